Context: an optimization exercise on an open-source flow, tuned for small area, a short achievable clock period and few clock cycles. The choices shown serve that exercise and are no tape-out recipe. The RTL was checked by simulation tests, not by an equivalence proof against the original design. The runs stand in the order in which they began. Some may have run side by side, so a run need not build on the results above it, and the first need not be the original design. The series may have gaps, and a smaller design here may also do less where the tests do not look. Power is estimated from default activity; no workload was simulated.

[config.mk]
export PLATFORM = sky130hd
export DESIGN_NAME = bitcopy_core
export DESIGN_NICKNAME = bitcopy_core
export VERILOG_FILES = /design/flow/design.v
export SDC_FILE = /design/flow/constraint.sdc
export NUM_CORES = 4
export LEC_CHECK = 0
export CAP_MARGIN = 20
export CORE_MARGIN = 2
export CORE_UTILIZATION = 40
export SLEW_MARGIN = 20
[constraint.sdc]
create_clock -name core_clock -period 12.0 [get_ports {clk}]
set_input_delay 2.4000 -clock core_clock [delete_from_list [all_inputs] [get_ports {clk}]]
set_output_delay 2.4000 -clock core_clock [all_outputs]
set_load 0.01 [all_outputs]
[design.v]
module bitcopy_f16pack (
    input  wire [31:0] f,
    output reg  [15:0] h
);
    reg  [30:0] a;
    reg  [31:0] m;
    reg  [7:0]  e;
    reg  [31:0] p;
    reg  [31:0] q;
    reg  [6:0]  k;
    reg  [23:0] n;
    reg  [23:0] t;
    reg  [23:0] r;
    reg  [23:0] half;
    reg  [23:0] lowmask;
    always @* begin
        a = f[30:0];
        m = {1'b0, a[30:12], 12'b0};
        e = m[30:23];
        k = 7'd0;
        n = 24'd0;
        t = 24'd0;
        r = 24'd0;
        half = 24'd0;
        lowmask = 24'd0;
        p = 32'd0;
        if (e >= 8'd113) begin
            p = m - 32'h38000000;
        end else if (e == 8'd0) begin
            p = 32'd0;
        end else begin
            k = 7'd113 - {1'b0, e[6:0]};
            if (k <= 7'd24) begin
                n = {1'b1, m[22:0]};
                t = n >> k;
                lowmask = (24'd1 << k) - 24'd1;
                r = n & lowmask;
                half = 24'd1 << (k - 7'd1);
                if ((r > half) || ((r == half) && t[0]))
                    p = {8'd0, t} + 32'd1;
                else
                    p = {8'd0, t};
            end
        end
        q = p + 32'h00001000;
        if (q > 32'h0F800000)
            q = 32'h0F800000;
        if (a >= 31'h7F800000)
            h = {f[31], (a[22:0] != 23'd0) ? 15'h7E00 : 15'h7C00};
        else
            h = {f[31], q[27:13]};
    end
endmodule
module bitcopy_f16unpack (
    input  wire [15:0] h,
    output reg  [31:0] f
);
    reg [4:0]  e;
    reg [9:0]  m;
    reg [3:0]  k;
    reg [30:0] r;
    reg [22:0] frac;
    integer i;
    always @* begin
        e = h[14:10];
        m = h[9:0];
        k = 4'd0;
        for (i = 0; i < 10; i = i + 1)
            if (m[i]) k = i[3:0];
        frac = ({13'd0, m} << (5'd23 - {1'b0, k}));
        if (e == 5'd0 && m == 10'd0)
            r = 31'd0;
        else if (e == 5'd0)
            r = {({4'd0, k} + 8'd103), frac};
        else if (e != 5'd31)
            r = {({3'd0, e} + 8'd112), m, 13'd0};
        else
            r = {8'hFF, m, 13'd0};
        f = {h[15], r};
    end
endmodule
module bitcopy_core (
    input  wire        clk,
    input  wire        rst,
    input  wire        host_we,
    input  wire [3:0]  host_addr,
    input  wire [63:0] host_wdata,
    output wire        busy,
    output reg         done,
    output reg  [7:0]  status,
    output reg  [63:0] res,
    output reg  [31:0] mem_addr,
    output reg         mem_re,
    output reg         mem_we,
    output reg  [7:0]  mem_wdata,
    input  wire [7:0]  mem_rdata
);
    localparam [3:0] R_CMD = 4'd0, R_DBASE = 4'd2, R_DOFF = 4'd3, R_SBASE = 4'd4,
                     R_SOFF = 4'd5, R_CLEN = 4'd6, R_CAP = 4'd7, R_VAL = 4'd8;
    localparam [4:0] OP_COPY = 5'h01, OP_SATLEN = 5'h02, OP_SETBIT = 5'h03,
                     OP_SETU = 5'h04, OP_SETI = 5'h05, OP_SETF16 = 5'h06,
                     OP_SETF32 = 5'h07, OP_SETF64 = 5'h08, OP_GETBIT = 5'h09,
                     OP_GETU8 = 5'h0A, OP_GETU16 = 5'h0B, OP_GETU32 = 5'h0C,
                     OP_GETU64 = 5'h0D, OP_GETF16 = 5'h0E, OP_GETF32 = 5'h0F,
                     OP_GETF64 = 5'h10, OP_F16PACK = 5'h11, OP_F16UNPACK = 5'h12;
    localparam [7:0] ST_SUCCESS = 8'd0, ST_INVALID = 8'd2, ST_TOO_SMALL = 8'd3;
    localparam [2:0] S_IDLE = 3'd0, S_START = 3'd1, S_STEP = 3'd2, S_GOT_SRC = 3'd3,
                     S_MERGE = 3'd4, S_BULK_RD = 3'd5, S_BULK_WR = 3'd6, S_FIN = 3'd7;
    reg [31:0] cmd;
    reg [31:0] dbase, doff, sbase, soff, clen, cap;
    reg [63:0] val;
    reg [2:0]  state;
    reg [33:0] so, dpos, last;      
    reg        src_mem, dst_mem;    
    reg [7:0]  sdata;               
    reg [63:0] acc;                 
    reg [33:0] bidx, bcnt;          
    reg        bfwd;
    reg [31:0] ps, pd;              
    assign busy = (state != S_IDLE);
    wire [4:0] op  = cmd[4:0];
    wire [6:0] len = cmd[14:8];
    reg       legal;
    reg [6:0] flen;      
    always @* begin
        flen  = 7'd0;
        legal = (cmd[7:5] == 3'd0) && (cmd[31:15] == 17'd0);
        case (op)
            OP_COPY, OP_SATLEN, OP_F16PACK, OP_F16UNPACK: legal = legal && (len == 7'd0);
            OP_SETBIT, OP_GETBIT: begin legal = legal && (len == 7'd0); flen = 7'd1;  end
            OP_SETF16, OP_GETF16: begin legal = legal && (len == 7'd0); flen = 7'd16; end
            OP_SETF32, OP_GETF32: begin legal = legal && (len == 7'd0); flen = 7'd32; end
            OP_SETF64, OP_GETF64: begin legal = legal && (len == 7'd0); flen = 7'd64; end
            OP_SETU, OP_SETI, OP_GETU64: begin legal = legal && (len <= 7'd64); flen = len; end
            OP_GETU8:  begin legal = legal && (len <= 7'd8);  flen = len; end
            OP_GETU16: begin legal = legal && (len <= 7'd16); flen = len; end
            OP_GETU32: begin legal = legal && (len <= 7'd32); flen = len; end
            default: legal = 1'b0;
        endcase
    end
    wire is_set = (op >= OP_SETBIT) && (op <= OP_SETF64);
    wire is_get = (op >= OP_GETBIT) && (op <= OP_GETF64);
    wire [15:0] pack_out;
    wire [31:0] unpack_val, unpack_acc;
    bitcopy_f16pack   u_pack   (.f(val[31:0]), .h(pack_out));
    bitcopy_f16unpack u_unpack (.h(val[15:0]), .f(unpack_val));
    bitcopy_f16unpack u_getf16 (.h(acc[15:0]), .f(unpack_acc));
    reg [63:0] wval;
    always @* begin
        case (op)
            OP_SETBIT: wval = {63'd0, (val != 64'd0)};
            OP_SETF16: wval = {48'd0, pack_out};
            OP_SETF32: wval = {32'd0, val[31:0]};
            default:   wval = val;
        endcase
    end
    wire [34:0] cap_bits = {cap, 3'b000};
    wire [34:0] doff_x   = {3'd0, doff};
    wire [34:0] wr_end   = doff_x + {28'd0, flen};
    wire        too_small = (wr_end > cap_bits);
    wire [34:0] avail    = (doff_x >= cap_bits) ? 35'd0 : (cap_bits - doff_x);
    wire [34:0] sat_get  = (avail < {28'd0, flen}) ? avail : {28'd0, flen};
    wire [34:0] sat_clen = (avail < {3'd0, clen}) ? avail : {3'd0, clen};
    wire        copy_aligned = (soff[2:0] == 3'd0) && (doff[2:0] == 3'd0);
    wire [31:0] copy_ps = sbase + {3'd0, soff[31:3]};
    wire [31:0] copy_pd = dbase + {3'd0, doff[31:3]};
    wire [28:0] copy_nb = clen[31:3];
    wire [2:0]  sm = so[2:0];
    wire [2:0]  dm = dpos[2:0];
    wire [3:0]  room = 4'd8 - {1'b0, (sm > dm) ? sm : dm};
    wire [33:0] remain = last - so;
    wire [3:0]  step = (remain < {30'd0, room}) ? remain[3:0] : room;
    wire [7:0]  mask = ((8'd1 << step) - 8'd1) << dm;    
    wire [7:0]  vbyte = wval[{so[5:3], 3'b000} +: 8];
    wire [7:0]  src_unit = (state == S_GOT_SRC) ? mem_rdata : sdata;
    wire [7:0]  shifted = (src_unit >> sm) << dm;
    wire [31:0] src_base = (op == OP_COPY) ? sbase : dbase;
    wire [31:0] src_addr = src_base + so[34-1:3];
    wire [31:0] dst_addr = dbase + dpos[34-1:3];
    wire [63:0] acc_mask = {56'd0, mask} << {dpos[5:3], 3'b000};
    wire [63:0] acc_in   = {56'd0, shifted} << {dpos[5:3], 3'b000};
    wire [31:0] bulk_src = ps + bidx[31:0];
    wire [31:0] bulk_dst = pd + bidx[31:0];
    always @* begin
        mem_addr  = 32'd0;
        mem_re    = 1'b0;
        mem_we    = 1'b0;
        mem_wdata = 8'd0;
        case (state)
            S_STEP: if (so < last) begin
                mem_re   = 1'b1;
                mem_addr = src_mem ? src_addr : dst_addr;
            end
            S_GOT_SRC: if (dst_mem) begin
                mem_re   = 1'b1;
                mem_addr = dst_addr;
            end
            S_MERGE: begin
                mem_we    = 1'b1;
                mem_addr  = dst_addr;
                mem_wdata = (mem_rdata & ~mask) | (shifted & mask);
            end
            S_BULK_RD: begin
                mem_re   = 1'b1;
                mem_addr = bulk_src;
            end
            S_BULK_WR: begin
                mem_we    = 1'b1;
                mem_addr  = bulk_dst;
                mem_wdata = mem_rdata;
            end
            default: ;
        endcase
    end
    always @(posedge clk) begin
        if (host_we && !busy) begin
            case (host_addr)
                R_DBASE: dbase <= host_wdata[31:0];
                R_DOFF:  doff  <= host_wdata[31:0];
                R_SBASE: sbase <= host_wdata[31:0];
                R_SOFF:  soff  <= host_wdata[31:0];
                R_CLEN:  clen  <= host_wdata[31:0];
                R_CAP:   cap   <= host_wdata[31:0];
                R_VAL:   val   <= host_wdata;
                default: ;
            endcase
        end
    end
    always @(posedge clk) begin
        if (rst) begin
            state  <= S_IDLE;
            cmd    <= 32'd0;
            status <= ST_SUCCESS;
            done   <= 1'b0;
        end else begin
            done <= 1'b0;
            case (state)
                S_IDLE: begin
                    if (host_we && host_addr == R_CMD) begin
                        cmd   <= host_wdata[31:0];
                        state <= S_START;
                    end
                end
                S_START: begin
                    acc     <= 64'd0;
                    src_mem <= 1'b1;
                    dst_mem <= 1'b1;
                    if (!legal) begin
                        status <= ST_INVALID;
                        done   <= 1'b1;
                        state  <= S_IDLE;
                    end else if (op == OP_SATLEN) begin
                        res    <= {29'd0, sat_clen};
                        status <= ST_SUCCESS;
                        done   <= 1'b1;
                        state  <= S_IDLE;
                    end else if (op == OP_F16PACK) begin
                        res    <= {48'd0, pack_out};
                        status <= ST_SUCCESS;
                        done   <= 1'b1;
                        state  <= S_IDLE;
                    end else if (op == OP_F16UNPACK) begin
                        res    <= {32'd0, unpack_val};
                        status <= ST_SUCCESS;
                        done   <= 1'b1;
                        state  <= S_IDLE;
                    end else if (is_set) begin
                        if (too_small) begin
                            status <= ST_TOO_SMALL;
                            done   <= 1'b1;
                            state  <= S_IDLE;
                        end else begin
                            src_mem <= 1'b0;
                            so      <= 34'd0;
                            dpos    <= {2'd0, doff};
                            last    <= {27'd0, flen};
                            state   <= S_STEP;
                        end
                    end else if (is_get) begin
                        dst_mem <= 1'b0;
                        so      <= {2'd0, doff};
                        dpos    <= 34'd0;
                        last    <= {2'd0, doff} + sat_get[33:0];
                        state   <= S_STEP;
                    end else begin
                        so   <= {2'd0, soff};
                        dpos <= {2'd0, doff};
                        last <= {2'd0, soff} + {2'd0, clen};
                        if (copy_aligned && copy_nb != 29'd0) begin
                            ps    <= copy_ps;
                            pd    <= copy_pd;
                            bfwd  <= (copy_pd <= copy_ps);
                            bidx  <= (copy_pd <= copy_ps) ? 34'd0 : {5'd0, copy_nb} - 34'd1;
                            bcnt  <= {5'd0, copy_nb};
                            state <= S_BULK_RD;
                        end else begin
                            state <= S_STEP;
                        end
                    end
                end
                S_BULK_RD: state <= S_BULK_WR;
                S_BULK_WR: begin
                    bidx <= bfwd ? bidx + 34'd1 : bidx - 34'd1;
                    bcnt <= bcnt - 34'd1;
                    if (bcnt == 34'd1) begin
                        so    <= {2'd0, soff} + {2'd0, clen[31:3], 3'b000};
                        dpos  <= {2'd0, doff} + {2'd0, clen[31:3], 3'b000};
                        state <= S_STEP;
                    end else begin
                        state <= S_BULK_RD;
                    end
                end
                S_STEP: begin
                    if (so >= last) begin
                        state <= S_FIN;
                    end else if (src_mem) begin
                        state <= S_GOT_SRC;
                    end else begin
                        sdata <= vbyte;
                        state <= S_MERGE;
                    end
                end
                S_GOT_SRC: begin
                    sdata <= mem_rdata;
                    if (dst_mem) begin
                        state <= S_MERGE;
                    end else begin
                        acc   <= (acc & ~acc_mask) | (acc_in & acc_mask);
                        so    <= so + {30'd0, step};
                        dpos  <= dpos + {30'd0, step};
                        state <= S_STEP;
                    end
                end
                S_MERGE: begin
                    so    <= so + {30'd0, step};
                    dpos  <= dpos + {30'd0, step};
                    state <= S_STEP;
                end
                S_FIN: begin
                    status <= ST_SUCCESS;
                    done   <= 1'b1;
                    state  <= S_IDLE;
                    if (is_get) begin
                        if (op == OP_GETF16)
                            res <= {32'd0, unpack_acc};
                        else
                            res <= acc;
                    end
                end
                default: state <= S_IDLE;
            endcase
        end
    end
endmodule
[run.sh]
#!/bin/bash
# synth_recipe.tcl (not shown) runs the flow's synth.tcl, then flattens the netlist and writes it again
# the make line also repeats each setting of config.mk as NAME=value (left out here)
make -C /OpenROAD-flow-scripts/flow DESIGN_CONFIG=/design/flow/config.mk WORK_HOME=/design/flow/orfs CLKGATE_MAP_FILE= SYNTH_SCRIPT=/design/flow/synth_recipe.tcl finish
==> key figures, run 1 <==
Outcome
  • Status: timing/DRC/antenna clean

Cells and area
  • Post-route design area: between 0.06 and 0.07 mm²
  • Most common cell after layout, fill and taps aside: nand2_1
  • Synth-to-layout area growth: 12.2%
  • Most frequent cells in the layout: nand2_1 (657), edfxtp_1 (627), ha_1 (491)
  • Nets: 7,048
  • Layout cell share with drive strength beyond 1: 6.35%
  • Final core utilization: 45.2%

Placed design
  • DPL Wire Length: 181,000 µm
  • Placed Area: 0.0609 mm²
  • GP Congestion: 1.02
  • PortBufs: between 150 and 200

Logic synthesis
  • Yosys warns: 3
  • Syn Inst Count: 6,350
  • Synth top area cells: edfxtp_1 (33%), ha_1 (11%), xnor2_1 (4.8%), nand2_1 (4.4%), a21oi_1 (4.0%)
  • Register area share after synthesis: 34.5%
  • Number of synthesized flops with an enable pin: 627
  • Leading area contributor after synthesis: edfxtp_1
  • Mapped Area: 0.0568 mm²
  • Distinct cells, synth: 123
  • Top FF cell, synth: edfxtp_1
  • Syn avg cell area: 8.95 µm²
  • Count of state elements after synthesis: 665
  • Async SR Flop Fraction: 0%
  • Synth top area share: around 33%

STA
  • Worst clock skew: 0.0400 ns
  • Worst Tran Pin Value: 1.20 ns
  • RSZ-0062 raised after global routing: false
  • Slew HR: around a fifth
  • Final Hold Fails: 0
  • WHS: 0.457 ns
  • Fin crit period: 11.51 ns
  • Max Transition Viols Final: 0
  • Period Utilization, post-route: 95.9%
  • TNS Setup: 0 ns
  • Finish-stage setup viols: 0
  • FMAX: 86.9 MHz

Clock network
  • Clock Sinks: 665
  • CTS H-Tree Depth: 3
  • Clock transition at path regs: 0.06 ns
  • Clock Tree Root: clkbuf_16
  • Clk buf depth: 3
  • Clock latency on the worst-skew pair: roughly 0.73 ns
  • CTS buffer count: 84
  • CTS tree: built

Routing
  • DRC violations left: 0
  • Number of antenna-violating nets in the routed design: 0
  • DR pass1 iterations: 7
  • Vias: 52,600
  • Routed WL: 231,000 µm
  • Wirelength per Cell: 27.4 µm
  • Via density: between 6 and 7
  • Iteration-0 DRC Markers: ~7,000

Pwr
  • Pwr Density: 88.5 mW/mm²
  • Leakage: 24.5 nW
  • Maximum VDD drop: 0.0852 mV
  • Tot Pwr: 5.65 mW

Floorplan
  • DIE HEIGHT: 381 µm
  • Rows: roughly 140
  • Die width: 381 µm
  • Number of I/O pins: 195
  • Starting density of the core: between 40 and 50%
  • Die ar.: 0.145 mm²
  • Core box area: 0.141 mm²

Global route
  • GRT overflow: 0
  • Largest net degree at the start of global routing: 74
  • Number of global-route vias before repair: 47,800
  • Initial antenna violation count: 17
  • First-pass GRT wire length: 330,000 µm
  • Total global routing track utilization: 30.5%

Setup path
  • Worst-path fanout max: 14
  • Worst path max stage delay: 0.70 ns
  • Setup crit start kind: register
  • CP required: 9.60 ns
  • Crit path top cell by count: ha_1
  • Crit path kind: register to output port
  • Slowest CP cell: or4_1
  • CP arrival: roughly 9 ns
  • CP endpoint kind: output port

Min path
  • HP Class: register to register

Job
  • Max-Cap Viols: 0
## metal layers
metal  GRT usage, %  vias up  wire length [µm]
met2           45.7     2651             99300
met4           10.6       10              8710
li1               -    24000                 -
met3           6.49      413             22500
met5              0        -                60
met1           43.1    25600            101000
## per-stage QoR
step / setup WS [ns] / std cells
floorplan: 1.51 / 6381
CTS: 0.456 / 8424
global route: 0.000338 / 8425
detailed placement: 1.29 / 8267
finish: 0.491 / 8429
global placement: 1.17 / 8266
## cell type report
type	count	area [µm²]
Antenna cell	4	10.0
Tap cell	1890	2360
Clock inverter	56	628
Timing Repair Buffer	282	2610
Multi-Input combinational cell	5114	35200
Fill cell	13800	77500
Inverter	317	1190
Sequential cell	665	19600
Clock buffer	101	2210
## cell families after synthesis
kind of cell	count (synthesis)	synth area share [%]
adder cells (fa/ha/maj)	505	11.3
buffers and inverters	602	4.20
AO/OA/AOI/OAI	1841	21.6
XOR/XNOR	460	7.09
other	1	0.00660
flip-flops	665	34.5
multiplexers	166	3.40
AND/OR/NAND/NOR	2110	17.9
## Yosys cell counts (all sizes together) (96+ instances only)
cell type  instances
xor2             148
inv              312
clkbuf           230
nand4             96
nand3            142
nor3             163
nand2            662
nand2b            98
edfxtp           627
a21o             164
o21ai            382
ha               491
a21oi            458
xnor2            312
mux2i            103
nor2             487
## path summary, 6_finish.rpt
check	startpoint	endpoint	slack, ns	cells after the start
hold reg to reg	cmd[24]	cmd[24]	0.46	2
setup / recovery	dpos[2]	mem_wdata[6]	0.49	28
hold / removal	cmd[24]	cmd[24]	0.46	2
setup reg to reg	doff[3]	last[28]	1.62	35
## worst max-delay path, delay by kind of cell, from the launching register on
kind	cells	cell delay (ns)
AND/OR/NAND/NOR	7	2.35
adder cells (fa/ha/maj)	4	1.13
XOR/XNOR	1	0.21
flip-flops	1	0.39
AO/OA/AOI/OAI	9	2.39
buffers and inverters	5	1.31
multiplexers	2	0.57
## what timing repair did
item,in CTS,in global routing
resized for setup,0,2
setup endpoints to repair,0,2
hold buffers,0,0
hold endpoints to repair,0,0
setup buffers,0,1
## power by group
group | total (mW) | internal [mW] | switching [mW] | leakage, nW
registers | 2.56 | 2.54 | 0.0195 | 6.09
clock network | 2.68 | 1.53 | 1.15 | 1.35
logic | 0.412 | 0.147 | 0.266 | 17.1
total | 5.65 | 4.21 | 1.44 | 24.5
## sequential cells by signal (all words and copies together), names as in the netlist, 3 cells and up
signal,count
res,64
last,34
acc,64
pd,32
sdata,8
cap,32
so,34
doff,32
clen,32
state,3
bidx,32
sbase,32
dpos,34
dbase,32
bcnt,34
cmd,32
ps,32
val,64
soff,32
Testbench counts, summed over its fixed seeds: cycles 70,499.
==> run 2: changes to the inputs <==
==> design.v (replaced) <==
module bitcopy_f16pack (
    input  wire [31:0] f,
    output reg  [15:0] h
);
    wire [7:0]  e = f[30:23];
    wire [11:0] n = {1'b1, f[22:12]};
    wire [3:0]  k = 4'd113 - e[3:0];           
    reg  [14:0] base;
    reg         rb;
    reg  [11:0] sh;
    always @* begin
        sh = n >> k;                             
        if (e > 8'd113) begin
            base = {e[4:0] - 5'd16, f[22:13]};   
            rb   = f[12];
        end else begin
            base = {4'd0, sh[11:1]};
            rb   = sh[0];
        end
        if (e == 8'hFF)
            h = {f[31], (f[22:0] != 23'd0) ? 15'h7E00 : 15'h7C00};
        else if (e >= 8'd143)
            h = {f[31], 15'h7C00};
        else if (e < 8'd101)
            h = {f[31], 15'd0};
        else
            h = {f[31], base + {14'd0, rb}};
    end
endmodule
module bitcopy_f16unpack (
    input  wire [15:0] h,
    output reg  [31:0] f
);
    wire [4:0] e = h[14:10];
    wire [9:0] m = h[9:0];
    reg  [3:0] k;
    reg  [9:0] frac;
    integer i;
    always @* begin
        k = 4'd0;
        for (i = 0; i < 10; i = i + 1)
            if (m[i]) k = i[3:0];
        frac = m << (4'd10 - k);
        if (e == 5'd0 && m == 10'd0)
            f = {h[15], 31'd0};
        else if (e == 5'd0)
            f = {h[15], {4'd0, k} + 8'd103, frac, 13'd0};
        else if (e != 5'd31)
            f = {h[15], {3'd0, e} + 8'd112, m, 13'd0};
        else
            f = {h[15], 8'hFF, m, 13'd0};
    end
endmodule
module bitcopy_core (
    input  wire        clk,
    input  wire        rst,
    input  wire        host_we,
    input  wire [3:0]  host_addr,
    input  wire [63:0] host_wdata,
    output reg         busy,
    output reg         done,
    output reg  [7:0]  status,
    output reg  [63:0] res,
    output wire [31:0] mem_addr,
    output reg         mem_re,
    output reg         mem_we,
    output wire [7:0]  mem_wdata,
    input  wire [7:0]  mem_rdata
);
    localparam [3:0] R_CMD = 4'd0, R_DBASE = 4'd2, R_DOFF = 4'd3, R_SBASE = 4'd4,
                     R_SOFF = 4'd5, R_CLEN = 4'd6, R_CAP = 4'd7, R_VAL = 4'd8;
    localparam [4:0] OP_COPY = 5'h01, OP_SATLEN = 5'h02, OP_SETBIT = 5'h03,
                     OP_SETU = 5'h04, OP_SETI = 5'h05, OP_SETF16 = 5'h06,
                     OP_SETF32 = 5'h07, OP_SETF64 = 5'h08, OP_GETBIT = 5'h09,
                     OP_GETU8 = 5'h0A, OP_GETU16 = 5'h0B, OP_GETU32 = 5'h0C,
                     OP_GETU64 = 5'h0D, OP_GETF16 = 5'h0E, OP_GETF32 = 5'h0F,
                     OP_GETF64 = 5'h10, OP_F16PACK = 5'h11, OP_F16UNPACK = 5'h12;
    localparam [1:0] ST_SUCCESS = 2'd0, ST_INVALID = 2'd2, ST_TOO_SMALL = 2'd3;
    localparam [2:0] S_IDLE = 3'd0, S_SETUP = 3'd1, S_RUN = 3'd2, S_BLOAD = 3'd3,
                     S_BDEC = 3'd4, S_TAIL = 3'd5, S_F16 = 3'd6;
    localparam [1:0] T_NONE = 2'd0, T_SRC = 2'd1, T_DH = 2'd2, T_DT = 2'd3;
    reg [31:0] dbase, doff, sbase, soff, clen, cap;
    reg [63:0] val;
    reg [4:0]  op;
    reg [6:0]  len;
    reg        rsv;           
    reg [2:0]  state;
    reg       legal;
    reg [6:0] flen;      
    always @* begin
        flen  = 7'd0;
        legal = !rsv;
        case (op)
            OP_COPY, OP_SATLEN, OP_F16PACK, OP_F16UNPACK: legal = legal && (len == 7'd0);
            OP_SETBIT, OP_GETBIT: begin legal = legal && (len == 7'd0); flen = 7'd1;  end
            OP_SETF16, OP_GETF16: begin legal = legal && (len == 7'd0); flen = 7'd16; end
            OP_SETF32, OP_GETF32: begin legal = legal && (len == 7'd0); flen = 7'd32; end
            OP_SETF64, OP_GETF64: begin legal = legal && (len == 7'd0); flen = 7'd64; end
            OP_SETU, OP_SETI, OP_GETU64: begin legal = legal && (len <= 7'd64); flen = len; end
            OP_GETU8:  begin legal = legal && (len <= 7'd8);  flen = len; end
            OP_GETU16: begin legal = legal && (len <= 7'd16); flen = len; end
            OP_GETU32: begin legal = legal && (len <= 7'd32); flen = len; end
            default: legal = 1'b0;
        endcase
    end
    wire is_copy = (op == OP_COPY);
    wire is_set  = (op >= OP_SETBIT) && (op <= OP_SETF64);
    wire is_get  = (op >= OP_GETBIT) && (op <= OP_GETF64);
    wire [35:0] avail_d  = {1'b0, cap, 3'b000} - {4'd0, doff};
    wire        av_neg   = avail_d[35];
    wire [36:0] sat_d    = {2'b0, cap, 3'b000} - {5'd0, doff} - {5'd0, clen};
    wire [31:0] satlen   = !sat_d[36] ? clen : av_neg ? 32'd0 : avail_d[31:0];
    wire [2:0]  cl_t     = clen[2:0] - 3'd1;
    wire [3:0]  cl_dt    = {1'b0, cl_t} + {1'b0, doff[2:0]};
    wire [29:0] nd_copy  = (clen == 32'd0) ? 30'd0 :
                           {1'b0, clen[31:3]} + {29'd0, (clen[2:0] != 3'd0) || (doff[2:0] != 3'd0)}
                           + {29'd0, (clen[2:0] != 3'd0) && cl_dt[3]};
    reg         av_negq, av_bigq;
    reg  [6:0]  av_loq;
    wire        fits     = av_bigq || (av_loq >= flen);
    wire        too_small = av_negq || !fits;
    wire [6:0]  sget     = fits ? flen : av_loq;
    wire [15:0] pack_out;
    wire [31:0] unpack_out;
    bitcopy_f16pack   u_pack   (.f(val[31:0]), .h(pack_out));
    bitcopy_f16unpack u_unpack (.h((state == S_F16) ? res[15:0] : val[15:0]), .f(unpack_out));
    reg [31:0] sp, dp;            
    reg        bwd;               
    reg        src_mem, dst_mem;  
    reg        tail_src;          
    reg [29:0] dleft;             
    reg        last;              
    reg [1:0]  b_r, b_v;          
    reg        e_q, c_q;
    reg [2:0]  sh_q, dm_q, tb_q;
    reg        pf_q, pl_q;        
    reg        first;
    reg [7:0]  w0, w1, w2;        
    reg [7:0]  dold_h, dold_t;
    reg        dvh, dvt, dqh, dqt;
    reg [1:0]  rtag;
    reg [2:0]  vidx, lane;
    reg        tail_pend;         
    wire        in_tail = (state == S_TAIL);
    wire [6:0]  slen7   = is_get ? sget : flen;
    wire [2:0]  p_sm    = in_tail ? 3'd0 : is_copy ? soff[2:0] : is_get ? doff[2:0] : 3'd0;
    wire [2:0]  p_dm    = in_tail ? 3'd0 : (is_copy || is_set) ? doff[2:0] : 3'd0;
    wire [2:0]  p_l3    = is_copy ? clen[2:0] : slen7[2:0];
    wire [2:0]  s_t     = p_l3 - 3'd1;
    wire [3:0]  s_dt    = {1'b0, s_t} + {1'b0, p_dm};
    wire [3:0]  s_st    = {1'b0, s_t} + {1'b0, p_sm};
    wire [3:0]  nd_fld  = (slen7 == 7'd0) ? 4'd0 :
                          {1'b0, slen7[6:3]} + {3'd0, (slen7[2:0] != 3'd0) || (p_dm != 3'd0)}
                          + {3'd0, (slen7[2:0] != 3'd0) && s_dt[3]};
    wire        p_nd0   = in_tail ? 1'b0 : is_copy ? (dleft == 30'd0) : (nd_fld == 4'd0);
    wire        p_nd1   = in_tail ? 1'b1 : is_copy ? (dleft == 30'd1) : (nd_fld == 4'd1);
    wire        s_e     = (p_sm < p_dm);
    wire        s_c     = s_e ? !s_dt[3] || s_st[3] : s_st[3] && !s_dt[3];
    wire [2:0]  s_tb    = p_dm + p_l3;
    wire        idle    = (state == S_IDLE);
    wire [28:0] nb      = clen[31:3];
    wire [3:0]  set_tail = ({1'b0, doff[2:0]} + {1'b0, flen[2:0]} - 4'd1) >> 3;
    wire [31:0] sa_x    = idle ? sbase : (state == S_SETUP) ? dp : sp;
    wire [31:0] sa_y    = idle ? {3'd0, soff[31:3]} :
                          (state == S_SETUP) ? {28'd0, set_tail} + {28'd0, flen[6:3]} : {3'd0, nb};
    wire [31:0] sa      = sa_x + sa_y + {31'd0, in_tail};
    wire [31:0] da_x    = idle ? dbase : dp;
    wire [31:0] da_y    = idle ? {3'd0, doff[31:3]} : {3'd0, nb};
    wire [31:0] da      = da_x + da_y + {31'd0, in_tail};
    reg  a_wr, a_rs, a_rh, a_rt, a_fv, sel_sp;
    wire running   = (state == S_RUN);
    wire need_hi   = e_q || (sh_q != 3'd0);
    wire        n_running = running && !(a_wr && last);
    wire        n_first   = first && !a_wr;
    wire        n_last    = a_wr ? (dleft == 30'd2) : last;
    wire [1:0]  n_b_r     = b_r - {1'b0, a_wr} + {1'b0, a_rs || a_fv};
    wire [1:0]  n_b_v     = b_v - {1'b0, a_wr} + {1'b0, (rtag == T_SRC) || a_fv};
    wire        n_dvh     = dvh || (rtag == T_DH);
    wire        n_dvt     = dvt || (rtag == T_DT);
    wire        n_dqh     = dqh || a_rh;
    wire        n_dqt     = dqt || a_rt;
    wire        le3       = (dleft[29:2] == 28'd0);
    wire        le4       = le3 || (dleft == 30'd4);
    wire [1:0]  n_dl      = dleft[1:0] - {1'b0, a_wr};
    wire [2:0]  n_dlc     = {1'b0, n_dl} + {2'd0, c_q};
    wire        n_iss     = (a_wr ? le4 : le3) && (n_dlc == {1'b0, n_b_r});
    wire d_srcok = n_b_v[1] || ((n_b_v == 2'd1) && (!need_hi || (n_iss && !a_rs)));
    wire d_ndh   = n_first && pf_q;
    wire d_ndt   = n_last && !n_first && pl_q;
    wire d_oldok = (!d_ndh || n_dvh) && (!d_ndt || n_dvt);
    wire d_wr    = n_running && d_srcok && d_oldok;
    wire d_wrm   = d_wr && dst_mem;
    wire d_rh    = n_running && !d_wrm && d_ndh && !n_dqh;
    wire d_rt    = n_running && !d_wrm && !d_rh && pl_q && !n_dqt && (tail_src || d_ndt);
    wire [1:0] d_bre = n_b_r - {1'b0, d_wr};
    wire d_want  = n_running && !n_iss && (d_bre != 2'd3);
    wire d_rs    = d_want && src_mem && !d_wrm && !d_rh && !d_rt;
    wire d_fv    = d_want && !src_mem;
    reg [7:0] vbyte;
    always @* begin
        case (op)
            OP_SETBIT: vbyte = {7'd0, (val != 64'd0)};
            OP_SETF16: vbyte = vidx[0] ? pack_out[15:8] : pack_out[7:0];
            default:   vbyte = val[{vidx, 3'b000} +: 8];
        endcase
    end
    reg [7:0] lo, hi;
    always @* begin
        case (b_v)
            2'd3:    begin lo = w0; hi = w1; end
            2'd2:    begin lo = w1; hi = w2; end
            default: begin lo = w2; hi = w2; end
        endcase
    end
    wire [15:0] fpair  = {hi, lo} >> sh_q;
    wire [7:0]  fbyte  = fpair[7:0];
    wire [7:0]  mask_h = 8'hFF << dm_q;
    wire [7:0]  mask_t = (tb_q == 3'd0) ? 8'hFF : ~(8'hFF << tb_q);
    wire [7:0]  mask   = (first ? mask_h : 8'hFF) & (last ? mask_t : 8'hFF);
    wire [7:0]  dold   = first ? dold_h : dold_t;
    wire [7:0]  wbyte  = (dold & ~mask) | (fbyte & mask);
    assign mem_addr  = sel_sp ? sp : dp;
    assign mem_wdata = wbyte;
    always @(posedge clk) begin
        if (host_we && !busy) begin
            case (host_addr)
                R_DBASE: dbase <= host_wdata[31:0];
                R_DOFF:  doff  <= host_wdata[31:0];
                R_SBASE: sbase <= host_wdata[31:0];
                R_SOFF:  soff  <= host_wdata[31:0];
                R_CLEN:  clen  <= host_wdata[31:0];
                R_CAP:   cap   <= host_wdata[31:0];
                R_VAL:   val   <= host_wdata;
                default: ;
            endcase
        end
    end
    wire go_copy_bwd_w;
    wire go_run = in_tail || (legal && !p_nd0 &&
                  (is_copy ? !go_copy_bwd_w : is_set ? !too_small : is_get));
    assign go_copy_bwd_w = go_copy_bwd;
    wire go_copy_bwd = (soff[2:0] == 3'd0) && (doff[2:0] == 3'd0) && (nb != 29'd0) &&
                       (dp > sp);
    always @(posedge clk) begin
        if (rtag == T_SRC) begin
            w0 <= w1; w1 <= w2; w2 <= mem_rdata;
        end else if (a_fv) begin
            w0 <= w1; w1 <= w2; w2 <= vbyte;
        end
        if (rtag == T_DH) dold_h <= mem_rdata;
        if (rtag == T_DT) dold_t <= mem_rdata;
        if (rst) begin
            state  <= S_IDLE;
            busy   <= 1'b0;
            done   <= 1'b0;
            status <= 8'd0;
            rtag   <= T_NONE;
            a_wr   <= 1'b0;
            a_rs   <= 1'b0;
            a_rh   <= 1'b0;
            a_rt   <= 1'b0;
            a_fv   <= 1'b0;
            mem_re <= 1'b0;
            mem_we <= 1'b0;
            sel_sp <= 1'b0;
        end else begin
            done <= 1'b0;
            rtag <= a_rs ? T_SRC : a_rh ? T_DH : a_rt ? T_DT : T_NONE;
            a_wr   <= d_wr;
            a_rs   <= d_rs;
            a_rh   <= d_rh;
            a_rt   <= d_rt;
            a_fv   <= d_fv;
            mem_re <= d_rs || d_rh || d_rt;
            mem_we <= d_wrm;
            sel_sp <= d_rs || (d_rt && tail_src);
            case (state)
                S_IDLE: begin
                    if (host_we && host_addr == R_CMD) begin
                        op      <= host_wdata[4:0];
                        len     <= host_wdata[14:8];
                        rsv     <= (host_wdata[7:5] != 3'd0) || (host_wdata[31:15] != 17'd0);
                        state   <= S_SETUP;
                        busy    <= 1'b1;
                        sp      <= sa;
                        dp      <= da;
                        dleft   <= nd_copy;
                        av_negq <= av_neg;
                        av_bigq <= !av_neg && (avail_d[34:7] != 28'd0);
                        av_loq  <= av_neg ? 7'd0 : avail_d[6:0];
                    end
                end
                S_SETUP, S_TAIL: begin
                    bwd      <= 1'b0;
                    src_mem  <= !is_set;
                    dst_mem  <= !is_get;
                    tail_src <= is_set && !in_tail;
                    if (in_tail) begin
                        sp    <= sa;
                        dp    <= da;
                        dleft <= 30'd1;
                    end else if (is_get) begin
                        sp    <= dp;
                        dleft <= {26'd0, nd_fld};
                    end else if (is_set) begin
                        sp    <= sa;
                        dleft <= {26'd0, nd_fld};
                    end
                    last    <= p_nd1;
                    b_r     <= {1'b0, s_e};
                    b_v     <= {1'b0, s_e};
                    e_q     <= s_e;
                    c_q     <= s_c;
                    sh_q    <= p_sm - p_dm;
                    dm_q    <= p_dm;
                    tb_q    <= s_tb;
                    pf_q    <= !is_get && ((p_dm != 3'd0) || (p_nd1 && (s_tb != 3'd0)));
                    pl_q    <= !is_get && !p_nd1 && (s_tb != 3'd0);
                    first   <= 1'b1;
                    dvh     <= 1'b0;
                    dvt     <= 1'b0;
                    dqh     <= 1'b0;
                    dqt     <= 1'b0;
                    vidx    <= 3'd0;
                    lane    <= 3'd0;
                    tail_pend <= 1'b0;
                    state   <= S_RUN;
                    a_rs    <= go_run && !is_set;
                    mem_re  <= go_run && (!is_set || (doff[2:0] != 3'd0));
                    sel_sp  <= go_run && !is_set;
                    a_rh    <= go_run && is_set && (doff[2:0] != 3'd0);
                    a_fv    <= go_run && is_set;
                    if (!in_tail) begin
                        if (!legal) begin
                            status <= {6'd0, ST_INVALID};
                            done   <= 1'b1;
                            busy   <= 1'b0;
                            state  <= S_IDLE;
                        end else if (op == OP_SATLEN) begin
                            res    <= {32'd0, satlen};
                            status <= {6'd0, ST_SUCCESS};
                            done   <= 1'b1;
                            busy   <= 1'b0;
                            state  <= S_IDLE;
                        end else if (op == OP_F16PACK) begin
                            res    <= {48'd0, pack_out};
                            status <= {6'd0, ST_SUCCESS};
                            done   <= 1'b1;
                            busy   <= 1'b0;
                            state  <= S_IDLE;
                        end else if (op == OP_F16UNPACK) begin
                            res    <= {32'd0, unpack_out};
                            status <= {6'd0, ST_SUCCESS};
                            done   <= 1'b1;
                            busy   <= 1'b0;
                            state  <= S_IDLE;
                        end else if (is_set && too_small) begin
                            status <= {6'd0, ST_TOO_SMALL};
                            done   <= 1'b1;
                            busy   <= 1'b0;
                            state  <= S_IDLE;
                        end else begin
                            if (is_get) res <= 64'd0;
                            if (is_copy && go_copy_bwd) begin
                                state <= S_BLOAD;
                            end else if (p_nd0) begin
                                status <= {6'd0, ST_SUCCESS};
                                done   <= 1'b1;
                                busy   <= 1'b0;
                                state  <= S_IDLE;
                            end
                        end
                    end
                end
                S_BLOAD: begin
                    sp        <= sa;
                    dp        <= da;
                    bwd       <= 1'b1;
                    dleft     <= {1'b0, nb};
                    last      <= (nb == 29'd1);
                    c_q       <= 1'b0;
                    tb_q      <= 3'd0;
                    pf_q      <= 1'b0;
                    pl_q      <= 1'b0;
                    tail_pend <= (clen[2:0] != 3'd0);
                    state     <= S_BDEC;
                end
                S_BDEC: begin
                    sp    <= sp - 32'd1;
                    dp    <= dp - 32'd1;
                    state <= S_RUN;
                    a_rs   <= 1'b1;
                    mem_re <= 1'b1;
                    sel_sp <= 1'b1;
                end
                S_RUN: begin
                    if (a_wr) begin
                        dleft <= dleft - 30'd1;
                        last  <= n_last;
                        first <= 1'b0;
                        if (dst_mem) dp <= bwd ? dp - 32'd1 : dp + 32'd1;
                        else res[{lane, 3'b000} +: 8] <= fbyte & mask;
                        lane  <= lane + 3'd1;
                        if (last) begin
                            if (tail_pend) begin
                                state <= S_TAIL;
                            end else if (op == OP_GETF16) begin
                                state <= S_F16;
                            end else begin
                                status <= {6'd0, ST_SUCCESS};
                                done   <= 1'b1;
                                busy   <= 1'b0;
                                state  <= S_IDLE;
                            end
                        end
                    end
                    if (a_rs) sp <= bwd ? sp - 32'd1 : sp + 32'd1;
                    if (a_fv) vidx <= vidx + 3'd1;
                    b_r <= n_b_r;
                    b_v <= n_b_v;
                    dqh <= n_dqh;
                    dqt <= n_dqt;
                    dvh <= n_dvh;
                    dvt <= n_dvt;
                end
                S_F16: begin
                    res    <= {32'd0, unpack_out};
                    status <= {6'd0, ST_SUCCESS};
                    done   <= 1'b1;
                    busy   <= 1'b0;
                    state  <= S_IDLE;
                end
                default: begin
                    state <= S_IDLE;
                    busy  <= 1'b0;
                end
            endcase
        end
    end
endmodule
==> key figures, run 2 <==
Clock network
  • Clock Tree Root: clkbuf_16
  • Post-CTS setup buffers: 0
  • Post-CTS Resized: 0
  • Clock latency on the worst-skew pair: 0.68 ns
  • Clk buf depth: 3
  • Clock transition at path regs: ~0.060 ns
  • CTS buffer count: 60
  • CTS tree: built
  • Clock Sinks: 526
  • CTS H-Tree Depth: 2
  • # hold bufs at CTS: 0

Placed design
  • Placed Area: between 0.04 and 0.05 mm²
  • GP Congestion: about 1
  • DPL Wire Length: around 100,000 µm
  • PortBufs: ~190

Min path
  • Hold worst-path end: w0[7]
  • Hold_sp: w1[7]
  • HP Class: register to register
  • Hold path cells: 0

STA
  • Period Utilization, post-route: 57.7%
  • Fin crit period: 6.93 ns
  • Finish-stage setup viols: 0
  • Slew HR: 22.5%
  • TNS Setup: 0 ns
  • Max Transition Viols Final: 0
  • FMAX: 144 MHz
  • Final Hold Fails: 0
  • RSZ-0062 raised after global routing: false
  • Worst clock skew: 0.0506 ns
  • Worst Tran Pin Value: 1.16 ns

Floorplan
  • Number of I/O pins: 195
  • Core box area: 0.0950 mm²
  • Die width: 314 µm
  • Starting density of the core: 40.3%
  • Rows: about 110
  • Die ar.: 0.0983 mm²
  • DIE HEIGHT: roughly 310 µm

Global route
  • First-pass GRT wire length: 205,000 µm
  • Initial antenna violation count: 3
  • Largest net degree at the start of global routing: 77
  • Number of global-route vias before repair: between 30,000 and 40,000
  • Total global routing track utilization: 27.4%
  • GRT overflow: 0

Routing
  • DRC violations left: 0
  • Number of antenna-violating nets in the routed design: 0
  • DR pass1 iterations: 5
  • Vias: 34,200
  • Iteration-0 DRC Markers: 4,269
  • Wirelength per Cell: 25.5 µm
  • Via density: about 6.3
  • Routed WL: approximately 140,000 µm

Logic synthesis
  • Number of synthesized flops with an enable pin: 509
  • Count of state elements after synthesis: 526
  • Post-synth top cells: edfxtp_1 (509), nand2_1 (448), nor2_1 (324)
  • Top-count cell post-synth: edfxtp_1
  • Yosys warns: 4
  • Synth top area cells: edfxtp_1 (40%), ha_1 (6.9%), nand2_1 (4.4%), o21ai_0 (3.6%), nor2_1 (3.2%)
  • Mapped Area: around 0.038 mm²
  • Register area share after synthesis: about two fifths
  • Synth top area share: 39.9%
  • Syn avg cell area: 9.43 µm²
  • Async SR Flop Fraction: 0%
  • Leading area contributor after synthesis: edfxtp_1
  • Syn Inst Count: 4,064
  • Top FF cell, synth: edfxtp_1
  • Distinct cells, synth: 106

Setup path
  • RR Startpoint: op[1]
  • R2R depth: 26
  • CP endpoint kind: register
  • Setup slack, reg-to-reg: just over 5 ns
  • Worst-path fanout max: 19
  • Setup crit start kind: register
  • CP required: 12.60 ns
  • Crit path kind: register to register
  • CP arrival: 7.53 ns
  • Reg2reg end: status[1]

Cells and area
  • Post-route design area: ~0.044 mm²
  • Layout cell share with drive strength beyond 1: 7.52%
  • Most common cell after layout, fill and taps aside: edfxtp_1
  • Top flop regs: res: 64 flops, val: 64 flops
  • Most frequent cells in the layout: edfxtp_1 (509), nand2_1 (448), nor2_1 (320)
  • Nets: 4,447
  • Synth-to-layout area growth: 13.7%

Job
  • Max-Cap Viols: 0

Outcome
  • Status: timing/DRC/antenna clean

Pwr
  • Leakage: 15.9 nW
  • Maximum VDD drop: 0.117 mV
  • Pwr Density: 118 mW/mm²
-- run 2: logic make-up (layout without fill, tap and decap cells) --
| family | after synthesis | in the layout | synth area share [%] |
|---|---|---|---|
| xor gates and xnor gates | 166 | 166 | 3.83 |
| DFF | 526 | 526 | 40.8 |
| buffers and inverters | 426 | 557 | 4.31 |
| AOI/OAI and AO/OA | 1138 | 1138 | 20.0 |
| muxes | 188 | 188 | 5.93 |
| other | 1 | 8 | 0.00978 |
| adders and majority gates | 220 | 220 | 7.33 |
| and+or+nand+nor | 1399 | 1399 | 17.9 |
-- run 2: where the power goes --
group / switching, mW / internal (mW)
logic: 0.599 / 0.398
clock network: 0.826 / 1.14
registers: 0.0792 / 2.10
-- run 2: routing by layer --
metal / GRT usage (%) / wire length [µm]
met1: 39.1 / 60700
met2: 42.3 / 62000
met3: 4.54 / 11800
met4: 8.60 / 4630
met5: 0 / 0
-- run 2: stage by stage --
step	worst slack, ns	utilization (%)	power, mW	hold WS, ns	std cells
final	5.07	45.9	5.14	0.473	5467
after global routing	4.47	45.9	5.34	0.482	5465
after CTS	5.17	45.8	5.16	0.472	5463
after detailed placement	5.23	43.6	3.19	0.453	5350
after global placement	5.24	43.6	3.19	0.436	5350
after floorplan	2.16	-	2.86	0.422	4069
-- run 2: cell type report --
class	instances	area, µm²
fill	9142	51400
antenna	2	5.00
clock inverter	44	551
tap	1265	1580
clock buffer	69	1540
inverter	199	747
timing repair buffer	245	2320
sequential	526	15600
multi-input combinational	3117	21200
-- run 2: worst max-delay path by stage --
stage	startpoint	end	slack [ns]	depth (start not counted)
floorplan	op[1]	res[0]	2.16	12
global placement	op[1]	status[1]	5.24	26
detailed placement	op[1]	status[1]	5.23	26
CTS	op[1]	status[1]	5.17	26
global route	op[1]	status[1]	4.47	26
finish	op[1]	status[1]	5.07	26
-- run 2: worst max-delay path, cell delays in order (launching register included) --
cell       delay, ns
edfxtp_1        0.65
or4b_2          0.74
o22ai_1         0.31
nor2_1          0.21
ha_1            0.35
a211oi_1        0.30
o21ai_0         0.17
a211oi_1        0.26
buf_4           0.22
nor2_1          0.06
a221o_1         0.31
inv_1           0.08
ha_1            0.16
xor2_1          0.10
ha_1            0.31
a21o_1          0.15
nand2_1         0.09
fa_1            0.48
inv_1           0.15
and4_1          0.20
o2111ai_1       0.12
o211ai_1        0.16
nor3b_2         0.11
nor4_2          0.47
o211ai_1        0.19
a21oi_1         0.29
mux2i_1         0.22
Testbench counts for the RTL of run 2, summed over its fixed seeds: cycles 44,238.
==> run 3: changes to the inputs <==
--- a/design.v
+++ b/design.v
@@ -64,7 +64,7 @@
     output wire [31:0] mem_addr,
     output reg         mem_re,
     output reg         mem_we,
-    output wire [7:0]  mem_wdata,
+    output reg  [7:0]  mem_wdata,
     input  wire [7:0]  mem_rdata
 );
     localparam [3:0] R_CMD = 4'd0, R_DBASE = 4'd2, R_DOFF = 4'd3, R_SBASE = 4'd4,
@@ -81,40 +81,43 @@
     localparam [1:0] T_NONE = 2'd0, T_SRC = 2'd1, T_DH = 2'd2, T_DT = 2'd3;
     reg [31:0] dbase, doff, sbase, soff, clen, cap;
     reg [63:0] val;
-    reg [4:0]  op;
-    reg [6:0]  len;
-    reg        rsv;           
     reg [2:0]  state;
-    reg       legal;
-    reg [6:0] flen;      
+    wire [4:0] c_op  = host_wdata[4:0];
+    wire [6:0] c_len = host_wdata[14:8];
+    reg        c_legal;
+    reg  [6:0] c_flen;      
     always @* begin
-        flen  = 7'd0;
-        legal = !rsv;
-        case (op)
-            OP_COPY, OP_SATLEN, OP_F16PACK, OP_F16UNPACK: legal = legal && (len == 7'd0);
-            OP_SETBIT, OP_GETBIT: begin legal = legal && (len == 7'd0); flen = 7'd1;  end
-            OP_SETF16, OP_GETF16: begin legal = legal && (len == 7'd0); flen = 7'd16; end
-            OP_SETF32, OP_GETF32: begin legal = legal && (len == 7'd0); flen = 7'd32; end
-            OP_SETF64, OP_GETF64: begin legal = legal && (len == 7'd0); flen = 7'd64; end
-            OP_SETU, OP_SETI, OP_GETU64: begin legal = legal && (len <= 7'd64); flen = len; end
-            OP_GETU8:  begin legal = legal && (len <= 7'd8);  flen = len; end
-            OP_GETU16: begin legal = legal && (len <= 7'd16); flen = len; end
-            OP_GETU32: begin legal = legal && (len <= 7'd32); flen = len; end
-            default: legal = 1'b0;
+        c_flen  = 7'd0;
+        c_legal = (host_wdata[7:5] == 3'd0) && (host_wdata[31:15] == 17'd0);
+        case (c_op)
+            OP_COPY, OP_SATLEN, OP_F16PACK, OP_F16UNPACK: c_legal = c_legal && (c_len == 7'd0);
+            OP_SETBIT, OP_GETBIT: begin c_legal = c_legal && (c_len == 7'd0); c_flen = 7'd1;  end
+            OP_SETF16, OP_GETF16: begin c_legal = c_legal && (c_len == 7'd0); c_flen = 7'd16; end
+            OP_SETF32, OP_GETF32: begin c_legal = c_legal && (c_len == 7'd0); c_flen = 7'd32; end
+            OP_SETF64, OP_GETF64: begin c_legal = c_legal && (c_len == 7'd0); c_flen = 7'd64; end
+            OP_SETU, OP_SETI, OP_GETU64: begin c_legal = c_legal && (c_len <= 7'd64); c_flen = c_len; end
+            OP_GETU8:  begin c_legal = c_legal && (c_len <= 7'd8);  c_flen = c_len; end
+            OP_GETU16: begin c_legal = c_legal && (c_len <= 7'd16); c_flen = c_len; end
+            OP_GETU32: begin c_legal = c_legal && (c_len <= 7'd32); c_flen = c_len; end
+            default: c_legal = 1'b0;
         endcase
     end
-    wire is_copy = (op == OP_COPY);
-    wire is_set  = (op >= OP_SETBIT) && (op <= OP_SETF64);
-    wire is_get  = (op >= OP_GETBIT) && (op <= OP_GETF64);
+    reg       legal;
+    reg [6:0] flen;
+    reg       flen_z, av_lo_z, cnd0, cnd1;
+    reg       is_copy, is_set, is_get, k_sat, k_pack, k_unpack, k_setbit, k_setf16, k_getf16;
     wire [35:0] avail_d  = {1'b0, cap, 3'b000} - {4'd0, doff};
     wire        av_neg   = avail_d[35];
     wire [36:0] sat_d    = {2'b0, cap, 3'b000} - {5'd0, doff} - {5'd0, clen};
-    wire [31:0] satlen   = !sat_d[36] ? clen : av_neg ? 32'd0 : avail_d[31:0];
+    reg         sat_okq;      
+    wire [31:0] satlen   = sat_okq ? clen : av_negq ? 32'd0 : avail_d[31:0];
     wire [2:0]  cl_t     = clen[2:0] - 3'd1;
     wire [3:0]  cl_dt    = {1'b0, cl_t} + {1'b0, doff[2:0]};
+    wire [1:0]  nd_inc   = {1'b0, (clen[2:0] != 3'd0) || (doff[2:0] != 3'd0)}
+                           + {1'b0, (clen[2:0] != 3'd0) && cl_dt[3]};
+    wire [2:0]  nd_lo    = {1'b0, clen[4:3]} + {1'b0, nd_inc};
     wire [29:0] nd_copy  = (clen == 32'd0) ? 30'd0 :
-                           {1'b0, clen[31:3]} + {29'd0, (clen[2:0] != 3'd0) || (doff[2:0] != 3'd0)}
-                           + {29'd0, (clen[2:0] != 3'd0) && cl_dt[3]};
+                           {{1'b0, clen[31:5]} + {27'd0, nd_lo[2]}, nd_lo[1:0]};
     reg         av_negq, av_bigq;
     reg  [6:0]  av_loq;
     wire        fits     = av_bigq || (av_loq >= flen);
@@ -142,31 +145,52 @@
     reg [2:0]  vidx, lane;
     reg        tail_pend;         
     wire        in_tail = (state == S_TAIL);
-    wire [6:0]  slen7   = is_get ? sget : flen;
-    wire [2:0]  p_sm    = in_tail ? 3'd0 : is_copy ? soff[2:0] : is_get ? doff[2:0] : 3'd0;
-    wire [2:0]  p_dm    = in_tail ? 3'd0 : (is_copy || is_set) ? doff[2:0] : 3'd0;
-    wire [2:0]  p_l3    = is_copy ? clen[2:0] : slen7[2:0];
-    wire [2:0]  s_t     = p_l3 - 3'd1;
-    wire [3:0]  s_dt    = {1'b0, s_t} + {1'b0, p_dm};
-    wire [3:0]  s_st    = {1'b0, s_t} + {1'b0, p_sm};
-    wire [3:0]  nd_fld  = (slen7 == 7'd0) ? 4'd0 :
-                          {1'b0, slen7[6:3]} + {3'd0, (slen7[2:0] != 3'd0) || (p_dm != 3'd0)}
-                          + {3'd0, (slen7[2:0] != 3'd0) && s_dt[3]};
-    wire        p_nd0   = in_tail ? 1'b0 : is_copy ? (dleft == 30'd0) : (nd_fld == 4'd0);
-    wire        p_nd1   = in_tail ? 1'b1 : is_copy ? (dleft == 30'd1) : (nd_fld == 4'd1);
-    wire        s_e     = (p_sm < p_dm);
-    wire        s_c     = s_e ? !s_dt[3] || s_st[3] : s_st[3] && !s_dt[3];
-    wire [2:0]  s_tb    = p_dm + p_l3;
+    wire        use_a   = is_get && !fits;
+    wire [2:0]  f_sm    = is_get ? doff[2:0] : 3'd0;
+    wire [2:0]  f_dm    = is_set ? doff[2:0] : 3'd0;
+    wire [2:0]  f_t     = flen[2:0] - 3'd1;
+    wire [3:0]  f_dt    = {1'b0, f_t} + {1'b0, f_dm};
+    wire [3:0]  f_st    = {1'b0, f_t} + {1'b0, f_sm};
+    wire [3:0]  f_nd    = flen_z ? 4'd0 :
+                          {1'b0, flen[6:3]} + {3'd0, (flen[2:0] != 3'd0) || (f_dm != 3'd0)}
+                          + {3'd0, (flen[2:0] != 3'd0) && f_dt[3]};
+    wire        f_e     = (f_sm < f_dm);
+    wire        f_c     = f_e ? !f_dt[3] || f_st[3] : f_st[3] && !f_dt[3];
+    wire [2:0]  f_tb    = f_dm + flen[2:0];
+    wire [2:0]  a_t     = av_loq[2:0] - 3'd1;
+    wire [3:0]  a_st    = {1'b0, a_t} + {1'b0, doff[2:0]};
+    wire [3:0]  a_nd    = {1'b0, av_loq[6:3]} + {3'd0, av_loq[2:0] != 3'd0};
+    wire        a_c     = a_st[3];
+    wire [2:0]  k_t     = clen[2:0] - 3'd1;
+    wire [3:0]  k_dt    = {1'b0, k_t} + {1'b0, doff[2:0]};
+    wire [3:0]  k_st    = {1'b0, k_t} + {1'b0, soff[2:0]};
+    wire        k_e     = (soff[2:0] < doff[2:0]);
+    wire        k_c     = k_e ? !k_dt[3] || k_st[3] : k_st[3] && !k_dt[3];
+    wire [2:0]  p_sm    = in_tail ? 3'd0 : is_copy ? soff[2:0] : f_sm;
+    wire [2:0]  p_dm    = in_tail ? 3'd0 : is_copy ? doff[2:0] : f_dm;
+    wire        p_nd0   = is_copy ? cnd0 : is_set ? flen_z : (flen_z || (!fits && av_lo_z));
+    wire        p_nd1   = in_tail ? 1'b1 : is_copy ? cnd1 : use_a ? (a_nd == 4'd1) : (f_nd == 4'd1);
+    wire        s_e     = in_tail ? 1'b0 : is_copy ? k_e : f_e;
+    wire        s_c     = in_tail ? 1'b0 : is_copy ? k_c : use_a ? a_c : f_c;
+    wire [2:0]  s_tb    = in_tail ? clen[2:0] : is_copy ? doff[2:0] + clen[2:0] :
+                          use_a ? av_loq[2:0] : f_tb;
+    wire [3:0]  nd_fld  = use_a ? a_nd : f_nd;
     wire        idle    = (state == S_IDLE);
     wire [28:0] nb      = clen[31:3];
     wire [3:0]  set_tail = ({1'b0, doff[2:0]} + {1'b0, flen[2:0]} - 4'd1) >> 3;
-    wire [31:0] sa_x    = idle ? sbase : (state == S_SETUP) ? dp : sp;
-    wire [31:0] sa_y    = idle ? {3'd0, soff[31:3]} :
-                          (state == S_SETUP) ? {28'd0, set_tail} + {28'd0, flen[6:3]} : {3'd0, nb};
-    wire [31:0] sa      = sa_x + sa_y + {31'd0, in_tail};
-    wire [31:0] da_x    = idle ? dbase : dp;
-    wire [31:0] da_y    = idle ? {3'd0, doff[31:3]} : {3'd0, nb};
-    wire [31:0] da      = da_x + da_y + {31'd0, in_tail};
+    reg         blq;          
+    wire        cin     = in_tail;
+    wire [31:0] sa_x    = blq ? sp : sbase;
+    wire [31:0] sa_y    = blq ? {3'd0, nb} : {3'd0, soff[31:3]};
+    wire [32:0] sa_s    = {sa_x, 1'b1} + {sa_y, cin};
+    wire [31:0] sa      = sa_s[32:1];
+    wire [31:0] da_x    = blq ? dp : dbase;
+    wire [31:0] da_y    = blq ? {3'd0, nb} : {3'd0, doff[31:3]};
+    wire [32:0] da_s    = {da_x, 1'b1} + {da_y, cin};
+    wire [31:0] da      = da_s[32:1];
+    wire [3:0]  st_k    = {3'd0, set_tail[0]} + flen[6:3];
+    wire [4:0]  st_lo   = {1'b0, dp[3:0]} + {1'b0, st_k};
+    wire [31:0] st      = {dp[31:4] + {27'd0, st_lo[4]}, st_lo[3:0]};
     reg  a_wr, a_rs, a_rh, a_rt, a_fv, sel_sp;
     wire running   = (state == S_RUN);
     wire need_hi   = e_q || (sh_q != 3'd0);
@@ -198,29 +222,45 @@
     wire d_fv    = d_want && !src_mem;
     reg [7:0] vbyte;
     always @* begin
-        case (op)
-            OP_SETBIT: vbyte = {7'd0, (val != 64'd0)};
-            OP_SETF16: vbyte = vidx[0] ? pack_out[15:8] : pack_out[7:0];
-            default:   vbyte = val[{vidx, 3'b000} +: 8];
-        endcase
-    end
-    reg [7:0] lo, hi;
-    always @* begin
-        case (b_v)
-            2'd3:    begin lo = w0; hi = w1; end
-            2'd2:    begin lo = w1; hi = w2; end
-            default: begin lo = w2; hi = w2; end
-        endcase
+        if (k_setbit)
+            vbyte = {7'd0, (val != 64'd0)};
+        else if (k_setf16)
+            vbyte = vidx[0] ? pack_out[15:8] : pack_out[7:0];
+        else
+            vbyte = val[{vidx, 3'b000} +: 8];
     end
-    wire [15:0] fpair  = {hi, lo} >> sh_q;
-    wire [7:0]  fbyte  = fpair[7:0];
-    wire [7:0]  mask_h = 8'hFF << dm_q;
-    wire [7:0]  mask_t = (tb_q == 3'd0) ? 8'hFF : ~(8'hFF << tb_q);
-    wire [7:0]  mask   = (first ? mask_h : 8'hFF) & (last ? mask_t : 8'hFF);
-    wire [7:0]  dold   = first ? dold_h : dold_t;
-    wire [7:0]  wbyte  = (dold & ~mask) | (fbyte & mask);
+    function [7:0] funnel(input [1:0] bv, input [7:0] x0, input [7:0] x1, input [7:0] x2,
+                          input [2:0] sh);
+        reg [15:0] pr;
+        begin
+            case (bv)
+                2'd3:    pr = {x1, x0};
+                2'd2:    pr = {x2, x1};
+                default: pr = {x2, x2};
+            endcase
+            pr = pr >> sh;
+            funnel = pr[7:0];
+        end
+    endfunction
+    function [7:0] umask(input fst, input lst, input [2:0] dm, input [2:0] tb);
+        begin
+            umask = (fst ? (8'hFF << dm) : 8'hFF) &
+                    ((lst && tb != 3'd0) ? ~(8'hFF << tb) : 8'hFF);
+        end
+    endfunction
+    wire [7:0]  mask   = umask(first, last, dm_q, tb_q);
+    wire        cap_s  = (rtag == T_SRC);
+    wire        cap_n  = cap_s || a_fv;
+    wire [7:0]  n_w2   = cap_s ? mem_rdata : a_fv ? vbyte : w2;
+    wire [7:0]  n_w1   = cap_n ? w2 : w1;
+    wire [7:0]  n_w0   = cap_n ? w1 : w0;
+    wire [7:0]  n_dh   = (rtag == T_DH) ? mem_rdata : dold_h;
+    wire [7:0]  n_dt   = (rtag == T_DT) ? mem_rdata : dold_t;
+    wire [7:0]  n_fb   = funnel(n_b_v, n_w0, n_w1, n_w2, sh_q);
+    wire [7:0]  n_mask = umask(n_first, n_last, dm_q, tb_q);
+    wire [7:0]  n_dold = n_first ? n_dh : n_dt;
+    wire [7:0]  n_wb   = (n_dold & ~n_mask) | (n_fb & n_mask);
     assign mem_addr  = sel_sp ? sp : dp;
-    assign mem_wdata = wbyte;
     always @(posedge clk) begin
         if (host_we && !busy) begin
             case (host_addr)
@@ -242,19 +282,19 @@
     wire go_copy_bwd = (soff[2:0] == 3'd0) && (doff[2:0] == 3'd0) && (nb != 29'd0) &&
                        (dp > sp);
     always @(posedge clk) begin
-        if (rtag == T_SRC) begin
-            w0 <= w1; w1 <= w2; w2 <= mem_rdata;
-        end else if (a_fv) begin
-            w0 <= w1; w1 <= w2; w2 <= vbyte;
-        end
-        if (rtag == T_DH) dold_h <= mem_rdata;
-        if (rtag == T_DT) dold_t <= mem_rdata;
+        w0 <= n_w0;
+        w1 <= n_w1;
+        w2 <= n_w2;
+        dold_h <= n_dh;
+        dold_t <= n_dt;
+        mem_wdata <= n_wb;
         if (rst) begin
             state  <= S_IDLE;
             busy   <= 1'b0;
             done   <= 1'b0;
             status <= 8'd0;
             rtag   <= T_NONE;
+            blq    <= 1'b0;
             a_wr   <= 1'b0;
             a_rs   <= 1'b0;
             a_rh   <= 1'b0;
@@ -265,6 +305,7 @@
             sel_sp <= 1'b0;
         end else begin
             done <= 1'b0;
+            blq  <= 1'b0;
             rtag <= a_rs ? T_SRC : a_rh ? T_DH : a_rt ? T_DT : T_NONE;
             a_wr   <= d_wr;
             a_rs   <= d_rs;
@@ -277,9 +318,22 @@
             case (state)
                 S_IDLE: begin
                     if (host_we && host_addr == R_CMD) begin
-                        op      <= host_wdata[4:0];
-                        len     <= host_wdata[14:8];
-                        rsv     <= (host_wdata[7:5] != 3'd0) || (host_wdata[31:15] != 17'd0);
+                        legal    <= c_legal;
+                        flen     <= c_flen;
+                        flen_z   <= (c_flen == 7'd0);
+                        av_lo_z  <= av_neg || (avail_d[6:0] == 7'd0);
+                        cnd0     <= (clen == 32'd0);
+                        cnd1     <= (nd_copy == 30'd1);
+                        is_copy  <= (c_op == OP_COPY);
+                        is_set   <= (c_op >= OP_SETBIT) && (c_op <= OP_SETF64);
+                        is_get   <= (c_op >= OP_GETBIT) && (c_op <= OP_GETF64);
+                        k_sat    <= (c_op == OP_SATLEN);
+                        k_pack   <= (c_op == OP_F16PACK);
+                        k_unpack <= (c_op == OP_F16UNPACK);
+                        k_setbit <= (c_op == OP_SETBIT);
+                        k_setf16 <= (c_op == OP_SETF16);
+                        k_getf16 <= (c_op == OP_GETF16);
+                        sat_okq  <= !sat_d[36];
                         state   <= S_SETUP;
                         busy    <= 1'b1;
                         sp      <= sa;
@@ -303,7 +357,7 @@
                         sp    <= dp;
                         dleft <= {26'd0, nd_fld};
                     end else if (is_set) begin
-                        sp    <= sa;
+                        sp    <= st;
                         dleft <= {26'd0, nd_fld};
                     end
                     last    <= p_nd1;
@@ -336,19 +390,19 @@
                             done   <= 1'b1;
                             busy   <= 1'b0;
                             state  <= S_IDLE;
-                        end else if (op == OP_SATLEN) begin
+                        end else if (k_sat) begin
                             res    <= {32'd0, satlen};
                             status <= {6'd0, ST_SUCCESS};
                             done   <= 1'b1;
                             busy   <= 1'b0;
                             state  <= S_IDLE;
-                        end else if (op == OP_F16PACK) begin
+                        end else if (k_pack) begin
                             res    <= {48'd0, pack_out};
                             status <= {6'd0, ST_SUCCESS};
                             done   <= 1'b1;
                             busy   <= 1'b0;
                             state  <= S_IDLE;
-                        end else if (op == OP_F16UNPACK) begin
+                        end else if (k_unpack) begin
                             res    <= {32'd0, unpack_out};
                             status <= {6'd0, ST_SUCCESS};
                             done   <= 1'b1;
@@ -363,6 +417,7 @@
                             if (is_get) res <= 64'd0;
                             if (is_copy && go_copy_bwd) begin
                                 state <= S_BLOAD;
+                                blq   <= 1'b1;
                             end else if (p_nd0) begin
                                 status <= {6'd0, ST_SUCCESS};
                                 done   <= 1'b1;
@@ -399,12 +454,13 @@
                         last  <= n_last;
                         first <= 1'b0;
                         if (dst_mem) dp <= bwd ? dp - 32'd1 : dp + 32'd1;
-                        else res[{lane, 3'b000} +: 8] <= fbyte & mask;
+                        else res[{lane, 3'b000} +: 8] <= mem_wdata & mask;
                         lane  <= lane + 3'd1;
                         if (last) begin
                             if (tail_pend) begin
                                 state <= S_TAIL;
-                            end else if (op == OP_GETF16) begin
+                                blq   <= 1'b1;
+                            end else if (k_getf16) begin
                                 state <= S_F16;
                             end else begin
                                 status <= {6'd0, ST_SUCCESS};
==> key figures, run 3 <==
Routing
  • Vias: 34,700
  • DR pass1 iterations: 6
  • Routed WL: 143,000 µm
  • Number of antenna-violating nets in the routed design: 0
  • Via density: approximately 6.3
  • Wirelength per Cell: 25.9 µm
  • DRC violations left: 0
  • Iteration-0 DRC Markers: 4,080

Cells and area
  • Top flop regs: res: 64 flops, val: 64 flops
  • Most frequent cells in the layout: edfxtp_1 (479), nand2_1 (317), nor2_1 (299)
  • Synth-to-layout area growth: 13.6%
  • Most common cell after layout, fill and taps aside: edfxtp_1
  • Nets: approximately 4,500
  • Layout cell share with drive strength beyond 1: just over 9%

Setup path
  • R2R depth: 27
  • CP arrival: 6.51 ns
  • RR Startpoint: doff[2]
  • CP endpoint kind: register
  • CP required: 12.47 ns
  • Worst-path fanout max: 11
  • Setup crit start kind: register
  • Reg2reg end: sp[30]
  • Crit path kind: register to register
  • Setup slack, reg-to-reg: 5.96 ns

Logic synthesis
  • Number of synthesized flops with an enable pin: 479
  • Top FF cell, synth: edfxtp_1
  • Leading area contributor after synthesis: edfxtp_1
  • Distinct cells, synth: between 100 and 150
  • Register area share after synthesis: 40.1%
  • Async SR Flop Fraction: 0%
  • Post-synth top cells: edfxtp_1 (479), nand2_1 (318), nor2_1 (307)
  • Count of state elements after synthesis: roughly 540
  • Syn Inst Count: 4,115
  • Top-count cell post-synth: edfxtp_1
  • Synth top area share: 36.8%
  • Syn avg cell area: between 9 and 10 µm²
  • Mapped Area: 0.0391 mm²
  • Yosys warns: 4
  • Synth top area cells: edfxtp_1 (37%), ha_1 (7.4%), mux2_2 (3.7%), o21ai_0 (3.6%), dfxtp_1 (3.3%)

STA
  • Fin crit period: ~6.0 ns
  • WHS: 0.462 ns
  • Worst clock skew: 0.0325 ns
  • Max Transition Viols Final: 0
  • Worst Tran Pin Value: about 1.1 ns
  • TNS Setup: 0 ns
  • Final Hold Fails: 0
  • Finish-stage setup viols: 0
  • Slew HR: 28.2%
  • RSZ-0062 raised after global routing: false
  • FMAX: approximately 170 MHz
  • Period Utilization, post-route: approximately 50%

Clock network
  • CTS tree: built
  • Clk buf depth: 3
  • Clock Tree Root: clkbuf_16
  • Clock Sinks: 544
  • Clock latency on the worst-skew pair: between 0.6 and 0.7 ns
  • CTS H-Tree Depth: 3
  • Post-CTS Resized: 0
  • Post-CTS setup buffers: 0
  • CTS buffer count: 66
  • # hold bufs at CTS: 0
  • Clock transition at path regs: 0.06 ns

Floorplan
  • Number of I/O pins: about 200
  • Core box area: ~0.097 mm²
  • Die width: 317 µm
  • DIE HEIGHT: roughly 320 µm
  • Starting density of the core: ~40%
  • Rows: roughly 110
  • Die ar.: between 0.1 and 0.15 mm²

Pwr
  • Seq pwr share: 46.6%
  • Clock Power Share: a little over two fifths
  • Sw power: approximately 1.3 mW
  • Sw frac: 27.1%
  • Maximum VDD drop: approximately 0.10 mV
  • Int Pwr: 3.42 mW
  • Pwr Density: 106 mW/mm²
  • Leakage: 16.3 nW
  • Comb pwr share: between 10% and 20%

Global route
  • Total global routing track utilization: about 28%
  • Number of global-route vias before repair: 32,300
  • Largest net degree at the start of global routing: 89
  • GRT overflow: 0
  • Initial antenna violation count: 4
  • First-pass GRT wire length: 212,000 µm

Min path
  • Hold path cells: 2
  • Hold worst-path end: status[1]
  • Hold_sp: status[1]
  • HP Class: register to register

Outcome
  • Status: timing/DRC/antenna clean

Placed design
  • GP Congestion: approximately 0.97
  • DPL Wire Length: approximately 110,000 µm
  • PortBufs: roughly 190

Job
  • Max-Cap Viols: 0
==> run 3: cell types whose count changed after synthesis, moves of 22 or more <==
cell / previous run / this run
mux2_2: 52 / 128
clkbuf_1: 179 / 201
mux2i_1: 110 / 67
dfxtp_1: 17 / 65
nand2_1: 448 / 318
edfxtp_1: 509 / 479
inv_1: 195 / 231
a22oi_1: 75 / 106
==> run 3: per-stage QoR <==
step                util, %  total power [mW]  std cells  setup WS [ns]  instance area [µm²]
detailed placement     43.7              2.74       5415           6.01                42200
finish                 45.9              4.69       5537           5.96                44400
CTS                    45.8              4.70       5533           6.00                44300
global placement       43.7              2.73       5415           6.13                42200
global route           45.9              4.83       5536           5.27                44400
floorplan                 -              2.51       4120           4.28                39100
==> run 3: power groups by stage <==
stage | combinational [mW] | clock [mW] | sequential (mW)
3_5_place_dp | 0.512 | 0 | 2.22
3_3_place_gp | 0.508 | 0 | 2.22
6_report | 0.524 | 1.98 | 2.19
2_1_floorplan | 0.323 | 0 | 2.19
4_1_cts | 0.515 | 2.00 | 2.18
5_1_grt | 0.567 | 2.07 | 2.19
==> run 3: critical path: stages (launching register included) <==
cell,delay (ns)
edfxtp_1,0.55
inv_1,0.17
ha_1,0.31
inv_1,0.04
ha_1,0.27
inv_1,0.04
a211oi_1,0.15
nor2_1,0.07
xnor2_1,0.15
ha_1,0.22
ha_1,0.31
inv_1,0.06
fa_1,0.39
nor2b_1,0.16
o21ai_0,0.09
nand2b_1,0.12
ha_1,0.21
ha_1,0.14
nor2b_1,0.32
nor4b_1,0.28
buf_4,0.20
nor2b_1,0.41
nand2_1,0.20
or3_1,0.35
a21oi_1,0.16
nor3_1,0.08
and3_1,0.22
o21ai_0,0.18
==> run 3: logic make-up (layout without fill, tap and decap cells) <==
kind of cell    Yosys count  in the layout  share of synthesized area [%]
simple gates           1259           1259                           15.8
fa+ha+maj               241            241                           7.86
xor+xnor                190            190                           4.30
other cells               1              7                        0.00960
buf+inv                 477            617                           4.76
mux                     224            224                           6.99
flops                   544            544                           40.1
compound gates         1179           1179                           20.1
==> run 3: metal layers <==
| layer | track usage, % | wire length (µm) |
|---|---|---|
| met1 | 39.6 | 62900 |
| met2 | 42.8 | 63300 |
| met3 | 5.70 | 12600 |
| met4 | 8.77 | 4590 |
| met5 | 0 | 27 |
==> run 3: worst max-delay path by stage <==
| stage | startpoint | to | slack [ns] | depth (start not counted) |
|---|---|---|---|---|
| floorplan | rst | res[0] | 4.28 | 3 |
| global placement | doff[2] | sp[30] | 6.13 | 27 |
| detailed placement | doff[2] | sp[30] | 6.01 | 27 |
| CTS | doff[2] | sp[30] | 6.00 | 27 |
| global route | doff[2] | sp[30] | 5.27 | 27 |
| finish | doff[2] | sp[30] | 5.96 | 27 |
==> run 3: final cells by class <==
| class | instances | area, µm² |
|---|---|---|
| fillers | 9236 | 52300 |
| multi-input cells | 3099 | 21700 |
| flip-flops and latches | 544 | 15700 |
| repair buffers | 258 | 2430 |
| clock buffers | 87 | 1800 |
| well taps | 1276 | 1600 |
| inverters | 241 | 918 |
| clock inverters | 31 | 283 |
| diodes | 1 | 2.50 |
Testbench counts for the RTL of run 3, summed over its fixed seeds: cycles 44,238.
==> run 4: changes to the inputs <==
==> flow/run.sh (new file) <==
#!/bin/bash
# Standard layout (standard.sh, unchanged), with the resizer's
# timing repair asked to aim 8 ns below the clock period.
set -e
export SETUP_SLACK_MARGIN=8
bash standard.sh > standard.log 2>&1
==> standard.sh (new file) <==
#!/bin/bash
# synth_recipe.tcl (not shown) runs the flow's synth.tcl, then flattens the netlist and writes it again
# the make line also repeats each setting of config.mk as NAME=value (left out here)
make -C /OpenROAD-flow-scripts/flow DESIGN_CONFIG=/design/flow/config.mk WORK_HOME=/design/flow/orfs CLKGATE_MAP_FILE= SYNTH_SCRIPT=/design/flow/synth_recipe.tcl "${@:-finish}"
removed: run.sh
==> key figures, run 4 <==
Outcome
  • Status: timing/DRC/antenna clean

Setup path
  • Reg2reg end: sp[31]
  • CP arrival: 5.22 ns
  • Crit path top cell by count: ha_4
  • Crit path kind: register to register
  • Worst path max stage delay: just over 0.4 ns
  • CP required: 12.37 ns
  • Worst-path fanout max: 3
  • Setup slack, reg-to-reg: 7.15 ns
  • Setup crit start kind: register
  • R2R depth: 26
  • Slowest CP cell: edfxtp_1
  • RR Startpoint: doff[2]
  • CP endpoint kind: register

Min path
  • Hold path cells: 2
  • HP Class: register to register
  • Hold worst-path end: status[1]
  • Hold_sp: status[1]

STA
  • TNS Setup: 0 ns
  • Worst Tran Pin Value: 1.05 ns
  • Max Transition Viols Final: 0
  • Final Hold Fails: 0
  • FMAX: 206 MHz
  • Worst clock skew: 0.0369 ns
  • Worst setup margin: 7.15 ns
  • RSZ-0062 raised after global routing: true
  • Finish-stage setup viols: 0
  • Fin crit period: 4.85 ns
  • WHS: ~0.46 ns
  • Slew HR: ~30%
  • Period Utilization, post-route: approximately two fifths

Floorplan
  • Starting density of the core: 40.4%
  • Rows: around 110
  • Core box area: 0.0967 mm²
  • Die width: ~320 µm
  • DIE HEIGHT: 317 µm
  • Die ar.: 0.100 mm²
  • Number of I/O pins: 195

Clock network
  • Clock Sinks: 544
  • Clock latency on the worst-skew pair: 0.65 ns
  • CTS buffer count: 66
  • CTS H-Tree Depth: 3
  • Clock Tree Root: clkbuf_16
  • Clock transition at path regs: 0.06 ns
  • CTS tree: built
  • # hold bufs at CTS: 0
  • Clk buf depth: 3

Placed design
  • PortBufs: 188
  • Post-place setup slack: about 6.3 ns
  • DPL Wire Length: 107,000 µm
  • GP Congestion: 0.973

Logic synthesis
  • Top-count cell post-synth: edfxtp_1
  • Syn avg cell area: 9.50 µm²
  • Synth top area share: 36.8%
  • Leading area contributor after synthesis: edfxtp_1
  • Register area share after synthesis: 40.1%
  • Top FF cell, synth: edfxtp_1
  • Number of synthesized flops with an enable pin: around 480
  • Yosys warns: 4
  • Post-synth top cells: edfxtp_1 (479), nand2_1 (318), nor2_1 (307)
  • Mapped Area: just under 0.04 mm²
  • Count of state elements after synthesis: 544
  • Synth top area cells: edfxtp_1 (37%), ha_1 (7.4%), mux2_2 (3.7%), o21ai_0 (3.6%), dfxtp_1 (3.3%)
  • Syn Inst Count: just over 4,000
  • Distinct cells, synth: roughly 100
  • Async SR Flop Fraction: 0%

Pwr
  • Leakage: 19.0 nW
  • Pwr Density: 98.2 mW/mm²
  • Maximum VDD drop: 0.0938 mV

Routing
  • Number of antenna-violating nets in the routed design: 0
  • Wirelength per Cell: between 20 and 30 µm
  • Vias: between 30,000 and 40,000
  • DR pass1 iterations: 6
  • Routed WL: 157,000 µm
  • Via density: 6.30
  • Iteration-0 DRC Markers: 4,554
  • DRC violations left: 0

Cells and area
  • Synth-to-layout area growth: 28.2%
  • Layout cell share with drive strength beyond 1: 23.4%
  • Most common cell after layout, fill and taps aside: edfxtp_1
  • Filler cells: just under 9,000
  • Top flop regs: res: 64 flops, val: 64 flops
  • Nets: 4,837
  • Diode count: 0
  • Most frequent cells in the layout: edfxtp_1 (479), nand2_1 (300), nor2_1 (281)

Job
  • Max-Cap Viols: 0

Global route
  • First-pass GRT wire length: 227,000 µm
  • Number of global-route vias before repair: approximately 34,000
  • Total global routing track utilization: 30.2%
  • GRT overflow: 0
  • Initial antenna violation count: 4
  • Largest net degree at the start of global routing: 65
-- run 4: cell counts after synthesis --
Identical to the previous run, type by type.
-- run 4: worst max path at each step --
stage               depth (start not counted)  endpoint  startpoint  slack, ns
floorplan                                   3    res[0]         rst       7.36
global placement                           17    sp[30]         blq       6.45
detailed placement                         17    sp[30]         blq       6.35
CTS                                        26    sp[31]     doff[2]       7.33
global route                               26    sp[31]     doff[2]       6.99
finish                                     26    sp[31]     doff[2]       7.15
-- run 4: layout make-up --
class	count	area (µm²)	share of cell area [%]
Timing Repair Buffer	562	5530	11.0
Tap cell	1276	1600	3.19
Multi-Input combinational cell	3103	24100	48.1
Sequential cell	544	15700	31.3
Inverter	241	975	1.94
Clock buffer	78	1730	3.45
Clock inverter	39	490	0.979
-- run 4: per-stage QoR --
stage          std cells  power, mW  area [µm²]  util [%]
6_report            5843       4.92       50100      51.8
5_1_grt             5843       5.05       50100      51.8
4_1_cts             5752       4.88       48300      50.0
3_5_place_dp        5413       2.75       42800      44.2
3_3_place_gp        5412       2.75       42800      44.2
2_1_floorplan       4120       2.52       39900         -
-- run 4: what timing repair did --
item / in CTS / in global routing
endpoints found under the setup margin: 474 / 265
setup buffers: 206 / 89
pin swaps: 122 / 113
resized for setup: 508 / 260
cloned: 16 / 2
-- run 4: worst max-delay path: cells and delay by family, from the launching register on --
| kind | cells | cell delay [ns] |
|---|---|---|
| DFF | 1 | 0.41 |
| AOI/OAI and AO/OA | 4 | 0.56 |
| and+or+nand+nor | 10 | 1.61 |
| xor gates and xnor gates | 2 | 0.32 |
| adders and majority gates | 6 | 1.52 |
| buffers and inverters | 4 | 0.16 |
-- run 4: routing by layer --
| metal | wire (µm) | vias up | track usage, % | share of wire [%] |
|---|---|---|---|---|
| li1 | - | 16400 | - | - |
| met1 | 67600 | 18200 | 43.3 | 43 |
| met2 | 69400 | 1883 | 45.8 | 44 |
| met3 | 14600 | 286 | 5.60 | 9.3 |
| met4 | 5410 | 6 | 9.74 | 3.4 |
| met5 | 35 | - | 0 | 0.022 |
-- run 4: where the power goes --
group	switching, mW	internal [mW]
clock network	0.911	1.20
logic	0.374	0.259
registers	0.0615	2.12
total	1.35	3.58
-- run 4: cells by family (layout without fill, tap and decap cells) --
| logic type | count (synthesis) | in the layout | share of synthesized area [%] |
|---|---|---|---|
| xor+xnor | 190 | 191 | 4.30 |
| other cells | 1 | 6 | 0.00960 |
| fa+ha+maj | 241 | 241 | 7.86 |
| mux | 224 | 224 | 6.99 |
| flops | 544 | 544 | 40.1 |
| buf+inv | 477 | 920 | 4.76 |
| simple gates | 1259 | 1262 | 15.8 |
| compound gates | 1179 | 1179 | 20.1 |
==> run 5: changes to the inputs <==
--- a/design.v
+++ b/design.v
@@ -77,7 +77,7 @@
                      OP_GETF64 = 5'h10, OP_F16PACK = 5'h11, OP_F16UNPACK = 5'h12;
     localparam [1:0] ST_SUCCESS = 2'd0, ST_INVALID = 2'd2, ST_TOO_SMALL = 2'd3;
     localparam [2:0] S_IDLE = 3'd0, S_SETUP = 3'd1, S_RUN = 3'd2, S_BLOAD = 3'd3,
-                     S_BDEC = 3'd4, S_TAIL = 3'd5, S_F16 = 3'd6;
+                     S_BDEC = 3'd4, S_TAIL = 3'd5, S_F16 = 3'd6, S_RUN0 = 3'd7;
     localparam [1:0] T_NONE = 2'd0, T_SRC = 2'd1, T_DH = 2'd2, T_DT = 2'd3;
     reg [31:0] dbase, doff, sbase, soff, clen, cap;
     reg [63:0] val;
@@ -118,6 +118,16 @@
     wire [2:0]  nd_lo    = {1'b0, clen[4:3]} + {1'b0, nd_inc};
     wire [29:0] nd_copy  = (clen == 32'd0) ? 30'd0 :
                            {{1'b0, clen[31:5]} + {27'd0, nd_lo[2]}, nd_lo[1:0]};
+    wire        c_copy   = (c_op == OP_COPY);
+    wire        c_set    = (c_op >= OP_SETBIT) && (c_op <= OP_SETF64);
+    wire        c_get    = (c_op >= OP_GETBIT) && (c_op <= OP_GETF64);
+    wire        c_flen_z = (c_flen == 7'd0);
+    wire        c_av_big = !av_neg && (avail_d[34:7] != 28'd0);
+    wire [6:0]  c_av_lo  = av_neg ? 7'd0 : avail_d[6:0];
+    wire        c_fits   = !av_neg && (c_av_big || (c_av_lo >= c_flen));
+    wire        fast_cp  = c_legal && c_copy && (clen != 32'd0);
+    wire        fast_get = c_legal && c_get && !c_flen_z && (c_av_big || (c_av_lo != 7'd0));
+    wire        fast_set = c_legal && c_set && !c_flen_z && c_fits;
     reg         av_negq, av_bigq;
     reg  [6:0]  av_loq;
     wire        fits     = av_bigq || (av_loq >= flen);
@@ -175,6 +185,15 @@
     wire [2:0]  s_tb    = in_tail ? clen[2:0] : is_copy ? doff[2:0] + clen[2:0] :
                           use_a ? av_loq[2:0] : f_tb;
     wire [3:0]  nd_fld  = use_a ? a_nd : f_nd;
+    wire        pf_c    = !is_get && ((p_dm != 3'd0) || (p_nd1 && (s_tb != 3'd0)));
+    wire        pl_c    = !is_get && !p_nd1 && (s_tb != 3'd0);
+    wire [29:0] nd_all  = is_copy ? dleft : {26'd0, nd_fld};
+    wire [2:0]  c0_nc   = {1'b0, nd_all[1:0]} + {2'd0, s_c};
+    wire        c0_iss  = (nd_all[29:2] == 28'd0) && (c0_nc == {1'b0, s_e} + 3'd1);
+    wire        c0_rh   = pf_c && !a_rh;
+    wire        c0_rt   = !c0_rh && is_set && pl_c;
+    wire        c0_rs   = !c0_iss && !is_set && !c0_rh;
+    wire        c0_fv   = !c0_iss && is_set;
     wire        idle    = (state == S_IDLE);
     wire [28:0] nb      = clen[31:3];
     wire [3:0]  set_tail = ({1'b0, doff[2:0]} + {1'b0, flen[2:0]} - 4'd1) >> 3;
@@ -220,6 +239,7 @@
     wire d_want  = n_running && !n_iss && (d_bre != 2'd3);
     wire d_rs    = d_want && src_mem && !d_wrm && !d_rh && !d_rt;
     wire d_fv    = d_want && !src_mem;
+    wire g_wr    = d_wr && !dst_mem;
     reg [7:0] vbyte;
     always @* begin
         if (k_setbit)
@@ -248,7 +268,6 @@
                     ((lst && tb != 3'd0) ? ~(8'hFF << tb) : 8'hFF);
         end
     endfunction
-    wire [7:0]  mask   = umask(first, last, dm_q, tb_q);
     wire        cap_s  = (rtag == T_SRC);
     wire        cap_n  = cap_s || a_fv;
     wire [7:0]  n_w2   = cap_s ? mem_rdata : a_fv ? vbyte : w2;
@@ -307,14 +326,14 @@
             done <= 1'b0;
             blq  <= 1'b0;
             rtag <= a_rs ? T_SRC : a_rh ? T_DH : a_rt ? T_DT : T_NONE;
-            a_wr   <= d_wr;
+            a_wr   <= d_wr && dst_mem;
             a_rs   <= d_rs;
             a_rh   <= d_rh;
             a_rt   <= d_rt;
             a_fv   <= d_fv;
             mem_re <= d_rs || d_rh || d_rt;
             mem_we <= d_wrm;
-            sel_sp <= d_rs || (d_rt && tail_src);
+            sel_sp <= (d_rs && !is_get) || (d_rt && tail_src);
             case (state)
                 S_IDLE: begin
                     if (host_we && host_addr == R_CMD) begin
@@ -334,7 +353,13 @@
                         k_setf16 <= (c_op == OP_SETF16);
                         k_getf16 <= (c_op == OP_GETF16);
                         sat_okq  <= !sat_d[36];
-                        state   <= S_SETUP;
+                        state   <= (fast_cp || fast_get || fast_set) ? S_RUN0 : S_SETUP;
+                        vidx    <= 3'd0;
+                        a_rs    <= fast_cp || fast_get;
+                        a_fv    <= fast_set;
+                        a_rh    <= fast_set && (doff[2:0] != 3'd0);
+                        mem_re  <= fast_cp || fast_get || (fast_set && (doff[2:0] != 3'd0));
+                        sel_sp  <= fast_cp;
                         busy    <= 1'b1;
                         sp      <= sa;
                         dp      <= da;
@@ -344,7 +369,7 @@
                         av_loq  <= av_neg ? 7'd0 : avail_d[6:0];
                     end
                 end
-                S_SETUP, S_TAIL: begin
+                S_SETUP, S_TAIL, S_RUN0: begin
                     bwd      <= 1'b0;
                     src_mem  <= !is_set;
                     dst_mem  <= !is_get;
@@ -353,38 +378,71 @@
                         sp    <= sa;
                         dp    <= da;
                         dleft <= 30'd1;
-                    end else if (is_get) begin
-                        sp    <= dp;
-                        dleft <= {26'd0, nd_fld};
-                    end else if (is_set) begin
-                        sp    <= st;
-                        dleft <= {26'd0, nd_fld};
+                    end else if (state == S_RUN0) begin
+                        if (is_get) begin
+                            dp    <= dp + 32'd1;
+                            dleft <= {26'd0, nd_fld};
+                        end else if (is_set) begin
+                            sp    <= st;
+                            dleft <= {26'd0, nd_fld};
+                        end else if (!go_copy_bwd) begin
+                            sp    <= sp + 32'd1;
+                        end
                     end
                     last    <= p_nd1;
-                    b_r     <= {1'b0, s_e};
-                    b_v     <= {1'b0, s_e};
                     e_q     <= s_e;
                     c_q     <= s_c;
                     sh_q    <= p_sm - p_dm;
                     dm_q    <= p_dm;
                     tb_q    <= s_tb;
-                    pf_q    <= !is_get && ((p_dm != 3'd0) || (p_nd1 && (s_tb != 3'd0)));
-                    pl_q    <= !is_get && !p_nd1 && (s_tb != 3'd0);
+                    pf_q    <= pf_c;
+                    pl_q    <= pl_c;
                     first   <= 1'b1;
                     dvh     <= 1'b0;
                     dvt     <= 1'b0;
-                    dqh     <= 1'b0;
+                    dqh     <= a_rh;
                     dqt     <= 1'b0;
-                    vidx    <= 3'd0;
                     lane    <= 3'd0;
                     tail_pend <= 1'b0;
                     state   <= S_RUN;
-                    a_rs    <= go_run && !is_set;
-                    mem_re  <= go_run && (!is_set || (doff[2:0] != 3'd0));
-                    sel_sp  <= go_run && !is_set;
-                    a_rh    <= go_run && is_set && (doff[2:0] != 3'd0);
-                    a_fv    <= go_run && is_set;
-                    if (!in_tail) begin
+                    if (in_tail) begin
+                        b_r    <= 2'd0;
+                        b_v    <= 2'd0;
+                        vidx   <= 3'd0;
+                        a_rs   <= 1'b1;
+                        mem_re <= 1'b1;
+                        sel_sp <= 1'b1;
+                    end else begin
+                        b_r    <= {1'b0, s_e} + 2'd1;
+                        b_v    <= {1'b0, s_e} + {1'b0, is_set};
+                        if (is_set) vidx <= 3'd1;
+                        if (is_get && state == S_RUN0) res <= 64'd0;
+                        a_wr   <= 1'b0;
+                        a_rs   <= c0_rs;
+                        a_rh   <= c0_rh;
+                        a_rt   <= c0_rt;
+                        a_fv   <= c0_fv;
+                        mem_re <= c0_rs || c0_rh || c0_rt;
+                        mem_we <= 1'b0;
+                        sel_sp <= (c0_rs && !is_get) || c0_rt;
+                        if (state == S_RUN0 && is_copy && go_copy_bwd) begin
+                            a_rs   <= 1'b0;
+                            a_rh   <= 1'b0;
+                            a_rt   <= 1'b0;
+                            a_fv   <= 1'b0;
+                            mem_re <= 1'b0;
+                            sel_sp <= 1'b0;
+                            state  <= S_BLOAD;
+                            blq    <= 1'b1;
+                        end
+                    end
+                    if (state == S_SETUP) begin
+                        a_rs   <= 1'b0;
+                        a_rh   <= 1'b0;
+                        a_rt   <= 1'b0;
+                        a_fv   <= 1'b0;
+                        mem_re <= 1'b0;
+                        sel_sp <= 1'b0;
                         if (!legal) begin
                             status <= {6'd0, ST_INVALID};
                             done   <= 1'b1;
@@ -418,7 +476,7 @@
                             if (is_copy && go_copy_bwd) begin
                                 state <= S_BLOAD;
                                 blq   <= 1'b1;
-                            end else if (p_nd0) begin
+                            end else begin
                                 status <= {6'd0, ST_SUCCESS};
                                 done   <= 1'b1;
                                 busy   <= 1'b0;
@@ -438,6 +496,8 @@
                     pf_q      <= 1'b0;
                     pl_q      <= 1'b0;
                     tail_pend <= (clen[2:0] != 3'd0);
+                    b_r       <= 2'd0;
+                    b_v       <= 2'd0;
                     state     <= S_BDEC;
                 end
                 S_BDEC: begin
@@ -449,12 +509,12 @@
                     sel_sp <= 1'b1;
                 end
                 S_RUN: begin
-                    if (a_wr) begin
+                    if (a_wr || g_wr) begin
                         dleft <= dleft - 30'd1;
-                        last  <= n_last;
+                        last  <= (dleft == 30'd2);
                         first <= 1'b0;
-                        if (dst_mem) dp <= bwd ? dp - 32'd1 : dp + 32'd1;
-                        else res[{lane, 3'b000} +: 8] <= mem_wdata & mask;
+                        if (a_wr) dp <= bwd ? dp - 32'd1 : dp + 32'd1;
+                        else res[{lane, 3'b000} +: 8] <= n_fb & n_mask;
                         lane  <= lane + 3'd1;
                         if (last) begin
                             if (tail_pend) begin
@@ -470,10 +530,13 @@
                             end
                         end
                     end
-                    if (a_rs) sp <= bwd ? sp - 32'd1 : sp + 32'd1;
+                    if (a_rs) begin
+                        if (is_get) dp <= dp + 32'd1;
+                        else sp <= bwd ? sp - 32'd1 : sp + 32'd1;
+                    end
                     if (a_fv) vidx <= vidx + 3'd1;
-                    b_r <= n_b_r;
-                    b_v <= n_b_v;
+                    b_r <= n_b_r - {1'b0, g_wr};
+                    b_v <= n_b_v - {1'b0, g_wr};
                     dqh <= n_dqh;
                     dqt <= n_dqt;
                     dvh <= n_dvh;
==> run.sh (new file) <==
#!/bin/bash
# synth_recipe.tcl (not shown) runs the flow's synth.tcl, then flattens the netlist and writes it again
# the make line also repeats each setting of config.mk as NAME=value (left out here)
make -C /OpenROAD-flow-scripts/flow DESIGN_CONFIG=/design/flow/config.mk WORK_HOME=/design/flow/orfs CLKGATE_MAP_FILE= SYNTH_SCRIPT=/design/flow/synth_recipe.tcl finish
removed: flow/run.sh
removed: standard.sh
==> key figures, run 5 <==
Logic synthesis
  • Number of synthesized flops with an enable pin: between 400 and 500
  • Syn Inst Count: 4,573
  • Async SR Flop Fraction: 0%
  • Post-synth top cells: edfxtp_1 (477), nand2_1 (415), o21ai_0 (357)
  • Distinct cells, synth: 118
  • Synth top area cells: edfxtp_1 (34%), ha_1 (7.3%), o21ai_0 (4.3%), a21oi_1 (3.9%), nand2_1 (3.7%)
  • Count of state elements after synthesis: 541
  • Top-count cell post-synth: edfxtp_1
  • Register area share after synthesis: 37.6%
  • Leading area contributor after synthesis: edfxtp_1
  • Top FF cell, synth: edfxtp_1
  • Syn avg cell area: about 9.1 µm²
  • Synth top area share: between 30% and 40%
  • Mapped Area: 0.0415 mm²
  • Yosys warns: 4

Global route
  • Largest net degree at the start of global routing: 68
  • First-pass GRT wire length: 245,000 µm
  • Total global routing track utilization: a little under a third
  • Initial antenna violation count: 5
  • Number of global-route vias before repair: 35,600
  • GRT overflow: 0

Routing
  • DR pass1 iterations: 6
  • Number of antenna-violating nets in the routed design: 0
  • Vias: between 30,000 and 40,000
  • Via density: 6.31
  • DRC violations left: 0
  • Routed WL: 169,000 µm
  • Wirelength per Cell: 27.6 µm
  • Iteration-0 DRC Markers: 4,886

Pwr
  • Leakage: approximately 17 nW
  • Pwr Density: about 110 mW/mm²
  • Maximum VDD drop: approximately 0.15 mV

Setup path
  • Slowest CP cell: xor2_1
  • Worst path max stage delay: 0.72 ns
  • Crit path top cell by count: ha_1
  • CP cell instances: buf_4 -> inv_2 -> ha_1 -> xor2_1 -> nor2_1 -> o32ai_1 -> a22o_1 -> ha_1 -> ha_1 -> a21boi_0 -> o211ai_1 -> or4_4 -> xor2_1 -> a21oi_1 -> o311ai_1 -> mux2_2 -> nor2_1 -> o32a_1 -> o21ai_1
  • R2R depth: 19
  • CP arrival: between 7 and 8 ns
  • Reg2reg end: res[8]
  • Setup slack, reg-to-reg: 5.37 ns
  • RR Startpoint: val[24]
  • Setup crit start kind: register
  • Crit path kind: register to register
  • Worst-path fanout max: 25
  • CP required: 12.50 ns
  • CP endpoint kind: register

STA
  • Max Transition Viols Final: 0
  • Worst setup margin: 5.37 ns
  • TNS Setup: 0 ns
  • Worst clock skew: 0.0280 ns
  • Slew HR: 15.4%
  • RSZ-0062 raised after global routing: false
  • Finish-stage setup viols: 0
  • Period Utilization, post-route: ~55%
  • Worst Tran Pin Value: 1.26 ns
  • Final Hold Fails: 0
  • FMAX: 151 MHz
  • Fin crit period: 6.63 ns

Placed design
  • GP Congestion: 0.995
  • PortBufs: 188
  • DPL Wire Length: 127,000 µm
  • Placed Cells: approximately 6,000
  • Post-place setup slack: 5.52 ns
  • Placed Area: about 0.045 mm²

Min path
  • Hold path cells: 1
  • Hold_sp: w0[1]
  • HP Class: register to register
  • Hold worst-path end: w0[1]

Cells and area
  • Finished Layout Cells: 6,115
  • Top flop regs: res: 64 flops, val: 64 flops
  • Synth-to-layout area growth: 13.7%
  • Nets: approximately 5,000
  • Most common cell after layout, fill and taps aside: edfxtp_1
  • Final core utilization: 45.8%
  • Most frequent cells in the layout: edfxtp_1 (477), nand2_1 (415), o21ai_0 (355)
  • Filler cells: 9,947
  • Layout cell share with drive strength beyond 1: 9.51%
  • Post-route design area: around 0.047 mm²

Clock network
  • Clock transition at path regs: roughly 0.050 ns
  • Clock Tree Root: clkbuf_16
  • CTS tree: built
  • CTS buffer count: 69
  • CTS H-Tree Depth: 3
  • Clock latency on the worst-skew pair: 0.67 ns
  • Clk buf depth: 3
  • Post-CTS setup buffers: 0
  • Clock Sinks: 541
  • Post-CTS Resized: 0
  • # hold bufs at CTS: 0

Floorplan
  • Number of I/O pins: ~200
  • Die ar.: 0.106 mm²
  • DIE HEIGHT: between 300 and 400 µm
  • Rows: 118
  • Die width: 326 µm
  • Starting density of the core: 40.3%
  • Core box area: 0.103 mm²

Job
  • Max-Cap Viols: 0

Outcome
  • Status: timing/DRC/antenna clean
[run 5: cell types whose count changed after synthesis, sizes merged, moves of 20 or more]
cell	previous run	this run
nand2	318	415
nor2	307	327
a21oi	223	321
inv	231	252
nor3	117	139
a22oi	106	39
o21ai	290	388
xnor2	121	145
[run 5: worst max path at each step]
stage / start / endpoint / cells past startpoint
6_report: val[24] / res[8] / 19
5_1_grt: val[24] / res[9] / 19
4_1_cts: val[24] / res[9] / 19
3_5_place_dp: host_wdata[30] / state[2] / 11
3_3_place_gp: host_wdata[30] / state[2] / 11
2_1_floorplan: host_addr[0] / val[0] / 1
[run 5: kinds of logic after synthesis]
group           after synthesis  synth area share (%)
simple gates               1429                  16.7
xor+xnor                    225                  4.76
buf+inv                     515                  4.81
other cells                   1               0.00903
fa+ha+maj                   254                  7.78
compound gates             1388                  22.0
flops                       541                  37.6
mux                         220                  6.34
[run 5: layout make-up]
cell class              count  area [µm²]  area share (%)
multi-input cells        3522       24100            51.0
flip-flops and latches    541       15600            33.0
repair buffers            282        2590            5.48
clock buffers              84        1830            3.88
well taps                1380        1730            3.65
inverters                 260         976            2.07
clock inverters            42         432           0.914
diodes                      4        10.0          0.0212
[run 5: critical path, delay by kind of cell, from the launching register on]
kind                     cells  cell delay [ns]
AO/OA/AOI/OAI                8             2.56
XOR/XNOR                     2             1.43
adder cells (fa/ha/maj)      3             0.78
AND/OR/NAND/NOR              3             0.65
buffers and inverters        2             0.47
flip-flops                   1             0.32
multiplexers                 1             0.24
[run 5: metrics by stage]
| step | hold slack (ns) | total power [mW] |
|---|---|---|
| 4_1_cts | 0.473 | 5.00 |
| 2_1_floorplan | 0.447 | 2.63 |
| 6_report | 0.473 | 5.00 |
| 5_1_grt | 0.487 | 5.14 |
| 3_3_place_gp | 0.453 | 2.89 |
| 3_5_place_dp | 0.461 | 2.90 |
[run 5: power breakdown]
part           internal, mW  switching, mW  total [mW]  leakage, nW
Sequential             2.14         0.0669        2.21         4.87
Combinational         0.264          0.407       0.671         11.5
Clock                  1.18          0.939        2.12         1.08
Total                  3.58           1.41        5.00         17.4
[run 5: metal layers]
layer,vias up,routed length [µm],global-route usage (%)
met1,19000,73300,43.8
met3,307,15600,5.70
met4,4,6820,11.9
met5,-,27,0
met2,1928,72900,45.9
li1,17400,-,-
Testbench counts for the RTL of run 5, summed over its fixed seeds: cycles 40,934.
==> run 6: changes to the inputs <==
==> flow/run.sh (new file) <==
#!/bin/bash
# Standard layout (standard.sh, unchanged), with the resizer's
# timing repair asked to aim 8 ns below the clock period.
set -e
export SETUP_SLACK_MARGIN=8
bash standard.sh > standard.log 2>&1
==> standard.sh (new file) <==
#!/bin/bash
# synth_recipe.tcl (not shown) runs the flow's synth.tcl, then flattens the netlist and writes it again
# the make line also repeats each setting of config.mk as NAME=value (left out here)
make -C /OpenROAD-flow-scripts/flow DESIGN_CONFIG=/design/flow/config.mk WORK_HOME=/design/flow/orfs CLKGATE_MAP_FILE= SYNTH_SCRIPT=/design/flow/synth_recipe.tcl "${@:-finish}"
removed: run.sh
==> key figures, run 6 <==
Outcome
  • Status: timing/DRC/antenna clean

STA
  • Max Transition Viols Final: 0
  • FMAX: 208 MHz
  • WHS: roughly 0.45 ns
  • TNS Setup: 0 ns
  • Worst clock skew: 0.0419 ns
  • Slew HR: 14.8%
  • Worst Tran Pin Value: 1.27 ns
  • RSZ-0062 raised after global routing: true
  • Fin crit period: 4.80 ns
  • Finish-stage setup viols: 0
  • Worst setup margin: 7.20 ns
  • Period Utilization, post-route: 40.0%
  • Final Hold Fails: 0

Global route
  • First-pass GRT wire length: 262,000 µm
  • Largest net degree at the start of global routing: 86
  • Total global routing track utilization: 32.8%
  • GRT overflow: 0
  • Number of global-route vias before repair: between 30,000 and 40,000
  • Initial antenna violation count: 8

Cells and area
  • Nets: roughly 5,400
  • Top flop regs: res: 64 flops, val: 64 flops
  • Layout cell share with drive strength beyond 1: 24.7%
  • Most common cell after layout, fill and taps aside: edfxtp_1
  • Post-route design area: roughly 0.054 mm²
  • Most frequent cells in the layout: edfxtp_1 (477), nand2_1 (401), buf_4 (316)
  • Synth-to-layout area growth: 29.8%
  • Final core utilization: 52.3%
  • Finished Layout Cells: 6,473

Setup path
  • Slowest CP cell: edfxtp_1
  • Critical path buffers and inverters: 5
  • R2R depth: 27
  • CP endpoint kind: register
  • Worst-path fanout max: 3
  • CP required: between 10 and 15 ns
  • WP depth: 27
  • CP delay by family, top: adder cells
  • CP arrival: 5.18 ns
  • Crit path top cell by count: ha_4
  • Setup slack, reg-to-reg: 7.20 ns
  • Crit path kind: register to register
  • Setup crit start kind: register
  • Worst path max stage delay: roughly 0.47 ns

Routing
  • DRC violations left: 0
  • Number of antenna-violating nets in the routed design: 0
  • Wirelength per Cell: 28.1 µm
  • DR pass1 iterations: 9
  • Vias: 41,300
  • Iteration-0 DRC Markers: ~5,500
  • Routed WL: about 180,000 µm
  • Via density: 6.38

Floorplan
  • Rows: 118
  • Die width: 326 µm
  • DIE HEIGHT: 326 µm
  • Number of I/O pins: 195
  • Die ar.: 0.106 mm²
  • Core box area: 0.103 mm²
  • Starting density of the core: a little over 40%

Logic synthesis
  • Number of synthesized flops with an enable pin: roughly 480
  • Count of state elements after synthesis: roughly 540
  • Leading area contributor after synthesis: edfxtp_1
  • Register area share after synthesis: 37.6%
  • Top-count cell post-synth: edfxtp_1
  • Syn Inst Count: roughly 4,600
  • Async SR Flop Fraction: 0%
  • Yosys warns: 4
  • Mapped Area: around 0.042 mm²
  • Post-synth top cells: edfxtp_1 (477), nand2_1 (415), o21ai_0 (357)
  • Synth top area cells: edfxtp_1 (34%), ha_1 (7.3%), o21ai_0 (4.3%), a21oi_1 (3.9%), nand2_1 (3.7%)
  • Syn avg cell area: 9.09 µm²
  • Top FF cell, synth: edfxtp_1
  • Synth top area share: about a third
  • Distinct cells, synth: 118

Placed design
  • GP Congestion: 0.972
  • Post-place setup slack: between 5 and 6 ns
  • Placed Area: 0.0454 mm²
  • DPL Wire Length: roughly 130,000 µm
  • Placed Cells: 5,979
  • PortBufs: 188

Pwr
  • Comb pwr share: 16.3%
  • Pwr Density: 97.7 mW/mm²
  • Clock Power Share: 41.9%
  • Tot Pwr: 5.27 mW
  • Leakage: ~20 nW
  • Int Pwr: 3.84 mW
  • Sw power: 1.43 mW
  • Seq pwr share: around two fifths
  • Sw frac: 27.1%
  • Maximum VDD drop: 0.0953 mV

Clock network
  • Clock latency on the worst-skew pair: 0.65 ns
  • CTS buffer count: 67
  • Clock Sinks: ~540
  • CTS H-Tree Depth: 3
  • Clk buf depth: 3
  • CTS tree: built
  • Clock transition at path regs: 0.06 ns
  • Clock Tree Root: clkbuf_16

Job
  • Max-Cap Viols: 0

Min path
  • HP Class: register to register
  • Hold path cells: 2
-- run 6: what timing repair did --
item / 4_1_cts / 5_1_grt
hold buffers: 0 / 0
resized for setup: 716 / 252
endpoints found under the setup margin: 570 / 538
cloned: 15 / 1
setup buffers: 253 / 99
pin swaps: 162 / 151
-- run 6: worst paths after layout --
path,end,start
min,status[1],status[1]
max,sp[31],doff[2]
max reg2reg,sp[31],doff[2]
min reg2reg,status[1],status[1]
-- run 6: cells by family after synthesis --
group,Yosys count,share of synthesized area [%]
xor+xnor,225,4.76
fa+ha+maj,254,7.78
other cells,1,0.00903
flops,541,37.6
simple gates,1429,16.7
mux,220,6.34
buf+inv,515,4.81
compound gates,1388,22.0
-- run 6: worst reg2reg max path, cell delays in order (launching register included) --
cell      delay [ns]
edfxtp_1        0.47
inv_4           0.07
ha_4            0.27
inv_4           0.03
ha_4            0.24
inv_2           0.03
a211oi_2        0.16
nor2_2          0.08
xnor2_2         0.17
ha_4            0.19
ha_4            0.26
inv_2           0.04
fa_2            0.36
nor2b_4         0.14
o21ai_2         0.07
nand2b_1        0.13
ha_4            0.18
buf_6           0.10
nand3_4         0.10
nor3_4          0.31
nand2_2         0.15
nor2_4          0.13
nand2_1         0.08
xnor2_1         0.12
a21oi_1         0.14
o221ai_1        0.16
o22ai_1         0.28
a311oi_1        0.07
-- run 6: per-layer routing --
metal | global-route usage (%) | routed length [µm]
met1 | 42.7 | 71000
met2 | 51.2 | 80900
met3 | 6.42 | 18500
met4 | 18.1 | 11400
met5 | 0 | 40
-- run 6: area by class of cell --
| class | instances | area (µm²) |
|---|---|---|
| fill | 9417 | 49300 |
| multi-input combinational | 3529 | 27100 |
| sequential | 541 | 15600 |
| timing repair buffer | 637 | 6140 |
| clock buffer | 84 | 1840 |
| tap | 1380 | 1730 |
| inverter | 260 | 1010 |
| clock inverter | 37 | 509 |
| antenna | 5 | 12.5 |
-- run 6: power by group through the flow --
stage / clock network (mW) / logic [mW] / registers, mW
3_3_place_gp: 0 / 0.664 / 2.24
6_report: 2.21 / 0.861 / 2.20
5_1_grt: 2.29 / 0.908 / 2.21
3_5_place_dp: 0 / 0.670 / 2.24
4_1_cts: 2.23 / 0.795 / 2.20
2_1_floorplan: 0 / 0.426 / 2.22
==> run 7: changes to the inputs <==
--- a/design.v
+++ b/design.v
@@ -76,7 +76,7 @@
                      OP_GETU64 = 5'h0D, OP_GETF16 = 5'h0E, OP_GETF32 = 5'h0F,
                      OP_GETF64 = 5'h10, OP_F16PACK = 5'h11, OP_F16UNPACK = 5'h12;
     localparam [1:0] ST_SUCCESS = 2'd0, ST_INVALID = 2'd2, ST_TOO_SMALL = 2'd3;
-    localparam [2:0] S_IDLE = 3'd0, S_SETUP = 3'd1, S_RUN = 3'd2, S_BLOAD = 3'd3,
+    localparam [2:0] S_IDLE = 3'd0, S_RUN = 3'd2, S_BLOAD = 3'd3,
                      S_BDEC = 3'd4, S_TAIL = 3'd5, S_F16 = 3'd6, S_RUN0 = 3'd7;
     localparam [1:0] T_NONE = 2'd0, T_SRC = 2'd1, T_DH = 2'd2, T_DT = 2'd3;
     reg [31:0] dbase, doff, sbase, soff, clen, cap;
@@ -102,15 +102,13 @@
             default: c_legal = 1'b0;
         endcase
     end
-    reg       legal;
     reg [6:0] flen;
-    reg       flen_z, av_lo_z, cnd0, cnd1;
-    reg       is_copy, is_set, is_get, k_sat, k_pack, k_unpack, k_setbit, k_setf16, k_getf16;
+    reg       flen_z, cnd1;
+    reg       is_copy, is_set, is_get, k_setbit, k_setf16, k_getf16;
     wire [35:0] avail_d  = {1'b0, cap, 3'b000} - {4'd0, doff};
     wire        av_neg   = avail_d[35];
-    wire [36:0] sat_d    = {2'b0, cap, 3'b000} - {5'd0, doff} - {5'd0, clen};
-    reg         sat_okq;      
-    wire [31:0] satlen   = sat_okq ? clen : av_negq ? 32'd0 : avail_d[31:0];
+    wire        sat_ok   = !av_neg && ({3'd0, clen} <= avail_d[34:0]);    
+    wire [31:0] satlen   = sat_ok ? clen : av_neg ? 32'd0 : avail_d[31:0];
     wire [2:0]  cl_t     = clen[2:0] - 3'd1;
     wire [3:0]  cl_dt    = {1'b0, cl_t} + {1'b0, doff[2:0]};
     wire [1:0]  nd_inc   = {1'b0, (clen[2:0] != 3'd0) || (doff[2:0] != 3'd0)}
@@ -128,11 +126,9 @@
     wire        fast_cp  = c_legal && c_copy && (clen != 32'd0);
     wire        fast_get = c_legal && c_get && !c_flen_z && (c_av_big || (c_av_lo != 7'd0));
     wire        fast_set = c_legal && c_set && !c_flen_z && c_fits;
-    reg         av_negq, av_bigq;
+    reg         av_bigq;
     reg  [6:0]  av_loq;
     wire        fits     = av_bigq || (av_loq >= flen);
-    wire        too_small = av_negq || !fits;
-    wire [6:0]  sget     = fits ? flen : av_loq;
     wire [15:0] pack_out;
     wire [31:0] unpack_out;
     bitcopy_f16pack   u_pack   (.f(val[31:0]), .h(pack_out));
@@ -178,7 +174,6 @@
     wire        k_c     = k_e ? !k_dt[3] || k_st[3] : k_st[3] && !k_dt[3];
     wire [2:0]  p_sm    = in_tail ? 3'd0 : is_copy ? soff[2:0] : f_sm;
     wire [2:0]  p_dm    = in_tail ? 3'd0 : is_copy ? doff[2:0] : f_dm;
-    wire        p_nd0   = is_copy ? cnd0 : is_set ? flen_z : (flen_z || (!fits && av_lo_z));
     wire        p_nd1   = in_tail ? 1'b1 : is_copy ? cnd1 : use_a ? (a_nd == 4'd1) : (f_nd == 4'd1);
     wire        s_e     = in_tail ? 1'b0 : is_copy ? k_e : f_e;
     wire        s_c     = in_tail ? 1'b0 : is_copy ? k_c : use_a ? a_c : f_c;
@@ -294,10 +289,6 @@
             endcase
         end
     end
-    wire go_copy_bwd_w;
-    wire go_run = in_tail || (legal && !p_nd0 &&
-                  (is_copy ? !go_copy_bwd_w : is_set ? !too_small : is_get));
-    assign go_copy_bwd_w = go_copy_bwd;
     wire go_copy_bwd = (soff[2:0] == 3'd0) && (doff[2:0] == 3'd0) && (nb != 29'd0) &&
                        (dp > sp);
     always @(posedge clk) begin
@@ -337,39 +328,45 @@
             case (state)
                 S_IDLE: begin
                     if (host_we && host_addr == R_CMD) begin
-                        legal    <= c_legal;
                         flen     <= c_flen;
                         flen_z   <= (c_flen == 7'd0);
-                        av_lo_z  <= av_neg || (avail_d[6:0] == 7'd0);
-                        cnd0     <= (clen == 32'd0);
                         cnd1     <= (nd_copy == 30'd1);
                         is_copy  <= (c_op == OP_COPY);
                         is_set   <= (c_op >= OP_SETBIT) && (c_op <= OP_SETF64);
                         is_get   <= (c_op >= OP_GETBIT) && (c_op <= OP_GETF64);
-                        k_sat    <= (c_op == OP_SATLEN);
-                        k_pack   <= (c_op == OP_F16PACK);
-                        k_unpack <= (c_op == OP_F16UNPACK);
                         k_setbit <= (c_op == OP_SETBIT);
                         k_setf16 <= (c_op == OP_SETF16);
                         k_getf16 <= (c_op == OP_GETF16);
-                        sat_okq  <= !sat_d[36];
-                        state   <= (fast_cp || fast_get || fast_set) ? S_RUN0 : S_SETUP;
+                        if (fast_cp || fast_get || fast_set) begin
+                            state  <= S_RUN0;
+                            busy   <= 1'b1;
+                        end else begin
+                            state  <= S_IDLE;
+                            busy   <= 1'b0;
+                            done   <= 1'b1;
+                            status <= !c_legal ? {6'd0, ST_INVALID} :
+                                      (c_set && !c_fits) ? {6'd0, ST_TOO_SMALL} : {6'd0, ST_SUCCESS};
+                            if (c_legal) begin
+                                if (c_op == OP_SATLEN)         res <= {32'd0, satlen};
+                                else if (c_op == OP_F16PACK)   res <= {48'd0, pack_out};
+                                else if (c_op == OP_F16UNPACK) res <= {32'd0, unpack_out};
+                                else if (c_get)                res <= 64'd0;
+                            end
+                        end
                         vidx    <= 3'd0;
                         a_rs    <= fast_cp || fast_get;
                         a_fv    <= fast_set;
                         a_rh    <= fast_set && (doff[2:0] != 3'd0);
                         mem_re  <= fast_cp || fast_get || (fast_set && (doff[2:0] != 3'd0));
                         sel_sp  <= fast_cp;
-                        busy    <= 1'b1;
                         sp      <= sa;
                         dp      <= da;
                         dleft   <= nd_copy;
-                        av_negq <= av_neg;
                         av_bigq <= !av_neg && (avail_d[34:7] != 28'd0);
                         av_loq  <= av_neg ? 7'd0 : avail_d[6:0];
                     end
                 end
-                S_SETUP, S_TAIL, S_RUN0: begin
+                S_TAIL, S_RUN0: begin
                     bwd      <= 1'b0;
                     src_mem  <= !is_set;
                     dst_mem  <= !is_get;
@@ -436,54 +433,6 @@
                             blq    <= 1'b1;
                         end
                     end
-                    if (state == S_SETUP) begin
-                        a_rs   <= 1'b0;
-                        a_rh   <= 1'b0;
-                        a_rt   <= 1'b0;
-                        a_fv   <= 1'b0;
-                        mem_re <= 1'b0;
-                        sel_sp <= 1'b0;
-                        if (!legal) begin
-                            status <= {6'd0, ST_INVALID};
-                            done   <= 1'b1;
-                            busy   <= 1'b0;
-                            state  <= S_IDLE;
-                        end else if (k_sat) begin
-                            res    <= {32'd0, satlen};
-                            status <= {6'd0, ST_SUCCESS};
-                            done   <= 1'b1;
-                            busy   <= 1'b0;
-                            state  <= S_IDLE;
-                        end else if (k_pack) begin
-                            res    <= {48'd0, pack_out};
-                            status <= {6'd0, ST_SUCCESS};
-                            done   <= 1'b1;
-                            busy   <= 1'b0;
-                            state  <= S_IDLE;
-                        end else if (k_unpack) begin
-                            res    <= {32'd0, unpack_out};
-                            status <= {6'd0, ST_SUCCESS};
-                            done   <= 1'b1;
-                            busy   <= 1'b0;
-                            state  <= S_IDLE;
-                        end else if (is_set && too_small) begin
-                            status <= {6'd0, ST_TOO_SMALL};
-                            done   <= 1'b1;
-                            busy   <= 1'b0;
-                            state  <= S_IDLE;
-                        end else begin
-                            if (is_get) res <= 64'd0;
-                            if (is_copy && go_copy_bwd) begin
-                                state <= S_BLOAD;
-                                blq   <= 1'b1;
-                            end else begin
-                                status <= {6'd0, ST_SUCCESS};
-                                done   <= 1'b1;
-                                busy   <= 1'b0;
-                                state  <= S_IDLE;
-                            end
-                        end
-                    end
                 end
                 S_BLOAD: begin
                     sp        <= sa;
==> flow/run.sh (replaced) <==
#!/bin/bash
# Standard layout (standard.sh, unchanged). The resizer's timing
# repair aims 8 ns below the clock period and works on the worst path
# only (no total-negative-slack pass), so it does not grow the others.
set -e
export SETUP_SLACK_MARGIN=8
export TNS_END_PERCENT=0
bash standard.sh > standard.log 2>&1
==> key figures, run 7 <==
STA
  • TNS Setup: 0 ns
  • FMAX: between 150 and 200 MHz
  • Final Hold Fails: 0
  • RSZ-0062 raised after global routing: true
  • WHS: 0.463 ns
  • Slew HR: 20.7%
  • Period Utilization, post-route: 46.4%
  • Fin crit period: ~5.6 ns
  • Worst Tran Pin Value: 1.17 ns
  • Max Transition Viols Final: 0
  • Worst clock skew: 0.0357 ns
  • Finish-stage setup viols: 0

Setup path
  • CP startpoint: cap[0]
  • CP endpoint kind: register
  • CP required: 12.49 ns
  • CP arrival: roughly 6.1 ns
  • Reg2reg end: res[29]
  • Slowest CP cell: o22ai_1
  • Worst path max stage delay: 0.58 ns
  • Setup crit end: res[29]
  • R2R depth: 19
  • Crit path kind: register to register
  • Setup crit start kind: register
  • Setup slack, reg-to-reg: between 6 and 7 ns
  • Worst-path fanout max: 7
  • CP cell instances: ha_1 -> nor4b_4 -> buf_4 -> buf_4 -> o22ai_1 -> o311a_1 -> nand4b_1 -> ha_1 -> nand4_1 -> nor2_1 -> a211oi_2 -> nand2_1 -> a311oi_2 -> nor3_2 -> o21ai_4 -> or2_2 -> o21ai_0 -> a21boi_0 -> o22ai_1
  • RR Startpoint: cap[0]

Cells and area
  • Nets: 5,091
  • Top flop regs: res: 64 flops, val: 64 flops
  • Final core utilization: 47.3%
  • Synth-to-layout area growth: 17.3%
  • Layout cell share with drive strength beyond 1: 13.2%
  • Finished Layout Cells: 6,196
  • Filler cells: approximately 9,900
  • Most common cell after layout, fill and taps aside: edfxtp_1
  • Most frequent cells in the layout: edfxtp_1 (471), nand2_1 (402), o21ai_0 (338)

Clock network
  • CTS tree: built
  • Clock Sinks: 535
  • # hold bufs at CTS: 0
  • Clock latency on the worst-skew pair: between 0.6 and 0.7 ns
  • Clk buf depth: 3
  • CTS H-Tree Depth: 3
  • Clock transition at path regs: approximately 0.06 ns
  • CTS buffer count: 66
  • Clock Tree Root: clkbuf_16

Floorplan
  • Die ar.: 0.107 mm²
  • Die width: approximately 330 µm
  • Rows: 118
  • Number of I/O pins: slightly below 200
  • Starting density of the core: 40.4%
  • DIE HEIGHT: 327 µm
  • Core box area: ~0.10 mm²

Global route
  • Largest net degree at the start of global routing: 83
  • Total global routing track utilization: 31.9%
  • Initial antenna violation count: 4
  • GRT overflow: 0
  • First-pass GRT wire length: 254,000 µm
  • Number of global-route vias before repair: between 30,000 and 40,000

Logic synthesis
  • Mapped Area: 0.0418 mm²
  • Top FF cell, synth: edfxtp_1
  • Count of state elements after synthesis: 535
  • Synth top area share: roughly 34%
  • Distinct cells, synth: 129
  • Yosys warns: 4
  • Register area share after synthesis: 36.9%
  • Number of synthesized flops with an enable pin: 471
  • Syn avg cell area: 9.09 µm²
  • Syn Inst Count: between 4,000 and 5,000
  • Synth top area cells: edfxtp_1 (34%), ha_1 (7.2%), o21ai_0 (4.2%), a21oi_1 (3.7%), mux2_2 (3.6%)
  • Async SR Flop Fraction: 0%
  • Top-count cell post-synth: edfxtp_1
  • Post-synth top cells: edfxtp_1 (471), nand2_1 (402), o21ai_0 (348)
  • Leading area contributor after synthesis: edfxtp_1

Placed design
  • Placed Cells: 5,999
  • GP Congestion: 0.981
  • PortBufs: 188
  • DPL Wire Length: 130,000 µm

Routing
  • Routed WL: 177,000 µm
  • Number of antenna-violating nets in the routed design: 0
  • DRC violations left: 0
  • Wirelength per Cell: between 20 and 30 µm
  • Vias: around 40,000
  • Via density: roughly 6.4
  • Iteration-0 DRC Markers: 5,170
  • DR pass1 iterations: 8

Outcome
  • Status: timing/DRC/antenna clean

Pwr
  • Pwr Density: 94.6 mW/mm²
  • Maximum VDD drop: 0.107 mV
  • Leakage: between 15 and 20 nW
  • Tot Pwr: 4.64 mW

Min path
  • HP Class: register to register

Job
  • Max-Cap Viols: 0
-- run 7: cell types whose count changed in the layout (fill, tap and decap cells not counted), moves of 29 or more --
cell / change
buf_6: -119
mux2_2: +30
mux2_4: -29
o21ai_2: -48
clkdlybuf4s50_1: +102
o21ai_0: +51
buf_4: -166
dlygate4sd2_1: -50
-- run 7: worst min-delay path by stage --
stage	from	endpoint	slack [ns]	depth (start not counted)
after floorplan	w0[2]	w0[2]	0.43	2
after global placement	w0[4]	w0[4]	0.44	2
after detailed placement	w0[1]	w0[1]	0.45	2
after CTS	w0[4]	w0[4]	0.47	2
after global routing	dold_t[4]	dold_t[4]	0.48	1
final	w0[4]	w0[4]	0.46	2
-- run 7: worst max-delay path, delay by kind of cell, from the launching register on --
kind | cells | cell delay, ns
buf+inv | 2 | 0.27
fa+ha+maj | 2 | 0.86
simple gates | 7 | 1.84
compound gates | 8 | 2.04
flops | 1 | 0.39
-- run 7: area by class of cell --
class,count,area [µm²],share of cell area [%]
Sequential cell,535,15400,31.5
Antenna cell,1,2.50,0.00511
Inverter,249,951,1.94
Clock buffer,82,1740,3.56
Clock inverter,37,405,0.827
Multi-Input combinational cell,3553,25200,51.5
Timing Repair Buffer,359,3490,7.12
Tap cell,1380,1730,3.52
-- run 7: repair_timing --
action,in CTS,in global routing
resized for setup,138,58
endpoints found under the setup margin,684,677
setup buffers,35,26
pin swaps,23,34
cloned,10,5
-- run 7: layer usage --
| layer | routed length, µm | track usage [%] | vias to the layer above |
|---|---|---|---|
| met5 | 13 | 0 | - |
| met4 | 10000 | 15.6 | 2 |
| met2 | 77800 | 49.5 | 2394 |
| li1 | - | - | 17600 |
| met1 | 71300 | 43.0 | 19200 |
| met3 | 18100 | 5.42 | 435 |
-- run 7: cells by family after synthesis --
family / Yosys count / share of synthesized area (%)
multiplexers: 235 / 6.66
AO/OA/AOI/OAI: 1339 / 21.3
buffers and inverters: 517 / 4.84
XOR/XNOR: 235 / 5.01
adder cells (fa/ha/maj): 250 / 7.62
flip-flops: 535 / 36.9
other: 1 / 0.00898
AND/OR/NAND/NOR: 1482 / 17.6
-- run 7: stage by stage --
stage          area [µm²]  setup WS [ns]
2_1_floorplan       41800           5.86
3_3_place_gp        45200           4.61
3_5_place_dp        45200           4.65
4_1_cts             48400           6.63
5_1_grt             49000           6.42
6_report            49000           6.43
-- run 7: where the power goes --
part	total (mW)	switching (mW)	internal, mW
Sequential	2.09	0.0335	2.06
Combinational	0.481	0.290	0.191
Clock	2.06	0.873	1.19
Total	4.64	1.20	3.44
Testbench counts for the RTL of run 7, summed over its fixed seeds: cycles 40,309.
==> run 8: changes to the inputs <==
==> flow/run.sh (replaced) <==
#!/bin/bash
set -e
export SETUP_SLACK_MARGIN=8
bash standard.sh > standard.log 2>&1
--- a/config.mk
+++ b/config.mk
@@ -8,4 +8,7 @@
 export CAP_MARGIN = 20
 export CORE_MARGIN = 2
 export CORE_UTILIZATION = 40
+export CTS_CLUSTER_DIAMETER = 100
+export CTS_CLUSTER_SIZE = 24
 export SLEW_MARGIN = 20
+export TNS_END_PERCENT = 0
==> key figures, run 8 <==
Clock network
  • Clock Sinks: 535
  • Clock latency on the worst-skew pair: around 0.69 ns
  • CTS H-Tree Depth: 1
  • Clock transition at path regs: ~0.11 ns
  • CTS tree: built
  • # hold bufs at CTS: 0
  • Clk buf depth: 3
  • Clock Tree Root: clkbuf_16
  • CTS buffer count: 31

Floorplan
  • Rows: between 100 and 150
  • Core box area: 0.103 mm²
  • DIE HEIGHT: 327 µm
  • Starting density of the core: between 40% and 50%
  • Number of I/O pins: between 150 and 200
  • Die ar.: 0.107 mm²
  • Die width: between 300 and 400 µm

Placed design
  • PortBufs: 188
  • Placed Cells: 5,999
  • GP Congestion: around 0.98
  • Post-place setup slack: 4.65 ns
  • Placed Area: 0.0452 mm²
  • DPL Wire Length: 130,000 µm

Global route
  • Number of global-route vias before repair: 36,300
  • Total global routing track utilization: 31.6%
  • Largest net degree at the start of global routing: between 80 and 90
  • Met3 Resource Use GR: 5.32%
  • GRT Max-Usage Layer: met2
  • GR Util met2: roughly 49%
  • GRT overflow: 0
  • First-pass GRT wire length: 253,000 µm
  • Met1 usage: 42.7%
  • Initial antenna violation count: 6

Setup path
  • CP arrival: 5.83 ns
  • CP startpoint: doff[2]
  • R2R depth: 24
  • Setup crit end: res[31]
  • Setup slack, reg-to-reg: 6.57 ns
  • CP required: 12.40 ns
  • CP endpoint kind: register
  • Worst-path fanout max: 8
  • Setup crit start kind: register
  • Reg2reg end: res[31]
  • Crit path kind: register to register
  • RR Startpoint: doff[2]

Logic synthesis
  • Number of synthesized flops with an enable pin: 471
  • Post-synth top cells: edfxtp_1 (471), nand2_1 (402), o21ai_0 (348)
  • Syn avg cell area: 9.09 µm²
  • Top FF cell, synth: edfxtp_1
  • Syn Inst Count: 4,594
  • Synth top area share: 33.9%
  • Async SR Flop Fraction: 0%
  • Synth top area cells: edfxtp_1 (34%), ha_1 (7.2%), o21ai_0 (4.2%), a21oi_1 (3.7%), mux2_2 (3.6%)
  • Yosys warns: 4
  • Register area share after synthesis: roughly 37%
  • Count of state elements after synthesis: 535
  • Mapped Area: 0.0418 mm²
  • Distinct cells, synth: 129
  • Top-count cell post-synth: edfxtp_1
  • Leading area contributor after synthesis: edfxtp_1

Routing
  • Iteration-0 DRC Markers: approximately 5,200
  • Wirelength per Cell: 28.6 µm
  • Vias: 39,600
  • DRC violations left: 0
  • Number of antenna-violating nets in the routed design: 0
  • Via density: between 6 and 7
  • Routed WL: 175,000 µm
  • DR pass1 iterations: 6

STA
  • Max Transition Viols Final: 0
  • Slew HR: 22.4%
  • Worst Tran Pin Value: 1.16 ns
  • Period Utilization, post-route: approximately 45%
  • Final Hold Fails: 0
  • Worst clock skew: 0.0294 ns
  • TNS Setup: 0 ns
  • FMAX: roughly 180 MHz
  • Worst setup margin: between 6 and 7 ns
  • Finish-stage setup viols: 0
  • Fin crit period: 5.43 ns
  • RSZ-0062 raised after global routing: true
  • WHS: 0.476 ns

Cells and area
  • Register area: 0.0154 mm²
  • Finished Layout Cells: 6,127
  • Post-route design area: 0.0479 mm²
  • Most frequent cells in the layout: edfxtp_1 (471), nand2_1 (402), o21ai_0 (339)
  • Synth-to-layout area growth: 14.6%
  • Layout cell share with drive strength beyond 1: 12.5%
  • Top flop regs: res: 64 flops, val: 64 flops
  • Nets: about 5,100
  • Final core utilization: about 46%
  • Most common cell after layout, fill and taps aside: edfxtp_1
  • Area occupied by multi-input gates: 0.0253 mm²
  • Filler cells: 9,963

Pwr
  • Maximum VDD drop: 0.141 mV
  • Pwr Density: 80.1 mW/mm²
  • Leakage: 17.3 nW
  • Tot Pwr: 3.83 mW

Min path
  • Hold_sp: w0[4]
  • HP Class: register to register

Outcome
  • Status: timing/DRC/antenna clean

Job
  • Max-Cap Viols: 0
## run 8: cell types whose count changed in the layout (fill, tap and decap cells not counted), sizes merged
cell / change
diode: +1
bufinv: -6
or2: -1
clkbuf: -49
clkinv: -19
o211a: -1
inv: +4
buf: +2
## run 8: cell families after synthesis
kind of cell,share of synthesized area (%)
AOI/OAI and AO/OA,21.3
xor gates and xnor gates,5.01
adders and majority gates,7.62
buffers and inverters,4.84
DFF,36.9
muxes,6.66
other,0.00898
and+or+nand+nor,17.6
## run 8: layout make-up
class,count,area share (%)
Timing Repair Buffer,357,7.20
Clock buffer,37,1.71
Inverter,249,1.99
Multi-Input combinational cell,3551,52.9
Tap cell,1380,3.61
Antenna cell,2,0.0105
Clock inverter,16,0.387
Sequential cell,535,32.2
## run 8: worst min path at each step
stage | to | slack [ns] | cells past startpoint
2_1_floorplan | w0[2] | 0.43 | 2
3_3_place_gp | w0[4] | 0.44 | 2
3_5_place_dp | w0[1] | 0.45 | 2
4_1_cts | w0[4] | 0.48 | 2
5_1_grt | dold_t[4] | 0.49 | 1
6_report | w0[4] | 0.48 | 2
## run 8: what timing repair did
item	in CTS	in global routing
pin swaps	36	14
setup buffers	54	7
gates cloned	11	0
endpoints found under the hold margin	0	0
setup endpoints to repair	701	698
resized for setup	181	29
## run 8: worst max-delay path, stage by stage, from the launching register on
cell and delay (ns):
edfxtp_1 0.53, buf_4 0.19, buf_4 0.14, nor4b_4 0.38, o22a_4 0.27, a211oi_4 0.10, o211a_4 0.28, o21a_1 0.25
o211a_4 0.34, nand2b_1 0.20, ha_1 0.30, nand2b_1 0.14, a21o_1 0.16, a21o_1 0.15, a21o_1 0.15, a21o_1 0.15
a21o_1 0.21, a21oi_4 0.20, o32ai_4 0.11, nor3_2 0.15, nor3_2 0.06, buf_4 0.15, nor2_4 0.15, buf_12 0.17
buf_16 0.15
## run 8: report_power, final
| part | switching [mW] | internal, mW | leakage (nW) |
|---|---|---|---|
| Sequential | 0.0336 | 2.05 | 4.79 |
| Combinational | 0.288 | 0.190 | 12.0 |
| Clock | 0.735 | 0.532 | 0.488 |
| Total | 1.06 | 2.78 | 17.3 |
## run 8: routing by layer
layer	wire length [µm]	share of wire, %
met1	70500	40
met2	77000	44
met3	17600	10
met4	10200	5.8
met5	41	0.023
==> run 9: changes to the inputs <==
--- a/design.v
+++ b/design.v
@@ -107,7 +107,8 @@
     reg       is_copy, is_set, is_get, k_setbit, k_setf16, k_getf16;
     wire [35:0] avail_d  = {1'b0, cap, 3'b000} - {4'd0, doff};
     wire        av_neg   = avail_d[35];
-    wire        sat_ok   = !av_neg && ({3'd0, clen} <= avail_d[34:0]);    
+    wire [32:0] dc_end   = {1'b0, doff} + {1'b0, clen};
+    wire        sat_ok   = ({2'd0, dc_end} <= {cap, 3'b000});
     wire [31:0] satlen   = sat_ok ? clen : av_neg ? 32'd0 : avail_d[31:0];
     wire [2:0]  cl_t     = clen[2:0] - 3'd1;
     wire [3:0]  cl_dt    = {1'b0, cl_t} + {1'b0, doff[2:0]};
@@ -330,7 +331,8 @@
                     if (host_we && host_addr == R_CMD) begin
                         flen     <= c_flen;
                         flen_z   <= (c_flen == 7'd0);
-                        cnd1     <= (nd_copy == 30'd1);
+                        cnd1     <= (clen != 32'd0) && (clen[31:4] == 28'd0) &&
+                                    ({1'b0, clen[3:0]} + {2'd0, doff[2:0]} <= 5'd8);
                         is_copy  <= (c_op == OP_COPY);
                         is_set   <= (c_op >= OP_SETBIT) && (c_op <= OP_SETF64);
                         is_get   <= (c_op >= OP_GETBIT) && (c_op <= OP_GETF64);
==> key figures, run 9 <==
STA
  • WHS: 0.479 ns
  • Worst setup margin: 6.41 ns
  • Worst clock skew: ~0.074 ns
  • Worst Tran Pin Value: approximately 1.2 ns
  • FMAX: 179 MHz
  • Final Hold Fails: 0
  • Period Utilization, post-route: 46.6%
  • Max Transition Viols Final: 0
  • Finish-stage setup viols: 0
  • Fin crit period: 5.59 ns
  • TNS Setup: 0 ns
  • RSZ-0062 raised after global routing: true
  • Slew HR: 23.1%

Outcome
  • Status: timing/DRC/antenna clean

Logic synthesis
  • Syn avg cell area: 8.97 µm²
  • Post-synth top cells: edfxtp_1 (471), nand2_1 (464), a21oi_1 (364)
  • Synth top area share: 33.0%
  • Register area share after synthesis: 35.9%
  • Number of synthesized flops with an enable pin: around 470
  • Distinct cells, synth: 117
  • Async SR Flop Fraction: 0%
  • Count of state elements after synthesis: 535
  • Yosys warns: 4
  • Top FF cell, synth: edfxtp_1
  • Leading area contributor after synthesis: edfxtp_1
  • Mapped Area: ~0.043 mm²
  • Synth top area cells: edfxtp_1 (33%), ha_1 (7.8%), a21oi_1 (4.2%), o21ai_0 (4.2%), nand2_1 (4.1%)
  • Syn Inst Count: 4,786
  • Top-count cell post-synth: edfxtp_1

Clock network
  • CTS tree: built
  • Clock latency on the worst-skew pair: 0.68 ns
  • Clock transition at path regs: 0.12 ns
  • Clock Sinks: 535
  • CTS buffer count: 35
  • Clock Tree Root: clkbuf_16
  • CTS H-Tree Depth: 2
  • # hold bufs at CTS: 0
  • Clk buf depth: 3

Floorplan
  • Rows: 120
  • Number of I/O pins: 195
  • Starting density of the core: between 40% and 50%
  • Die width: 332 µm
  • Core box area: around 0.11 mm²
  • Die ar.: between 0.1 and 0.15 mm²
  • DIE HEIGHT: 332 µm

Setup path
  • Worst-path fanout max: 6
  • Critical path buffers and inverters: 4
  • CP delay by family, top: compound AO/OA/AOI/OAI gates
  • Setup crit start kind: register
  • CP endpoint kind: register
  • Slowest CP cell: o31ai_1
  • CP arrival: between 6 and 7 ns
  • CP required: roughly 13 ns
  • Crit path kind: register to register
  • Worst path max stage delay: 0.52 ns

Routing
  • Via density: roughly 6.4
  • Iteration-0 DRC Markers: 5,450
  • Routed WL: between 150,000 and 200,000 µm
  • Vias: 40,900
  • DR pass1 iterations: 6
  • DRC violations left: 0
  • Wirelength per Cell: 28.0 µm
  • Number of antenna-violating nets in the routed design: 0

Cells and area
  • Most frequent cells in the layout: edfxtp_1 (471), nand2_1 (459), a21oi_1 (347)
  • Post-route design area: 0.0493 mm²
  • Synth-to-layout area growth: 14.9%
  • Filler cells: a little over 10,000
  • Layout cell share with drive strength beyond 1: 12.8%
  • Finished Layout Cells: 6,381
  • Nets: 5,308
  • Final core utilization: 46.2%
  • Most common cell after layout, fill and taps aside: edfxtp_1
  • Top flop regs: res: 64 flops, val: 64 flops

Global route
  • Total global routing track utilization: between 30% and 40%
  • Number of global-route vias before repair: 37,500
  • GRT overflow: 0
  • First-pass GRT wire length: 257,000 µm
  • Initial antenna violation count: 7
  • Largest net degree at the start of global routing: 107

Pwr
  • Leakage: 18.0 nW
  • Tot Pwr: 4.00 mW
  • Maximum VDD drop: ~0.086 mV
  • Pwr Density: between 80 and 90 mW/mm²

Placed design
  • Post-place setup slack: 4.93 ns
  • GP Congestion: 1.03
  • Placed Area: between 0.04 and 0.05 mm²
  • DPL Wire Length: ~130,000 µm
  • PortBufs: 188
  • Placed Cells: 6,216

Job
  • Max-Cap Viols: 0

Min path
  • HP Class: register to register
[run 9: final timing paths]
| check | from | to | slack (ns) | cells after the start |
|---|---|---|---|---|
| max | doff[1] | res[10] | 6.41 | 27 |
| max reg2reg | doff[1] | res[10] | 6.41 | 27 |
| min reg2reg | dold_h[7] | dold_h[7] | 0.48 | 1 |
| min | dold_h[7] | dold_h[7] | 0.48 | 1 |
[run 9: routing by layer]
metal	part of all wire [%]	GRT usage (%)	up-vias
met2	43	46.3	2360
met4	4.9	13.1	2
met3	11	7.48	381
met5	0.0073	0	-
met1	41	42.9	19900
li1	-	-	18300
[run 9: worst register-to-register path, stage by stage, from the launching register on]
cell and delay (ns):
edfxtp_1 0.51, ha_1 0.32, a21o_1 0.15, a21oi_4 0.07, o21a_1 0.19, nor3_2 0.17
o31ai_2 0.08, buf_4 0.17, a31oi_4 0.25, o211ai_1 0.15, buf_4 0.18, a31oi_4 0.23
nor4_4 0.07, o31ai_2 0.33, a21oi_2 0.10, xnor2_1 0.13, ha_1 0.35, nand2_1 0.07
nor2_1 0.12, a2111oi_2 0.06, nor2_2 0.24, o21ai_4 0.11, buf_6 0.15, clkbuf_16 0.17
o31ai_1 0.52, a22oi_1 0.20, o21ai_0 0.20, a21o_1 0.15
[run 9: repair_timing]
item,4_1_cts,5_1_grt
setup buffers,69,22
cloned,9,2
gates resized for setup,160,65
pin swaps,40,47
endpoints found under the setup margin,624,674
[run 9: power breakdown]
group,switching (mW),leakage (nW),total [mW],internal (mW)
combinational,0.297,12.6,0.500,0.203
sequential,0.0346,4.79,2.10,2.06
clock,0.800,0.563,1.40,0.602
total,1.13,18.0,4.00,2.87
[run 9: logic make-up (layout without fill, tap and decap cells)]
group	count (synthesis)	count (layout)	share of synthesized area [%]
simple gates	1558	1558	17.6
compound gates	1391	1392	21.0
flops	535	535	35.9
buf+inv	521	703	5.14
fa+ha+maj	278	278	8.24
xor+xnor	271	271	5.58
mux	231	231	6.47
other cells	1	10	0.00874
[run 9: cell type report]
cell class | count | area, µm² | area share (%)
clock buffers | 39 | 891 | 1.81
inverters | 264 | 1010 | 2.04
diodes | 4 | 10.0 | 0.0203
repair buffers | 380 | 3700 | 7.51
clock inverters | 20 | 273 | 0.553
flip-flops and latches | 535 | 15400 | 31.3
multi-input cells | 3736 | 26200 | 53.2
well taps | 1403 | 1760 | 3.56
Testbench counts for the RTL of run 9, summed over its fixed seeds: cycles 40,309.
==> run 10: changes to the inputs <==
==> design.v: back to that of run 5 <==
==> flow/run.sh (replaced) <==
#!/bin/bash
# Standard layout (standard.sh, unchanged). The resizer's timing
# repair aims 8 ns below the clock period and works on the worst path
# only (no total-negative-slack pass), so it does not grow the others.
set -e
export SETUP_SLACK_MARGIN=8
export TNS_END_PERCENT=0
bash standard.sh > standard.log 2>&1
--- a/config.mk
+++ b/config.mk
@@ -8,7 +8,4 @@
 export CAP_MARGIN = 20
 export CORE_MARGIN = 2
 export CORE_UTILIZATION = 40
-export CTS_CLUSTER_DIAMETER = 100
-export CTS_CLUSTER_SIZE = 24
 export SLEW_MARGIN = 20
-export TNS_END_PERCENT = 0
==> key figures, run 10 <==
Logic synthesis
  • Syn Inst Count: about 4,600
  • Count of state elements after synthesis: 541
  • Register area share after synthesis: between 30 and 40%
  • Leading area contributor after synthesis: edfxtp_1
  • Async SR Flop Fraction: 0%
  • Top-count cell post-synth: edfxtp_1
  • Syn avg cell area: 9.09 µm²
  • Synth top area cells: edfxtp_1 (34%), ha_1 (7.3%), o21ai_0 (4.3%), a21oi_1 (3.9%), nand2_1 (3.7%)
  • Mapped Area: 0.0415 mm²
  • Post-synth top cells: edfxtp_1 (477), nand2_1 (415), o21ai_0 (357)
  • Yosys warns: 4
  • Synth top area share: 34.5%
  • Number of synthesized flops with an enable pin: 477
  • Distinct cells, synth: 118
  • Top FF cell, synth: edfxtp_1

Placed design
  • DPL Wire Length: 125,000 µm
  • Placed Cells: 5,978
  • GP Congestion: 0.979
  • PortBufs: roughly 190

Min path
  • HP Class: register to register

Cells and area
  • Filler cells: 9,795
  • Most common cell after layout, fill and taps aside: edfxtp_1
  • Layout cell share with drive strength beyond 1: ~15%
  • Synth-to-layout area growth: 19.4%
  • Finished Layout Cells: 6,229
  • Top flop regs: res: 64 flops, val: 64 flops
  • Nets: 5,121
  • Most frequent cells in the layout: edfxtp_1 (477), nand2_1 (412), o21ai_0 (337)

Pwr
  • Clock Power Share: a little over two fifths
  • Leakage: 18.4 nW
  • Comb pwr share: 14.5%
  • Int Pwr: 3.69 mW
  • Pwr Density: 103 mW/mm²
  • Maximum VDD drop: 0.119 mV
  • Sw frac: 27.7%
  • Seq pwr share: between 40% and 50%
  • Tot Pwr: a little over 5 mW
  • Sw power: 1.41 mW

STA
  • TNS Setup: 0 ns
  • FMAX: 207 MHz
  • Worst Tran Pin Value: 1.11 ns
  • RSZ-0062 raised after global routing: true
  • Finish-stage setup viols: 0
  • Period Utilization, post-route: 40.2%
  • Fin crit period: 4.82 ns
  • Max Transition Viols Final: 0
  • Worst clock skew: 0.0476 ns
  • Slew HR: roughly a quarter
  • Final Hold Fails: 0

Setup path
  • Crit path kind: register to register
  • CP required: 12.36 ns
  • CP endpoint kind: register
  • Worst path max stage delay: 0.51 ns
  • CP arrival: roughly 5.2 ns
  • Slowest CP cell: a2111oi_4
  • Setup crit start kind: register
  • Worst-path fanout max: 4
  • Crit path top cell by count: o21ai_0
  • CP cell instances: inv_2 -> buf_4 -> ha_1 -> and3b_1 -> o221ai_2 -> a2111oi_4 -> o31ai_4 -> a31oi_2 -> o21ai_0 -> and2_1 -> ha_1 -> o21ai_0 -> nand2b_1 -> a21oi_1 -> nor2b_1 -> o21ai_0 -> nand3_1 -> a221oi_1 -> a31oi_2

Routing
  • Wirelength per Cell: between 20 and 30 µm
  • Number of antenna-violating nets in the routed design: 0
  • Vias: 39,300
  • DRC violations left: 0
  • Iteration-0 DRC Markers: 5,272
  • Routed WL: 171,000 µm
  • Via density: 6.32
  • DR pass1 iterations: 6

Floorplan
  • Core box area: 0.103 mm²
  • Starting density of the core: 40.3%
  • Rows: ~120
  • Die ar.: 0.106 mm²
  • DIE HEIGHT: 326 µm
  • Number of I/O pins: 195
  • Die width: 326 µm

Global route
  • Number of global-route vias before repair: 36,700
  • Initial antenna violation count: 10
  • Largest net degree at the start of global routing: 90
  • First-pass GRT wire length: 250,000 µm
  • Total global routing track utilization: 31.2%
  • GRT overflow: 0

Clock network
  • # hold bufs at CTS: 0
  • CTS H-Tree Depth: 3
  • CTS buffer count: 67
  • Clock Sinks: 541
  • Clock latency on the worst-skew pair: 0.67 ns
  • Clock Tree Root: clkbuf_16
  • Clk buf depth: 3
  • Clock transition at path regs: 0.06 ns
  • CTS tree: built

Outcome
  • Status: timing/DRC/antenna clean

Job
  • Max-Cap Viols: 0
==> run 10: cell count changes in the layout (fill, tap and decap cells not counted), sizes merged, moves of 21 or more <==
cell	previous run	this run
nand2	465	415
xnor2	173	145
buf	189	210
nor2	350	327
a21oi	365	321
ha	269	243
clkbuf	40	87
==> run 10: timing repair <==
| item | in CTS | in global routing |
|---|---|---|
| gates resized for setup | 243 | 79 |
| cloned | 2 | 0 |
| pin swaps | 68 | 47 |
| endpoints found under the setup margin | 557 | 595 |
| setup buffers | 93 | 28 |
==> run 10: cells by family after synthesis <==
| logic type | synth area share (%) |
|---|---|
| and+or+nand+nor | 16.7 |
| AOI/OAI and AO/OA | 22.0 |
| DFF | 37.6 |
| buffers and inverters | 4.81 |
| adders and majority gates | 7.78 |
| xor gates and xnor gates | 4.76 |
| muxes | 6.34 |
| other | 0.00903 |
==> run 10: cell type report <==
cell class / count / area, µm² / share of cell area, %
Inverter: 260 / 982 / 1.98
Timing Repair Buffer: 399 / 3690 / 7.44
Sequential cell: 541 / 15600 / 31.5
Clock inverter: 39 / 459 / 0.925
Tap cell: 1380 / 1730 / 3.48
Multi-Input combinational cell: 3522 / 25300 / 51.0
Antenna cell: 3 / 7.51 / 0.0151
Clock buffer: 85 / 1820 / 3.66
==> run 10: worst paths after layout <==
check	startpoint	to	slack, ns	cells past startpoint
setup / recovery	doff[1]	sat_okq	7.18	19
hold / removal	w0[7]	w0[7]	0.47	1
hold reg to reg	w0[7]	w0[7]	0.47	1
setup reg to reg	doff[1]	sat_okq	7.18	19
==> run 10: per-layer routing <==
layer / vias up / track usage, % / share of wire, %
li1: 17600 / - / -
met1: 19300 / 44.0 / 42
met2: 2047 / 46.5 / 43
met3: 384 / 6.29 / 9.8
met4: 6 / 12.9 / 4.6
met5: - / 0 / 0.024
==> run 10: metrics by stage <==
stage	setup slack [ns]	cell area [µm²]	hold WS (ns)	utilization [%]
2_1_floorplan	6.95	41600	0.447	-
3_3_place_gp	5.25	45000	0.454	43.6
3_5_place_dp	5.07	45000	0.458	43.6
4_1_cts	7.30	49100	0.473	47.5
5_1_grt	7.03	49600	0.485	48.1
6_report	7.18	49600	0.474	48.1
==> run 10: power by group through the flow <==
stage	clock [mW]	combinational, mW	sequential, mW
global route	2.24	0.786	2.22
global placement	0	0.646	2.25
finish	2.15	0.738	2.21
detailed placement	0	0.651	2.25
floorplan	0	0.413	2.22
CTS	2.17	0.700	2.21
==> run 10: worst max-delay path, delay by kind of cell, from the launching register on <==
kind                     cells  cell delay (ns)
AO/OA/AOI/OAI               10             2.41
flip-flops                   1             0.50
buffers and inverters        2             0.33
adder cells (fa/ha/maj)      2             0.53
AND/OR/NAND/NOR              5             0.77
Testbench counts for the RTL of run 10, summed over its fixed seeds: cycles 40,934.
==> run 11: changes to the inputs <==
--- a/design.v
+++ b/design.v
@@ -76,7 +76,7 @@
                      OP_GETU64 = 5'h0D, OP_GETF16 = 5'h0E, OP_GETF32 = 5'h0F,
                      OP_GETF64 = 5'h10, OP_F16PACK = 5'h11, OP_F16UNPACK = 5'h12;
     localparam [1:0] ST_SUCCESS = 2'd0, ST_INVALID = 2'd2, ST_TOO_SMALL = 2'd3;
-    localparam [2:0] S_IDLE = 3'd0, S_SETUP = 3'd1, S_RUN = 3'd2, S_BLOAD = 3'd3,
+    localparam [2:0] S_IDLE = 3'd0, S_SAT = 3'd1, S_RUN = 3'd2, S_BLOAD = 3'd3,
                      S_BDEC = 3'd4, S_TAIL = 3'd5, S_F16 = 3'd6, S_RUN0 = 3'd7;
     localparam [1:0] T_NONE = 2'd0, T_SRC = 2'd1, T_DH = 2'd2, T_DT = 2'd3;
     reg [31:0] dbase, doff, sbase, soff, clen, cap;
@@ -102,15 +102,15 @@
             default: c_legal = 1'b0;
         endcase
     end
-    reg       legal;
     reg [6:0] flen;
-    reg       flen_z, av_lo_z, cnd0, cnd1;
-    reg       is_copy, is_set, is_get, k_sat, k_pack, k_unpack, k_setbit, k_setf16, k_getf16;
+    reg       flen_z, cnd1;
+    reg       is_copy, is_set, is_get, k_setbit, k_setf16, k_getf16;
     wire [35:0] avail_d  = {1'b0, cap, 3'b000} - {4'd0, doff};
     wire        av_neg   = avail_d[35];
-    wire [36:0] sat_d    = {2'b0, cap, 3'b000} - {5'd0, doff} - {5'd0, clen};
-    reg         sat_okq;      
-    wire [31:0] satlen   = sat_okq ? clen : av_negq ? 32'd0 : avail_d[31:0];
+    wire [32:0] dc_end   = {1'b0, doff} + {1'b0, clen};
+    wire        sat_ok   = ({2'd0, dc_end} <= {cap, 3'b000});
+    reg         sat_okq;
+    wire [31:0] satlen   = sat_okq ? clen : av_neg ? 32'd0 : avail_d[31:0];
     wire [2:0]  cl_t     = clen[2:0] - 3'd1;
     wire [3:0]  cl_dt    = {1'b0, cl_t} + {1'b0, doff[2:0]};
     wire [1:0]  nd_inc   = {1'b0, (clen[2:0] != 3'd0) || (doff[2:0] != 3'd0)}
@@ -124,15 +124,13 @@
     wire        c_flen_z = (c_flen == 7'd0);
     wire        c_av_big = !av_neg && (avail_d[34:7] != 28'd0);
     wire [6:0]  c_av_lo  = av_neg ? 7'd0 : avail_d[6:0];
-    wire        c_fits   = !av_neg && (c_av_big || (c_av_lo >= c_flen));
     wire        fast_cp  = c_legal && c_copy && (clen != 32'd0);
     wire        fast_get = c_legal && c_get && !c_flen_z && (c_av_big || (c_av_lo != 7'd0));
-    wire        fast_set = c_legal && c_set && !c_flen_z && c_fits;
-    reg         av_negq, av_bigq;
+    wire        fast_set = c_legal && c_set && !c_flen_z;
+    wire        sure_fit = c_av_big || c_av_lo[6];
+    reg         av_bigq;
     reg  [6:0]  av_loq;
     wire        fits     = av_bigq || (av_loq >= flen);
-    wire        too_small = av_negq || !fits;
-    wire [6:0]  sget     = fits ? flen : av_loq;
     wire [15:0] pack_out;
     wire [31:0] unpack_out;
     bitcopy_f16pack   u_pack   (.f(val[31:0]), .h(pack_out));
@@ -178,7 +176,6 @@
     wire        k_c     = k_e ? !k_dt[3] || k_st[3] : k_st[3] && !k_dt[3];
     wire [2:0]  p_sm    = in_tail ? 3'd0 : is_copy ? soff[2:0] : f_sm;
     wire [2:0]  p_dm    = in_tail ? 3'd0 : is_copy ? doff[2:0] : f_dm;
-    wire        p_nd0   = is_copy ? cnd0 : is_set ? flen_z : (flen_z || (!fits && av_lo_z));
     wire        p_nd1   = in_tail ? 1'b1 : is_copy ? cnd1 : use_a ? (a_nd == 4'd1) : (f_nd == 4'd1);
     wire        s_e     = in_tail ? 1'b0 : is_copy ? k_e : f_e;
     wire        s_c     = in_tail ? 1'b0 : is_copy ? k_c : use_a ? a_c : f_c;
@@ -194,30 +191,28 @@
     wire        c0_rt   = !c0_rh && is_set && pl_c;
     wire        c0_rs   = !c0_iss && !is_set && !c0_rh;
     wire        c0_fv   = !c0_iss && is_set;
-    wire        idle    = (state == S_IDLE);
     wire [28:0] nb      = clen[31:3];
-    wire [3:0]  set_tail = ({1'b0, doff[2:0]} + {1'b0, flen[2:0]} - 4'd1) >> 3;
-    reg         blq;          
     wire        cin     = in_tail;
-    wire [31:0] sa_x    = blq ? sp : sbase;
-    wire [31:0] sa_y    = blq ? {3'd0, nb} : {3'd0, soff[31:3]};
-    wire [32:0] sa_s    = {sa_x, 1'b1} + {sa_y, cin};
-    wire [31:0] sa      = sa_s[32:1];
-    wire [31:0] da_x    = blq ? dp : dbase;
-    wire [31:0] da_y    = blq ? {3'd0, nb} : {3'd0, doff[31:3]};
-    wire [32:0] da_s    = {da_x, 1'b1} + {da_y, cin};
-    wire [31:0] da      = da_s[32:1];
-    wire [3:0]  st_k    = {3'd0, set_tail[0]} + flen[6:3];
-    wire [4:0]  st_lo   = {1'b0, dp[3:0]} + {1'b0, st_k};
-    wire [31:0] st      = {dp[31:4] + {27'd0, st_lo[4]}, st_lo[3:0]};
+    wire [31:0] sa      = sbase + {3'd0, soff[31:3]};
+    wire [31:0] da      = dbase + {3'd0, doff[31:3]};
+    wire [32:0] sb_s    = {sp, 1'b1} + {3'd0, nb, cin};
+    wire [31:0] sb      = sb_s[32:1];
+    wire [32:0] db_s    = {dp, 1'b1} + {3'd0, nb, cin};
+    wire [31:0] db      = db_s[32:1];
+    wire        st_cy   = ({1'b0, doff[2:0]} + {1'b0, flen[2:0]}) > 4'd8;
+    wire [4:0]  st_lo   = {1'b0, dp[3:0]} + {1'b0, flen[6:3]} + {4'd0, st_cy};
+    wire [27:0] dp_hi1  = dp[31:4] + 28'd1;
+    wire [31:0] st      = {st_lo[4] ? dp_hi1 : dp[31:4], st_lo[3:0]};
     reg  a_wr, a_rs, a_rh, a_rt, a_fv, sel_sp;
+    reg  fv_q;           
+    reg  [7:0] vq;
     wire running   = (state == S_RUN);
     wire need_hi   = e_q || (sh_q != 3'd0);
     wire        n_running = running && !(a_wr && last);
     wire        n_first   = first && !a_wr;
     wire        n_last    = a_wr ? (dleft == 30'd2) : last;
     wire [1:0]  n_b_r     = b_r - {1'b0, a_wr} + {1'b0, a_rs || a_fv};
-    wire [1:0]  n_b_v     = b_v - {1'b0, a_wr} + {1'b0, (rtag == T_SRC) || a_fv};
+    wire [1:0]  n_b_v     = b_v - {1'b0, a_wr} + {1'b0, (rtag == T_SRC) || fv_q};
     wire        n_dvh     = dvh || (rtag == T_DH);
     wire        n_dvt     = dvt || (rtag == T_DT);
     wire        n_dqh     = dqh || a_rh;
@@ -227,7 +222,7 @@
     wire [1:0]  n_dl      = dleft[1:0] - {1'b0, a_wr};
     wire [2:0]  n_dlc     = {1'b0, n_dl} + {2'd0, c_q};
     wire        n_iss     = (a_wr ? le4 : le3) && (n_dlc == {1'b0, n_b_r});
-    wire d_srcok = n_b_v[1] || ((n_b_v == 2'd1) && (!need_hi || (n_iss && !a_rs)));
+    wire d_srcok = n_b_v[1] || ((n_b_v == 2'd1) && (!need_hi || (n_iss && !a_rs && !a_fv)));
     wire d_ndh   = n_first && pf_q;
     wire d_ndt   = n_last && !n_first && pl_q;
     wire d_oldok = (!d_ndh || n_dvh) && (!d_ndt || n_dvt);
@@ -269,8 +264,8 @@
         end
     endfunction
     wire        cap_s  = (rtag == T_SRC);
-    wire        cap_n  = cap_s || a_fv;
-    wire [7:0]  n_w2   = cap_s ? mem_rdata : a_fv ? vbyte : w2;
+    wire        cap_n  = cap_s || fv_q;
+    wire [7:0]  n_w2   = cap_s ? mem_rdata : fv_q ? vq : w2;
     wire [7:0]  n_w1   = cap_n ? w2 : w1;
     wire [7:0]  n_w0   = cap_n ? w1 : w0;
     wire [7:0]  n_dh   = (rtag == T_DH) ? mem_rdata : dold_h;
@@ -294,10 +289,6 @@
             endcase
         end
     end
-    wire go_copy_bwd_w;
-    wire go_run = in_tail || (legal && !p_nd0 &&
-                  (is_copy ? !go_copy_bwd_w : is_set ? !too_small : is_get));
-    assign go_copy_bwd_w = go_copy_bwd;
     wire go_copy_bwd = (soff[2:0] == 3'd0) && (doff[2:0] == 3'd0) && (nb != 29'd0) &&
                        (dp > sp);
     always @(posedge clk) begin
@@ -307,13 +298,14 @@
         dold_h <= n_dh;
         dold_t <= n_dt;
         mem_wdata <= n_wb;
+        vq <= vbyte;
         if (rst) begin
             state  <= S_IDLE;
             busy   <= 1'b0;
             done   <= 1'b0;
             status <= 8'd0;
             rtag   <= T_NONE;
-            blq    <= 1'b0;
+            fv_q   <= 1'b0;
             a_wr   <= 1'b0;
             a_rs   <= 1'b0;
             a_rh   <= 1'b0;
@@ -324,8 +316,8 @@
             sel_sp <= 1'b0;
         end else begin
             done <= 1'b0;
-            blq  <= 1'b0;
             rtag <= a_rs ? T_SRC : a_rh ? T_DH : a_rt ? T_DT : T_NONE;
+            fv_q <= a_fv;
             a_wr   <= d_wr && dst_mem;
             a_rs   <= d_rs;
             a_rh   <= d_rh;
@@ -337,46 +329,56 @@
             case (state)
                 S_IDLE: begin
                     if (host_we && host_addr == R_CMD) begin
-                        legal    <= c_legal;
                         flen     <= c_flen;
                         flen_z   <= (c_flen == 7'd0);
-                        av_lo_z  <= av_neg || (avail_d[6:0] == 7'd0);
-                        cnd0     <= (clen == 32'd0);
-                        cnd1     <= (nd_copy == 30'd1);
+                        cnd1     <= (clen != 32'd0) && (clen[31:4] == 28'd0) &&
+                                    ({1'b0, clen[3:0]} + {2'd0, doff[2:0]} <= 5'd8);
                         is_copy  <= (c_op == OP_COPY);
                         is_set   <= (c_op >= OP_SETBIT) && (c_op <= OP_SETF64);
                         is_get   <= (c_op >= OP_GETBIT) && (c_op <= OP_GETF64);
-                        k_sat    <= (c_op == OP_SATLEN);
-                        k_pack   <= (c_op == OP_F16PACK);
-                        k_unpack <= (c_op == OP_F16UNPACK);
                         k_setbit <= (c_op == OP_SETBIT);
                         k_setf16 <= (c_op == OP_SETF16);
                         k_getf16 <= (c_op == OP_GETF16);
-                        sat_okq  <= !sat_d[36];
-                        state   <= (fast_cp || fast_get || fast_set) ? S_RUN0 : S_SETUP;
+                        sat_okq  <= sat_ok;
+                        if (fast_cp || fast_get || fast_set) begin
+                            state  <= S_RUN0;
+                            busy   <= 1'b1;
+                        end else if (c_legal && c_op == OP_SATLEN) begin
+                            state  <= S_SAT;
+                            busy   <= 1'b1;
+                        end else begin
+                            state  <= S_IDLE;
+                            busy   <= 1'b0;
+                            done   <= 1'b1;
+                            status <= !c_legal ? {6'd0, ST_INVALID} :
+                                      (c_set && av_neg) ? {6'd0, ST_TOO_SMALL} : {6'd0, ST_SUCCESS};
+                            if (c_legal) begin
+                                if (c_op == OP_F16PACK)        res <= {48'd0, pack_out};
+                                else if (c_op == OP_F16UNPACK) res <= {32'd0, unpack_out};
+                                else if (c_get)                res <= 64'd0;
+                            end
+                        end
                         vidx    <= 3'd0;
                         a_rs    <= fast_cp || fast_get;
                         a_fv    <= fast_set;
-                        a_rh    <= fast_set && (doff[2:0] != 3'd0);
-                        mem_re  <= fast_cp || fast_get || (fast_set && (doff[2:0] != 3'd0));
+                        a_rh    <= fast_set && sure_fit && (doff[2:0] != 3'd0);
+                        mem_re  <= fast_cp || fast_get || (fast_set && sure_fit && (doff[2:0] != 3'd0));
                         sel_sp  <= fast_cp;
-                        busy    <= 1'b1;
                         sp      <= sa;
                         dp      <= da;
                         dleft   <= nd_copy;
-                        av_negq <= av_neg;
                         av_bigq <= !av_neg && (avail_d[34:7] != 28'd0);
                         av_loq  <= av_neg ? 7'd0 : avail_d[6:0];
                     end
                 end
-                S_SETUP, S_TAIL, S_RUN0: begin
+                S_TAIL, S_RUN0: begin
                     bwd      <= 1'b0;
                     src_mem  <= !is_set;
                     dst_mem  <= !is_get;
                     tail_src <= is_set && !in_tail;
                     if (in_tail) begin
-                        sp    <= sa;
-                        dp    <= da;
+                        sp    <= sb;
+                        dp    <= db;
                         dleft <= 30'd1;
                     end else if (state == S_RUN0) begin
                         if (is_get) begin
@@ -414,7 +416,7 @@
                         sel_sp <= 1'b1;
                     end else begin
                         b_r    <= {1'b0, s_e} + 2'd1;
-                        b_v    <= {1'b0, s_e} + {1'b0, is_set};
+                        b_v    <= {1'b0, s_e};
                         if (is_set) vidx <= 3'd1;
                         if (is_get && state == S_RUN0) res <= 64'd0;
                         a_wr   <= 1'b0;
@@ -425,69 +427,39 @@
                         mem_re <= c0_rs || c0_rh || c0_rt;
                         mem_we <= 1'b0;
                         sel_sp <= (c0_rs && !is_get) || c0_rt;
-                        if (state == S_RUN0 && is_copy && go_copy_bwd) begin
+                        if (state == S_RUN0 && is_set && !fits) begin
                             a_rs   <= 1'b0;
                             a_rh   <= 1'b0;
                             a_rt   <= 1'b0;
                             a_fv   <= 1'b0;
                             mem_re <= 1'b0;
                             sel_sp <= 1'b0;
-                            state  <= S_BLOAD;
-                            blq    <= 1'b1;
-                        end
-                    end
-                    if (state == S_SETUP) begin
-                        a_rs   <= 1'b0;
-                        a_rh   <= 1'b0;
-                        a_rt   <= 1'b0;
-                        a_fv   <= 1'b0;
-                        mem_re <= 1'b0;
-                        sel_sp <= 1'b0;
-                        if (!legal) begin
-                            status <= {6'd0, ST_INVALID};
-                            done   <= 1'b1;
-                            busy   <= 1'b0;
-                            state  <= S_IDLE;
-                        end else if (k_sat) begin
-                            res    <= {32'd0, satlen};
-                            status <= {6'd0, ST_SUCCESS};
-                            done   <= 1'b1;
-                            busy   <= 1'b0;
-                            state  <= S_IDLE;
-                        end else if (k_pack) begin
-                            res    <= {48'd0, pack_out};
-                            status <= {6'd0, ST_SUCCESS};
-                            done   <= 1'b1;
-                            busy   <= 1'b0;
-                            state  <= S_IDLE;
-                        end else if (k_unpack) begin
-                            res    <= {32'd0, unpack_out};
-                            status <= {6'd0, ST_SUCCESS};
-                            done   <= 1'b1;
-                            busy   <= 1'b0;
-                            state  <= S_IDLE;
-                        end else if (is_set && too_small) begin
                             status <= {6'd0, ST_TOO_SMALL};
                             done   <= 1'b1;
                             busy   <= 1'b0;
                             state  <= S_IDLE;
-                        end else begin
-                            if (is_get) res <= 64'd0;
-                            if (is_copy && go_copy_bwd) begin
-                                state <= S_BLOAD;
-                                blq   <= 1'b1;
-                            end else begin
-                                status <= {6'd0, ST_SUCCESS};
-                                done   <= 1'b1;
-                                busy   <= 1'b0;
-                                state  <= S_IDLE;
-                            end
+                        end
+                        if (state == S_RUN0 && is_copy && go_copy_bwd) begin
+                            a_rs   <= 1'b0;
+                            a_rh   <= 1'b0;
+                            a_rt   <= 1'b0;
+                            a_fv   <= 1'b0;
+                            mem_re <= 1'b0;
+                            sel_sp <= 1'b0;
+                            state  <= S_BLOAD;
                         end
                     end
                 end
+                S_SAT: begin
+                    res    <= {32'd0, satlen};
+                    status <= {6'd0, ST_SUCCESS};
+                    done   <= 1'b1;
+                    busy   <= 1'b0;
+                    state  <= S_IDLE;
+                end
                 S_BLOAD: begin
-                    sp        <= sa;
-                    dp        <= da;
+                    sp        <= sb;
+                    dp        <= db;
                     bwd       <= 1'b1;
                     dleft     <= {1'b0, nb};
                     last      <= (nb == 29'd1);
@@ -519,7 +491,6 @@
                         if (last) begin
                             if (tail_pend) begin
                                 state <= S_TAIL;
-                                blq   <= 1'b1;
                             end else if (k_getf16) begin
                                 state <= S_F16;
                             end else begin
==> flow/run.sh (replaced) <==
#!/bin/bash
set -e
export SETUP_SLACK_MARGIN=8
bash standard.sh > standard.log 2>&1
--- a/config.mk
+++ b/config.mk
@@ -8,4 +8,7 @@
 export CAP_MARGIN = 20
 export CORE_MARGIN = 2
 export CORE_UTILIZATION = 40
+export CTS_CLUSTER_DIAMETER = 100
+export CTS_CLUSTER_SIZE = 24
 export SLEW_MARGIN = 20
+export TNS_END_PERCENT = 0
==> key figures, run 11 <==
Outcome
  • Status: timing/DRC/antenna clean

STA
  • FMAX: 203 MHz
  • Fin crit period: 4.93 ns
  • Worst clock skew: 0.0375 ns
  • Max Transition Viols Final: 0
  • Final Hold Fails: 0
  • Finish-stage setup viols: 0
  • RSZ-0062 raised after global routing: true
  • Period Utilization, post-route: just over 40%
  • Slew HR: between 10% and 20%
  • Worst Tran Pin Value: approximately 1.3 ns
  • TNS Setup: 0 ns

Floorplan
  • Rows: 120
  • Starting density of the core: 40.4%
  • Die ar.: 0.111 mm²
  • DIE HEIGHT: 333 µm
  • Die width: 333 µm
  • Number of I/O pins: 195
  • Core box area: 0.107 mm²

Global route
  • Total global routing track utilization: 30.6%
  • GRT overflow: 0
  • Number of global-route vias before repair: 37,400
  • Initial antenna violation count: 12
  • First-pass GRT wire length: ~260,000 µm
  • Largest net degree at the start of global routing: 65

Clock network
  • Clock Sinks: 544
  • Clock Tree Root: clkbuf_16
  • Clock transition at path regs: 0.09 ns
  • # hold bufs at CTS: 0
  • CTS H-Tree Depth: 2
  • CTS tree: built
  • Clock latency on the worst-skew pair: around 0.65 ns
  • Clk buf depth: 3
  • CTS buffer count: 34

Logic synthesis
  • Top FF cell, synth: edfxtp_1
  • Yosys warns: 4
  • Distinct cells, synth: between 100 and 150
  • Syn avg cell area: 9.02 µm²
  • Synth top area cells: edfxtp_1 (33%), ha_1 (9.1%), a21oi_1 (4.0%), nand2_1 (3.9%), xnor2_1 (3.6%)
  • Top-count cell post-synth: edfxtp_1
  • Synth top area share: 32.7%
  • Async SR Flop Fraction: 0%
  • Mapped Area: 0.0434 mm²
  • Syn Inst Count: between 4,000 and 5,000
  • Post-synth top cells: edfxtp_1 (472), nand2_1 (450), nor2_1 (390)
  • Register area share after synthesis: a little over a third
  • Count of state elements after synthesis: 544
  • Leading area contributor after synthesis: edfxtp_1
  • Number of synthesized flops with an enable pin: 472

Routing
  • Via density: between 6 and 7
  • Number of antenna-violating nets in the routed design: 0
  • Vias: slightly above 40,000
  • Routed WL: approximately 180,000 µm
  • DR pass1 iterations: 6
  • DRC violations left: 0
  • Wirelength per Cell: 27.7 µm
  • Iteration-0 DRC Markers: 5,904

Setup path
  • CP required: 12.40 ns
  • Worst-path fanout max: 16
  • CP endpoint kind: register
  • Crit path top cell by count: buf_4
  • Worst path max stage delay: 0.68 ns
  • CP cell instances: clkdlybuf4s50_1 -> nor4_1 -> nand2_1 -> a2111oi_2 -> nand3_2 -> buf_4 -> buf_4 -> nor3_2 -> nor2_1 -> a31oi_2 -> nor3b_4 -> buf_12 -> clkbuf_16
  • Crit path kind: input pin to register
  • Setup crit start kind: input pin
  • Critical path buffers and inverters: 5
  • CP delay by family, top: buffers and inverters
  • CP arrival: 5.33 ns
  • Setup slack, reg-to-reg: between 7 and 8 ns
  • Slowest CP cell: clkdlybuf4s50_1

Job
  • Max-Cap Viols: 0

Cells and area
  • Top flop regs: res: 64 flops, val: 64 flops
  • Synth-to-layout area growth: 12.7%
  • Most common cell after layout, fill and taps aside: edfxtp_1
  • Nets: between 5,000 and 6,000
  • Most frequent cells in the layout: edfxtp_1 (472), nand2_1 (448), nor2_1 (381)
  • Post-route design area: 0.0489 mm²
  • Layout cell share with drive strength beyond 1: 8.27%

Pwr
  • Comb pwr share: between 10% and 20%
  • Maximum VDD drop: between 0.1 and 0.15 mV
  • Leakage: 18.2 nW
  • Int Pwr: 2.91 mW
  • Clock Power Share: between 30% and 40%
  • Sw power: 1.16 mW
  • Sw frac: 28.5%
  • Pwr Density: 83.3 mW/mm²
  • Seq pwr share: 52.8%

Placed design
  • Placed Area: 0.0469 mm²
  • PortBufs: 188
  • DPL Wire Length: 134,000 µm
  • GP Congestion: approximately 1.0

Min path
  • HP Class: register to register
## run 11: changes by cell type after synthesis, moves of 34 or more
cell,previous run,this run
ha_1,243,316
xnor2_1,144,178
o21ai_0,357,306
nand2_1,415,450
nor2_1,326,390
mux2_2,132,60
## run 11: path summary, 6_finish.rpt
path / start / to / cells past startpoint
setup / recovery: host_wdata[26] / res[24] / 13
hold / removal: dold_h[5] / dold_h[5] / 2
setup reg to reg: cap[0] / res[24] / 14
hold reg to reg: dold_h[5] / dold_h[5] / 2
## run 11: kinds of logic after synthesis
logic type	synth area share [%]
XOR/XNOR	5.93
multiplexers	5.03
AND/OR/NAND/NOR	18.0
adder cells (fa/ha/maj)	9.71
AO/OA/AOI/OAI	21.2
buffers and inverters	4.15
flip-flops	36.0
other	0.00864
## run 11: layout make-up
| class | instances | area [µm²] |
|---|---|---|
| fillers | 10300 | 58500 |
| multi-input cells | 3799 | 26600 |
| flip-flops and latches | 544 | 15600 |
| repair buffers | 309 | 2860 |
| well taps | 1403 | 1760 |
| inverters | 244 | 925 |
| clock buffers | 44 | 910 |
| clock inverters | 16 | 209 |
| diodes | 3 | 7.51 |
## run 11: worst min-delay path, cell delays in order (launching register included)
cell,delay (ns)
dfxtp_1,0.31
nand2_1,0.05
nand2_1,0.06
## run 11: power by group through the flow
stage               combinational, mW  sequential [mW]  clock [mW]
detailed placement              0.552             2.19           0
global route                    0.631             2.15        1.42
finish                          0.588             2.15        1.34
global placement                0.547             2.19           0
CTS                             0.567             2.15        1.36
floorplan                       0.352             2.17           0
## run 11: repair_timing
| action | CTS | global route |
|---|---|---|
| hold endpoints to repair | 0 | 0 |
| gates resized for setup | 110 | 58 |
| pin swaps | 14 | 13 |
| setup endpoints to repair | 691 | 709 |
| gates cloned | 1 | 2 |
| setup buffers | 32 | 6 |
## run 11: layer usage
| layer | vias up | global-route usage [%] | routed length [µm] |
|---|---|---|---|
| met5 | - | 0 | 191 |
| met4 | 8 | 14.4 | 8950 |
| met3 | 389 | 6.81 | 20300 |
| met2 | 2316 | 43.7 | 73000 |
| met1 | 19700 | 43.7 | 74100 |
| li1 | 18400 | - | - |
## run 11: through the flow
stage | cells | setup slack (ns) | utilization (%) | hold WS (ns) | total power [mW]
final | 6362 | 7.07 | 45.5 | 0.451 | 4.07
after global routing | 6359 | 7.01 | 45.5 | 0.474 | 4.20
after CTS | 6350 | 7.11 | 45.3 | 0.455 | 4.07
after detailed placement | 6257 | 4.91 | 43.7 | 0.434 | 2.75
after global placement | 6257 | 5.05 | 43.7 | 0.428 | 2.74
after floorplan | 4814 | 5.90 | - | 0.418 | 2.52
Testbench counts for the RTL of run 11, summed over its fixed seeds: cycles 40,773.
==> run 12: changes to the inputs <==
--- a/config.mk
+++ b/config.mk
@@ -7,7 +7,7 @@
 export LEC_CHECK = 0
 export CAP_MARGIN = 20
 export CORE_MARGIN = 2
-export CORE_UTILIZATION = 40
+export CORE_UTILIZATION = 55
 export CTS_CLUSTER_DIAMETER = 100
 export CTS_CLUSTER_SIZE = 24
 export SLEW_MARGIN = 20
==> key figures, run 12 <==
Logic synthesis
  • Leading area contributor after synthesis: edfxtp_1
  • Synth top area share: 32.7%
  • Distinct cells, synth: slightly above 100
  • Async SR Flop Fraction: 0%
  • Top FF cell, synth: edfxtp_1
  • Syn Inst Count: 4,809
  • Number of synthesized flops with an enable pin: roughly 470
  • Yosys warns: 4
  • Register area share after synthesis: 36.0%
  • Syn avg cell area: 9.02 µm²
  • Synth top area cells: edfxtp_1 (33%), ha_1 (9.1%), a21oi_1 (4.0%), nand2_1 (3.9%), xnor2_1 (3.6%)
  • Top-count cell post-synth: edfxtp_1
  • Simple-gate share of the synthesized area: 18.0%
  • Post-synth top cells: edfxtp_1 (472), nand2_1 (450), nor2_1 (390)
  • XOR/XNOR share of the synthesized area: 5.93%
  • Compound-Gate Fraction of Synth Area: 21.2%
  • Mapped Area: 0.0434 mm²
  • Count of state elements after synthesis: 544
  • Mux cell area share after synthesis: 5.03%
  • Main combinational cell family by area after synthesis: compound AO/OA/AOI/OAI gates
  • Adder-Cell Fraction of Synth Area: approximately a tenth

Outcome
  • Status: timing/DRC/antenna clean

Clock network
  • Clk buf depth: 3
  • # hold bufs at CTS: 0
  • CTS H-Tree Depth: 1
  • Clock Tree Root: clkbuf_16
  • Clock Sinks: 544
  • CTS tree: built
  • CTS buffer count: 31
  • Clock latency on the worst-skew pair: 0.68 ns
  • Clock transition at path regs: 0.10 ns

STA
  • TNS Setup: 0 ns
  • Period Utilization, post-route: approximately two fifths
  • Worst Tran Pin Value: 1.15 ns
  • Finish-stage setup viols: 0
  • FMAX: ~200 MHz
  • Max Transition Viols Final: 0
  • RSZ-0062 raised after global routing: true
  • Slew HR: between 20% and 30%
  • Worst clock skew: 0.0394 ns
  • Final Hold Fails: 0
  • Fin crit period: 5.00 ns

Routing
  • Via density: 6.89
  • Vias: 41,700
  • Iteration-0 DRC Markers: between 5,000 and 6,000
  • Routed WL: 177,000 µm
  • Wirelength per Cell: 29.3 µm
  • DRC violations left: 0
  • Number of antenna-violating nets in the routed design: 0
  • DR pass1 iterations: 8

Placed design
  • GP Congestion: 1.05
  • DPL Wire Length: 130,000 µm
  • PortBufs: 188
  • Placed Area: 0.0466 mm²

Floorplan
  • Starting density of the core: roughly 55%
  • Number of I/O pins: 195
  • Rows: ~100
  • Die width: 285 µm
  • Core box area: 0.0785 mm²
  • DIE HEIGHT: 285 µm
  • Die ar.: 0.0812 mm²

Cells and area
  • Nets: 5,382
  • Post-route design area: 0.0489 mm²
  • Most frequent cells in the layout: edfxtp_1 (472), nand2_1 (448), nor2_1 (378)
  • Filler cells: 6,815
  • Top flop regs: res: 64 flops, val: 64 flops
  • Layout cell share with drive strength beyond 1: under 10%
  • Final core utilization: ~62%
  • Most common cell after layout, fill and taps aside: edfxtp_1
  • Synth-to-layout area growth: 12.6%

Min path
  • Hold path cells: 2
  • Hold_sp: dold_h[7]
  • HP Class: register to register
  • Hold worst-path end: dold_h[7]

Setup path
  • CP arrival: 5.43 ns
  • CP endpoint kind: register
  • Crit path kind: input pin to register
  • Setup crit start kind: input pin
  • CP required: 12.43 ns
  • Reg2reg end: res[48]
  • Worst-path fanout max: 8
  • Setup slack, reg-to-reg: around 7 ns
  • RR Startpoint: cap[0]
  • R2R depth: 14

Pwr
  • Maximum VDD drop: 0.138 mV
  • Tot Pwr: 4.04 mW
  • Pwr Density: 82.6 mW/mm²
  • Leakage: 18.6 nW

Global route
  • Number of global-route vias before repair: 38,300
  • Total global routing track utilization: 42.1%
  • Largest net degree at the start of global routing: 65
  • Initial antenna violation count: 16
  • First-pass GRT wire length: 255,000 µm
  • GRT overflow: 0

Job
  • Max-Cap Viols: 0
## run 12: cell counts after synthesis
Identical to the previous run, type by type.
## run 12: final cells by class
class,instances,area [µm²],share of cell area (%)
multi-input combinational,3799,26600,54.4
timing repair buffer,355,3370,6.90
clock inverter,13,235,0.481
tap,1050,1310,2.69
antenna,6,15.0,0.0307
inverter,244,917,1.88
sequential,544,15600,32.0
clock buffer,40,820,1.68
## run 12: cell families after synthesis
group,count (synthesis)
DFF,544
AOI/OAI and AO/OA,1400
other,1
muxes,177
buffers and inverters,471
and+or+nand+nor,1594
adders and majority gates,330
xor gates and xnor gates,292
## run 12: critical path, cell delays in order
cell,delay [ns]
clkdlybuf4s15_1,0.18
buf_6,0.14
or4_4,0.48
or2_4,0.27
o21ai_2,0.12
nand3b_1,0.09
o211ai_1,0.28
nand3_4,0.17
a2111oi_4,0.42
o41ai_4,0.17
a31oi_2,0.27
nor3b_4,0.08
buf_12,0.17
buf_16,0.17
## run 12: power breakdown
part	total, mW	internal (mW)	switching [mW]
clock network	1.28	0.568	0.714
logic	0.612	0.233	0.379
registers	2.14	2.10	0.0422
## run 12: stage by stage
stage | hold WS (ns) | setup WS, ns | std cells
finish | 0.456 | 7.00 | 6051
global route | 0.476 | 6.95 | 6045
CTS | 0.455 | 7.12 | 6024
detailed placement | 0.435 | 5.29 | 5926
global placement | 0.429 | 5.34 | 5926
floorplan | 0.418 | 5.90 | 4814
## run 12: worst max path at each step
stage	slack, ns	from	endpoint
floorplan	5.90	host_wdata[0]	res[0]
global placement	5.34	host_wdata[16]	res[21]
detailed placement	5.29	host_wdata[3]	res[35]
CTS	7.12	cap[0]	res[3]
global route	6.95	host_wdata[1]	res[3]
finish	7.00	host_wdata[9]	res[48]
## run 12: metal layers
| metal | wire (µm) | vias to the layer above | share of wire [%] | global-route usage [%] |
|---|---|---|---|---|
| met2 | 73300 | 2758 | 41 | 61.0 |
| met3 | 24800 | 538 | 14 | 14.3 |
| met1 | 68500 | 20000 | 39 | 56.3 |
| met4 | 10300 | 16 | 5.8 | 20.3 |
| li1 | - | 18400 | - | - |
| met5 | 115 | - | 0.065 | 0 |
## run 12: timing repair
action / in CTS / in global routing
cloned: 7 / 1
gates resized for setup: 90 / 60
setup endpoints to repair: 485 / 526
pin swaps: 15 / 21
setup buffers: 38 / 20
==> run 13: changes to the inputs <==
==> flow/run.sh (replaced) <==
#!/bin/bash
set -e
export SETUP_SLACK_MARGIN=8
export BUFFER_PORTS_ARGS="-buffer_cell sky130_fd_sc_hd__buf_2"
bash standard.sh > standard.log 2>&1
--- a/config.mk
+++ b/config.mk
@@ -7,7 +7,7 @@
 export LEC_CHECK = 0
 export CAP_MARGIN = 20
 export CORE_MARGIN = 2
-export CORE_UTILIZATION = 55
+export CORE_UTILIZATION = 40
 export CTS_CLUSTER_DIAMETER = 100
 export CTS_CLUSTER_SIZE = 24
 export SLEW_MARGIN = 20
==> key figures, run 13 <==
Clock network
  • CTS H-Tree Depth: 2
  • Clock latency on the worst-skew pair: 0.65 ns
  • Clock Tree Root: clkbuf_16
  • Clk buf depth: 3
  • CTS tree: built
  • CTS buffer count: 37
  • Clock Sinks: about 540
  • Clock transition at path regs: 0.10 ns

Setup path
  • CP cell instances: ha_1 -> o21ai_0 -> o21ai_0 -> o2111ai_1 -> a31o_2 -> o22ai_1 -> a211o_1 -> a21o_1 -> o21ai_0 -> xor2_1 -> o21ai_0 -> a21o_1
  • Crit path top cell by count: o21ai_0
  • Crit path kind: register to register
  • Setup crit start kind: register
  • Setup slack, reg-to-reg: 7.06 ns
  • R2R depth: 12
  • CP startpoint: sbase[2]
  • Reg2reg end: sp[29]
  • Slowest CP cell: o22ai_1
  • CP endpoint kind: register
  • CP required: 12.38 ns
  • CP arrival: approximately 5.3 ns
  • RR Startpoint: sbase[2]
  • Worst path max stage delay: approximately 0.85 ns
  • Worst-path fanout max: 4

Logic synthesis
  • Synth top area share: 32.7%
  • Syn Inst Count: about 4,800
  • Synth top area cells: edfxtp_1 (33%), ha_1 (9.1%), a21oi_1 (4.0%), nand2_1 (3.9%), xnor2_1 (3.6%)
  • Mapped Area: 0.0434 mm²
  • Number of synthesized flops with an enable pin: about 470
  • Leading area contributor after synthesis: edfxtp_1
  • Top-count cell post-synth: edfxtp_1
  • Syn avg cell area: 9.02 µm²
  • Register area share after synthesis: 36.0%
  • Post-synth top cells: edfxtp_1 (472), nand2_1 (450), nor2_1 (390)
  • Yosys warns: 4
  • Async SR Flop Fraction: 0%
  • Count of state elements after synthesis: 544
  • Top FF cell, synth: edfxtp_1
  • Distinct cells, synth: 101

Cells and area
  • Filler cells: 10,400
  • Synth-to-layout area growth: 11.4%
  • Most frequent cells in the layout: edfxtp_1 (472), nand2_1 (448), nor2_1 (378)
  • Final core utilization: 45.0%
  • Top flop regs: res: 64 flops, val: 64 flops
  • Nets: 5,363
  • Layout cell share with drive strength beyond 1: about an eighth
  • Most common cell after layout, fill and taps aside: edfxtp_1

Pwr
  • Leakage: 18.4 nW
  • Tot Pwr: roughly 4.1 mW
  • Maximum VDD drop: 0.0994 mV
  • Pwr Density: between 80 and 90 mW/mm²

Global route
  • Number of global-route vias before repair: 37,000
  • Initial antenna violation count: 9
  • GRT Max-Usage Layer: met2
  • Largest net degree at the start of global routing: 65
  • GR Util met2: 45.9%
  • GRT overflow: 0
  • Total global routing track utilization: between 30% and 40%
  • Met3 Resource Use GR: between 6 and 7%
  • First-pass GRT wire length: 256,000 µm
  • Met1 usage: 44.2%

STA
  • Worst Tran Pin Value: between 1 and 1.5 ns
  • Fin crit period: between 4 and 5 ns
  • Worst clock skew: 0.0524 ns
  • Max Transition Viols Final: 0
  • Finish-stage setup viols: 0
  • FMAX: 202 MHz
  • TNS Setup: 0 ns
  • RSZ-0062 raised after global routing: true
  • Slew HR: 12.5%
  • Worst setup margin: 7.06 ns
  • Period Utilization, post-route: about 40%
  • Final Hold Fails: 0

Placed design
  • GP Congestion: 1.00
  • PortBufs: about 190
  • DPL Wire Length: 135,000 µm
  • Post-place setup slack: between 5 and 6 ns

Routing
  • DR pass1 iterations: 9
  • Vias: 40,800
  • Number of antenna-violating nets in the routed design: 0
  • Routed WL: 179,000 µm
  • DRC violations left: 0
  • Iteration-0 DRC Markers: 5,633
  • Wirelength per Cell: 28.0 µm
  • Via density: 6.39

Min path
  • Hold worst-path end: dold_h[1]
  • HP Class: register to register
  • Hold path cells: 2
  • Hold_sp: dold_h[1]

Floorplan
  • Number of I/O pins: 195
  • DIE HEIGHT: 333 µm
  • Die ar.: about 0.11 mm²
  • Rows: 120
  • Core box area: roughly 0.11 mm²
  • Starting density of the core: between 40% and 50%
  • Die width: 333 µm

Job
  • Max-Cap Viols: 0

Outcome
  • Status: timing/DRC/antenna clean
-- run 13: cell counts after synthesis --
Identical to the previous run, type by type.
-- run 13: power breakdown --
group | switching, mW | internal, mW
clock | 0.766 | 0.656
sequential | 0.0481 | 2.10
combinational | 0.359 | 0.214
-- run 13: what timing repair did --
| item | in CTS | in global routing |
|---|---|---|
| endpoints found under the setup margin | 596 | 622 |
| hold buffers | 0 | 0 |
| gates cloned | 6 | 0 |
| pin swaps | 17 | 20 |
| setup buffers | 47 | 10 |
| resized for setup | 79 | 54 |
| hold endpoints to repair | 0 | 0 |
-- run 13: routing by layer --
metal,share of wire [%],up-vias
li1,-,18400
met1,42,19800
met5,0.020,-
met3,11,298
met2,42,2302
met4,4.0,6
-- run 13: cell families (layout without fill, tap and decap cells) --
group / count (synthesis) / after routing / synth area share, %
buffers and inverters: 471 / 635 / 4.15
and+or+nand+nor: 1594 / 1594 / 18.0
muxes: 177 / 177 / 5.03
AOI/OAI and AO/OA: 1400 / 1400 / 21.2
adders and majority gates: 330 / 330 / 9.71
other: 1 / 7 / 0.00864
xor gates and xnor gates: 292 / 292 / 5.93
DFF: 544 / 544 / 36.0
-- run 13: cell type report --
cell class              count  area, µm²  area share [%]
diodes                      1       2.50         0.00517
multi-input cells        3799      26700            55.1
inverters                 244        923            1.91
clock buffers              42        965            1.99
clock inverters            19        250           0.517
flip-flops and latches    544      15600            32.3
repair buffers            330       2190            4.52
well taps                1403       1760            3.63
-- run 13: worst max path at each step --
stage / endpoint / slack (ns) / cells past startpoint
after floorplan: res[0] / 5.90 / 11
after global placement: res[38] / 5.64 / 10
after detailed placement: res[54] / 5.58 / 10
after CTS: res[1] / 7.13 / 15
after global routing: sat_okq / 6.99 / 18
final: sp[29] / 7.06 / 12
-- run 13: worst max-delay path, delay by kind of cell (launching register included) --
kind / cells / cell delay [ns]
xor+xnor: 1 / 0.34
flops: 1 / 0.46
fa+ha+maj: 1 / 0.38
compound gates: 10 / 3.51
-- run 13: stage by stage --
stage / area (µm²) / hold WS, ns / cells
detailed placement: 45900 / 0.437 / 6257
CTS: 48000 / 0.456 / 6371
floorplan: 43400 / 0.418 / 4814
global route: 48400 / 0.461 / 6381
finish: 48400 / 0.453 / 6382
global placement: 45900 / 0.427 / 6257

-- what the ideal ports hide --
No port has a modelled driver above. Below, the same layouts with a new extraction and two added sets of constraints.
Step 1, drivers: a clkbuf_16 drives clk and a buf_2 each remaining input, both assumed.
Step 2, shift: input delay + t, output delay - t, t = (earliest + latest rising clock arrival at the registers) / 2. This alone moves slack from input paths to output paths.
Three values: no drivers, after step 1, after step 2; two values: the first two.
run | t, ns | setup WS [ns] | worst setup path after step 2 | slew at the worst register clock pin (ns) | pins driven straight from the clock port
run 1 | 0.786 | 0.491 / 0.409 / 1.195 | register to output | 0.07 / 0.07 | 1
run 2 | 0.722 | 5.075 / 5.075 / 5.075 | register to register | 0.07 / 0.07 | 1
run 3 | 0.710 | 5.960 / 5.960 / 5.960 | register to register | 0.06 / 0.06 | 1
run 4 | 0.706 | 7.153 / 7.153 / 7.153 | register to register | 0.07 / 0.07 | 1
run 5 | 0.727 | 5.368 / 5.368 / 5.368 | register to register | 0.07 / 0.07 | 1
run 6 | 0.706 | 7.197 / 7.197 / 6.760 | input to register | 0.06 / 0.06 | 1
run 7 | 0.720 | 6.435 / 6.435 / 5.843 | input to register | 0.07 / 0.07 | 1
run 8 | 0.750 | 6.571 / 6.571 / 5.948 | input to register | 0.11 / 0.11 | 1
run 9 | 0.721 | 6.408 / 6.408 / 5.810 | input to register | 0.12 / 0.12 | 1
run 10 | 0.716 | 7.180 / 7.180 / 6.560 | input to register | 0.07 / 0.07 | 1
run 11 | 0.704 | 7.072 / 7.048 / 6.412 | input to register | 0.11 / 0.11 | 1
run 12 | 0.730 | 7.000 / 7.001 / 6.319 | input to register | 0.11 / 0.11 | 1
run 13 | 0.700 | 7.057 / 7.057 / 6.406 | input to register | 0.11 / 0.11 | 1
After both steps every run listed still meets setup and hold. For run 12, which loses most, drivers alone change the setup slack by +0.001 ns; drivers and shift together by -0.681 ns.
